From an optimization exercise on the open Yosys and OpenROAD flow, aimed at small area, a short achievable clock period and few clock cycles per item; shortcuts taken in it are not production practice. At most, simulation tests tie the RTL to the original design; equivalence was not proved. Order is by start time. A run may have started before the one above it ended, and the first run may already hold edits. Some runs may be left out. An edit can pass the tests and still lose a function that they never use. For runs 3 to 6, 23 and 26, only the layout was checked, not whether the RTL still works.

==> flow/design.v <==
module sha256_engine (
    input  wire         clk,
    input  wire         rst,         
    input  wire         start,       
    input  wire [15:0]  msg_len,     
    input  wire         in_valid,
    output wire         in_ready,
    input  wire [31:0]  in_data,
    output wire         busy,
    output reg          done,
    output wire [255:0] digest
);
    localparam [1:0] S_IDLE  = 2'd0,
                     S_LOAD  = 2'd1,
                     S_ROUND = 2'd2,
                     S_FINAL = 2'd3;
    reg [1:0]  state;
    reg [15:0] len;          
    reg [10:0] blk;          
    reg [3:0]  widx;         
    reg [5:0]  rnd;          
    reg [31:0] H [0:7];      
    reg [31:0] a, b, c, d, e, f, g, h;
    reg [31:0] W [0:15];     
    reg [31:0] k_t;
    always @(*) begin
        case (rnd)
            6'd0:  k_t = 32'h428a2f98; 6'd1:  k_t = 32'h71374491;
            6'd2:  k_t = 32'hb5c0fbcf; 6'd3:  k_t = 32'he9b5dba5;
            6'd4:  k_t = 32'h3956c25b; 6'd5:  k_t = 32'h59f111f1;
            6'd6:  k_t = 32'h923f82a4; 6'd7:  k_t = 32'hab1c5ed5;
            6'd8:  k_t = 32'hd807aa98; 6'd9:  k_t = 32'h12835b01;
            6'd10: k_t = 32'h243185be; 6'd11: k_t = 32'h550c7dc3;
            6'd12: k_t = 32'h72be5d74; 6'd13: k_t = 32'h80deb1fe;
            6'd14: k_t = 32'h9bdc06a7; 6'd15: k_t = 32'hc19bf174;
            6'd16: k_t = 32'he49b69c1; 6'd17: k_t = 32'hefbe4786;
            6'd18: k_t = 32'h0fc19dc6; 6'd19: k_t = 32'h240ca1cc;
            6'd20: k_t = 32'h2de92c6f; 6'd21: k_t = 32'h4a7484aa;
            6'd22: k_t = 32'h5cb0a9dc; 6'd23: k_t = 32'h76f988da;
            6'd24: k_t = 32'h983e5152; 6'd25: k_t = 32'ha831c66d;
            6'd26: k_t = 32'hb00327c8; 6'd27: k_t = 32'hbf597fc7;
            6'd28: k_t = 32'hc6e00bf3; 6'd29: k_t = 32'hd5a79147;
            6'd30: k_t = 32'h06ca6351; 6'd31: k_t = 32'h14292967;
            6'd32: k_t = 32'h27b70a85; 6'd33: k_t = 32'h2e1b2138;
            6'd34: k_t = 32'h4d2c6dfc; 6'd35: k_t = 32'h53380d13;
            6'd36: k_t = 32'h650a7354; 6'd37: k_t = 32'h766a0abb;
            6'd38: k_t = 32'h81c2c92e; 6'd39: k_t = 32'h92722c85;
            6'd40: k_t = 32'ha2bfe8a1; 6'd41: k_t = 32'ha81a664b;
            6'd42: k_t = 32'hc24b8b70; 6'd43: k_t = 32'hc76c51a3;
            6'd44: k_t = 32'hd192e819; 6'd45: k_t = 32'hd6990624;
            6'd46: k_t = 32'hf40e3585; 6'd47: k_t = 32'h106aa070;
            6'd48: k_t = 32'h19a4c116; 6'd49: k_t = 32'h1e376c08;
            6'd50: k_t = 32'h2748774c; 6'd51: k_t = 32'h34b0bcb5;
            6'd52: k_t = 32'h391c0cb3; 6'd53: k_t = 32'h4ed8aa4a;
            6'd54: k_t = 32'h5b9cca4f; 6'd55: k_t = 32'h682e6ff3;
            6'd56: k_t = 32'h748f82ee; 6'd57: k_t = 32'h78a5636f;
            6'd58: k_t = 32'h84c87814; 6'd59: k_t = 32'h8cc70208;
            6'd60: k_t = 32'h90befffa; 6'd61: k_t = 32'ha4506ceb;
            6'd62: k_t = 32'hbef9a3f7; default: k_t = 32'hc67178f2;
        endcase
    end
    localparam [31:0] IV0 = 32'h6a09e667, IV1 = 32'hbb67ae85,
                      IV2 = 32'h3c6ef372, IV3 = 32'ha54ff53a,
                      IV4 = 32'h510e527f, IV5 = 32'h9b05688c,
                      IV6 = 32'h1f83d9ab, IV7 = 32'h5be0cd19;
    function [31:0] rotr(input [31:0] x, input integer r);
        rotr = (x >> r) | (x << (32 - r));
    endfunction
    function [31:0] bsig0(input [31:0] x);
        bsig0 = rotr(x, 2) ^ rotr(x, 13) ^ rotr(x, 22);
    endfunction
    function [31:0] bsig1(input [31:0] x);
        bsig1 = rotr(x, 6) ^ rotr(x, 11) ^ rotr(x, 25);
    endfunction
    function [31:0] ssig0(input [31:0] x);
        ssig0 = rotr(x, 7) ^ rotr(x, 18) ^ (x >> 3);
    endfunction
    function [31:0] ssig1(input [31:0] x);
        ssig1 = rotr(x, 17) ^ rotr(x, 19) ^ (x >> 10);
    endfunction
    wire [16:0] len_ext    = {1'b0, len};
    wire [16:0] len_plus   = len_ext + 17'd72;
    wire [10:0] num_blk    = len_plus[16:6];
    wire [14:0] word_pos   = {blk, widx};            
    wire [16:0] byte_pos   = {word_pos, 2'b00};       
    wire        last_blk   = (blk == num_blk - 11'd1);
    wire        len_hi_w   = last_blk && (widx == 4'd14);
    wire        len_lo_w   = last_blk && (widx == 4'd15);
    wire        need_input = (byte_pos < len_ext);    
    wire [18:0] bit_len    = {len, 3'b000};
    reg  [31:0] pad_word;
    integer     i;
    always @(*) begin
        for (i = 0; i < 4; i = i + 1) begin
            if (byte_pos + i < len_ext)
                pad_word[31 - 8*i -: 8] = in_data[31 - 8*i -: 8];
            else if (byte_pos + i == len_ext)
                pad_word[31 - 8*i -: 8] = 8'h80;
            else
                pad_word[31 - 8*i -: 8] = 8'h00;
        end
        if (len_hi_w)
            pad_word = 32'h0;
        else if (len_lo_w)
            pad_word = {13'd0, bit_len};
    end
    wire load_step = (state == S_LOAD) && (!need_input || in_valid);
    assign in_ready = (state == S_LOAD) && need_input;
    assign busy     = (state != S_IDLE);
    assign digest   = {H[0], H[1], H[2], H[3], H[4], H[5], H[6], H[7]};
    wire [31:0] ch     = (e & f) ^ (~e & g);
    wire [31:0] maj    = (a & b) ^ (a & c) ^ (b & c);
    wire [31:0] t1     = h + bsig1(e) + ch + k_t + W[0];
    wire [31:0] t2     = bsig0(a) + maj;
    wire [31:0] w_next = ssig1(W[14]) + W[9] + ssig0(W[1]) + W[0];
    always @(posedge clk) begin
        if (rst) begin
            state <= S_IDLE;
            done  <= 1'b0;
        end else begin
            done <= 1'b0;
            case (state)
                S_IDLE: begin
                    if (start) begin
                        len   <= msg_len;
                        blk   <= 11'd0;
                        widx  <= 4'd0;
                        H[0] <= IV0; H[1] <= IV1; H[2] <= IV2; H[3] <= IV3;
                        H[4] <= IV4; H[5] <= IV5; H[6] <= IV6; H[7] <= IV7;
                        state <= S_LOAD;
                    end
                end
                S_LOAD: begin
                    if (load_step) begin
                        W[widx] <= pad_word;
                        widx    <= widx + 4'd1;
                        if (widx == 4'd15) begin
                            a <= H[0]; b <= H[1]; c <= H[2]; d <= H[3];
                            e <= H[4]; f <= H[5]; g <= H[6]; h <= H[7];
                            rnd   <= 6'd0;
                            state <= S_ROUND;
                        end
                    end
                end
                S_ROUND: begin
                    h <= g; g <= f; f <= e; e <= d + t1;
                    d <= c; c <= b; b <= a; a <= t1 + t2;
                    for (i = 0; i < 15; i = i + 1)
                        W[i] <= W[i + 1];
                    W[15] <= w_next;
                    rnd <= rnd + 6'd1;
                    if (rnd == 6'd63)
                        state <= S_FINAL;
                end
                S_FINAL: begin
                    H[0] <= H[0] + a; H[1] <= H[1] + b;
                    H[2] <= H[2] + c; H[3] <= H[3] + d;
                    H[4] <= H[4] + e; H[5] <= H[5] + f;
                    H[6] <= H[6] + g; H[7] <= H[7] + h;
                    if (last_blk) begin
                        done  <= 1'b1;
                        state <= S_IDLE;
                    end else begin
                        blk   <= blk + 11'd1;
                        widx  <= 4'd0;
                        state <= S_LOAD;
                    end
                end
            endcase
        end
    end
endmodule
==> flow/run.sh <==
#!/bin/bash
# synth_recipe.tcl (not shown) runs the flow's synth.tcl, then flattens the netlist and writes it again
# the make line also repeats each setting of config.mk as NAME=value (left out here)
make -C /OpenROAD-flow-scripts/flow DESIGN_CONFIG=/design/flow/config.mk WORK_HOME=/design/flow/orfs CLKGATE_MAP_FILE= SYNTH_SCRIPT=/design/flow/synth_recipe.tcl finish
==> flow/config.mk <==
export PLATFORM = sky130hd
export DESIGN_NAME = sha256_engine
export DESIGN_NICKNAME = sha256_engine
export VERILOG_FILES = /design/flow/design.v
export SDC_FILE = /design/flow/constraint.sdc
export NUM_CORES = 4
export LEC_CHECK = 0
export CAP_MARGIN = 20
export CORE_MARGIN = 2
export CORE_UTILIZATION = 40
export PLACE_DENSITY = 0.6
export SLEW_MARGIN = 20
==> flow/constraint.sdc <==
create_clock -name core_clock -period 10.0 [get_ports {clk}]
set_input_delay 2.0000 -clock core_clock [delete_from_list [all_inputs] [get_ports {clk}]]
set_output_delay 2.0000 -clock core_clock [all_outputs]
set_load 0.01 [all_outputs]
==> impl_metrics.py, run 1 <==
metrics = {
    "timing": {
        "tightest_slew_ns": 1.35,
        "hold_viol": 0,
        "slew_headroom_pct": 9.88,
        "setup_viol": 0,
        "rsz0062_at_grt": "false",
        "clock_skew_ns": 0.0445,
        "fmax_mhz": 125,
        "fin_tns_setup_ns": 0,
        "fin_crit_sh_pct": 79.9,
        "whs_ns": 0.503,
        "fin_crit_ns": 7.99,
        "finalMaxSlewViolations": 0,
    },
    "floorplanning": {
        "ios": 311,
        "dieArea_um2": 181000,
        "initial_core_util_pct": 40.3,
        "die_x_um": 425,
        "core_um2": 176000,
        "die_h_um": 425,
        "std_cell_rows": 154,
    },
    "drt": {
        "dr_total_vias": 51500,
        "drt-total-wl_mm": 236,
        "routedWlPerCell_um": 26.3,
        "drtIter0Drc": 4848,
        "drcViolationCount": 0,
        "firstDrtPassIters": 7,
        "vias_per_cell": 5.74,
        "antenna_left": 0,
    },
    "clock_network": {
        "cts.sinks": 1096,
        "post-cts-setup-buffers": 0,
        "cts_max_level": 4,
        "root_buffer": "clkbuf_16",
        "clk_path_buf_depth": 3,
        "clk_latency_ns": 0.82,
        "cts_resized": 0,
        "cts-hold-fix-buffers": 0,
        "cts_tree": "done",
        "path_clk_slew_ns": 0.06,
        "numCtsBuffers": 131,
    },
    "job": {
        "maxCapViolations": 0,
    },
    "critical_path": {
        "rrSetupSlack_ns": 2.01,
        "cp.arrival_ns": 8.54,
        "cp_max_fo": 6,
        "critical_path_class": "reg2reg",
        "start_kind": "register",
        "cp-end-kind": "register",
        "required_ns": 10.55,
    },
    "layout": {
        "syn2layout_area_growth_pct": 14.0,
        "final_common_cell": "edfxtp_1",
        "layout.cells.most_common_list": "1061 x edfxtp_1, 651 x a21o_1, 432 x xnor2_1",
        "drive_gt1_share_pct": 8.70,
        "nNetsFinal": 7187,
        "final_cells": 8966,
    },
    "synthesis": {
        "synth.yosys.seq_area_share_pct": 45.9,
        "synthDominantCellAreaShare_pct": 44.9,
        "ys_ff_latch": 1096,
        "synth_cells": 6317,
        "ys_types": 89,
        "synthesis.nets": 6980,
        "synth_edf_count": 1061,
        "syn_avg_cell_area_um2": 11.2,
        "synth_flop_cell": "edfxtp_1",
        "async_reset_ff_share_pct": 0,
        "synth_area_leader_cell": "edfxtp_1",
        "ys_top_cells_by_area": "edfxtp_1 45%, ha_1 7.3%, a21o_1 6.9%",
        "yosys_warnings": 2,
        "synthesis.area_um2": 71000,
    },
    "place": {
        "place_congestion": 0.953,
        "hpwl_mm": 176,
        "placed_cells": 8731,
        "port_buffers": 310,
    },
    "global_routing": {
        "grt_usage_pct": 25.6,
        "grt_max_degree": 144,
        "grt_pass1_wl_mm": 343,
        "grt_pass1_vias": 50100,
        "antenna_found_initial": 6,
        "gr-total-overflow": 0,
    },
    "outcome": {
        "status": "timing/DRC/antenna clean",
    },
    "worst_hold_path": {
        "hold_class": "reg2reg",
    },
}
[logic make-up (layout without fill, tap and decap cells)]
group	after synthesis	count (layout)	synth area share, %
other	0	2	0
AO/OA/AOI/OAI	1778	1778	16.9
multiplexers	292	292	4.57
adder cells (fa/ha/maj)	641	641	13.3
AND/OR/NAND/NOR	1300	1300	8.67
buffers and inverters	630	937	3.51
flip-flops	1096	1096	45.9
XOR/XNOR	580	580	7.16
[final cells by class]
type / instances / area [µm²]
clock buffer: 159 / 3400
timing repair buffer: 383 / 3690
fill: 16400 / 95200
antenna: 2 / 5.00
clock inverter: 74 / 962
sequential: 1096 / 32600
inverter: 321 / 1210
multi-input combinational: 4591 / 36100
tap: 2340 / 2930
[synth_stat cells, drive strengths merged (30+ instances only)]
master / instances
and3: 33
a211oi: 61
a21o: 651
edfxtp: 1061
buf: 65
nor2: 373
fa: 195
o21ai: 276
xnor2: 432
mux2: 253
nand2b: 78
and2: 48
nand3: 103
nor3: 97
a31oi: 50
nand2: 384
a21oi: 347
xor2: 148
o21bai: 48
nor2b: 65
o211ai: 54
maj3: 30
inv: 319
ha: 416
o21a: 52
o31ai: 30
mux2i: 39
dfxtp: 35
clkbuf: 244
[worst paths after layout]
check             cells past startpoint                from                  to
setup reg to reg                     24      e[1]$_DFFE_PP_     a[31]$_DFFE_PP_
setup / recovery                     24      e[1]$_DFFE_PP_     a[31]$_DFFE_PP_
hold reg to reg                       1  W[2][26]$_DFFE_PP_  W[1][26]$_DFFE_PP_
hold / removal                        1  W[2][26]$_DFFE_PP_  W[1][26]$_DFFE_PP_
[per-stage QoR]
step,setup WS (ns),utilization (%),instance area [µm²]
after floorplan,0.656,-,71000
after global placement,2.23,43.4,76500
after detailed placement,2.16,43.4,76500
after CTS,2.13,45.9,80900
after global routing,1.59,45.9,80900
final,2.01,45.9,80900
[critical path: stages (launching register included)]
cell       delay [ns]
edfxtp_1         0.55
mux2i_1          0.28
fa_1             0.49
fa_1             0.52
fa_1             0.51
inv_1            0.04
ha_1             0.21
fa_1             0.40
a21oi_1          0.24
nor2_1           0.10
o32ai_1          0.62
o211ai_1         0.14
a21oi_1          0.20
xnor2_1          0.15
fa_1             0.42
ha_1             0.36
a21o_1           0.26
or3_1            0.32
nor3b_1          0.63
nor2_1           0.14
o221ai_1         0.41
o2111ai_1        0.19
a21oi_1          0.20
xnor2_1          0.09
mux2_2           0.26
[metal layers]
| layer | track usage, % | vias to the layer above | part of all wire, % |
|---|---|---|---|
| li1 | - | 23500 | - |
| met1 | 34.0 | 25800 | 43 |
| met2 | 41.9 | 1746 | 47 |
| met3 | 3.76 | 415 | 5.7 |
| met4 | 10.7 | 4 | 4.5 |
| met5 | 0 | - | 0.014 |
[sequential cells by signal, indices dropped and copies added, names as in the netlist, 11 cells and up]
| name | count |
|---|---|
| H | 256 |
| W | 512 |
| a | 32 |
| b | 32 |
| blk | 11 |
| c | 32 |
| d | 32 |
| e | 32 |
| f | 32 |
| g | 32 |
| h | 32 |
| k_t | 32 |
| len | 16 |
Testbench counts, summed over its fixed seeds: cycles 265,433, items 960.
Power of run 1 is not shown: default switching activity piles up to over one toggle a cycle in this logic, so the estimate is an artifact.
==> run 2, diff against run 1 <==
==> flow/design.v (replaced) <==
module sha256_engine (
    input  wire         clk,
    input  wire         rst,         
    input  wire         start,       
    input  wire [15:0]  msg_len,     
    input  wire         in_valid,
    output wire         in_ready,
    input  wire [31:0]  in_data,
    output reg          busy,
    output reg          done,
    output wire [255:0] digest
);
    reg [31:0] R [0:15];         
    reg [31:0] a, b, c, d, e, f, g, h;
    reg [31:0] HA0, HA1, HA2, HA3, HE0, HE1, HE2, HE3;
    reg        first;            
    reg        running;          
    reg        grp;              
    reg [6:0]  rv;               
    reg [3:0]  pos;              
    reg [4:0]  nrx;              
    reg [10:0] bl;               
    reg [14:0] wleft;            
    reg [1:0]  lrem;             
    reg        p80;              
    reg [15:0] len;
    assign digest = {HA0, HA1, HA2, HA3, HE0, HE1, HE2, HE3};
    reg [31:0] k_t;
    always @(*) begin
        case (rv[5:0])
            6'd0:  k_t = 32'h428a2f98; 6'd1:  k_t = 32'h71374491;
            6'd2:  k_t = 32'hb5c0fbcf; 6'd3:  k_t = 32'he9b5dba5;
            6'd4:  k_t = 32'h3956c25b; 6'd5:  k_t = 32'h59f111f1;
            6'd6:  k_t = 32'h923f82a4; 6'd7:  k_t = 32'hab1c5ed5;
            6'd8:  k_t = 32'hd807aa98; 6'd9:  k_t = 32'h12835b01;
            6'd10: k_t = 32'h243185be; 6'd11: k_t = 32'h550c7dc3;
            6'd12: k_t = 32'h72be5d74; 6'd13: k_t = 32'h80deb1fe;
            6'd14: k_t = 32'h9bdc06a7; 6'd15: k_t = 32'hc19bf174;
            6'd16: k_t = 32'he49b69c1; 6'd17: k_t = 32'hefbe4786;
            6'd18: k_t = 32'h0fc19dc6; 6'd19: k_t = 32'h240ca1cc;
            6'd20: k_t = 32'h2de92c6f; 6'd21: k_t = 32'h4a7484aa;
            6'd22: k_t = 32'h5cb0a9dc; 6'd23: k_t = 32'h76f988da;
            6'd24: k_t = 32'h983e5152; 6'd25: k_t = 32'ha831c66d;
            6'd26: k_t = 32'hb00327c8; 6'd27: k_t = 32'hbf597fc7;
            6'd28: k_t = 32'hc6e00bf3; 6'd29: k_t = 32'hd5a79147;
            6'd30: k_t = 32'h06ca6351; 6'd31: k_t = 32'h14292967;
            6'd32: k_t = 32'h27b70a85; 6'd33: k_t = 32'h2e1b2138;
            6'd34: k_t = 32'h4d2c6dfc; 6'd35: k_t = 32'h53380d13;
            6'd36: k_t = 32'h650a7354; 6'd37: k_t = 32'h766a0abb;
            6'd38: k_t = 32'h81c2c92e; 6'd39: k_t = 32'h92722c85;
            6'd40: k_t = 32'ha2bfe8a1; 6'd41: k_t = 32'ha81a664b;
            6'd42: k_t = 32'hc24b8b70; 6'd43: k_t = 32'hc76c51a3;
            6'd44: k_t = 32'hd192e819; 6'd45: k_t = 32'hd6990624;
            6'd46: k_t = 32'hf40e3585; 6'd47: k_t = 32'h106aa070;
            6'd48: k_t = 32'h19a4c116; 6'd49: k_t = 32'h1e376c08;
            6'd50: k_t = 32'h2748774c; 6'd51: k_t = 32'h34b0bcb5;
            6'd52: k_t = 32'h391c0cb3; 6'd53: k_t = 32'h4ed8aa4a;
            6'd54: k_t = 32'h5b9cca4f; 6'd55: k_t = 32'h682e6ff3;
            6'd56: k_t = 32'h748f82ee; 6'd57: k_t = 32'h78a5636f;
            6'd58: k_t = 32'h84c87814; 6'd59: k_t = 32'h8cc70208;
            6'd60: k_t = 32'h90befffa; 6'd61: k_t = 32'ha4506ceb;
            6'd62: k_t = 32'hbef9a3f7; default: k_t = 32'hc67178f2;
        endcase
    end
    function [31:0] rotr(input [31:0] x, input integer r);
        rotr = (x >> r) | (x << (32 - r));
    endfunction
    function [31:0] bsig0(input [31:0] x);
        bsig0 = rotr(x, 2) ^ rotr(x, 13) ^ rotr(x, 22);
    endfunction
    function [31:0] bsig1(input [31:0] x);
        bsig1 = rotr(x, 6) ^ rotr(x, 11) ^ rotr(x, 25);
    endfunction
    function [31:0] ssig0(input [31:0] x);
        ssig0 = rotr(x, 7) ^ rotr(x, 18) ^ (x >> 3);
    endfunction
    function [31:0] ssig1(input [31:0] x);
        ssig1 = rotr(x, 17) ^ rotr(x, 19) ^ (x >> 10);
    endfunction
    function [31:0] csa_s(input [31:0] x, input [31:0] y, input [31:0] z);
        csa_s = x ^ y ^ z;
    endfunction
    function [31:0] csa_c(input [31:0] x, input [31:0] y, input [31:0] z);
        csa_c = ((x & y) | (x & z) | (y & z)) << 1;
    endfunction
    wire [31:0] s1  = bsig1(e);
    wire [31:0] s0  = bsig0(a);
    wire [31:0] ch  = (e & f) | (~e & g);
    wire [31:0] maj = (a & b) | (a & c) | (b & c);
    wire [31:0] wt  = R[15];
    wire [31:0] p0s = csa_s(h, k_t, wt),  p0c = csa_c(h, k_t, wt);
    wire [31:0] e1s = csa_s(p0s, p0c, d), e1c = csa_c(p0s, p0c, d);
    wire [31:0] e2s = csa_s(e1s, e1c, ch), e2c = csa_c(e1s, e1c, ch);
    wire [31:0] e3s = csa_s(e2s, e2c, s1), e3c = csa_c(e2s, e2c, s1);
    wire [31:0] e_new = e3s + e3c;
    wire [31:0] a1s = csa_s(p0s, p0c, ch), a1c = csa_c(p0s, p0c, ch);
    wire [31:0] a2s = csa_s(a1s, a1c, maj), a2c = csa_c(a1s, a1c, maj);
    wire [31:0] a3s = csa_s(a2s, a2c, s1), a3c = csa_c(a2s, a2c, s1);
    wire [31:0] a4s = csa_s(a3s, a3c, s0), a4c = csa_c(a3s, a3c, s0);
    wire [31:0] a_new = a4s + a4c;
    wire [31:0] w1s = csa_s(R[0], R[9], ssig0(R[1]));
    wire [31:0] w1c = csa_c(R[0], R[9], ssig0(R[1]));
    wire [31:0] w2s = csa_s(w1s, w1c, ssig1(R[14]));
    wire [31:0] w2c = csa_c(w1s, w1c, ssig1(R[14]));
    wire [31:0] w_next = w2s + w2c;
    wire start_acc = start && !busy;
    wire ffin      = running && rv[6];               
    wire sched     = running && !rv[6] && (rv[5:4] != 2'b00 || rv[3:0] == 4'd15)
                     && rv[5:0] != 6'd63;            
    wire last_blk  = (bl == 11'd0);
    wire [3:0] pos_nx  = ffin ? 4'd0 : pos + 4'd1;
    wire [4:0] nrx_eff = ffin ? 5'd0 : nrx;
    wire fill_ok   = busy && !(running && !rv[6] && (rv[5:4] != 2'b00 || rv[3:0] == 4'd15))
                     && !(ffin && last_blk);
    wire want_new  = fill_ok && !nrx_eff[4] && (pos_nx == nrx_eff[3:0]);
    wire msg_word  = (wleft != 15'd0);
    assign in_ready = want_new && msg_word;
    wire wr        = want_new && (!msg_word || in_valid);
    reg [31:0] pad_word;
    integer    i;
    always @(*) begin
        if (wleft > 15'd1)
            pad_word = in_data;
        else if (wleft == 15'd1) begin
            for (i = 0; i < 4; i = i + 1) begin
                if (lrem == 2'd0 || i < lrem)
                    pad_word[31 - 8*i -: 8] = in_data[31 - 8*i -: 8];
                else if (i == lrem)
                    pad_word[31 - 8*i -: 8] = 8'h80;
                else
                    pad_word[31 - 8*i -: 8] = 8'h00;
            end
        end else
            pad_word = p80 ? 32'h80000000 : 32'h0;
        if (last_blk && nrx_eff == 5'd14)
            pad_word = 32'h0;
        else if (last_blk && nrx_eff == 5'd15)
            pad_word = {13'd0, len, 3'b000};
    end
    wire       rot   = (running && rv[6:2] == 5'b01111 && rv[1:0] != 2'b00) || ffin
                       || (busy && !running && grp) || start_acc;
    wire [1:0] kidx  = running ? (rv[1:0] - 2'd1) : (busy ? pos[1:0] : 2'd0);
    wire       load  = rot && (kidx == 2'd3);
    reg  [31:0] iva, ive;
    always @(*) begin
        case (kidx)
            2'd0: begin iva = 32'ha54ff53a; ive = 32'h5be0cd19; end
            2'd1: begin iva = 32'h3c6ef372; ive = 32'h1f83d9ab; end
            2'd2: begin iva = 32'hbb67ae85; ive = 32'h9b05688c; end
            default: begin iva = 32'h6a09e667; ive = 32'h510e527f; end
        endcase
    end
    wire [31:0] tapa = first ? iva : HA3;
    wire [31:0] tape = first ? ive : HE3;
    wire [31:0] suma = tapa + (running ? a : 32'd0);
    wire [31:0] sume = tape + (running ? e : 32'd0);
    wire [4:0] nrx_nx     = nrx_eff + {4'd0, wr};
    wire       running_nx = running ? (rv[6] ? (!last_blk && wr) :
                                       (rv[5:0] < 6'd15) ? ({1'b0, rv[3:0]} + 5'd1 < nrx_nx) : 1'b1)
                                    : (busy && grp && pos == 4'd15 && nrx_nx != 5'd0);
    always @(posedge clk) begin
        for (i = 0; i < 15; i = i + 1)
            R[i] <= R[i + 1];
        R[15] <= wr ? pad_word : (sched ? w_next : R[0]);
        if (load) begin
            a <= suma; b <= HA0; c <= HA1; d <= HA2;
            e <= sume; f <= HE0; g <= HE1; h <= HE2;
        end else begin
            h <= g; g <= f; f <= e; e <= e_new;
            d <= c; c <= b; b <= a; a <= a_new;
        end
        if (rot) begin
            HA0 <= suma; HA1 <= HA0; HA2 <= HA1; HA3 <= HA2;
            HE0 <= sume; HE1 <= HE0; HE2 <= HE1; HE3 <= HE2;
        end
        if (start_acc) begin
            len   <= msg_len;
            lrem  <= msg_len[1:0];
            p80   <= (msg_len[1:0] == 2'd0);
            wleft <= {1'b0, msg_len[15:2]} + {14'd0, (msg_len[1:0] != 2'd0)};
            bl    <= msg_len[15:6] + {9'd0, (msg_len[5:0] >= 6'd56)};
        end else begin
            if (wr) begin
                if (msg_word)
                    wleft <= wleft - 15'd1;
                else
                    p80 <= 1'b0;
            end
            if (ffin && !last_blk)
                bl <= bl - 11'd1;
        end
        if (rst) begin
            busy    <= 1'b0;
            done    <= 1'b0;
            first   <= 1'b1;
            running <= 1'b0;
            grp     <= 1'b0;
            rv      <= 7'd0;
            pos     <= 4'd0;
            nrx     <= 5'd0;
        end else begin
            done    <= ffin && last_blk;
            running <= running_nx;
            rv      <= running_nx ? (running ? (rv[6] ? 7'd0 : rv + 7'd1) : 7'd0) : 7'd0;
            if (start_acc) begin
                busy  <= 1'b1;
                first <= 1'b1;
                pos   <= 4'd13;
                grp   <= 1'b1;
                nrx   <= 5'd0;
            end else begin
                if (ffin) begin
                    first <= last_blk;
                    if (last_blk)
                        busy <= 1'b0;
                end
                pos <= pos_nx;
                nrx <= nrx_nx;
                grp <= busy && !(ffin && last_blk) && !running_nx &&
                       (pos_nx == 4'd12 || (grp && pos_nx[3:2] == 2'b11));
            end
        end
    end
endmodule
==> impl_metrics.py, run 2 <==
metrics = {
    "drt": {
        "drcViolationCount": 0,
        "antenna_left": 0,
        "vias_per_cell": 5.32,
        "dr_total_vias": 38000,
        "drt-total-wl_mm": 177,
        "firstDrtPassIters": 6,
        "routedWlPerCell_um": 24.8,
        "drtIter0Drc": 3591,
    },
    "synthesis": {
        "yosys.area_share.simple_pct": 11.2,
        "ys_types": 88,
        "synth_comb_area_leader": "adder cells",
        "synth.yosys.seq_area_share_pct": 48.3,
        "synth_cells": 5041,
        "yosys-top-cells-count": "821 x dfxtp_1, 820 x nand2_1, 359 x inv_1",
        "ys_top_cells_by_area": "dfxtp_1 31%, edfxtp_1 17%, fa_1 12%",
        "syn_avg_cell_area_um2": 10.4,
        "ys_ff_latch": 1120,
        "synth_flop_cell": "dfxtp_1",
        "synth_edf_count": 299,
        "synthesis.area_um2": 52600,
        "async_reset_ff_share_pct": 0,
        "synthesis.nets": 5600,
        "synthDominantCellAreaShare_pct": 31.3,
        "synth_adder_area_share_pct": 16.5,
        "synthMuxAreaShare_pct": 0.918,
        "synthXorXnorAreaFrac_pct": 7.38,
        "yosysMostFrequentCell": "dfxtp_1",
        "yosys_warnings": 2,
        "synth_area_leader_cell": "dfxtp_1",
        "synth_compound_area_share_pct": 11.3,
    },
    "job": {
        "maxCapViolations": 0,
    },
    "critical_path": {
        "cp-end-kind": "register",
        "critPathLaunch": "in_valid",
        "required_ns": 10.60,
        "critical_path_class": "in2reg",
        "r2r_cells": 25,
        "cp.arrival_ns": 8.20,
        "r2r-start": "bl[0]$_DFFE_PP_",
        "cp_max_fo": 25,
        "start_kind": "primary input",
    },
    "floorplanning": {
        "core_um2": 131000,
        "initial_core_util_pct": 40.2,
        "die_h_um": 367,
        "std_cell_rows": 133,
        "die_x_um": 367,
        "ios": 311,
        "dieArea_um2": 134000,
    },
    "timing": {
        "whs_ns": 0.308,
        "fin_crit_ns": 7.59,
        "clock_skew_ns": 0.0536,
        "fin_crit_sh_pct": 75.9,
        "tightest_slew_ns": 1.16,
        "rsz0062_at_grt": "false",
        "finalMaxSlewViolations": 0,
        "setup_viol": 0,
        "hold_viol": 0,
        "fmax_mhz": 132,
        "slew_headroom_pct": 22.6,
    },
    "clock_network": {
        "cts.sinks": 1120,
        "cts-hold-fix-buffers": 0,
        "clk_latency_ns": 0.76,
        "cts_max_level": 3,
        "clk_path_buf_depth": 3,
        "cts_tree": "done",
        "post-cts-setup-buffers": 0,
        "cts_resized": 0,
        "root_buffer": "clkbuf_16",
        "numCtsBuffers": 114,
        "path_clk_slew_ns": 0.06,
    },
    "worst_hold_path": {
        "hold_depth": 0,
        "hold_start": "R[13][22]$_DFF_P_",
        "hold_class": "reg2reg",
    },
    "layout": {
        "seq_area_um2": 25400,
        "multi_input_area_um2": 25000,
        "final_cells": 7138,
        "nNetsFinal": 5834,
        "syn2layout_area_growth_pct": 16.6,
        "layout.cells.most_common_list": "819 x nand2_1, 818 x dfxtp_1, 359 x inv_1",
        "drive_gt1_share_pct": 5.45,
        "final_common_cell": "nand2_1",
        "top_register": "R",
        "fillers": 12300,
        "largest_reg_flops": 512,
    },
    "outcome": {
        "status": "timing/DRC/antenna clean",
    },
    "global_routing": {
        "grt_pass1_wl_mm": 257,
        "gr-total-overflow": 0,
        "antenna_found_initial": 6,
        "grt_max_degree": 167,
        "grt_usage_pct": 26.0,
        "grt_pass1_vias": 37400,
    },
    "place": {
        "placed_cells": 6914,
        "port_buffers": 310,
        "place_congestion": 0.947,
        "hpwl_mm": 135,
    },
}
## run 2: cell types whose count changed in the layout (fill, tap and decap cells not counted), moves of 45 or more
cell      change
dfxtp_1     +783
edfxtp_1    -762
a21o_1      -546
nand2_1     +435
mux2_2      -243
ha_1        -214
nor2_1      -137
fa_1        +112
xnor2_1     -111
o21ai_0      -96
o21ai_1      +83
a21oi_1      -82
nand3_1      -45
nor3_1       -45
## run 2: layer usage
metal  up-vias  track usage (%)  wire [µm]
met5         -                0         18
met4         4             9.39       6540
met3       287             4.80      13900
met2      1523             40.1      79400
met1     18900             36.4      77200
li1      17300                -          -
## run 2: kinds of logic after synthesis
group,after synthesis
DFF,1120
xor gates and xnor gates,443
buffers and inverters,601
adders and majority gates,510
and+or+nand+nor,1379
AOI/OAI and AO/OA,941
muxes,47
## run 2: worst max-delay path, cell delays in order
cell,delay [ns]
clkdlybuf4s50_1,0.46
o21ai_2,0.56
inv_2,0.37
ha_1,0.34
ha_1,0.30
inv_1,0.05
ha_1,0.27
a21boi_1,0.12
o21a_1,0.19
o21a_1,0.18
o2111a_1,0.26
nor3_2,0.13
buf_4,0.35
nand2_1,0.38
inv_1,0.31
ha_1,0.88
a21oi_1,0.20
a221oi_1,0.71
a21oi_1,0.09
## run 2: path summary, 6_finish.rpt
| path | to | slack, ns |
|---|---|---|
| hold reg to reg | R[12][22]$_DFF_P_ | 0.31 |
| setup reg to reg | k_t[0]$_DFF_P_ | 2.46 |
| hold / removal | R[12][22]$_DFF_P_ | 0.31 |
| setup / recovery | k_t[0]$_DFF_P_ | 2.41 |
## run 2: layout make-up
type	instances	share of cell area, %
clock inverter	55	0.808
clock buffer	160	5.48
tap	1755	3.58
antenna	9	0.0367
sequential	1120	41.5
inverter	366	2.24
multi-input combinational	3320	40.7
timing repair buffer	353	5.66
## run 2: stage by stage
step | setup slack [ns] | setup TNS, ns | area (µm²) | util [%]
floorplan | -6.04 | -2392.18 | 52600 | -
global placement | 1.86 | 0 | 57400 | 43.8
detailed placement | 1.77 | 0 | 57400 | 43.8
CTS | 2.58 | 0 | 61300 | 46.8
global route | 2.08 | 0 | 61300 | 46.8
finish | 2.41 | 0 | 61300 | 46.8
Testbench counts for the RTL of run 2, summed over its fixed seeds: cycles 216,073, items 960.
Power of run 2 is left out for the same reason.
==> run 3, diff against run 2 <==
--- a/flow/design.v
+++ b/flow/design.v
@@ -203,3 +203,3 @@
             running <= running_nx;
-            rv      <= running_nx ? (running ? (rv[6] ? 7'd0 : rv + 7'd1) : 7'd0) : 7'd0;
+            rv      <= (running && !rv[6]) ? rv + 7'd1 : 7'd0;
             if (start_acc) begin
==> impl_metrics.py, run 3 <==
metrics = {
    "drt": {
        "vias_per_cell": 5.31,
        "firstDrtPassIters": 6,
        "antenna_left": 0,
        "drt-total-wl_mm": 177,
        "drcViolationCount": 0,
        "routedWlPerCell_um": 24.3,
        "dr_total_vias": 38700,
        "drtIter0Drc": 3778,
    },
    "clock_network": {
        "cts_resized": 0,
        "path_clk_slew_ns": 0.06,
        "numCtsBuffers": 113,
        "post-cts-setup-buffers": 0,
        "root_buffer": "clkbuf_16",
        "cts_tree": "done",
        "cts-hold-fix-buffers": 0,
        "clk_latency_ns": 0.78,
        "cts.sinks": 1120,
        "cts_max_level": 3,
        "clk_path_buf_depth": 3,
    },
    "synthesis": {
        "synth_area_leader_cell": "dfxtp_1",
        "synthesis.area_um2": 53300,
        "syn_avg_cell_area_um2": 10.3,
        "synth.yosys.seq_area_share_pct": 47.7,
        "yosys_warnings": 2,
        "ys_top_cells_by_area": "dfxtp_1 31%, edfxtp_1 17%, fa_1 11%",
        "synthDominantCellAreaShare_pct": 30.8,
        "yosys-top-cells-count": "821 x dfxtp_1, 821 x nand2_1, 414 x inv_1",
        "synth_cells": 5199,
        "synth_edf_count": 299,
        "synth_flop_cell": "dfxtp_1",
        "ys_types": 86,
        "async_reset_ff_share_pct": 0,
        "ys_ff_latch": 1120,
        "synthesis.nets": 5738,
    },
    "worst_hold_path": {
        "hold_class": "reg2reg",
    },
    "critical_path": {
        "cp-end-kind": "register",
        "cp_max_fo": 37,
        "start_kind": "register",
        "critical_path_class": "reg2reg",
        "cp.arrival_ns": 7.27,
        "required_ns": 10.66,
    },
    "layout": {
        "seq_area_um2": 25400,
        "final_cell_area_um2": 62100,
        "top_register": "R",
        "largest_reg_flops": 512,
        "nNetsFinal": 5971,
        "drive_gt1_share_pct": 5.52,
        "syn2layout_area_growth_pct": 16.5,
        "final_common_cell": "dfxtp_1",
        "multi_input_area_um2": 25500,
        "layout.cells.most_common_list": "819 x dfxtp_1, 817 x nand2_1, 413 x inv_1",
        "fillers": 12300,
    },
    "timing": {
        "fin_ws_ns": 3.39,
        "rsz0062_at_grt": "false",
        "tightest_slew_ns": 1.16,
        "fin_crit_sh_pct": 66.1,
        "clock_skew_ns": 0.0722,
        "slew_headroom_pct": 22.2,
        "setup_viol": 0,
        "hold_viol": 0,
        "fmax_mhz": 151,
        "fin_tns_setup_ns": 0,
        "whs_ns": 0.303,
        "finalMaxSlewViolations": 0,
        "fin_crit_ns": 6.61,
    },
    "place": {
        "post-place-ws_ns": 3.18,
        "hpwl_mm": 139,
        "dpl-instance-area_um2": 58100,
        "place_congestion": 0.961,
        "port_buffers": 310,
    },
    "floorplanning": {
        "std_cell_rows": 133,
        "die_h_um": 369,
        "core_um2": 132000,
        "die_x_um": 369,
        "ios": 311,
        "initial_core_util_pct": 40.4,
        "dieArea_um2": 136000,
    },
    "global_routing": {
        "grt_pass1_wl_mm": 257,
        "grt_usage_pct": 25.7,
        "antenna_found_initial": 14,
        "grt_max_degree": 96,
        "gr-total-overflow": 0,
        "grt_pass1_vias": 37600,
    },
    "outcome": {
        "status": "timing/DRC/antenna clean",
    },
    "job": {
        "maxCapViolations": 0,
    },
}
run 3: changes by cell type after synthesis, sizes merged, moves of 11 or more:
cell   previous run  this run
inv             366       417
xnor2           322       366
fa              307       283
o21ai           260       236
a21oi           259       278
a22oi            25         9
xor2            121       106
mux2             10        24
maj3              3        15
nor2            230       241
run 3: logic make-up (layout without fill, tap and decap cells):
group                    after synthesis  in the layout  synth area share, %
other                                  0              4                    0
XOR/XNOR                             472            472                 7.75
flip-flops                          1120           1120                 47.7
buffers and inverters                655            986                 4.63
adder cells (fa/ha/maj)              502            502                 15.7
AO/OA/AOI/OAI                        946            946                 11.2
AND/OR/NAND/NOR                     1433           1433                 11.7
multiplexers                          71             71                 1.41
run 3: path summary, 6_finish.rpt:
| path | start | endpoint | slack [ns] | depth (start not counted) |
|---|---|---|---|---|
| setup / recovery | rv[0]$_SDFF_PP0_ | e[30]$_DFF_P_ | 3.39 | 19 |
| hold / removal | R[13][18]$_DFF_P_ | R[12][18]$_DFF_P_ | 0.30 | 0 |
| setup reg to reg | rv[0]$_SDFF_PP0_ | e[30]$_DFF_P_ | 3.39 | 19 |
| hold reg to reg | R[13][18]$_DFF_P_ | R[12][18]$_DFF_P_ | 0.30 | 0 |
run 3: per-stage QoR:
| step | utilization (%) | cells |
|---|---|---|
| 2_1_floorplan | - | 5199 |
| 5_1_grt | 47.1 | 7287 |
| 3_5_place_dp | 44.1 | 7072 |
| 3_3_place_gp | 44.0 | 7070 |
| 4_1_cts | 47.1 | 7285 |
| 6_report | 47.1 | 7289 |
run 3: critical path, stage by stage, from the launching register on:
cell,delay (ns)
dfxtp_1,0.30
buf_4,0.37
inv_1,0.18
ha_1,0.32
buf_4,0.25
mux2i_1,0.31
ha_1,0.33
nand2b_1,0.40
nor2_1,0.95
nor2_1,0.13
ha_1,0.40
and3_1,0.25
nand3_1,0.11
or2_2,0.29
a2111oi_1,0.78
nor3_1,0.20
o31ai_1,0.40
o41ai_1,0.13
xnor2_1,0.16
mux2_2,0.28
run 3: per-layer routing:
| metal | vias to the layer above | part of all wire [%] | global-route usage, % |
|---|---|---|---|
| met2 | 1616 | 44 | 39.2 |
| met3 | 300 | 7.7 | 4.26 |
| li1 | 17800 | - | - |
| met5 | - | 0.015 | 0 |
| met1 | 18900 | 44 | 36.6 |
| met4 | 4 | 4.1 | 9.49 |
run 3: cell type report:
| type | instances | area share, % |
|---|---|---|
| flip-flops and latches | 1120 | 40.9 |
| multi-input cells | 3424 | 41.1 |
| repair buffers | 355 | 5.54 |
| clock inverters | 53 | 1.07 |
| well taps | 1755 | 3.54 |
| diodes | 4 | 0.0161 |
| clock buffers | 160 | 5.32 |
| inverters | 418 | 2.53 |
Power of run 3 is left out for the same reason.
==> run 4, diff against run 3 <==
--- a/flow/config.mk
+++ b/flow/config.mk
@@ -7,2 +7,3 @@
 export LEC_CHECK = 0
+export ABC_CLOCK_PERIOD_IN_PS = 4000
 export CAP_MARGIN = 20
==> impl_metrics.py, run 4 <==
metrics = {
    "outcome": {
        "status": "timing/DRC/antenna clean",
    },
    "clock_network": {
        "cts_max_level": 3,
        "cts-hold-fix-buffers": 0,
        "cts_resized": 0,
        "post-cts-setup-buffers": 0,
        "numCtsBuffers": 113,
        "cts_tree": "done",
        "root_buffer": "clkbuf_16",
        "clk_latency_ns": 0.78,
        "cts.sinks": 1120,
        "clk_path_buf_depth": 3,
        "path_clk_slew_ns": 0.06,
    },
    "floorplanning": {
        "initial_core_util_pct": 40.4,
        "core_um2": 132000,
        "ios": 311,
        "dieArea_um2": 136000,
        "die_x_um": 369,
        "die_h_um": 369,
        "std_cell_rows": 133,
    },
    "timing": {
        "fin_ws_ns": 3.39,
        "clock_skew_ns": 0.0722,
        "fin_tns_setup_ns": 0,
        "fmax_mhz": 151,
        "slew_headroom_pct": 22.2,
        "hold_viol": 0,
        "fin_crit_ns": 6.61,
        "fin_crit_sh_pct": 66.1,
        "finalMaxSlewViolations": 0,
        "rsz0062_at_grt": "false",
        "setup_viol": 0,
        "tightest_slew_ns": 1.16,
        "whs_ns": 0.303,
    },
    "global_routing": {
        "gr-total-overflow": 0,
        "grt_max_degree": 96,
        "grt_usage_pct": 25.7,
        "antenna_found_initial": 14,
        "grt_pass1_wl_mm": 257,
        "grt_pass1_vias": 37600,
    },
    "drt": {
        "drtIter0Drc": 3778,
        "firstDrtPassIters": 6,
        "dr_total_vias": 38700,
        "top_layer": "met5",
        "routedWlPerCell_um": 24.3,
        "wl_met1_mm": 78.8,
        "vias_per_cell": 5.31,
        "antenna_left": 0,
        "wl_met3_mm": 13.6,
        "wl_met2_mm": 77.5,
        "drcViolationCount": 0,
        "drt-total-wl_mm": 177,
    },
    "synthesis": {
        "synthesis.area_um2": 53300,
        "yosys_warnings": 2,
        "synth_edf_count": 299,
        "synthesis.nets": 5738,
        "synth.yosys.seq_area_share_pct": 47.7,
        "synth_cells": 5199,
        "async_reset_ff_share_pct": 0,
        "ys_ff_latch": 1120,
        "ys_top_cells_by_area": "dfxtp_1 31%, edfxtp_1 17%, fa_1 11%",
        "synthDominantCellAreaShare_pct": 30.8,
        "synth_flop_cell": "dfxtp_1",
        "yosys-top-cells-count": "821 x dfxtp_1, 821 x nand2_1, 414 x inv_1",
        "synth_area_leader_cell": "dfxtp_1",
        "syn_avg_cell_area_um2": 10.3,
        "ys_types": 86,
    },
    "worst_hold_path": {
        "hold_class": "reg2reg",
    },
    "critical_path": {
        "start_kind": "register",
        "cp-end-kind": "register",
        "critical_path_class": "reg2reg",
        "required_ns": 10.66,
        "cp_max_fo": 37,
        "cp.arrival_ns": 7.27,
    },
    "layout": {
        "layout.cells.most_common_list": "819 x dfxtp_1, 817 x nand2_1, 413 x inv_1",
        "nNetsFinal": 5971,
        "largest_reg_flops": 512,
        "top_register": "R",
        "drive_gt1_share_pct": 5.52,
        "syn2layout_area_growth_pct": 16.5,
        "final_common_cell": "dfxtp_1",
    },
    "place": {
        "place_congestion": 0.961,
        "post-place-ws_ns": 3.18,
        "port_buffers": 310,
        "hpwl_mm": 139,
    },
    "job": {
        "maxCapViolations": 0,
    },
}
-- run 4: cell type report --
class                      instances  area, µm²
clock inverter                    53        663
inverter                         418       1570
sequential                      1120      25400
multi-input combinational       3424      25500
timing repair buffer             355       3440
antenna                            4       10.0
fill                           12300      69800
tap                             1755       2200
clock buffer                     160       3300
-- run 4: logic make-up after synthesis --
| logic type | count (synthesis) | synth area share, % |
|---|---|---|
| buffers and inverters | 655 | 4.63 |
| DFF | 1120 | 47.7 |
| and+or+nand+nor | 1433 | 11.7 |
| adders and majority gates | 502 | 15.7 |
| xor gates and xnor gates | 472 | 7.75 |
| AOI/OAI and AO/OA | 946 | 11.2 |
| muxes | 71 | 1.41 |
-- run 4: worst max-delay path: stages, from the launching register on --
cell       delay, ns
dfxtp_1         0.30
buf_4           0.37
inv_1           0.18
ha_1            0.32
buf_4           0.25
mux2i_1         0.31
ha_1            0.33
nand2b_1        0.40
nor2_1          0.95
nor2_1          0.13
ha_1            0.40
and3_1          0.25
nand3_1         0.11
or2_2           0.29
a2111oi_1       0.78
nor3_1          0.20
o31ai_1         0.40
o41ai_1         0.13
xnor2_1         0.16
mux2_2          0.28
-- run 4: final timing paths --
kind	cells after the start	slack, ns	endpoint	start
max	19	3.39	e[30]$_DFF_P_	rv[0]$_SDFF_PP0_
min	0	0.30	R[12][18]$_DFF_P_	R[13][18]$_DFF_P_
max reg2reg	19	3.39	e[30]$_DFF_P_	rv[0]$_SDFF_PP0_
min reg2reg	0	0.30	R[12][18]$_DFF_P_	R[13][18]$_DFF_P_
-- run 4: routing by layer --
metal,track usage [%],vias up
li1,-,17800
met1,36.6,18900
met2,39.2,1616
met3,4.26,300
met4,9.49,4
met5,0,-
-- run 4: per-stage QoR --
step	area [µm²]	util, %	cells
after detailed placement	58100	44.1	7072
after floorplan	53300	-	5199
after global placement	58100	44.0	7070
after CTS	62100	47.1	7285
final	62100	47.1	7289
after global routing	62100	47.1	7287
Power of run 4 is left out for the same reason.
==> run 5, diff against run 4 <==
--- a/flow/design.v
+++ b/flow/design.v
@@ -21,3 +21,3 @@
     reg [4:0]  nrx;              
-    reg [10:0] bl;               
+    reg        lastf;            
     reg [14:0] wleft;            
@@ -109,3 +109,3 @@
                      && rv[5:0] != 6'd63;            
-    wire last_blk  = (bl == 11'd0);
+    wire last_blk  = lastf;
     wire [3:0] pos_nx  = ffin ? 4'd0 : pos + 4'd1;
@@ -141,3 +141,3 @@
                        || (busy && !running && grp) || start_acc;
-    wire [1:0] kidx  = running ? (rv[1:0] - 2'd1) : (busy ? pos[1:0] : 2'd0);
+    wire [1:0] kidx  = pos[1:0] - {1'b0, running};
     wire       load  = rot && (kidx == 2'd3);
@@ -180,3 +180,3 @@
             wleft <= {1'b0, msg_len[15:2]} + {14'd0, (msg_len[1:0] != 2'd0)};
-            bl    <= msg_len[15:6] + {9'd0, (msg_len[5:0] >= 6'd56)};
+            lastf <= (msg_len < 16'd56);
         end else begin
@@ -188,4 +188,4 @@
             end
-            if (ffin && !last_blk)
-                bl <= bl - 11'd1;
+            if (ffin)
+                lastf <= (wleft < 15'd14) || (wleft == 15'd14 && lrem != 2'd0);
         end
@@ -198,3 +198,3 @@
             rv      <= 7'd0;
-            pos     <= 4'd0;
+            pos     <= 4'd12;
             nrx     <= 5'd0;
@@ -216,3 +216,6 @@
                 end
-                pos <= pos_nx;
+                if (busy && !(ffin && last_blk))
+                    pos <= pos_nx;
+                else
+                    pos <= 4'd12;
                 nrx <= nrx_nx;
--- a/flow/config.mk
+++ b/flow/config.mk
@@ -7,3 +7,2 @@
 export LEC_CHECK = 0
-export ABC_CLOCK_PERIOD_IN_PS = 4000
 export CAP_MARGIN = 20
==> impl_metrics.py, run 5 <==
metrics = {
    "critical_path": {
        "critical_path_class": "reg2reg",
        "cp-end-kind": "register",
        "required_ns": 10.66,
        "rrSetupSlack_ns": 3.74,
        "slowest_stage": "a2111oi_0",
        "r2r-start": "k_t[1]$_DFF_P_",
        "r2r_cells": 19,
        "cp_top_family": "adder cells",
        "r2r_end": "a[31]$_DFF_P_",
        "worst-path-buf-inv": 1,
        "path_common_cell": "fa_1",
        "cp_max_fo": 3,
        "crit_path_cell_trace": "inv_1, fa_1, xnor2_1, xnor2_1, fa_1, fa_1, fa_1, ha_1, fa_1, a21oi_1, o21bai_1, a21oi_2, o21ai_0, a2111oi_0, nor2_1, o41ai_2, o21ai_1, xnor2_1, mux2_2",
        "cp_slowest_stage_delay_ns": 0.74,
        "cp.arrival_ns": 6.92,
        "start_kind": "register",
    },
    "clock_network": {
        "cts_tree": "done",
        "cts_max_level": 3,
        "cts_resized": 0,
        "cts.sinks": 1110,
        "clk_latency_ns": 0.78,
        "clk_path_buf_depth": 3,
        "root_buffer": "clkbuf_16",
        "cts-hold-fix-buffers": 0,
        "post-cts-setup-buffers": 0,
        "numCtsBuffers": 116,
        "path_clk_slew_ns": 0.06,
    },
    "layout": {
        "top_register": "R",
        "largest_reg_flops": 512,
        "drive_gt1_share_pct": 5.95,
        "nNetsFinal": 5886,
        "layout.cells.most_common_list": "818 x dfxtp_1, 799 x nand2_1, 415 x inv_1",
        "final_common_cell": "dfxtp_1",
        "final_cells": 7207,
        "final_cell_area_um2": 61500,
        "syn2layout_area_growth_pct": 16.9,
    },
    "drt": {
        "dr_total_vias": 37800,
        "routedWlPerCell_um": 24.2,
        "antenna_left": 0,
        "top_layer": "met4",
        "wl_met2_mm": 76.4,
        "drt-total-wl_mm": 175,
        "vias_per_cell": 5.24,
        "firstDrtPassIters": 6,
        "wl_met3_mm": 12.5,
        "drtIter0Drc": 3603,
        "wl_met1_mm": 77.6,
        "drcViolationCount": 0,
    },
    "synthesis": {
        "ys_ff_latch": 1110,
        "yosys-top-cells-count": "821 x dfxtp_1, 801 x nand2_1, 419 x inv_1",
        "synth_cells": 5109,
        "ys_top_cells_by_area": "dfxtp_1 31%, edfxtp_1 16%, fa_1 11%",
        "synthesis.area_um2": 52600,
        "synth_area_leader_cell": "dfxtp_1",
        "synth.yosys.seq_area_share_pct": 47.7,
        "ys_types": 93,
        "async_reset_ff_share_pct": 0,
        "synth_flop_cell": "dfxtp_1",
        "synth_edf_count": 289,
        "yosysMostFrequentCell": "dfxtp_1",
        "synthDominantCellAreaShare_pct": 31.2,
        "yosys_warnings": 2,
        "syn_avg_cell_area_um2": 10.3,
        "synthesis.nets": 5648,
    },
    "timing": {
        "slew_headroom_pct": 32.2,
        "fmax_mhz": 160,
        "fin_tns_setup_ns": 0,
        "setup_viol": 0,
        "tightest_slew_ns": 1.01,
        "fin_crit_sh_pct": 62.6,
        "fin_crit_ns": 6.26,
        "clock_skew_ns": 0.0655,
        "finalMaxSlewViolations": 0,
        "rsz0062_at_grt": "false",
        "hold_viol": 0,
    },
    "global_routing": {
        "grt_pass1_wl_mm": 254,
        "grt_usage_pct": 25.6,
        "antenna_found_initial": 8,
        "gr-total-overflow": 0,
        "grt_pass1_vias": 36900,
        "grt_max_degree": 92,
    },
    "place": {
        "dpl-instance-area_um2": 57400,
        "port_buffers": 310,
        "place_congestion": 0.992,
        "hpwl_mm": 136,
        "placed_cells": 6984,
    },
    "outcome": {
        "status": "timing/DRC/antenna clean",
    },
    "job": {
        "maxCapViolations": 0,
    },
    "worst_hold_path": {
        "hold_depth": 0,
        "hold_class": "reg2reg",
        "hold-path-endpoint": "R[7][31]$_DFF_P_",
        "hold_start": "R[8][31]$_DFF_P_",
    },
    "floorplanning": {
        "dieArea_um2": 134000,
        "die_x_um": 367,
        "std_cell_rows": 133,
        "initial_core_util_pct": 40.2,
        "ios": 311,
        "core_um2": 131000,
        "die_h_um": 367,
    },
}
run 5: changes by cell type after synthesis, moves of 9 or more:
cell	change
clkbuf_1	-12
o21ai_1	+16
nand2_1	-20
a211oi_1	-11
and3_1	-9
a21oi_1	-22
xnor2_1	-15
buf_2	+12
a31oi_1	+13
nor2_1	-17
xor2_1	+11
o31ai_1	-11
edfxtp_1	-10
mux2i_1	-9
run 5: cell families (layout without fill, tap and decap cells):
kind of cell    after synthesis  count (layout)  share of synthesized area (%)
simple gates               1381            1381                           11.3
flops                      1110            1110                           47.7
compound gates              935             935                           11.4
buf+inv                     657             996                           4.74
fa+ha+maj                   502             502                           15.9
xor+xnor                    471             471                           7.88
mux                          53              53                           1.05
other cells                   0               4                              0
run 5: area by class of cell:
type,instances,area [µm²]
inverter,422,1590
sequential,1110,25100
multi-input combinational,3342,25100
clock inverter,62,747
antenna,4,10.0
tap,1755,2200
timing repair buffer,355,3440
clock buffer,157,3320
fill,12200,69500
run 5: through the flow:
stage          hold slack, ns  utilization (%)  worst slack [ns]
2_1_floorplan           0.310                -            -0.165
5_1_grt                 0.310             46.9              3.40
4_1_cts                 0.294             46.9              3.75
6_report                0.295             46.9              3.74
3_5_place_dp            0.312             43.8              3.70
3_3_place_gp            0.310             43.8              3.64
run 5: worst reg2reg max path, stage by stage, from the launching register on:
cell and delay, ns:
dfxtp_1 0.31, inv_1 0.08, fa_1 0.56, xnor2_1 0.31
xnor2_1 0.18, fa_1 0.47, fa_1 0.52, fa_1 0.43
ha_1 0.25, fa_1 0.46, a21oi_1 0.16, o21bai_1 0.15
a21oi_2 0.25, o21ai_0 0.21, a2111oi_0 0.74, nor2_1 0.19
o41ai_2 0.37, o21ai_1 0.15, xnor2_1 0.15, mux2_2 0.26
run 5: worst max-delay path by stage:
stage	startpoint	end	slack, ns	depth (start not counted)
final	k_t[1]$_DFF_P_	a[31]$_DFF_P_	3.74	19
after global routing	k_t[1]$_DFF_P_	a[31]$_DFF_P_	3.40	19
after CTS	k_t[1]$_DFF_P_	a[31]$_DFF_P_	3.75	19
after detailed placement	in_valid	grp$_SDFF_PP0_	3.70	16
after global placement	in_valid	grp$_SDFF_PP0_	3.64	16
after floorplan	rv[0]$_SDFF_PP0_	a[28]$_DFF_P_	-0.16	10
run 5: per-layer routing:
layer  vias up  track usage (%)
met4         0             11.2
met3       273             3.89
met2      1512             39.0
li1      17500                -
met5         -                0
met1     18500             36.0
Power of run 5 is left out for the same reason.
==> run 6, diff against run 5 <==
--- a/flow/config.mk
+++ b/flow/config.mk
@@ -11,2 +11,3 @@
 export PLACE_DENSITY = 0.6
+export SETUP_SLACK_MARGIN = 4.5
 export SLEW_MARGIN = 20
==> impl_metrics.py, run 6 <==
metrics = {
    "outcome": {
        "status": "timing/DRC/antenna clean",
    },
    "clock_network": {
        "cts_max_level": 3,
        "cts-hold-fix-buffers": 0,
        "root_buffer": "clkbuf_16",
        "clk_path_buf_depth": 3,
        "cts_tree": "done",
        "cts.sinks": 1110,
        "clk_latency_ns": 0.79,
        "numCtsBuffers": 116,
        "path_clk_slew_ns": 0.06,
    },
    "synthesis": {
        "yosys-top-cells-count": "821 x dfxtp_1, 801 x nand2_1, 419 x inv_1",
        "synthDominantCellAreaShare_pct": 31.2,
        "syn_avg_cell_area_um2": 10.3,
        "synthesis.area_um2": 52600,
        "synth_cells": 5109,
        "synth_edf_count": 289,
        "ys_ff_latch": 1110,
        "ys_types": 93,
        "synthesis.nets": 5648,
        "yosys_warnings": 2,
        "yosysMostFrequentCell": "dfxtp_1",
        "async_reset_ff_share_pct": 0,
        "synth.yosys.seq_area_share_pct": 47.7,
        "synth_area_leader_cell": "dfxtp_1",
        "synth_flop_cell": "dfxtp_1",
        "ys_top_cells_by_area": "dfxtp_1 31%, edfxtp_1 16%, fa_1 11%",
    },
    "floorplanning": {
        "core_um2": 131000,
        "die_x_um": 367,
        "dieArea_um2": 134000,
        "initial_core_util_pct": 40.2,
        "std_cell_rows": 133,
        "ios": 311,
        "die_h_um": 367,
    },
    "timing": {
        "fmax_mhz": 182,
        "tightest_slew_ns": 1.05,
        "finalMaxSlewViolations": 0,
        "rsz0062_at_grt": "true",
        "clock_skew_ns": 0.0681,
        "whs_ns": 0.295,
        "slew_headroom_pct": 28.4,
        "fin_crit_ns": 5.51,
        "hold_viol": 0,
        "setup_viol": 0,
        "fin_crit_sh_pct": 55.1,
    },
    "place": {
        "port_buffers": 310,
        "hpwl_mm": 136,
        "dpl-instance-area_um2": 57400,
        "place_congestion": 0.992,
    },
    "drt": {
        "drt-total-wl_mm": 177,
        "routedWlPerCell_um": 24.4,
        "drcViolationCount": 0,
        "antenna_left": 0,
        "vias_per_cell": 5.27,
        "firstDrtPassIters": 6,
        "dr_total_vias": 38100,
        "drtIter0Drc": 3456,
    },
    "critical_path": {
        "r2r-start": "k_t[9]$_DFF_P_",
        "cp.arrival_ns": 6.17,
        "cp-end-kind": "register",
        "r2r_cells": 20,
        "required_ns": 10.67,
        "rrSetupSlack_ns": 4.49,
        "cp_max_fo": 7,
        "cp_top_family": "adder cells",
        "cp_slowest_stage_delay_ns": 0.63,
        "r2r_end": "a[31]$_DFF_P_",
        "slowest_stage": "fa_2",
        "worst-path-buf-inv": 3,
        "start_kind": "register",
        "path_common_cell": "fa_1",
        "crit_path_cell_trace": "inv_1, fa_2, a21oi_1, a21oi_2, fa_1, fa_1, inv_1, fa_1, ha_2, a21o_1, a21oi_1, nor2b_1, o21ai_4, a2111oi_4, nor2_2, o41ai_2, buf_4, o21ai_2, xnor2_1, mux2_4",
        "critical_path_class": "reg2reg",
    },
    "worst_hold_path": {
        "hold_class": "reg2reg",
        "hold_start": "R[8][31]$_DFF_P_",
        "hold_depth": 0,
        "hold-path-endpoint": "R[7][31]$_DFF_P_",
    },
    "global_routing": {
        "gr-total-overflow": 0,
        "grt_pass1_wl_mm": 254,
        "grt_max_degree": 92,
        "grt_usage_pct": 25.6,
        "antenna_found_initial": 7,
        "grt_pass1_vias": 37000,
    },
    "layout": {
        "top_register": "R",
        "fillers": 12100,
        "final_common_cell": "dfxtp_1",
        "syn2layout_area_growth_pct": 18.7,
        "largest_reg_flops": 512,
        "utilization_pct": 47.7,
        "final_cell_area_um2": 62500,
        "nNetsFinal": 5913,
        "drive_gt1_share_pct": 8.86,
        "layout.cells.most_common_list": "808 x dfxtp_1, 799 x nand2_1, 409 x inv_1",
    },
    "job": {
        "maxCapViolations": 0,
    },
}
-- run 6: cell counts after synthesis --
No cell type changed its count.
-- run 6: cell families (layout without fill, tap and decap cells) --
logic type	count (synthesis)	after routing	share of synthesized area (%)
multiplexers	53	53	1.05
buffers and inverters	657	1022	4.74
AO/OA/AOI/OAI	935	936	11.4
flip-flops	1110	1110	47.7
XOR/XNOR	471	471	7.88
other	0	2	0
AND/OR/NAND/NOR	1381	1381	11.3
adder cells (fa/ha/maj)	502	502	15.9
-- run 6: timing repair --
action                     4_1_cts  5_1_grt
cloned                           0        2
setup endpoints to repair       28       36
gates resized for setup         54      112
setup buffers                    4       21
pin swaps                       10       52
-- run 6: stage by stage --
stage / setup slack, ns / setup TNS [ns] / instances
2_1_floorplan: -0.165 / -29.19 / 5109
3_3_place_gp: 3.64 / 0 / 6984
3_5_place_dp: 3.70 / 0 / 6984
4_1_cts: 4.36 / 0 / 7207
5_1_grt: 4.33 / 0 / 7230
6_report: 4.49 / 0 / 7232
-- run 6: area by class of cell --
type | count | area, µm² | area share [%]
Clock inverter | 62 | 747 | 1.20
Clock buffer | 157 | 3320 | 5.32
Tap cell | 1755 | 2200 | 3.52
Antenna cell | 2 | 5.00 | 0.00801
Sequential cell | 1110 | 25100 | 40.2
Inverter | 422 | 1590 | 2.55
Multi-Input combinational cell | 3343 | 25800 | 41.3
Timing Repair Buffer | 380 | 3650 | 5.84
Timing Repair inverter | 1 | 5.00 | 0.00801
-- run 6: how the worst max path moves through the flow --
| stage | start | endpoint | slack [ns] | cells after the start |
|---|---|---|---|---|
| floorplan | rv[0]$_SDFF_PP0_ | a[28]$_DFF_P_ | -0.16 | 10 |
| global placement | in_valid | grp$_SDFF_PP0_ | 3.64 | 16 |
| detailed placement | in_valid | grp$_SDFF_PP0_ | 3.70 | 16 |
| CTS | h[21]$_DFF_P_ | a[31]$_DFF_P_ | 4.36 | 18 |
| global route | k_t[9]$_DFF_P_ | a[31]$_DFF_P_ | 4.33 | 20 |
| finish | k_t[9]$_DFF_P_ | a[31]$_DFF_P_ | 4.49 | 20 |
-- run 6: worst reg2reg max path: stages, from the launching register on --
cell       delay [ns]
dfxtp_2          0.39
inv_1            0.09
fa_2             0.63
a21oi_1          0.11
a21oi_2          0.22
fa_1             0.46
fa_1             0.50
inv_1            0.05
fa_1             0.49
ha_2             0.34
a21o_1           0.21
a21oi_1          0.23
nor2b_1          0.26
o21ai_4          0.11
a2111oi_4        0.39
nor2_2           0.09
o41ai_2          0.22
buf_4            0.18
o21ai_2          0.06
xnor2_1          0.13
mux2_4           0.25
-- run 6: metal layers --
metal / track usage, % / vias up / routed length, µm
li1: - / 17600 / -
met5: 0 / - / 13
met3: 3.98 / 298 / 12400
met2: 39.2 / 1537 / 77800
met4: 11.1 / 2 / 8240
met1: 36.0 / 18700 / 78200
Power of run 6 is left out for the same reason.
==> run 7, diff against run 6 <==
--- a/flow/design.v
+++ b/flow/design.v
@@ -27,39 +27,40 @@
     assign digest = {HA0, HA1, HA2, HA3, HE0, HE1, HE2, HE3};
-    reg [31:0] k_t;
+    reg [31:0] k_nx;
     always @(*) begin
         case (rv[5:0])
-            6'd0:  k_t = 32'h428a2f98; 6'd1:  k_t = 32'h71374491;
-            6'd2:  k_t = 32'hb5c0fbcf; 6'd3:  k_t = 32'he9b5dba5;
-            6'd4:  k_t = 32'h3956c25b; 6'd5:  k_t = 32'h59f111f1;
-            6'd6:  k_t = 32'h923f82a4; 6'd7:  k_t = 32'hab1c5ed5;
-            6'd8:  k_t = 32'hd807aa98; 6'd9:  k_t = 32'h12835b01;
-            6'd10: k_t = 32'h243185be; 6'd11: k_t = 32'h550c7dc3;
-            6'd12: k_t = 32'h72be5d74; 6'd13: k_t = 32'h80deb1fe;
-            6'd14: k_t = 32'h9bdc06a7; 6'd15: k_t = 32'hc19bf174;
-            6'd16: k_t = 32'he49b69c1; 6'd17: k_t = 32'hefbe4786;
-            6'd18: k_t = 32'h0fc19dc6; 6'd19: k_t = 32'h240ca1cc;
-            6'd20: k_t = 32'h2de92c6f; 6'd21: k_t = 32'h4a7484aa;
-            6'd22: k_t = 32'h5cb0a9dc; 6'd23: k_t = 32'h76f988da;
-            6'd24: k_t = 32'h983e5152; 6'd25: k_t = 32'ha831c66d;
-            6'd26: k_t = 32'hb00327c8; 6'd27: k_t = 32'hbf597fc7;
-            6'd28: k_t = 32'hc6e00bf3; 6'd29: k_t = 32'hd5a79147;
-            6'd30: k_t = 32'h06ca6351; 6'd31: k_t = 32'h14292967;
-            6'd32: k_t = 32'h27b70a85; 6'd33: k_t = 32'h2e1b2138;
-            6'd34: k_t = 32'h4d2c6dfc; 6'd35: k_t = 32'h53380d13;
-            6'd36: k_t = 32'h650a7354; 6'd37: k_t = 32'h766a0abb;
-            6'd38: k_t = 32'h81c2c92e; 6'd39: k_t = 32'h92722c85;
-            6'd40: k_t = 32'ha2bfe8a1; 6'd41: k_t = 32'ha81a664b;
-            6'd42: k_t = 32'hc24b8b70; 6'd43: k_t = 32'hc76c51a3;
-            6'd44: k_t = 32'hd192e819; 6'd45: k_t = 32'hd6990624;
-            6'd46: k_t = 32'hf40e3585; 6'd47: k_t = 32'h106aa070;
-            6'd48: k_t = 32'h19a4c116; 6'd49: k_t = 32'h1e376c08;
-            6'd50: k_t = 32'h2748774c; 6'd51: k_t = 32'h34b0bcb5;
-            6'd52: k_t = 32'h391c0cb3; 6'd53: k_t = 32'h4ed8aa4a;
-            6'd54: k_t = 32'h5b9cca4f; 6'd55: k_t = 32'h682e6ff3;
-            6'd56: k_t = 32'h748f82ee; 6'd57: k_t = 32'h78a5636f;
-            6'd58: k_t = 32'h84c87814; 6'd59: k_t = 32'h8cc70208;
-            6'd60: k_t = 32'h90befffa; 6'd61: k_t = 32'ha4506ceb;
-            6'd62: k_t = 32'hbef9a3f7; default: k_t = 32'hc67178f2;
+            6'd0: k_nx = 32'h71374491; 6'd1: k_nx = 32'hb5c0fbcf;
+            6'd2: k_nx = 32'he9b5dba5; 6'd3: k_nx = 32'h3956c25b;
+            6'd4: k_nx = 32'h59f111f1; 6'd5: k_nx = 32'h923f82a4;
+            6'd6: k_nx = 32'hab1c5ed5; 6'd7: k_nx = 32'hd807aa98;
+            6'd8: k_nx = 32'h12835b01; 6'd9: k_nx = 32'h243185be;
+            6'd10: k_nx = 32'h550c7dc3; 6'd11: k_nx = 32'h72be5d74;
+            6'd12: k_nx = 32'h80deb1fe; 6'd13: k_nx = 32'h9bdc06a7;
+            6'd14: k_nx = 32'hc19bf174; 6'd15: k_nx = 32'he49b69c1;
+            6'd16: k_nx = 32'hefbe4786; 6'd17: k_nx = 32'h0fc19dc6;
+            6'd18: k_nx = 32'h240ca1cc; 6'd19: k_nx = 32'h2de92c6f;
+            6'd20: k_nx = 32'h4a7484aa; 6'd21: k_nx = 32'h5cb0a9dc;
+            6'd22: k_nx = 32'h76f988da; 6'd23: k_nx = 32'h983e5152;
+            6'd24: k_nx = 32'ha831c66d; 6'd25: k_nx = 32'hb00327c8;
+            6'd26: k_nx = 32'hbf597fc7; 6'd27: k_nx = 32'hc6e00bf3;
+            6'd28: k_nx = 32'hd5a79147; 6'd29: k_nx = 32'h06ca6351;
+            6'd30: k_nx = 32'h14292967; 6'd31: k_nx = 32'h27b70a85;
+            6'd32: k_nx = 32'h2e1b2138; 6'd33: k_nx = 32'h4d2c6dfc;
+            6'd34: k_nx = 32'h53380d13; 6'd35: k_nx = 32'h650a7354;
+            6'd36: k_nx = 32'h766a0abb; 6'd37: k_nx = 32'h81c2c92e;
+            6'd38: k_nx = 32'h92722c85; 6'd39: k_nx = 32'ha2bfe8a1;
+            6'd40: k_nx = 32'ha81a664b; 6'd41: k_nx = 32'hc24b8b70;
+            6'd42: k_nx = 32'hc76c51a3; 6'd43: k_nx = 32'hd192e819;
+            6'd44: k_nx = 32'hd6990624; 6'd45: k_nx = 32'hf40e3585;
+            6'd46: k_nx = 32'h106aa070; 6'd47: k_nx = 32'h19a4c116;
+            6'd48: k_nx = 32'h1e376c08; 6'd49: k_nx = 32'h2748774c;
+            6'd50: k_nx = 32'h34b0bcb5; 6'd51: k_nx = 32'h391c0cb3;
+            6'd52: k_nx = 32'h4ed8aa4a; 6'd53: k_nx = 32'h5b9cca4f;
+            6'd54: k_nx = 32'h682e6ff3; 6'd55: k_nx = 32'h748f82ee;
+            6'd56: k_nx = 32'h78a5636f; 6'd57: k_nx = 32'h84c87814;
+            6'd58: k_nx = 32'h8cc70208; 6'd59: k_nx = 32'h90befffa;
+            6'd60: k_nx = 32'ha4506ceb; 6'd61: k_nx = 32'hbef9a3f7;
+            6'd62: k_nx = 32'hc67178f2; default: k_nx = 32'h428a2f98;
         endcase
     end
+    reg [31:0] k_t;             
     function [31:0] rotr(input [31:0] x, input integer r);
@@ -95,7 +96,7 @@
     wire [31:0] e_new = e3s + e3c;
-    wire [31:0] a1s = csa_s(p0s, p0c, ch), a1c = csa_c(p0s, p0c, ch);
-    wire [31:0] a2s = csa_s(a1s, a1c, maj), a2c = csa_c(a1s, a1c, maj);
-    wire [31:0] a3s = csa_s(a2s, a2c, s1), a3c = csa_c(a2s, a2c, s1);
-    wire [31:0] a4s = csa_s(a3s, a3c, s0), a4c = csa_c(a3s, a3c, s0);
-    wire [31:0] a_new = a4s + a4c;
+    wire [31:0] q1s = csa_s(s1, s0, ch),    q1c = csa_c(s1, s0, ch);
+    wire [31:0] a1s = csa_s(p0s, p0c, maj), a1c = csa_c(p0s, p0c, maj);
+    wire [31:0] a2s = csa_s(a1s, a1c, q1s), a2c = csa_c(a1s, a1c, q1s);
+    wire [31:0] a3s = csa_s(a2s, a2c, q1c), a3c = csa_c(a2s, a2c, q1c);
+    wire [31:0] a_new = a3s + a3c;
     wire [31:0] w1s = csa_s(R[0], R[9], ssig0(R[1]));
@@ -164,2 +165,3 @@
         R[15] <= wr ? pad_word : (sched ? w_next : R[0]);
+        k_t   <= (running && !rv[6]) ? k_nx : 32'h428a2f98;
         if (load) begin
==> impl_metrics.py, run 7 <==
metrics = {
    "synthesis": {
        "synth_area_leader_cell": "dfxtp_1",
        "yosys_warnings": 2,
        "synth_edf_count": 289,
        "async_reset_ff_share_pct": 0,
        "synthesis.nets": 5628,
        "synthesis.area_um2": 52500,
        "synth_flop_cell": "dfxtp_1",
        "ys_types": 88,
        "syn_avg_cell_area_um2": 10.3,
        "yosysMostFrequentCell": "dfxtp_1",
        "ys_top_cells_by_area": "dfxtp_1 31%, edfxtp_1 17%, fa_1 11%",
        "yosys-top-cells-count": "821 x dfxtp_1, 808 x nand2_1, 424 x inv_1",
        "synthDominantCellAreaShare_pct": 31.3,
        "synth.yosys.seq_area_share_pct": 47.9,
        "ys_ff_latch": 1110,
        "synth_cells": 5092,
    },
    "clock_network": {
        "path_clk_slew_ns": 0.07,
        "cts_tree": "done",
        "clk_latency_ns": 0.77,
        "root_buffer": "clkbuf_16",
        "numCtsBuffers": 112,
        "cts.sinks": 1110,
        "cts_max_level": 3,
        "clk_path_buf_depth": 3,
    },
    "job": {
        "maxCapViolations": 0,
    },
    "layout": {
        "syn2layout_area_growth_pct": 16.8,
        "final_cells": 7156,
        "final_common_cell": "nand2_1",
        "layout.cells.most_common_list": "806 x nand2_1, 797 x dfxtp_1, 419 x inv_1",
        "nNetsFinal": 5849,
        "drive_gt1_share_pct": 6.84,
        "utilization_pct": 47.2,
        "largest_reg_flops": 512,
        "final_cell_area_um2": 61300,
        "top_register": "R",
    },
    "timing": {
        "tightest_slew_ns": 1.24,
        "fin_crit_ns": 5.49,
        "clock_skew_ns": 0.0456,
        "hold_viol": 0,
        "fin_crit_sh_pct": 54.9,
        "rsz0062_at_grt": "true",
        "setup_viol": 0,
        "slew_headroom_pct": 16.6,
        "finalMaxSlewViolations": 0,
        "fmax_mhz": 182,
    },
    "drt": {
        "drtIter0Drc": 3603,
        "drt-total-wl_mm": 179,
        "antenna_left": 0,
        "routedWlPerCell_um": 25.0,
        "drcViolationCount": 0,
        "firstDrtPassIters": 6,
        "dr_total_vias": 37700,
        "vias_per_cell": 5.26,
    },
    "place": {
        "hpwl_mm": 139,
        "placed_cells": 6939,
        "place_congestion": 0.967,
        "dpl-instance-area_um2": 57200,
        "port_buffers": 310,
    },
    "global_routing": {
        "gr-total-overflow": 0,
        "antenna_found_initial": 6,
        "grt_pass1_wl_mm": 257,
        "grt_usage_pct": 26.1,
        "grt_max_degree": 201,
        "grt_pass1_vias": 36900,
    },
    "critical_path": {
        "required_ns": 10.64,
        "cp-end-kind": "register",
        "cp_max_fo": 6,
        "critical_path_class": "reg2reg",
        "start_kind": "register",
        "path_common_cell": "fa_1",
        "slowest_stage": "dfxtp_1",
        "crit_path_cell_trace": "xnor2_1, fa_1, inv_1, fa_1, inv_1, fa_1, ha_1, o211ai_1, a2111oi_1, a22oi_2, o21ai_1, nand4_1, nand4_1, o211ai_1, o21ai_0, xnor2_1, mux2_2",
        "cp.arrival_ns": 6.13,
        "cp_slowest_stage_delay_ns": 0.75,
    },
    "floorplanning": {
        "core_um2": 130000,
        "die_h_um": 366,
        "initial_core_util_pct": 40.4,
        "die_x_um": 366,
        "std_cell_rows": 132,
        "dieArea_um2": 134000,
        "ios": 311,
    },
    "outcome": {
        "status": "timing/DRC/antenna clean",
    },
    "worst_hold_path": {
        "hold_class": "reg2reg",
    },
}
[run 7: changes by cell type after synthesis, sizes merged, moves of 18 or more]
| cell | delta |
|---|---|
| a211oi | +23 |
| nand3 | -18 |
| mux2 | +30 |
| mux2i | -26 |
| a21o | -21 |
| a21oi | -25 |
| o21ai | -24 |
[run 7: cell families (layout without fill, tap and decap cells)]
kind of cell / after synthesis / in the layout / synth area share (%)
xor gates and xnor gates: 462 / 462 / 7.71
muxes: 59 / 59 / 1.28
adders and majority gates: 515 / 515 / 16.2
DFF: 1110 / 1110 / 47.9
and+or+nand+nor: 1410 / 1410 / 11.7
AOI/OAI and AO/OA: 872 / 872 / 10.5
other: 0 / 3 / 0
buffers and inverters: 664 / 983 / 4.77
[run 7: worst max-delay path: cells and delay by family, from the launching register on]
kind / cells / cell delay [ns]
compound gates: 6 / 1.60
mux: 1 / 0.26
buf+inv: 2 / 0.11
fa+ha+maj: 4 / 1.94
xor+xnor: 2 / 0.42
flops: 1 / 0.75
simple gates: 2 / 0.31
[run 7: final cells by class]
type	instances	area, µm²
antenna	3	7.51
clock buffer	160	3180
clock inverter	52	664
fill	12200	68500
inverter	426	1610
multi-input combinational	3318	25100
sequential	1110	25200
tap	1742	2180
timing repair buffer	345	3400
[run 7: worst paths after layout]
| path | startpoint | endpoint | slack, ns | cells after the start |
|---|---|---|---|---|
| worst max-delay path | e[31]$_DFF_P_ | a[31]$_DFF_P_ | 4.51 | 17 |
| worst min-delay path | R[13][23]$_DFF_P_ | R[12][23]$_DFF_P_ | 0.32 | 0 |
| worst max register to register | e[31]$_DFF_P_ | a[31]$_DFF_P_ | 4.51 | 17 |
| worst min register to register | R[13][23]$_DFF_P_ | R[12][23]$_DFF_P_ | 0.32 | 0 |
[run 7: routing by layer]
layer / global-route usage [%] / vias up / wire, µm
met3: 4.47 / 290 / 11500
met5: 0 / - / 13
li1: - / 17400 / -
met1: 35.6 / 18600 / 78100
met4: 10.4 / 2 / 7740
met2: 41.4 / 1344 / 81200
[run 7: timing repair]
item	in CTS	in global routing
hold buffers	0	0
gates resized for setup	26	37
endpoints found under the setup margin	44	19
pin swaps	1	2
setup buffers	1	1
[run 7: metrics by stage]
stage               setup slack, ns  hold WS, ns  setup TNS, ns
floorplan                    -0.279        0.310         -48.39
global placement               3.93        0.310              0
detailed placement             3.92        0.312              0
CTS                            4.36        0.313              0
global route                   4.38        0.323              0
finish                         4.51        0.318              0
Testbench counts for the RTL of run 7, summed over its fixed seeds: cycles 216,073, items 960.
Power of run 7 is left out for the same reason.
==> run 8, diff against run 7 <==
--- a/flow/config.mk
+++ b/flow/config.mk
@@ -11,3 +11,3 @@
 export PLACE_DENSITY = 0.6
-export SETUP_SLACK_MARGIN = 4.5
+export SETUP_SLACK_MARGIN = 5
 export SLEW_MARGIN = 20
==> impl_metrics.py, run 8 <==
metrics = {
    "clock_network": {
        "cts_tree": "done",
        "cts.sinks": 1110,
        "numCtsBuffers": 112,
        "cts-hold-fix-buffers": 0,
        "path_clk_slew_ns": 0.07,
        "cts_max_level": 3,
        "root_buffer": "clkbuf_16",
        "clk_latency_ns": 0.77,
        "clk_path_buf_depth": 3,
    },
    "global_routing": {
        "grt_usage_pct": 26.3,
        "antenna_found_initial": 10,
        "grt_max_degree": 201,
        "gr-total-overflow": 0,
        "grt_pass1_wl_mm": 259,
        "grt_pass1_vias": 37200,
    },
    "critical_path": {
        "cp.arrival_ns": 5.64,
        "cp_slowest_stage_delay_ns": 0.54,
        "required_ns": 10.64,
        "cp_top_family": "adder cells",
        "critical_path_class": "reg2reg",
        "crit_path_cell_trace": "mux2_4, fa_1, inv_1, fa_1, inv_1, fa_1, ha_4, o211ai_1, a2111oi_4, a22oi_2, o21ai_2, buf_4, nand4_1, nand4_1, o211ai_1, o21ai_1, xnor2_1, mux2_2",
        "r2r-start": "e[8]$_DFF_P_",
        "path_common_cell": "fa_1",
        "worst-path-buf-inv": 3,
        "cp-end-kind": "register",
        "start_kind": "register",
        "slowest_stage": "fa_1",
        "critPathLaunch": "e[8]$_DFF_P_",
        "cp_max_fo": 6,
    },
    "timing": {
        "tightest_slew_ns": 1.20,
        "clock_skew_ns": 0.0456,
        "fmax_mhz": 200,
        "hold_viol": 0,
        "slew_headroom_pct": 19.2,
        "fin_crit_ns": 5.00,
        "rsz0062_at_grt": "true",
        "setup_viol": 0,
        "fin_crit_sh_pct": 50.0,
        "finalMaxSlewViolations": 0,
    },
    "floorplanning": {
        "dieArea_um2": 134000,
        "die_h_um": 366,
        "core_um2": 130000,
        "ios": 311,
        "initial_core_util_pct": 40.4,
        "die_x_um": 366,
        "std_cell_rows": 132,
    },
    "synthesis": {
        "yosys_warnings": 2,
        "synth_cells": 5092,
        "synth_flop_cell": "dfxtp_1",
        "synth_area_leader_cell": "dfxtp_1",
        "yosysMostFrequentCell": "dfxtp_1",
        "ys_top_cells_by_area": "dfxtp_1 31%, edfxtp_1 17%, fa_1 11%",
        "ys_ff_latch": 1110,
        "async_reset_ff_share_pct": 0,
        "yosys-top-cells-count": "821 x dfxtp_1, 808 x nand2_1, 424 x inv_1",
        "synth.yosys.seq_area_share_pct": 47.9,
        "syn_avg_cell_area_um2": 10.3,
        "synthesis.nets": 5628,
        "synthesis.area_um2": 52500,
        "ys_types": 88,
        "synthDominantCellAreaShare_pct": 31.3,
        "synth_edf_count": 289,
    },
    "place": {
        "place_congestion": 0.967,
        "port_buffers": 310,
        "hpwl_mm": 139,
        "dpl-instance-area_um2": 57200,
    },
    "worst_hold_path": {
        "hold_class": "reg2reg",
        "hold_start": "R[4][5]$_DFF_P_",
    },
    "layout": {
        "final_cell_area_um2": 62800,
        "syn2layout_area_growth_pct": 19.7,
        "multi_input_area_um2": 26100,
        "top_register": "R",
        "nNetsFinal": 5895,
        "layout.cells.most_common_list": "803 x nand2_1, 737 x dfxtp_1, 409 x inv_1",
        "fillers": 12000,
        "drive_gt1_share_pct": 11.3,
        "seq_area_um2": 25300,
        "largest_reg_flops": 512,
        "final_common_cell": "nand2_1",
    },
    "job": {
        "maxCapViolations": 0,
    },
    "drt": {
        "drtIter0Drc": 3605,
        "firstDrtPassIters": 5,
        "drt-total-wl_mm": 181,
        "routedWlPerCell_um": 25.1,
        "antenna_left": 0,
        "vias_per_cell": 5.28,
        "drcViolationCount": 0,
        "dr_total_vias": 38000,
    },
    "outcome": {
        "status": "timing/DRC/antenna clean",
    },
}
-- run 8: cell counts after synthesis --
Identical to the previous run, type by type.
-- run 8: routing by layer --
metal | routed length [µm] | vias up | global-route usage, %
met1 | 78300 | 18800 | 35.8
met4 | 9010 | 6 | 11.1
li1 | - | 17500 | -
met2 | 81000 | 1421 | 41.4
met5 | 41 | - | 0
met3 | 12300 | 343 | 4.63
-- run 8: final timing paths --
path	to	slack [ns]	depth (start not counted)
setup / recovery	a[31]$_DFF_P_	5.00	18
hold / removal	R[3][5]$_DFF_P_	0.32	0
setup reg to reg	a[31]$_DFF_P_	5.00	18
hold reg to reg	R[3][5]$_DFF_P_	0.32	0
-- run 8: logic make-up (layout without fill, tap and decap cells) --
| group | count (synthesis) | after routing | share of synthesized area (%) |
|---|---|---|---|
| and+or+nand+nor | 1410 | 1410 | 11.7 |
| DFF | 1110 | 1110 | 47.9 |
| AOI/OAI and AO/OA | 872 | 872 | 10.5 |
| buffers and inverters | 664 | 1029 | 4.77 |
| adders and majority gates | 515 | 515 | 16.2 |
| xor gates and xnor gates | 462 | 462 | 7.71 |
| muxes | 59 | 59 | 1.28 |
| other | 0 | 3 | 0 |
-- run 8: layout make-up --
type	count	area share, %
Sequential cell	1110	40.2
Antenna cell	3	0.0119
Tap cell	1742	3.47
Timing Repair Buffer	391	6.00
Inverter	426	2.57
Clock inverter	52	1.06
Clock buffer	160	5.07
Multi-Input combinational cell	3318	41.6
-- run 8: stage by stage --
stage                     setup WS (ns)  cells  utilization, %  hold WS [ns]  TNS, ns
after floorplan                  -0.279   5092               -         0.310   -48.39
after global placement             3.93   6938            44.1         0.310        0
after detailed placement           3.92   6939            44.1         0.312        0
after CTS                          4.80   7160            47.7         0.313        0
after global routing               4.89   7199            48.4         0.323        0
final                              5.00   7202            48.4         0.315        0
-- run 8: what timing repair did --
action                                  CTS  global route
resized for setup                       202           148
setup buffers                             9            39
endpoints found under the setup margin   91            51
pin swaps                                20            92
endpoints found under the hold margin     0             0
Power of run 8 is left out for the same reason.
==> run 9, diff against run 8 <==
--- a/flow/config.mk
+++ b/flow/config.mk
@@ -10,2 +10,3 @@
 export CORE_UTILIZATION = 40
+export CTS_BUF_LIST = sky130_fd_sc_hd__clkbuf_4 sky130_fd_sc_hd__clkbuf_8
 export PLACE_DENSITY = 0.6
==> impl_metrics.py, run 9 <==
metrics = {
    "synthesis": {
        "ys_top_cells_by_area": "dfxtp_1 31%, edfxtp_1 17%, fa_1 11%",
        "ys_types": 88,
        "yosys.area_share.simple_pct": 11.7,
        "synthesis.nets": 5628,
        "yosys_warnings": 2,
        "synth_flop_cell": "dfxtp_1",
        "synthXorXnorAreaFrac_pct": 7.71,
        "synth_adder_area_share_pct": 16.2,
        "synth_cells": 5092,
        "synthesis.area_um2": 52500,
        "synth.yosys.seq_area_share_pct": 47.9,
        "yosysMostFrequentCell": "dfxtp_1",
        "synthDominantCellAreaShare_pct": 31.3,
        "async_reset_ff_share_pct": 0,
        "ys_ff_latch": 1110,
        "synthMuxAreaShare_pct": 1.28,
        "syn_avg_cell_area_um2": 10.3,
        "yosys-top-cells-count": "821 x dfxtp_1, 808 x nand2_1, 424 x inv_1",
        "synth_compound_area_share_pct": 10.5,
        "synth_comb_area_leader": "adder cells",
        "synth_edf_count": 289,
        "synth_area_leader_cell": "dfxtp_1",
    },
    "critical_path": {
        "cp_max_fo": 3,
        "cp-end-kind": "register",
        "start_kind": "register",
        "critical_path_class": "reg2reg",
        "required_ns": 10.82,
        "cp.arrival_ns": 5.81,
    },
    "timing": {
        "slew_headroom_pct": 17.5,
        "clock_skew_ns": 0.0466,
        "tightest_slew_ns": 1.23,
        "fin_crit_ns": 4.99,
        "fin_crit_sh_pct": 49.9,
        "rsz0062_at_grt": "true",
        "hold_viol": 0,
        "fmax_mhz": 200,
        "finalMaxSlewViolations": 0,
        "setup_viol": 0,
    },
    "floorplanning": {
        "std_cell_rows": 132,
        "ios": 311,
        "die_h_um": 366,
        "initial_core_util_pct": 40.4,
        "core_um2": 130000,
        "die_x_um": 366,
        "dieArea_um2": 134000,
    },
    "job": {
        "maxCapViolations": 0,
    },
    "layout": {
        "nNetsFinal": 5973,
        "final_cells": 7334,
        "drive_gt1_share_pct": 13.6,
        "top_register": "R",
        "syn2layout_area_growth_pct": 20.3,
        "final_common_cell": "nand2_1",
        "layout.cells.most_common_list": "802 x nand2_1, 742 x dfxtp_1, 411 x inv_1",
        "largest_reg_flops": 512,
    },
    "clock_network": {
        "numCtsBuffers": 181,
        "cts_tree": "done",
        "cts.sinks": 1110,
        "path_clk_slew_ns": 0.07,
        "cts_max_level": 4,
        "clk_latency_ns": 0.94,
        "clk_path_buf_depth": 3,
        "root_buffer": "clkbuf_8",
    },
    "drt": {
        "drt-total-wl_mm": 182,
        "drcViolationCount": 0,
        "drtIter0Drc": 3375,
        "dr_total_vias": 38600,
        "firstDrtPassIters": 6,
        "antenna_left": 0,
        "routedWlPerCell_um": 24.8,
        "vias_per_cell": 5.26,
    },
    "place": {
        "port_buffers": 310,
        "place_congestion": 0.967,
        "placed_cells": 6939,
        "hpwl_mm": 139,
    },
    "outcome": {
        "status": "timing/DRC/antenna clean",
    },
    "worst_hold_path": {
        "hold_class": "reg2reg",
    },
    "global_routing": {
        "grt_usage_pct": 26.5,
        "grt_max_degree": 201,
        "antenna_found_initial": 11,
        "gr-total-overflow": 0,
        "grt_pass1_vias": 37900,
        "grt_pass1_wl_mm": 261,
    },
}
## run 9: cell counts after synthesis
Identical to the previous run, type by type.
## run 9: per-layer routing
layer / GRT usage [%] / vias up / wire, µm
li1: - / 17700 / -
met1: 35.7 / 19100 / 78700
met2: 41.9 / 1475 / 82700
met3: 5.19 / 330 / 12500
met4: 10.8 / 8 / 7830
met5: 0 / - / 54
## run 9: through the flow
stage / area (µm²) / setup WS (ns) / setup TNS (ns) / hold WS (ns) / utilization, %
floorplan: 52700 / -0.279 / -48.39 / 0.310 / -
global placement: 57200 / 3.93 / 0 / 0.310 / 44.1
detailed placement: 57200 / 3.92 / 0 / 0.312 / 44.1
CTS: 62200 / 4.81 / 0 / 0.276 / 47.9
global route: 63100 / 4.84 / 0 / 0.292 / 48.6
finish: 63100 / 5.01 / 0 / 0.300 / 48.6
## run 9: cell families (layout without fill, tap and decap cells)
kind of cell	Yosys count	after routing
compound gates	872	872
simple gates	1410	1410
flops	1110	1110
fa+ha+maj	515	515
mux	59	59
xor+xnor	462	462
other cells	0	5
buf+inv	664	1159
## run 9: what timing repair did
action	CTS	global route
resized for setup	200	148
hold buffers	0	0
endpoints found under the setup margin	96	43
setup buffers	15	42
gates cloned	0	0
pin swaps	25	92
## run 9: final cells by class
cell class / instances / area, µm²
antenna: 5 / 12.5
clock buffer: 284 / 3550
clock inverter: 49 / 534
fill: 12000 / 66700
inverter: 426 / 1620
multi-input combinational: 3318 / 26100
sequential: 1110 / 25300
tap: 1742 / 2180
timing repair buffer: 400 / 3850
## run 9: worst paths after layout
check	start	endpoint	cells after the start	slack (ns)
max	R[15][1]$_DFF_P_	e[31]$_DFF_P_	20	5.01
min	R[8][20]$_DFF_P_	R[7][20]$_DFF_P_	0	0.30
max reg2reg	R[15][1]$_DFF_P_	e[31]$_DFF_P_	20	5.01
min reg2reg	R[8][20]$_DFF_P_	R[7][20]$_DFF_P_	0	0.30
## run 9: critical path: stages, from the launching register on
cell and delay (ns):
dfxtp_2 0.33, inv_2 0.04, fa_2 0.62, xor2_2 0.23
xnor2_2 0.15, fa_1 0.46, fa_1 0.49, ha_2 0.20
inv_2 0.05, fa_2 0.22, nor2b_4 0.06, o31ai_4 0.26
a31oi_4 0.15, buf_6 0.15, a41oi_4 0.21, a221oi_2 0.10
buf_4 0.17, a211o_1 0.33, a221oi_2 0.27, xnor2_1 0.10
mux2_2 0.27
Power of run 9 is left out for the same reason.
==> run 10, diff against run 9 <==
--- a/flow/config.mk
+++ b/flow/config.mk
@@ -7,2 +7,3 @@
 export LEC_CHECK = 0
+export ABC_AREA = 1
 export CAP_MARGIN = 20
@@ -10,3 +11,2 @@
 export CORE_UTILIZATION = 40
-export CTS_BUF_LIST = sky130_fd_sc_hd__clkbuf_4 sky130_fd_sc_hd__clkbuf_8
 export PLACE_DENSITY = 0.6
==> impl_metrics.py, run 10 <==
metrics = {
    "clock_network": {
        "numCtsBuffers": 112,
        "cts_max_level": 3,
        "cts_tree": "done",
        "cts.sinks": 1110,
        "path_clk_slew_ns": 0.07,
        "clk_path_buf_depth": 3,
        "clk_latency_ns": 0.75,
        "root_buffer": "clkbuf_16",
    },
    "critical_path": {
        "cp.arrival_ns": 5.57,
        "critical_path_class": "reg2reg",
        "cp_max_fo": 5,
        "cp-end-kind": "register",
        "required_ns": 10.63,
        "start_kind": "register",
    },
    "timing": {
        "fin_crit_ns": 4.93,
        "fin_crit_sh_pct": 49.3,
        "rsz0062_at_grt": "true",
        "hold_viol": 0,
        "slew_headroom_pct": 22.7,
        "finalMaxSlewViolations": 0,
        "fmax_mhz": 203,
        "tightest_slew_ns": 1.15,
        "fin_ws_ns": 5.07,
        "setup_viol": 0,
        "clock_skew_ns": 0.0522,
    },
    "synthesis": {
        "ys_top_cells_by_area": "dfxtp_1 29%, edfxtp_1 16%, nand2_1 12%",
        "yosysMostFrequentCell": "nand2_1",
        "synthDominantCellAreaShare_pct": 29.5,
        "synth.yosys.seq_area_share_pct": 45.0,
        "ys_ff_latch": 1110,
        "synth_edf_count": 289,
        "synthesis.nets": 6993,
        "syn_avg_cell_area_um2": 8.63,
        "async_reset_ff_share_pct": 0,
        "yosys-top-cells-count": "1733 x nand2_1, 960 x inv_1, 821 x dfxtp_1",
        "yosys_warnings": 2,
        "synth_cells": 6457,
        "synthesis.area_um2": 55800,
        "synth_flop_cell": "dfxtp_1",
        "synth_area_leader_cell": "dfxtp_1",
        "ys_types": 56,
    },
    "floorplanning": {
        "dieArea_um2": 142000,
        "die_h_um": 377,
        "die_x_um": 377,
        "core_um2": 138000,
        "initial_core_util_pct": 40.4,
        "ios": 311,
        "std_cell_rows": 136,
    },
    "global_routing": {
        "grt_usage_pct": 30.2,
        "antenna_found_initial": 10,
        "grt_pass1_wl_mm": 309,
        "grt_pass1_vias": 44100,
        "grt_max_degree": 134,
        "gr-total-overflow": 0,
    },
    "layout": {
        "top_register": "R",
        "syn2layout_area_growth_pct": 16.9,
        "nNetsFinal": 7292,
        "largest_reg_flops": 512,
        "final_common_cell": "nand2_1",
        "drive_gt1_share_pct": 5.30,
        "layout.cells.most_common_list": "1726 x nand2_1, 957 x inv_1, 798 x dfxtp_1",
    },
    "drt": {
        "firstDrtPassIters": 6,
        "drcViolationCount": 0,
        "vias_per_cell": 5.18,
        "drtIter0Drc": 4140,
        "dr_total_vias": 44800,
        "antenna_left": 0,
        "routedWlPerCell_um": 25.2,
        "drt-total-wl_mm": 218,
    },
    "outcome": {
        "status": "timing/DRC/antenna clean",
    },
    "place": {
        "port_buffers": 310,
        "post-place-ws_ns": 3.61,
        "hpwl_mm": 174,
        "place_congestion": 0.985,
    },
    "worst_hold_path": {
        "hold_class": "reg2reg",
    },
    "job": {
        "maxCapViolations": 0,
    },
}
run 10: path summary, 6_finish.rpt:
path,start,slack (ns),cells past startpoint,endpoint
max,e[4]$_DFF_P_,5.07,18,a[28]$_DFF_P_
min,R[12][20]$_DFF_P_,0.30,0,R[11][20]$_DFF_P_
max reg2reg,e[4]$_DFF_P_,5.07,18,a[28]$_DFF_P_
min reg2reg,R[12][20]$_DFF_P_,0.30,0,R[11][20]$_DFF_P_
run 10: through the flow:
stage	TNS [ns]	cells	utilization, %	area, µm²	hold slack [ns]
2_1_floorplan	-1164.85	6457	-	55800	0.310
3_3_place_gp	0	8418	44.0	60700	0.310
3_5_place_dp	0	8418	44.0	60700	0.312
4_1_cts	0	8636	47.0	64800	0.295
5_1_grt	0	8649	47.3	65200	0.304
6_report	0	8651	47.3	65200	0.298
run 10: timing repair:
| action | 4_1_cts | 5_1_grt |
|---|---|---|
| pin swaps | 3 | 5 |
| hold buffers | 0 | 0 |
| gates cloned | 4 | 0 |
| resized for setup | 38 | 55 |
| setup buffers | 3 | 11 |
| setup endpoints to repair | 276 | 169 |
run 10: area by class of cell:
cell class                      instances  area, µm²
Fill cell                           13500      72600
Clock inverter                         52        547
Sequential cell                      1110      25200
Antenna cell                            4       10.0
Tap cell                             1794       2240
Inverter                              967       3660
Multi-Input combinational cell       4200      26500
Timing Repair Buffer                  364       3700
Timing Repair inverter                  1       5.00
Clock buffer                          159       3320
run 10: critical path, cell delays in order (launching register included):
cell and delay (ns):
dfxtp_1 0.57, inv_1 0.28, xor2_1 0.55, inv_1 0.14, fa_1 0.50, inv_1 0.05
fa_1 0.54, inv_1 0.06, fa_1 0.46, ha_1 0.44, nand2_1 0.18, nor2_1 0.22
nand2_1 0.15, nor3_1 0.15, nand2_1 0.15, nand3_1 0.10, nand2_1 0.10, nand3_1 0.10
nand2_1 0.06
run 10: cell families (layout without fill, tap and decap cells):
logic type	after synthesis	after routing	synth area share [%]
xor+xnor	347	347	5.45
simple gates	2655	2655	19.6
fa+ha+maj	507	507	15.1
buf+inv	1147	1543	7.88
flops	1110	1110	45.0
other cells	0	4	0
compound gates	691	691	6.98
run 10: layer usage:
metal  GRT usage (%)  share of wire (%)  vias up  routed length (µm)
li1                -                  -    20900                   -
met1            38.1                 41    21900               89100
met2            50.8                 47     1682              103000
met3            4.78                6.3      399               13700
met4            13.9                5.3        8               11600
met5               0              0.020        -                  43
Power of run 10 is left out for the same reason.
==> run 11, diff against run 10 <==
--- a/flow/config.mk
+++ b/flow/config.mk
@@ -7,7 +7,6 @@
 export LEC_CHECK = 0
-export ABC_AREA = 1
 export CAP_MARGIN = 20
 export CORE_MARGIN = 2
-export CORE_UTILIZATION = 40
-export PLACE_DENSITY = 0.6
+export CORE_UTILIZATION = 60
+export PLACE_DENSITY = 0.75
 export SETUP_SLACK_MARGIN = 5
==> impl_metrics.py, run 11 <==
metrics = {
    "critical_path": {
        "worst-path-buf-inv": 0,
        "start_kind": "register",
        "r2r-start": "R[1][14]$_DFF_P_",
        "cp_max_fo": 6,
        "critical_path_class": "reg2reg",
        "r2r_end": "R[15][24]$_DFF_P_",
        "cp-end-kind": "register",
        "path_depth": 14,
        "cp.arrival_ns": 5.52,
        "rrSetupSlack_ns": 5.00,
        "cp_slowest_stage_delay_ns": 0.58,
        "required_ns": 10.52,
        "crit_path_cell_trace": "xnor2_1, fa_1, fa_1, ha_2, a211oi_4, o211ai_1, a31o_1, a41o_1, a31o_2, a41o_1, o21a_1, o21ai_1, mux2i_1, o21ai_0",
        "cp_top_family": "compound AO/OA/AOI/OAI gates",
        "slowest_stage": "dfxtp_1",
        "r2r_cells": 14,
    },
    "clock_network": {
        "clk_path_buf_depth": 3,
        "cts.sinks": 1110,
        "numCtsBuffers": 109,
        "cts_tree": "done",
        "path_clk_slew_ns": 0.06,
        "cts_max_level": 3,
        "root_buffer": "clkbuf_16",
        "clk_latency_ns": 0.72,
        "cts-hold-fix-buffers": 0,
    },
    "timing": {
        "fmax_mhz": 200,
        "hold_viol": 0,
        "finalMaxSlewViolations": 0,
        "rsz0062_at_grt": "true",
        "slew_headroom_pct": 25.2,
        "fin_crit_ns": 5.00,
        "fin_crit_sh_pct": 50.0,
        "setup_viol": 0,
        "tightest_slew_ns": 1.12,
        "clock_skew_ns": 0.0497,
    },
    "place": {
        "port_buffers": 310,
        "hpwl_mm": 130,
        "place_congestion": 1.03,
    },
    "synthesis": {
        "synth_cells": 5092,
        "synth_flop_cell": "dfxtp_1",
        "ys_ff_latch": 1110,
        "synth_area_leader_cell": "dfxtp_1",
        "yosys-top-cells-count": "821 x dfxtp_1, 808 x nand2_1, 424 x inv_1",
        "ys_types": 88,
        "async_reset_ff_share_pct": 0,
        "synthesis.area_um2": 52500,
        "synth.yosys.seq_area_share_pct": 47.9,
        "yosysMostFrequentCell": "dfxtp_1",
        "synthesis.nets": 5628,
        "synthDominantCellAreaShare_pct": 31.3,
        "syn_avg_cell_area_um2": 10.3,
        "synth_edf_count": 289,
        "yosys_warnings": 2,
        "ys_top_cells_by_area": "dfxtp_1 31%, edfxtp_1 17%, fa_1 11%",
    },
    "floorplanning": {
        "core_um2": 86800,
        "initial_core_util_pct": 60.5,
        "ios": 311,
        "die_x_um": 300,
        "dieArea_um2": 89800,
        "std_cell_rows": 108,
        "die_h_um": 300,
    },
    "layout": {
        "nNetsFinal": 5900,
        "utilization_pct": 71.6,
        "fillers": 6239,
        "top_register": "R",
        "final_common_cell": "nand2_1",
        "syn2layout_area_growth_pct": 18.4,
        "drive_gt1_share_pct": 11.1,
        "largest_reg_flops": 512,
        "layout.cells.most_common_list": "801 x nand2_1, 749 x dfxtp_1, 408 x inv_1",
    },
    "drt": {
        "routedWlPerCell_um": 26.4,
        "drcViolationCount": 0,
        "firstDrtPassIters": 8,
        "dr_total_vias": 39000,
        "antenna_left": 0,
        "drt-total-wl_mm": 175,
        "drtIter0Drc": 4059,
        "vias_per_cell": 5.90,
    },
    "global_routing": {
        "grt_usage_pct": 38.1,
        "grt_max_degree": 217,
        "grt_pass1_wl_mm": 250,
        "grt_pass1_vias": 38000,
        "antenna_found_initial": 5,
        "gr-total-overflow": 0,
    },
    "job": {
        "maxCapViolations": 0,
    },
    "worst_hold_path": {
        "hold_start": "R[11][7]$_DFF_P_",
        "hold_depth": 0,
        "hold_class": "reg2reg",
        "hold-path-endpoint": "R[10][7]$_DFF_P_",
    },
    "outcome": {
        "status": "timing/DRC/antenna clean",
    },
}
[run 11: per-stage QoR]
stage	TNS [ns]	cell area, µm²	hold WS (ns)	setup slack (ns)	instances
after floorplan	-48.39	52700	0.310	-0.279	5092
after global placement	0	56500	0.310	3.81	6353
after detailed placement	0	56500	0.312	3.74	6354
after CTS	0	61300	0.313	4.94	6584
after global routing	0	62100	0.324	4.82	6612
final	0	62100	0.311	5.00	6615
[run 11: worst max-delay path by stage]
stage,start,endpoint,slack [ns]
floorplan,rv[1]$_SDFF_PP0_,a[2]$_DFF_P_,-0.28
global placement,pos[0]$_SDFF_PP0_,e[30]$_DFF_P_,3.81
detailed placement,pos[0]$_SDFF_PP0_,e[30]$_DFF_P_,3.74
CTS,pos[0]$_SDFF_PP0_,e[30]$_DFF_P_,4.94
global route,R[15][7]$_DFF_P_,a[31]$_DFF_P_,4.82
finish,R[1][14]$_DFF_P_,R[15][24]$_DFF_P_,5.00
[run 11: worst reg2reg max path, cell delays in order (launching register included)]
cell	delay, ns
dfxtp_1	0.58
xnor2_1	0.18
fa_1	0.56
fa_1	0.58
ha_2	0.33
a211oi_4	0.29
o211ai_1	0.25
a31o_1	0.32
a41o_1	0.30
a31o_2	0.29
a41o_1	0.30
o21a_1	0.20
o21ai_1	0.19
mux2i_1	0.24
o21ai_0	0.19
[run 11: cell type report]
| cell class | instances | area [µm²] | share of cell area (%) |
|---|---|---|---|
| antenna | 3 | 7.51 | 0.0121 |
| timing repair buffer | 398 | 3930 | 6.33 |
| clock buffer | 142 | 3080 | 4.95 |
| clock inverter | 62 | 779 | 1.25 |
| inverter | 426 | 1610 | 2.60 |
| sequential | 1110 | 25200 | 40.6 |
| tap | 1155 | 1450 | 2.33 |
| multi-input combinational | 3319 | 26000 | 41.9 |
[run 11: cell families after synthesis]
family | synth area share (%)
compound gates | 10.5
xor+xnor | 7.71
buf+inv | 4.77
flops | 47.9
fa+ha+maj | 16.2
mux | 1.28
simple gates | 11.7
[run 11: what timing repair did]
| item | CTS | global route |
|---|---|---|
| pin swaps | 32 | 85 |
| setup buffers | 25 | 25 |
| gates cloned | 1 | 3 |
| resized for setup | 192 | 139 |
| setup endpoints to repair | 175 | 55 |
[run 11: metal layers]
metal | vias up | global-route usage [%] | part of all wire [%]
li1 | 17500 | - | -
met4 | 2 | 24.2 | 7.4
met2 | 2092 | 60.5 | 46
met1 | 19000 | 48.7 | 38
met5 | - | 0 | 0.0046
met3 | 484 | 6.59 | 8.8
Power of run 11 is left out for the same reason.
==> run 12, diff against run 11 <==
--- a/flow/design.v
+++ b/flow/design.v
@@ -6,3 +6,3 @@
     input  wire         in_valid,
-    output wire         in_ready,
+    output reg          in_ready,
     input  wire [31:0]  in_data,
@@ -92,5 +92,5 @@
     wire [31:0] p0s = csa_s(h, k_t, wt),  p0c = csa_c(h, k_t, wt);
-    wire [31:0] e1s = csa_s(p0s, p0c, d), e1c = csa_c(p0s, p0c, d);
-    wire [31:0] e2s = csa_s(e1s, e1c, ch), e2c = csa_c(e1s, e1c, ch);
-    wire [31:0] e3s = csa_s(e2s, e2c, s1), e3c = csa_c(e2s, e2c, s1);
+    wire [31:0] e1s = csa_s(d, ch, s1),     e1c = csa_c(d, ch, s1);
+    wire [31:0] e2s = csa_s(p0s, p0c, e1s), e2c = csa_c(p0s, p0c, e1s);
+    wire [31:0] e3s = csa_s(e2s, e2c, e1c), e3c = csa_c(e2s, e2c, e1c);
     wire [31:0] e_new = e3s + e3c;
@@ -117,3 +117,2 @@
     wire msg_word  = (wleft != 15'd0);
-    assign in_ready = want_new && msg_word;
     wire wr        = want_new && (!msg_word || in_valid);
@@ -161,2 +160,22 @@
                                     : (busy && grp && pos == 4'd15 && nrx_nx != 5'd0);
+    wire       stop_nx   = ffin && last_blk;
+    wire       n_busy    = !rst && (start_acc || (busy && !stop_nx));
+    wire       n_first   = rst || start_acc || (ffin ? last_blk : first);
+    wire       n_running = !rst && running_nx;
+    wire [6:0] n_rv      = (!rst && running && !rv[6]) ? rv + 7'd1 : 7'd0;
+    wire [3:0] n_pos     = (rst || (!start_acc && !(busy && !stop_nx))) ? 4'd12 :
+                           start_acc ? 4'd13 : pos_nx;
+    wire [4:0] n_nrx     = (rst || start_acc) ? 5'd0 : nrx_nx;
+    wire       n_grp     = !rst && (start_acc || (busy && !stop_nx && !running_nx &&
+                           (pos_nx == 4'd12 || (grp && pos_nx[3:2] == 2'b11))));
+    wire       n_lastf   = start_acc ? (msg_len < 16'd56) :
+                           ffin ? ((wleft < 15'd14) || (wleft == 15'd14 && lrem != 2'd0)) : lastf;
+    wire       n_msgword = start_acc ? (msg_len != 16'd0) :
+                           (wr && msg_word) ? (wleft != 15'd1) : msg_word;
+    wire       n_ffin    = n_running && n_rv[6];
+    wire       n_fill_ok = n_busy && !(n_running && !n_rv[6] && (n_rv[5:4] != 2'b00 || n_rv[3:0] == 4'd15))
+                           && !(n_ffin && n_lastf);
+    wire [3:0] n_pos_nx  = n_ffin ? 4'd0 : n_pos + 4'd1;
+    wire [4:0] n_nrx_eff = n_ffin ? 5'd0 : n_nrx;
+    wire       n_want    = n_fill_ok && !n_nrx_eff[4] && (n_pos_nx == n_nrx_eff[3:0]);
     always @(posedge clk) begin
@@ -177,2 +196,3 @@
         end
+        lastf <= n_lastf;
         if (start_acc) begin
@@ -182,3 +202,2 @@
             wleft <= {1'b0, msg_len[15:2]} + {14'd0, (msg_len[1:0] != 2'd0)};
-            lastf <= (msg_len < 16'd56);
         end else begin
@@ -190,39 +209,12 @@
             end
-            if (ffin)
-                lastf <= (wleft < 15'd14) || (wleft == 15'd14 && lrem != 2'd0);
         end
-        if (rst) begin
-            busy    <= 1'b0;
-            done    <= 1'b0;
-            first   <= 1'b1;
-            running <= 1'b0;
-            grp     <= 1'b0;
-            rv      <= 7'd0;
-            pos     <= 4'd12;
-            nrx     <= 5'd0;
-        end else begin
-            done    <= ffin && last_blk;
-            running <= running_nx;
-            rv      <= (running && !rv[6]) ? rv + 7'd1 : 7'd0;
-            if (start_acc) begin
-                busy  <= 1'b1;
-                first <= 1'b1;
-                pos   <= 4'd13;
-                grp   <= 1'b1;
-                nrx   <= 5'd0;
-            end else begin
-                if (ffin) begin
-                    first <= last_blk;
-                    if (last_blk)
-                        busy <= 1'b0;
-                end
-                if (busy && !(ffin && last_blk))
-                    pos <= pos_nx;
-                else
-                    pos <= 4'd12;
-                nrx <= nrx_nx;
-                grp <= busy && !(ffin && last_blk) && !running_nx &&
-                       (pos_nx == 4'd12 || (grp && pos_nx[3:2] == 2'b11));
-            end
-        end
+        busy     <= n_busy;
+        done     <= !rst && ffin && last_blk;
+        first    <= n_first;
+        running  <= n_running;
+        grp      <= n_grp;
+        rv       <= n_rv;
+        pos      <= n_pos;
+        nrx      <= n_nrx;
+        in_ready <= n_want && n_msgword;
     end
==> flow/flow/run.sh (new file) <==
#!/bin/bash
# Standard layout, with a tighter setup target for timing repair and the
# smallest buffer on the ports. Each tool's output goes to the ORFS logs
# under orfs/logs; make's own output goes to make.log here.
set -euo pipefail
bash standard.sh SETUP_SLACK_MARGIN=6 "BUFFER_PORTS_ARGS=-buffer_cell sky130_fd_sc_hd__buf_1" finish > make.log 2>&1
==> flow/standard.sh (new file) <==
#!/bin/bash
# synth_recipe.tcl (not shown) runs the flow's synth.tcl, then flattens the netlist and writes it again
# the make line also repeats each setting of config.mk as NAME=value (left out here)
make -C /OpenROAD-flow-scripts/flow DESIGN_CONFIG=/design/flow/config.mk WORK_HOME=/design/flow/orfs CLKGATE_MAP_FILE= SYNTH_SCRIPT=/design/flow/synth_recipe.tcl "${@:-finish}"
--- a/flow/config.mk
+++ b/flow/config.mk
@@ -9,5 +9,4 @@
 export CORE_MARGIN = 2
-export CORE_UTILIZATION = 60
-export PLACE_DENSITY = 0.75
-export SETUP_SLACK_MARGIN = 5
+export CORE_UTILIZATION = 40
+export PLACE_DENSITY = 0.6
 export SLEW_MARGIN = 20
removed: flow/run.sh
==> impl_metrics.py, run 12 <==
metrics = {
    "outcome": {
        "status": "timing/DRC/antenna clean",
    },
    "critical_path": {
        "cp_max_fo": 5,
        "cp_top_family": "adder cells",
        "cp_slowest_stage_delay_ns": 0.56,
        "crit_end": "e[31]$_DFF_P_",
        "start_kind": "register",
        "required_ns": 10.62,
        "slowest_stage": "fa_1",
        "path_depth": 19,
        "rrSetupSlack_ns": 5.06,
        "worst-path-buf-inv": 3,
        "crit_path_cell_trace": "xnor2_4, xnor2_4, inv_2, fa_1, fa_1, inv_1, fa_1, ha_4, a21oi_4, nor2_4, a211oi_4, nor3_4, a221oi_4, buf_6, o21ai_4, o22a_2, a221oi_2, xnor2_1, a211o_1",
        "critical_path_class": "reg2reg",
        "r2r_cells": 19,
        "critPathLaunch": "e[14]$_DFF_P_",
        "r2r-start": "e[14]$_DFF_P_",
        "path_common_cell": "fa_1",
        "cp-end-kind": "register",
        "r2r_end": "e[31]$_DFF_P_",
        "cp.arrival_ns": 5.56,
    },
    "layout": {
        "largest_reg_flops": 512,
        "layout.cells.most_common_list": "779 x nand2_1, 729 x dfxtp_1, 445 x inv_1",
        "fillers": 11700,
        "syn2layout_area_growth_pct": 24.0,
        "final_cells": 7337,
        "final_common_cell": "nand2_1",
        "nNetsFinal": 6049,
        "top_register": "R",
        "drive_gt1_share_pct": 18.7,
    },
    "synthesis": {
        "synth_flop_cell": "dfxtp_1",
        "synth_edf_count": 288,
        "syn_avg_cell_area_um2": 10.4,
        "yosysMostFrequentCell": "dfxtp_1",
        "yosys_warnings": 2,
        "ys_top_cells_by_area": "dfxtp_1 31%, edfxtp_1 17%, fa_1 12%",
        "yosys-top-cells-count": "823 x dfxtp_1, 793 x nand2_1, 473 x inv_1",
        "synthesis.nets": 5614,
        "synthesis.area_um2": 52400,
        "ys_types": 84,
        "synth.yosys.seq_area_share_pct": 47.9,
        "synth_cells": 5055,
        "synthDominantCellAreaShare_pct": 31.4,
        "synth_area_leader_cell": "dfxtp_1",
        "ys_ff_latch": 1111,
        "async_reset_ff_share_pct": 0,
    },
    "drt": {
        "routedWlPerCell_um": 25.2,
        "drtIter0Drc": 4354,
        "dr_total_vias": 39700,
        "antenna_left": 0,
        "firstDrtPassIters": 8,
        "drcViolationCount": 0,
        "drt-total-wl_mm": 185,
        "vias_per_cell": 5.41,
    },
    "timing": {
        "fmax_mhz": 202,
        "clock_skew_ns": 0.0939,
        "fin_crit_ns": 4.94,
        "setup_viol": 0,
        "fin_crit_sh_pct": 49.4,
        "hold_viol": 0,
        "rsz0062_at_grt": "true",
        "slew_headroom_pct": 38.8,
        "finalMaxSlewViolations": 0,
        "fin_tns_setup_ns": 0,
        "tightest_slew_ns": 0.917,
    },
    "floorplanning": {
        "dieArea_um2": 134000,
        "std_cell_rows": 132,
        "die_h_um": 366,
        "die_x_um": 366,
        "initial_core_util_pct": 40.4,
        "core_um2": 130000,
        "ios": 311,
    },
    "global_routing": {
        "grt_pass1_vias": 38400,
        "grt_pass1_wl_mm": 263,
        "antenna_found_initial": 5,
        "grt_max_degree": 102,
        "gr-total-overflow": 0,
        "grt_usage_pct": 26.7,
    },
    "clock_network": {
        "cts.sinks": 1111,
        "clk_latency_ns": 0.80,
        "root_buffer": "clkbuf_16",
        "numCtsBuffers": 113,
        "cts_max_level": 3,
        "clk_path_buf_depth": 3,
        "cts_tree": "done",
        "path_clk_slew_ns": 0.07,
    },
    "worst_hold_path": {
        "hold_class": "reg2reg",
    },
    "place": {
        "hpwl_mm": 132,
        "port_buffers": 310,
        "place_congestion": 0.973,
        "placed_cells": 6907,
    },
    "job": {
        "maxCapViolations": 0,
    },
}
## run 12: cell count changes after synthesis, sizes merged, moves of 19 or more
| cell | previous run | this run |
|---|---|---|
| a21oi | 237 | 256 |
| a31oi | 24 | 43 |
| fa | 282 | 309 |
| inv | 425 | 473 |
| maj3 | 31 | 4 |
| mux2 | 46 | 15 |
| mux2i | 11 | 40 |
| nor2 | 236 | 204 |
| o22ai | 26 | 4 |
## run 12: layout make-up
class	count	area [µm²]	share of cell area [%]
antenna	5	12.5	0.0193
clock buffer	159	3260	5.01
clock inverter	56	748	1.15
inverter	473	1790	2.76
multi-input combinational	3242	28000	43.1
sequential	1111	25300	39.0
tap	1742	2180	3.35
timing repair buffer	549	3620	5.56
## run 12: worst min path at each step
stage                      start                 to  slack (ns)  depth (start not counted)
4_1_cts        R[13][28]$_DFF_P_  R[12][28]$_DFF_P_        0.26                          0
5_1_grt        R[13][28]$_DFF_P_  R[12][28]$_DFF_P_        0.26                          0
2_1_floorplan   R[11][0]$_DFF_P_   R[10][0]$_DFF_P_        0.31                          0
3_3_place_gp    R[4][20]$_DFF_P_   R[3][20]$_DFF_P_        0.31                          0
6_report       R[13][28]$_DFF_P_  R[12][28]$_DFF_P_        0.26                          0
3_5_place_dp     R[2][3]$_DFF_P_    R[1][3]$_DFF_P_        0.31                          0
## run 12: cell families after synthesis
kind of cell / Yosys count / share of synthesized area [%]
compound gates: 881 / 10.7
xor+xnor: 435 / 7.27
fa+ha+maj: 511 / 16.6
buf+inv: 705 / 5.07
flops: 1111 / 47.9
mux: 58 / 1.22
simple gates: 1354 / 11.2
## run 12: per-layer routing
metal / up-vias / wire length (µm) / track usage (%)
li1: 17600 / - / -
met1: 19700 / 79300 / 37.9
met3: 347 / 16600 / 4.63
met5: - / 0 / 0
met4: 0 / 8010 / 10.7
met2: 2012 / 81200 / 40.2
## run 12: timing repair
action	in CTS	in global routing
setup buffers	124	72
cloned	13	1
gates resized for setup	569	269
setup endpoints to repair	446	234
pin swaps	212	198
hold buffers	0	0
## run 12: stage by stage
stage	cell area (µm²)	setup WS (ns)	hold WS, ns	util, %
finish	65000	5.06	0.257	50.1
global route	65000	4.94	0.264	50.1
CTS	63200	5.12	0.263	48.7
detailed placement	55300	3.74	0.312	42.6
global placement	55300	3.92	0.310	42.6
floorplan	52700	3.68	0.310	-
Testbench counts for the RTL of run 12, summed over its fixed seeds: cycles 216,073, items 960.
Power of run 12 is left out for the same reason.
==> run 13, diff against run 12 <==
==> flow/run.sh (new file) <==
#!/bin/bash
# synth_recipe.tcl (not shown) runs the flow's synth.tcl, then flattens the netlist and writes it again
# the make line also repeats each setting of config.mk as NAME=value (left out here)
make -C /OpenROAD-flow-scripts/flow DESIGN_CONFIG=/design/flow/config.mk WORK_HOME=/design/flow/orfs CLKGATE_MAP_FILE= SYNTH_SCRIPT=/design/flow/synth_recipe.tcl finish
--- a/flow/config.mk
+++ b/flow/config.mk
@@ -11,2 +11,3 @@
 export PLACE_DENSITY = 0.6
+export SETUP_SLACK_MARGIN = 5
 export SLEW_MARGIN = 20
removed: flow/flow/run.sh
removed: flow/standard.sh
==> impl_metrics.py, run 13 <==
metrics = {
    "outcome": {
        "status": "timing/DRC/antenna clean",
    },
    "place": {
        "port_buffers": 310,
        "place_congestion": 0.983,
        "hpwl_mm": 132,
    },
    "layout": {
        "drive_gt1_share_pct": 11.7,
        "final_common_cell": "nand2_1",
        "top_register": "R",
        "largest_reg_flops": 512,
        "nNetsFinal": 5917,
        "layout.cells.most_common_list": "789 x nand2_1, 757 x dfxtp_1, 452 x inv_1",
        "syn2layout_area_growth_pct": 21.0,
    },
    "synthesis": {
        "yosys_warnings": 2,
        "synth.yosys.seq_area_share_pct": 47.9,
        "synthesis.area_um2": 52400,
        "synthDominantCellAreaShare_pct": 31.4,
        "synth_area_leader_cell": "dfxtp_1",
        "syn_avg_cell_area_um2": 10.4,
        "ys_ff_latch": 1111,
        "ys_types": 84,
        "yosysMostFrequentCell": "dfxtp_1",
        "synth_flop_cell": "dfxtp_1",
        "synthesis.nets": 5614,
        "async_reset_ff_share_pct": 0,
        "synth_edf_count": 288,
        "synth_cells": 5055,
        "yosys-top-cells-count": "823 x dfxtp_1, 793 x nand2_1, 473 x inv_1",
        "ys_top_cells_by_area": "dfxtp_1 31%, edfxtp_1 17%, fa_1 12%",
    },
    "timing": {
        "setup_viol": 0,
        "fin_crit_sh_pct": 50.4,
        "hold_viol": 0,
        "clock_skew_ns": 0.0734,
        "rsz0062_at_grt": "true",
        "slew_headroom_pct": 23.7,
        "fin_crit_ns": 5.04,
        "fin_tns_setup_ns": 0,
        "fmax_mhz": 198,
        "finalMaxSlewViolations": 0,
        "tightest_slew_ns": 1.14,
    },
    "critical_path": {
        "cp-end-kind": "register",
        "required_ns": 10.62,
        "r2r_cells": 18,
        "cp_max_fo": 5,
        "cp.arrival_ns": 5.66,
        "r2r-start": "e[16]$_DFF_P_",
        "r2r_end": "e[31]$_DFF_P_",
        "critical_path_class": "reg2reg",
        "critPathLaunch": "e[16]$_DFF_P_",
        "crit_end": "e[31]$_DFF_P_",
        "start_kind": "register",
        "rrSetupSlack_ns": 4.96,
    },
    "clock_network": {
        "cts_max_level": 3,
        "clk_latency_ns": 0.78,
        "numCtsBuffers": 112,
        "path_clk_slew_ns": 0.07,
        "clk_path_buf_depth": 3,
        "cts-hold-fix-buffers": 0,
        "cts_tree": "done",
        "cts.sinks": 1111,
        "root_buffer": "clkbuf_16",
    },
    "global_routing": {
        "grt_max_degree": 206,
        "antenna_found_initial": 9,
        "gr-total-overflow": 0,
        "grt_usage_pct": 25.2,
        "grt_pass1_vias": 37100,
        "grt_pass1_wl_mm": 250,
    },
    "floorplanning": {
        "dieArea_um2": 134000,
        "die_h_um": 366,
        "std_cell_rows": 132,
        "initial_core_util_pct": 40.4,
        "die_x_um": 366,
        "ios": 311,
        "core_um2": 130000,
    },
    "worst_hold_path": {
        "hold_class": "reg2reg",
    },
    "drt": {
        "antenna_left": 0,
        "vias_per_cell": 5.27,
        "dr_total_vias": 37900,
        "firstDrtPassIters": 6,
        "drtIter0Drc": 4086,
        "routedWlPerCell_um": 24.3,
        "drt-total-wl_mm": 175,
        "drcViolationCount": 0,
    },
    "job": {
        "maxCapViolations": 0,
    },
}
==> run 13: cell counts after synthesis <==
No cell type changed its count.
==> run 13: layer usage <==
metal	up-vias	share of wire [%]	GRT usage (%)
li1	17300	-	-
met4	2	3.3	7.64
met2	1555	44	38.8
met5	-	0.0074	0
met1	18800	44	36.2
met3	284	8.0	4.49
==> run 13: worst min path at each step <==
stage	to	slack, ns	startpoint	cells after the start
after floorplan	R[10][0]$_DFF_P_	0.31	R[11][0]$_DFF_P_	0
after global placement	R[3][25]$_DFF_P_	0.31	R[4][25]$_DFF_P_	0
after detailed placement	R[10][0]$_DFF_P_	0.31	R[11][0]$_DFF_P_	0
after CTS	R[11][22]$_DFF_P_	0.31	R[12][22]$_DFF_P_	0
after global routing	R[11][25]$_DFF_P_	0.32	R[12][25]$_DFF_P_	0
final	R[6][18]$_DFF_P_	0.32	R[7][18]$_DFF_P_	0
==> run 13: stage by stage <==
stage               hold slack [ns]  instance area [µm²]  utilization [%]  instances  setup slack, ns
finish                        0.319                63400             48.9       7193             4.96
global route                  0.317                63400             48.9       7192             4.89
CTS                           0.309                62300             48.0       7153             4.98
detailed placement            0.312                57300             44.1       6910             3.69
floorplan                     0.310                52700                -       5055             3.68
global placement              0.310                57200             44.1       6909             3.81
==> run 13: final cells by class <==
cell class | instances | area (µm²)
Fill cell | 12000 | 66400
Multi-Input combinational cell | 3239 | 26200
Sequential cell | 1111 | 25300
Timing Repair Buffer | 421 | 4110
Clock buffer | 158 | 3190
Tap cell | 1742 | 2180
Inverter | 473 | 1780
Clock inverter | 48 | 687
Antenna cell | 1 | 2.50
==> run 13: worst max-delay path: stages (launching register included) <==
cell and delay (ns):
dfxtp_4 0.42, xnor2_4 0.17, xnor2_2 0.26, inv_2 0.07
fa_1 0.49, fa_1 0.49, inv_1 0.06, fa_1 0.57
ha_4 0.23, a21o_1 0.24, a211oi_4 0.30, nor3_4 0.10
a221oi_4 0.27, buf_6 0.17, o21ai_4 0.07, o22a_2 0.26
a221oi_4 0.36, xnor2_2 0.13, a211o_1 0.26
==> run 13: logic make-up after synthesis <==
logic type / share of synthesized area (%)
DFF: 47.9
adders and majority gates: 16.6
xor gates and xnor gates: 7.27
and+or+nand+nor: 11.2
muxes: 1.22
AOI/OAI and AO/OA: 10.7
buffers and inverters: 5.07
==> run 13: repair_timing <==
action,in CTS,in global routing
hold endpoints to repair,0,0
endpoints found under the setup margin,95,55
setup buffers,37,37
cloned,0,2
pin swaps,31,98
resized for setup,200,177
Power of run 13 is left out for the same reason.
==> run 14, diff against run 13 <==
==> flow/flow/run.sh (new file) <==
#!/bin/bash
# Standard layout, but synthesis leaves full adders to ABC instead of mapping
# them to the library's adder cells. Tool output: orfs/logs (per step) and
# make.log here.
set -euo pipefail
bash standard.sh ADDER_MAP_FILE= finish > make.log 2>&1
==> flow/standard.sh (new file) <==
#!/bin/bash
# synth_recipe.tcl (not shown) runs the flow's synth.tcl, then flattens the netlist and writes it again
# the make line also repeats each setting of config.mk as NAME=value (left out here)
make -C /OpenROAD-flow-scripts/flow DESIGN_CONFIG=/design/flow/config.mk WORK_HOME=/design/flow/orfs CLKGATE_MAP_FILE= SYNTH_SCRIPT=/design/flow/synth_recipe.tcl "${@:-finish}"
removed: flow/run.sh
==> impl_metrics.py, run 14 <==
metrics = {
    "clock_network": {
        "numCtsBuffers": 115,
        "root_buffer": "clkbuf_16",
        "clk_path_buf_depth": 3,
        "path_clk_slew_ns": 0.07,
        "cts_tree": "done",
        "clk_latency_ns": 0.76,
        "cts_max_level": 3,
        "cts.sinks": 1111,
    },
    "layout": {
        "final_common_cell": "nand2_1",
        "largest_reg_flops": 512,
        "nNetsFinal": 6654,
        "utilization_pct": 48.9,
        "layout.cells.most_common_list": "1081 x nand2_1, 745 x dfxtp_1, 490 x xnor2_1",
        "drive_gt1_share_pct": 13.1,
        "syn2layout_area_growth_pct": 21.2,
        "top_register": "R",
    },
    "global_routing": {
        "antenna_found_initial": 8,
        "grt_pass1_wl_mm": 306,
        "grt_usage_pct": 28.3,
        "grt_max_degree": 156,
        "gr-total-overflow": 0,
        "grt_pass1_vias": 44700,
    },
    "synthesis": {
        "synth_compound_area_share_pct": 14.7,
        "yosys.area_share.simple_pct": 15.0,
        "synthMuxAreaShare_pct": 1.19,
        "synthesis.area_um2": 58000,
        "synthDominantCellAreaShare_pct": 28.4,
        "yosysMostFrequentCell": "nand2_1",
        "ys_top_cells_by_area": "dfxtp_1 28%, edfxtp_1 15%, xnor2_1 8.2%",
        "synth_adder_area_share_pct": 4.69,
        "synth_area_leader_cell": "dfxtp_1",
        "synthXorXnorAreaFrac_pct": 18.4,
        "yosys_warnings": 2,
        "synth.yosys.seq_area_share_pct": 43.3,
        "synth_flop_cell": "dfxtp_1",
        "synth_edf_count": 288,
        "ys_ff_latch": 1111,
        "synth_cells": 6222,
        "async_reset_ff_share_pct": 0,
        "yosys-top-cells-count": "1087 x nand2_1, 823 x dfxtp_1, 544 x xnor2_1",
        "synthesis.nets": 6274,
        "synth_comb_area_leader": "XOR/XNOR gates",
        "ys_types": 103,
        "syn_avg_cell_area_um2": 9.32,
    },
    "drt": {
        "routedWlPerCell_um": 25.2,
        "antenna_left": 0,
        "drt-total-wl_mm": 217,
        "drcViolationCount": 0,
        "drtIter0Drc": 4764,
        "vias_per_cell": 5.59,
        "dr_total_vias": 48100,
        "firstDrtPassIters": 7,
    },
    "timing": {
        "fmax_mhz": 196,
        "rsz0062_at_grt": "true",
        "setup_viol": 0,
        "clock_skew_ns": 0.0333,
        "fin_tns_setup_ns": 0,
        "finalMaxSlewViolations": 0,
        "hold_viol": 0,
        "fin_crit_ns": 5.11,
        "fin_crit_sh_pct": 51.1,
        "slew_headroom_pct": 16.0,
        "tightest_slew_ns": 1.24,
    },
    "worst_hold_path": {
        "hold_class": "reg2reg",
    },
    "critical_path": {
        "required_ns": 10.62,
        "critical_path_class": "reg2reg",
        "start_kind": "register",
        "cp.arrival_ns": 5.73,
        "rrSetupSlack_ns": 4.89,
        "cp-end-kind": "register",
        "cp_max_fo": 11,
    },
    "floorplanning": {
        "initial_core_util_pct": 40.3,
        "die_h_um": 385,
        "core_um2": 144000,
        "ios": 311,
        "std_cell_rows": 139,
        "dieArea_um2": 148000,
        "die_x_um": 385,
    },
    "place": {
        "hpwl_mm": 162,
        "place_congestion": 0.984,
        "port_buffers": 310,
    },
    "job": {
        "maxCapViolations": 0,
    },
    "outcome": {
        "status": "timing/DRC/antenna clean",
    },
}
==> run 14: cell types whose count changed after synthesis, moves of 198 or more <==
cell and delta:
xnor2_1 +199, ha_1 -198, nand2_1 +294, fa_1 -309, nor2_1 +290, xor2_1 +225, inv_1 -360, maj3_1 +262
==> run 14: metal layers <==
metal	vias up	track usage, %	wire length (µm)
met5	-	0	0
met4	0	14.2	13000
met1	23200	37.1	90800
li1	22400	-	-
met2	2039	44.8	96500
met3	445	4.89	16300
==> run 14: critical path, cell delays in order (launching register included) <==
cell and delay, ns:
dfxtp_1 0.35, buf_12 0.19, xnor3_1 0.37, xnor3_2 0.40, xnor3_2 0.28, a21oi_2 0.14
o21a_2 0.15, o211ai_1 0.14, maj3_2 0.36, maj3_2 0.34, a2111o_1 0.43, and2_4 0.17
maj3_2 0.34, a41oi_4 0.24, buf_12 0.16, a21oi_4 0.07, o22a_4 0.27, o21bai_1 0.16
xnor2_1 0.13, mux2_4 0.27
==> run 14: cells by family after synthesis <==
| kind of cell | count (synthesis) |
|---|---|
| flops | 1111 |
| simple gates | 2036 |
| buf+inv | 397 |
| compound gates | 1343 |
| mux | 66 |
| fa+ha+maj | 271 |
| xor+xnor | 998 |
==> run 14: what timing repair did <==
action | CTS | global route
setup buffers | 92 | 49
pin swaps | 88 | 44
resized for setup | 279 | 193
setup endpoints to repair | 79 | 123
hold buffers | 0 | 0
gates cloned | 0 | 2
==> run 14: worst paths after layout <==
kind | depth (start not counted) | start | end
worst max-delay path | 19 | a[14]$_DFF_P_ | a[26]$_DFF_P_
worst min-delay path | 0 | R[3][20]$_DFF_P_ | R[2][20]$_DFF_P_
worst min register to register | 0 | R[3][20]$_DFF_P_ | R[2][20]$_DFF_P_
worst max register to register | 19 | a[14]$_DFF_P_ | a[26]$_DFF_P_
==> run 14: final cells by class <==
class	count	area, µm²
flip-flops and latches	1111	25300
multi-input cells	4714	32800
clock inverters	63	857
diodes	3	7.51
repair buffers	541	5180
clock buffers	155	3390
fillers	13200	73500
well taps	1903	2380
inverters	119	455
==> run 14: per-stage QoR <==
step	area, µm²	hold slack (ns)	std cells	setup slack (ns)
after floorplan	58100	0.310	6222	-6.34
after global placement	63100	0.310	8245	3.00
after detailed placement	63100	0.312	8245	2.98
after CTS	69100	0.312	8555	4.88
after global routing	70300	0.326	8607	4.73
final	70300	0.319	8609	4.89
Power of run 14 is left out for the same reason.
==> run 15, diff against run 14 <==
==> flow/run.sh (new file) <==
#!/bin/bash
# synth_recipe.tcl (not shown) runs the flow's synth.tcl, then flattens the netlist and writes it again
# the make line also repeats each setting of config.mk as NAME=value (left out here)
make -C /OpenROAD-flow-scripts/flow DESIGN_CONFIG=/design/flow/config.mk WORK_HOME=/design/flow/orfs CLKGATE_MAP_FILE= SYNTH_SCRIPT=/design/flow/synth_recipe.tcl finish
--- a/flow/config.mk
+++ b/flow/config.mk
@@ -10,2 +10,4 @@
 export CORE_UTILIZATION = 40
+export CTS_CLUSTER_DIAMETER = 100
+export CTS_CLUSTER_SIZE = 25
 export PLACE_DENSITY = 0.6
removed: flow/flow/run.sh
removed: flow/standard.sh
==> impl_metrics.py, run 15 <==
metrics = {
    "outcome": {
        "status": "timing/DRC/antenna clean",
    },
    "critical_path": {
        "rrSetupSlack_ns": 4.85,
        "cp_max_fo": 6,
        "crit_path_cell_trace": "xnor2_2, xnor2_2, inv_1, fa_1, fa_1, inv_1, fa_1, ha_1, and2_2, a221o_2, a221oi_4, o21ai_2, o22a_2, a221oi_4, xnor2_2, a211o_1",
        "critical_path_class": "reg2reg",
        "r2r-start": "e[4]$_DFF_P_",
        "cp_slowest_stage_delay_ns": 0.55,
        "cp-end-kind": "register",
        "cp.arrival_ns": 5.72,
        "r2r_end": "e[31]$_DFF_P_",
        "r2r_cells": 16,
        "required_ns": 10.57,
        "slowest_stage": "fa_1",
        "start_kind": "register",
    },
    "synthesis": {
        "ys_top_cells_by_area": "dfxtp_1 31%, edfxtp_1 17%, fa_1 12%",
        "synthesis.area_um2": 52400,
        "synth_compound_area_share_pct": 10.7,
        "synth.yosys.seq_area_share_pct": 47.9,
        "synth_flop_cell": "dfxtp_1",
        "ys_ff_latch": 1111,
        "synthXorXnorAreaFrac_pct": 7.27,
        "synth_cells": 5055,
        "synth_area_leader_cell": "dfxtp_1",
        "synth_edf_count": 288,
        "yosysMostFrequentCell": "dfxtp_1",
        "synth_adder_area_share_pct": 16.6,
        "yosys-top-cells-count": "823 x dfxtp_1, 793 x nand2_1, 473 x inv_1",
        "yosys_warnings": 2,
        "synthesis.nets": 5614,
        "synthDominantCellAreaShare_pct": 31.4,
        "ys_types": 84,
        "async_reset_ff_share_pct": 0,
        "yosys.area_share.simple_pct": 11.2,
        "synth_comb_area_leader": "adder cells",
        "syn_avg_cell_area_um2": 10.4,
        "synthMuxAreaShare_pct": 1.22,
    },
    "place": {
        "place_congestion": 0.983,
        "port_buffers": 310,
        "hpwl_mm": 132,
    },
    "timing": {
        "fin_crit_ns": 5.15,
        "fmax_mhz": 194,
        "tightest_slew_ns": 1.10,
        "hold_viol": 0,
        "fin_crit_sh_pct": 51.5,
        "whs_ns": 0.299,
        "slew_headroom_pct": 26.0,
        "finalMaxSlewViolations": 0,
        "fin_tns_setup_ns": 0,
        "setup_viol": 0,
        "rsz0062_at_grt": "true",
        "clock_skew_ns": 0.0509,
    },
    "drt": {
        "drcViolationCount": 0,
        "routedWlPerCell_um": 24.4,
        "drtIter0Drc": 4150,
        "vias_per_cell": 5.28,
        "antenna_left": 0,
        "firstDrtPassIters": 5,
        "dr_total_vias": 37400,
        "drt-total-wl_mm": 173,
    },
    "floorplanning": {
        "initial_core_util_pct": 40.4,
        "ios": 311,
        "die_h_um": 366,
        "core_um2": 130000,
        "dieArea_um2": 134000,
        "die_x_um": 366,
        "std_cell_rows": 132,
    },
    "layout": {
        "final_common_cell": "nand2_1",
        "top_register": "R",
        "drive_gt1_share_pct": 10.2,
        "largest_reg_flops": 512,
        "layout.cells.most_common_list": "789 x nand2_1, 753 x dfxtp_1, 451 x inv_1",
        "syn2layout_area_growth_pct": 17.1,
        "nNetsFinal": 5876,
        "utilization_pct": 47.3,
    },
    "clock_network": {
        "numCtsBuffers": 53,
        "clk_path_buf_depth": 3,
        "clk_latency_ns": 0.72,
        "cts_max_level": 2,
        "cts.sinks": 1111,
        "cts_tree": "done",
        "root_buffer": "clkbuf_16",
        "path_clk_slew_ns": 0.10,
    },
    "global_routing": {
        "antenna_found_initial": 7,
        "grt_pass1_vias": 36300,
        "grt_max_degree": 206,
        "grt_usage_pct": 24.9,
        "grt_pass1_wl_mm": 246,
        "gr-total-overflow": 0,
    },
    "worst_hold_path": {
        "hold_start": "R[12][4]$_DFF_P_",
        "hold-path-endpoint": "R[11][4]$_DFF_P_",
        "hold_class": "reg2reg",
        "hold_depth": 0,
    },
    "job": {
        "maxCapViolations": 0,
    },
}
## run 15: cell types whose count changed after synthesis, sizes merged, moves of 42 or more
cell	change
a21o	+42
a21oi	-89
fa	+309
ha	+198
inv	+359
maj3	-267
nand2	-293
nor2	-290
o21ai	-180
o22ai	-55
xnor2	-202
xnor3	-83
xor2	-226
xor3	-52
## run 15: layer usage
metal	up-vias	GRT usage (%)	share of wire (%)
met5	-	0	0
met4	0	6.84	3.1
met3	228	3.87	7.5
met2	1471	38.6	44
met1	18600	35.9	45
li1	17200	-	-
## run 15: layout make-up
| cell class | count | area (µm²) |
|---|---|---|
| diodes | 1 | 2.50 |
| clock buffers | 73 | 1410 |
| clock inverters | 11 | 193 |
| fillers | 12200 | 68400 |
| inverters | 473 | 1780 |
| multi-input cells | 3239 | 26200 |
| flip-flops and latches | 1111 | 25300 |
| well taps | 1742 | 2180 |
| repair buffers | 439 | 4300 |
## run 15: stage by stage
step                area [µm²]  cells  worst slack, ns
detailed placement       57300   6910             3.69
CTS                      59900   7024             4.96
finish                   61400   7089             4.85
floorplan                52700   5055             3.68
global route             61400   7088             4.77
global placement         57200   6909             3.81
## run 15: cell families after synthesis
group | Yosys count
AND/OR/NAND/NOR | 1354
flip-flops | 1111
AO/OA/AOI/OAI | 881
buffers and inverters | 705
adder cells (fa/ha/maj) | 511
XOR/XNOR | 435
multiplexers | 58
## run 15: worst max path at each step
stage | from | end | slack, ns | cells past startpoint
floorplan | start | b[0]$_DFF_P_ | 3.68 | 8
global placement | running$_DFF_P_ | e[30]$_DFF_P_ | 3.81 | 17
detailed placement | running$_DFF_P_ | e[30]$_DFF_P_ | 3.69 | 17
CTS | e[14]$_DFF_P_ | e[31]$_DFF_P_ | 4.96 | 18
global route | e[4]$_DFF_P_ | e[31]$_DFF_P_ | 4.77 | 16
finish | e[4]$_DFF_P_ | e[31]$_DFF_P_ | 4.85 | 16
## run 15: repair_timing
action / 4_1_cts / 5_1_grt
gates resized for setup: 192 / 195
cloned: 0 / 3
hold buffers: 0 / 0
setup endpoints to repair: 94 / 76
pin swaps: 25 / 107
setup buffers: 30 / 61
endpoints found under the hold margin: 0 / 0
## run 15: worst max-delay path, delay by kind of cell (launching register included)
family	cells	cell delay, ns
buf+inv	2	0.12
compound gates	6	1.95
simple gates	1	0.22
xor+xnor	3	0.50
flops	1	0.42
fa+ha+maj	4	1.81
Power of run 15 is left out for the same reason.
==> run 16, diff against run 15 <==
--- a/flow/config.mk
+++ b/flow/config.mk
@@ -10,4 +10,4 @@
 export CORE_UTILIZATION = 40
-export CTS_CLUSTER_DIAMETER = 100
-export CTS_CLUSTER_SIZE = 25
+export CTS_CLUSTER_DIAMETER = 80
+export CTS_CLUSTER_SIZE = 30
 export PLACE_DENSITY = 0.6
==> impl_metrics.py, run 16 <==
metrics = {
    "synthesis": {
        "synthesis.area_um2": 52400,
        "synth_edf_count": 288,
        "synth_cells": 5055,
        "ys_ff_latch": 1111,
        "ys_types": 84,
        "async_reset_ff_share_pct": 0,
        "synth_area_leader_cell": "dfxtp_1",
        "syn_avg_cell_area_um2": 10.4,
        "ys_top_cells_by_area": "dfxtp_1 31%, edfxtp_1 17%, fa_1 12%",
        "yosys-top-cells-count": "823 x dfxtp_1, 793 x nand2_1, 473 x inv_1",
        "synthDominantCellAreaShare_pct": 31.4,
        "synthesis.nets": 5614,
        "yosysMostFrequentCell": "dfxtp_1",
        "synth.yosys.seq_area_share_pct": 47.9,
        "synth_flop_cell": "dfxtp_1",
        "yosys_warnings": 2,
    },
    "global_routing": {
        "grt_usage_pct": 25.0,
        "antenna_found_initial": 8,
        "grt_pass1_wl_mm": 248,
        "grt_max_degree": 206,
        "grt_pass1_vias": 36500,
        "gr-total-overflow": 0,
    },
    "floorplanning": {
        "die_x_um": 366,
        "initial_core_util_pct": 40.4,
        "dieArea_um2": 134000,
        "std_cell_rows": 132,
        "die_h_um": 366,
        "core_um2": 130000,
        "ios": 311,
    },
    "layout": {
        "utilization_pct": 47.6,
        "nNetsFinal": 5876,
        "drive_gt1_share_pct": 10.8,
        "final_common_cell": "nand2_1",
        "top_register": "R",
        "syn2layout_area_growth_pct": 18.0,
        "fillers": 12100,
        "largest_reg_flops": 512,
        "layout.cells.most_common_list": "790 x nand2_1, 749 x dfxtp_1, 446 x inv_1",
    },
    "clock_network": {
        "cts_tree": "done",
        "cts.sinks": 1111,
        "clk_latency_ns": 0.76,
        "clk_path_buf_depth": 3,
        "path_clk_slew_ns": 0.11,
        "numCtsBuffers": 58,
        "cts-hold-fix-buffers": 0,
        "cts_max_level": 2,
        "root_buffer": "clkbuf_16",
    },
    "critical_path": {
        "crit_end": "e[31]$_DFF_P_",
        "critical_path_class": "reg2reg",
        "r2r-start": "e[15]$_DFF_P_",
        "critPathLaunch": "e[15]$_DFF_P_",
        "rrSetupSlack_ns": 4.87,
        "r2r_end": "e[31]$_DFF_P_",
        "start_kind": "register",
        "required_ns": 10.59,
        "cp_max_fo": 4,
        "cp.arrival_ns": 5.72,
        "cp-end-kind": "register",
        "r2r_cells": 17,
    },
    "timing": {
        "fin_ws_ns": 4.87,
        "slew_headroom_pct": 22.0,
        "clock_skew_ns": 0.0623,
        "fin_crit_ns": 5.13,
        "tightest_slew_ns": 1.16,
        "fin_crit_sh_pct": 51.3,
        "fmax_mhz": 195,
        "finalMaxSlewViolations": 0,
        "rsz0062_at_grt": "true",
        "hold_viol": 0,
        "fin_tns_setup_ns": 0,
        "setup_viol": 0,
    },
    "drt": {
        "dr_total_vias": 37600,
        "antenna_left": 0,
        "drcViolationCount": 0,
        "vias_per_cell": 5.29,
        "drtIter0Drc": 4226,
        "drt-total-wl_mm": 173,
        "routedWlPerCell_um": 24.4,
        "firstDrtPassIters": 6,
    },
    "outcome": {
        "status": "timing/DRC/antenna clean",
    },
    "job": {
        "maxCapViolations": 0,
    },
    "worst_hold_path": {
        "hold_depth": 0,
        "hold_class": "reg2reg",
    },
    "place": {
        "hpwl_mm": 132,
        "place_congestion": 0.983,
        "port_buffers": 310,
        "post-place-ws_ns": 3.69,
    },
}
## run 16: cell count changes in the layout (fill, tap and decap cells not counted), moves of 5 or more
| cell | change |
|---|---|
| clkinv_16 | +8 |
| inv_12 | +6 |
| xnor2_1 | +5 |
| inv_1 | -5 |
| clkbuf_1 | -12 |
| dfxtp_2 | +5 |
## run 16: worst max-delay path, stage by stage, from the launching register on
cell and delay, ns:
dfxtp_4 0.39, buf_4 0.16, xnor2_2 0.15, xnor2_1 0.23
inv_1 0.09, fa_1 0.49, fa_1 0.55, inv_1 0.05
fa_1 0.41, ha_4 0.27, and2_4 0.15, a221o_1 0.42
a221oi_4 0.48, o21ai_2 0.14, o22a_2 0.27, a221oi_4 0.35
xnor2_2 0.13, a211o_1 0.26
## run 16: cells by family after synthesis
kind of cell               synth area share, %
xor gates and xnor gates                  7.27
and+or+nand+nor                           11.2
muxes                                     1.22
AOI/OAI and AO/OA                         10.7
adders and majority gates                 16.6
DFF                                       47.9
buffers and inverters                     5.07
## run 16: layout make-up
type	instances	area, µm²	area share (%)
Antenna cell	3	7.51	0.0121
Clock inverter	37	662	1.07
Clock buffer	65	1480	2.39
Timing Repair Buffer	434	4230	6.85
Sequential cell	1111	25300	40.9
Multi-Input combinational cell	3239	26200	42.4
Inverter	473	1780	2.88
Tap cell	1742	2180	3.52
## run 16: timing repair
item	4_1_cts	5_1_grt
resized for setup	210	189
gates cloned	0	2
setup buffers	37	50
endpoints found under the hold margin	0	0
pin swaps	40	114
endpoints found under the setup margin	92	54
## run 16: per-layer routing
layer | track usage, % | vias to the layer above | wire, µm
met5 | 0 | - | 24
met4 | 7.72 | 4 | 6270
met3 | 3.66 | 254 | 13100
met2 | 38.4 | 1525 | 76200
met1 | 36.2 | 18600 | 77600
li1 | - | 17200 | -
## run 16: how the worst min path moves through the flow
stage | start | end | slack [ns]
5_1_grt | R[12][31]$_DFF_P_ | R[11][31]$_DFF_P_ | 0.32
2_1_floorplan | R[11][0]$_DFF_P_ | R[10][0]$_DFF_P_ | 0.31
3_5_place_dp | R[11][0]$_DFF_P_ | R[10][0]$_DFF_P_ | 0.31
3_3_place_gp | R[4][25]$_DFF_P_ | R[3][25]$_DFF_P_ | 0.31
6_report | R[12][31]$_DFF_P_ | R[11][31]$_DFF_P_ | 0.31
4_1_cts | R[3][21]$_DFF_P_ | R[2][21]$_DFF_P_ | 0.31
## run 16: stage by stage
step                cell area, µm²  instances  hold slack [ns]
floorplan                    52700       5055            0.310
global placement             57200       6909            0.310
detailed placement           57300       6910            0.312
CTS                          60600       7049            0.310
global route                 61800       7101            0.315
finish                       61800       7104            0.308
Power of run 16 is left out for the same reason.
==> run 17, diff against run 16 <==
==> flow/flow/run.sh (new file) <==
#!/bin/bash
# Standard layout (standard.sh), with the smallest buffer on the
# ports. Per-step tool logs land in orfs/logs; make's output is in make.log.
set -euo pipefail
bash standard.sh "BUFFER_PORTS_ARGS=-buffer_cell sky130_fd_sc_hd__buf_1" finish > make.log 2>&1
==> flow/standard.sh (new file) <==
#!/bin/bash
# synth_recipe.tcl (not shown) runs the flow's synth.tcl, then flattens the netlist and writes it again
# the make line also repeats each setting of config.mk as NAME=value (left out here)
make -C /OpenROAD-flow-scripts/flow DESIGN_CONFIG=/design/flow/config.mk WORK_HOME=/design/flow/orfs CLKGATE_MAP_FILE= SYNTH_SCRIPT=/design/flow/synth_recipe.tcl "${@:-finish}"
--- a/flow/config.mk
+++ b/flow/config.mk
@@ -10,4 +10,2 @@
 export CORE_UTILIZATION = 40
-export CTS_CLUSTER_DIAMETER = 80
-export CTS_CLUSTER_SIZE = 30
 export PLACE_DENSITY = 0.6
removed: flow/run.sh
==> impl_metrics.py, run 17 <==
metrics = {
    "critical_path": {
        "cp-end-kind": "register",
        "start_kind": "register",
        "critical_path_class": "reg2reg",
        "path_common_cell": "fa_1",
        "cp_top_family": "adder cells",
        "crit_path_cell_trace": "xnor2_1, xnor2_2, inv_1, fa_1, fa_1, inv_1, fa_1, ha_1, a21o_1, a21oi_4, buf_4, and3_2, nand3_2, nand2_2, nor3_4, nor4b_4, o31ai_2, xor2_1, mux2_2",
        "cp_max_fo": 6,
        "required_ns": 10.64,
        "cp_slowest_stage_delay_ns": 0.51,
        "rrSetupSlack_ns": 4.96,
        "slowest_stage": "dfxtp_2",
        "cp.arrival_ns": 5.67,
        "worst-path-buf-inv": 3,
    },
    "drt": {
        "antenna_left": 0,
        "firstDrtPassIters": 6,
        "vias_per_cell": 5.29,
        "drt-total-wl_mm": 174,
        "routedWlPerCell_um": 24.2,
        "drtIter0Drc": 3914,
        "dr_total_vias": 38100,
        "drcViolationCount": 0,
    },
    "global_routing": {
        "gr-usage-met3_pct": 3.72,
        "grt_pass1_wl_mm": 248,
        "gr-total-overflow": 0,
        "antenna_found_initial": 7,
        "grt_busiest_layer": "met2",
        "grt_pass1_vias": 36700,
        "grt_util_met2_pct": 38.5,
        "grt_usage_pct": 25.1,
        "grt_max_degree": 202,
        "grt_util_met1_pct": 36.5,
    },
    "synthesis": {
        "synthesis.nets": 5614,
        "yosys_warnings": 2,
        "ys_types": 84,
        "synthDominantCellAreaShare_pct": 31.4,
        "ys_ff_latch": 1111,
        "async_reset_ff_share_pct": 0,
        "synth_flop_cell": "dfxtp_1",
        "yosys-top-cells-count": "823 x dfxtp_1, 793 x nand2_1, 473 x inv_1",
        "synthesis.area_um2": 52400,
        "ys_top_cells_by_area": "dfxtp_1 31%, edfxtp_1 17%, fa_1 12%",
        "synth_cells": 5055,
        "synth_edf_count": 288,
        "syn_avg_cell_area_um2": 10.4,
        "synth.yosys.seq_area_share_pct": 47.9,
        "synth_area_leader_cell": "dfxtp_1",
        "yosysMostFrequentCell": "dfxtp_1",
    },
    "clock_network": {
        "numCtsBuffers": 113,
        "clk_latency_ns": 0.79,
        "cts.sinks": 1111,
        "path_clk_slew_ns": 0.07,
        "cts_tree": "done",
        "cts-hold-fix-buffers": 0,
        "cts_max_level": 3,
        "root_buffer": "clkbuf_16",
        "clk_path_buf_depth": 3,
    },
    "layout": {
        "largest_reg_flops": 512,
        "nNetsFinal": 5910,
        "top_register": "R",
        "syn2layout_area_growth_pct": 17.2,
        "drive_gt1_share_pct": 11.2,
        "layout.cells.most_common_list": "789 x nand2_1, 759 x dfxtp_1, 464 x inv_1",
        "final_common_cell": "nand2_1",
    },
    "timing": {
        "fin_crit_ns": 5.04,
        "fmax_mhz": 199,
        "tightest_slew_ns": 1.12,
        "finalMaxSlewViolations": 0,
        "hold_viol": 0,
        "rsz0062_at_grt": "true",
        "fin_tns_setup_ns": 0,
        "fin_crit_sh_pct": 50.4,
        "setup_viol": 0,
        "slew_headroom_pct": 25.7,
        "clock_skew_ns": 0.0842,
    },
    "floorplanning": {
        "die_h_um": 366,
        "initial_core_util_pct": 40.4,
        "die_x_um": 366,
        "dieArea_um2": 134000,
        "std_cell_rows": 132,
        "core_um2": 130000,
        "ios": 311,
    },
    "place": {
        "place_congestion": 0.973,
        "port_buffers": 310,
        "hpwl_mm": 132,
    },
    "worst_hold_path": {
        "hold_class": "reg2reg",
    },
    "job": {
        "maxCapViolations": 0,
    },
    "outcome": {
        "status": "timing/DRC/antenna clean",
    },
}
==> run 17: area by class of cell <==
class                           count  area [µm²]
Fill cell                       12100       68400
Antenna cell                        5        12.5
Sequential cell                  1111       25300
Tap cell                         1742        2180
Timing Repair Buffer              412        2130
Multi-Input combinational cell   3240       26000
Clock buffer                      159        3260
Clock inverter                     56         748
Inverter                          473        1780
==> run 17: metrics by stage <==
stage          utilization (%)  setup WS (ns)  std cells  hold WS (ns)  cell area [µm²]
4_1_cts                   46.3           4.94       7136         0.263            60200
3_5_place_dp              42.6           3.74       6907         0.312            55300
6_report                  47.3           4.96       7198         0.260            61400
2_1_floorplan                -           3.68       5055         0.310            52700
5_1_grt                   47.3           4.86       7193         0.264            61400
3_3_place_gp              42.6           3.92       6906         0.310            55300
==> run 17: cell families after synthesis <==
group / share of synthesized area, %
DFF: 47.9
muxes: 1.22
AOI/OAI and AO/OA: 10.7
xor gates and xnor gates: 7.27
buffers and inverters: 5.07
adders and majority gates: 16.6
and+or+nand+nor: 11.2
==> run 17: per-layer routing <==
metal | wire, µm | vias up
li1 | - | 17300
met1 | 77100 | 18900
met2 | 76700 | 1636
met3 | 14300 | 259
met4 | 6000 | 2
met5 | 13 | -
==> run 17: final timing paths <==
check / to / startpoint / cells past startpoint
max reg2reg: e[30]$_DFF_P_ / e[23]$_DFF_P_ / 19
min: R[12][28]$_DFF_P_ / R[13][28]$_DFF_P_ / 0
min reg2reg: R[12][28]$_DFF_P_ / R[13][28]$_DFF_P_ / 0
max: e[30]$_DFF_P_ / e[23]$_DFF_P_ / 19
==> run 17: worst register-to-register path, stage by stage, from the launching register on <==
cell	delay, ns
dfxtp_2	0.51
xnor2_1	0.22
xnor2_2	0.39
inv_1	0.11
fa_1	0.47
fa_1	0.42
inv_1	0.08
fa_1	0.43
ha_1	0.37
a21o_1	0.20
a21oi_4	0.17
buf_4	0.16
and3_2	0.25
nand3_2	0.14
nand2_2	0.14
nor3_4	0.06
nor4b_4	0.31
o31ai_2	0.10
xor2_1	0.15
mux2_2	0.27
==> run 17: repair_timing <==
action	4_1_cts	5_1_grt
cloned	0	4
endpoints found under the setup margin	104	102
setup buffers	14	53
resized for setup	174	166
pin swaps	21	65
Power of run 17 is left out for the same reason.
==> run 18, diff against run 17 <==
--- a/flow/config.mk
+++ b/flow/config.mk
@@ -10,2 +10,4 @@
 export CORE_UTILIZATION = 40
+export CTS_CLUSTER_DIAMETER = 100
+export CTS_CLUSTER_SIZE = 25
 export PLACE_DENSITY = 0.6
==> impl_metrics.py, run 18 <==
metrics = {
    "timing": {
        "hold_viol": 0,
        "fmax_mhz": 199,
        "fin_crit_ns": 5.02,
        "slew_headroom_pct": 26.5,
        "tightest_slew_ns": 1.10,
        "rsz0062_at_grt": "true",
        "fin_tns_setup_ns": 0,
        "finalMaxSlewViolations": 0,
        "setup_viol": 0,
        "clock_skew_ns": 0.0716,
        "fin_crit_sh_pct": 50.2,
    },
    "outcome": {
        "status": "timing/DRC/antenna clean",
    },
    "clock_network": {
        "root_buffer": "clkbuf_16",
        "numCtsBuffers": 54,
        "clk_path_buf_depth": 3,
        "clk_latency_ns": 0.72,
        "cts_tree": "done",
        "cts.sinks": 1111,
        "path_clk_slew_ns": 0.10,
        "cts_max_level": 2,
        "cts-hold-fix-buffers": 0,
    },
    "floorplanning": {
        "die_h_um": 366,
        "dieArea_um2": 134000,
        "std_cell_rows": 132,
        "ios": 311,
        "core_um2": 130000,
        "initial_core_util_pct": 40.4,
        "die_x_um": 366,
    },
    "drt": {
        "drcViolationCount": 0,
        "firstDrtPassIters": 8,
        "dr_total_vias": 37600,
        "antenna_left": 0,
        "routedWlPerCell_um": 24.3,
        "drt-total-wl_mm": 172,
        "vias_per_cell": 5.32,
        "drtIter0Drc": 3935,
    },
    "layout": {
        "fillers": 12300,
        "syn2layout_area_growth_pct": 12.5,
        "final_common_cell": "nand2_1",
        "drive_gt1_share_pct": 9.23,
        "top_register": "R",
        "nNetsFinal": 5848,
        "multi_input_area_um2": 26000,
        "seq_area_um2": 25300,
        "layout.cells.most_common_list": "790 x nand2_1, 755 x dfxtp_1, 463 x inv_1",
        "largest_reg_flops": 512,
    },
    "critical_path": {
        "r2r-start": "R[15][20]$_DFF_P_",
        "cp_max_fo": 4,
        "start_kind": "register",
        "required_ns": 10.59,
        "critical_path_class": "reg2reg",
        "cp.arrival_ns": 5.61,
        "critPathLaunch": "R[15][20]$_DFF_P_",
        "cp-end-kind": "register",
    },
    "global_routing": {
        "grt_max_degree": 202,
        "grt_pass1_wl_mm": 245,
        "antenna_found_initial": 9,
        "gr-total-overflow": 0,
        "grt_pass1_vias": 36100,
        "grt_usage_pct": 24.8,
    },
    "worst_hold_path": {
        "hold_class": "reg2reg",
        "hold_start": "R[13][28]$_DFF_P_",
    },
    "synthesis": {
        "synthXorXnorAreaFrac_pct": 7.27,
        "synth_area_leader_cell": "dfxtp_1",
        "ys_top_cells_by_area": "dfxtp_1 31%, edfxtp_1 17%, fa_1 12%",
        "yosys.area_share.simple_pct": 11.2,
        "synthDominantCellAreaShare_pct": 31.4,
        "synth_comb_area_leader": "adder cells",
        "synth.yosys.seq_area_share_pct": 47.9,
        "yosysMostFrequentCell": "dfxtp_1",
        "yosys_warnings": 2,
        "synthesis.nets": 5614,
        "synth_cells": 5055,
        "synth_edf_count": 288,
        "async_reset_ff_share_pct": 0,
        "synthesis.area_um2": 52400,
        "synth_flop_cell": "dfxtp_1",
        "yosys-top-cells-count": "823 x dfxtp_1, 793 x nand2_1, 473 x inv_1",
        "synth_compound_area_share_pct": 10.7,
        "synthMuxAreaShare_pct": 1.22,
        "ys_ff_latch": 1111,
        "synth_adder_area_share_pct": 16.6,
        "ys_types": 84,
        "syn_avg_cell_area_um2": 10.4,
    },
    "place": {
        "place_congestion": 0.973,
        "port_buffers": 310,
        "hpwl_mm": 132,
    },
    "job": {
        "maxCapViolations": 0,
    },
}
run 18: cell counts after synthesis:
No cell type changed its count.
run 18: per-stage QoR:
step	instance area [µm²]	hold slack, ns	worst slack, ns	utilization [%]	cells
2_1_floorplan	52700	0.310	3.68	-	5055
3_3_place_gp	55300	0.310	3.92	42.6	6906
3_5_place_dp	55300	0.312	3.74	42.6	6907
4_1_cts	58000	0.269	4.97	44.7	7023
5_1_grt	59000	0.284	4.82	45.4	7063
6_report	59000	0.284	4.98	45.4	7067
run 18: worst paths after layout:
| check | to | slack [ns] | cells past startpoint |
|---|---|---|---|
| max | a[29]$_DFF_P_ | 4.98 | 16 |
| min | R[12][28]$_DFF_P_ | 0.28 | 0 |
| max reg2reg | a[29]$_DFF_P_ | 4.98 | 16 |
| min reg2reg | R[12][28]$_DFF_P_ | 0.28 | 0 |
run 18: metal layers:
metal | track usage (%) | vias up | part of all wire [%]
met4 | 7.93 | 4 | 3.6
met3 | 3.84 | 246 | 8.3
met5 | 0 | - | 0.016
met1 | 35.8 | 18600 | 44
met2 | 38.1 | 1618 | 44
li1 | - | 17100 | -
run 18: worst max-delay path, stage by stage (launching register included):
cell	delay, ns
dfxtp_2	0.36
clkinvlp_4	0.23
fa_2	0.65
fa_1	0.44
fa_1	0.49
inv_1	0.05
fa_1	0.56
ha_4	0.23
and3_4	0.16
a311oi_2	0.32
o2111ai_2	0.16
o211ai_1	0.19
nor3_2	0.09
or3_4	0.42
a31oi_4	0.22
xnor2_2	0.07
mux2_2	0.26
run 18: kinds of logic (layout without fill, tap and decap cells):
| group | Yosys count | after routing |
|---|---|---|
| AO/OA/AOI/OAI | 881 | 881 |
| XOR/XNOR | 435 | 435 |
| adder cells (fa/ha/maj) | 511 | 511 |
| buffers and inverters | 705 | 970 |
| flip-flops | 1111 | 1111 |
| multiplexers | 58 | 58 |
| other | 0 | 4 |
| AND/OR/NAND/NOR | 1354 | 1355 |
run 18: cell type report:
cell class	count	area share, %
tap	1742	3.70
timing repair buffer	409	3.53
multi-input combinational	3240	44.1
clock buffer	73	2.43
antenna	4	0.0170
clock inverter	15	0.376
inverter	473	3.02
sequential	1111	42.9
run 18: what timing repair did:
action,4_1_cts,5_1_grt
pin swaps,30,74
setup buffers,27,38
resized for setup,189,154
endpoints found under the setup margin,100,69
gates cloned,1,2
Power of run 18 is left out for the same reason.
==> run 19, diff against run 18 <==
--- a/flow/config.mk
+++ b/flow/config.mk
@@ -9,6 +9,7 @@
 export CORE_MARGIN = 2
-export CORE_UTILIZATION = 40
+export CORE_UTILIZATION = 75
+export CTS_BUF_LIST = sky130_fd_sc_hd__clkbuf_8
 export CTS_CLUSTER_DIAMETER = 100
 export CTS_CLUSTER_SIZE = 25
-export PLACE_DENSITY = 0.6
+export PLACE_DENSITY = 0.88
 export SETUP_SLACK_MARGIN = 5
==> impl_metrics.py, run 19 <==
metrics = {
    "clock_network": {
        "cts_max_level": 2,
        "cts.sinks": 1111,
        "numCtsBuffers": 51,
        "cts-hold-fix-buffers": 0,
        "root_buffer": "clkbuf_8",
        "clk_path_buf_depth": 3,
    },
    "floorplanning": {
        "die_h_um": 268,
        "initial_core_util_pct": 76.0,
        "die_x_um": 268,
        "ios": 311,
        "std_cell_rows": 96,
    },
    "timing": {
        "crit_endpoint": "a[30]$_DFF_P_/D",
        "worst-ep-kind": "register input",
    },
    "synthesis": {
        "synth.yosys.seq_area_share_pct": 47.9,
        "async_reset_ff_share_pct": 0,
        "yosys_warnings": 2,
        "ys_types": 84,
        "synthDominantCellAreaShare_pct": 31.4,
        "syn_avg_cell_area_um2": 10.4,
        "synth_flop_cell": "dfxtp_1",
        "synthesis.area_um2": 52400,
        "synth_cells": 5055,
        "yosysMostFrequentCell": "dfxtp_1",
        "synth_area_leader_cell": "dfxtp_1",
        "synth_edf_count": 288,
        "ys_top_cells_by_area": "dfxtp_1 31%, edfxtp_1 17%, fa_1 12%",
        "synthesis.nets": 5614,
        "yosys-top-cells-count": "823 x dfxtp_1, 793 x nand2_1, 473 x inv_1",
        "ys_ff_latch": 1111,
    },
    "place": {
        "hpwl_mm": 131,
        "port_buffers": 310,
        "place_congestion": 1.06,
    },
    "global_routing": {
        "grt_max_degree": 182,
        "grt_usage_pct": 75.7,
        "gr-total-overflow": 330,
    },
    "outcome": {
        "status": "stopped before the end",
        "tool.error": "[ERROR GRT-0232] Routing congestion too high. Check the congestion heatmap in the GUI.",
        "stop_stage": "global routing (5_1_grt)",
    },
}
==> run 19: cell counts after synthesis <==
No cell type changed its count.
==> run 19: repair_timing <==
action / in CTS
setup endpoints to repair: 252
setup buffers: 32
pin swaps: 31
resized for setup: 221
==> run 19: worst max-delay path by stage <==
stage,startpoint,endpoint,slack [ns],depth (start not counted)
3_5_place_dp,e[2]$_DFF_P_,a[30]$_DFF_P_,3.92,20
4_1_cts,e[14]$_DFF_P_,e[31]$_DFF_P_,4.98,18
2_1_floorplan,start,b[0]$_DFF_P_,3.68,8
3_3_place_gp,running$_DFF_P_,HE0[31]$_DFFE_PP_,4.20,17
==> run 19: per-layer routing <==
layer / overflow / track usage [%]
met1: 57 / 80.0
met2: 126 / 88.8
met3: 59 / 64.6
met4: 84 / 63.5
met5: 4 / 40.5
==> run 19: stage by stage <==
stage                     cells  cell area [µm²]  util [%]  worst slack (ns)  hold slack, ns
after floorplan            5055            52700         -              3.68           0.310
after global placement     6094            54200      78.7              4.20           0.310
after detailed placement   6094            54200      78.7              3.92           0.312
after CTS                  6206            56300      81.6              4.98           0.324
==> run 19: logic make-up after synthesis <==
logic type / count (synthesis) / share of synthesized area [%]
xor+xnor: 435 / 7.27
flops: 1111 / 47.9
simple gates: 1354 / 11.2
mux: 58 / 1.22
fa+ha+maj: 511 / 16.6
buf+inv: 705 / 5.07
compound gates: 881 / 10.7
==> run 20, diff against run 19 <==
==> flow/flow/run.sh (replaced) <==
#!/bin/bash
# The standard layout (standard.sh) with two changes: Yosys's synth runs
# without its internal pre-mapping ABC pass (-noabc), so the full adders are
# extracted from the plain gate netlist without polarity inverters; and the
# ports get the smallest buffer. Registers are unchanged. Per-step tool logs
# are in orfs/logs; make's output is in make.log here.
set -euo pipefail
bash standard.sh SYNTH_ARGS=-noabc "BUFFER_PORTS_ARGS=-buffer_cell sky130_fd_sc_hd__buf_1" finish > make.log 2>&1
--- a/flow/config.mk
+++ b/flow/config.mk
@@ -9,7 +9,6 @@
 export CORE_MARGIN = 2
-export CORE_UTILIZATION = 75
-export CTS_BUF_LIST = sky130_fd_sc_hd__clkbuf_8
+export CORE_UTILIZATION = 60
 export CTS_CLUSTER_DIAMETER = 100
 export CTS_CLUSTER_SIZE = 25
-export PLACE_DENSITY = 0.88
+export PLACE_DENSITY = 0.75
 export SETUP_SLACK_MARGIN = 5
==> impl_metrics.py, run 20 <==
metrics = {
    "layout": {
        "utilization_pct": 66.5,
        "seq_area_um2": 25300,
        "syn2layout_area_growth_pct": 10.2,
        "drive_gt1_share_pct": 9.20,
        "layout.cells.most_common_list": "788 x nand2_1, 750 x dfxtp_1, 310 x buf_1",
        "fillers": 6660,
        "final_common_cell": "nand2_1",
        "final_cells": 6112,
        "largest_reg_flops": 512,
        "top_register": "R",
        "multi_input_area_um2": 25800,
        "nNetsFinal": 5482,
    },
    "critical_path": {
        "required_ns": 10.57,
        "cp_max_fo": 6,
        "cp-end-kind": "register",
        "cp_top_family": "adder cells",
        "rrSetupSlack_ns": 5.01,
        "r2r_cells": 18,
        "r2r_end": "e[30]$_DFF_P_",
        "slowest_stage": "fa_1",
        "start_kind": "register",
        "path_common_cell": "fa_1",
        "worst-path-buf-inv": 2,
        "cp.arrival_ns": 5.56,
        "r2r-start": "e[13]$_DFF_P_",
        "cp_slowest_stage_delay_ns": 0.52,
        "crit_path_cell_trace": "xnor2_4, xnor2_2, buf_4, fa_1, fa_1, fa_1, ha_1, fa_2, a211oi_2, o21a_1, o21ai_2, a22oi_2, buf_4, a211oi_4, o41ai_4, o21a_1, xnor2_1, mux2_2",
        "critical_path_class": "reg2reg",
    },
    "worst_hold_path": {
        "hold-path-endpoint": "R[1][29]$_DFF_P_",
        "hold_class": "reg2reg",
        "hold_depth": 0,
        "hold_start": "R[2][29]$_DFF_P_",
    },
    "timing": {
        "setup_viol": 0,
        "fin_crit_sh_pct": 49.9,
        "clock_skew_ns": 0.0352,
        "fin_crit_ns": 4.99,
        "fin_ws_ns": 5.01,
        "fmax_mhz": 201,
        "hold_viol": 0,
        "tightest_slew_ns": 1.22,
        "finalMaxSlewViolations": 0,
        "rsz0062_at_grt": "true",
        "slew_headroom_pct": 16.7,
    },
    "synthesis": {
        "synth_comb_area_leader": "adder cells",
        "synth_adder_area_share_pct": 17.3,
        "yosys.area_share.simple_pct": 11.9,
        "synth.yosys.seq_area_share_pct": 49.0,
        "ys_ff_latch": 1111,
        "yosys_warnings": 2,
        "synth_area_leader_cell": "dfxtp_1",
        "synth_compound_area_share_pct": 10.8,
        "ys_top_cells_by_area": "dfxtp_1 32%, edfxtp_1 17%, fa_1 12%",
        "synthDominantCellAreaShare_pct": 32.2,
        "yosys-top-cells-count": "823 x dfxtp_1, 788 x nand2_1, 345 x xnor2_1",
        "synth_edf_count": 288,
        "syn_avg_cell_area_um2": 10.9,
        "synth_cells": 4717,
        "synthesis.area_um2": 51200,
        "synthXorXnorAreaFrac_pct": 7.36,
        "ys_types": 89,
        "synthesis.nets": 5265,
        "async_reset_ff_share_pct": 0,
        "yosysMostFrequentCell": "dfxtp_1",
        "synthMuxAreaShare_pct": 1.28,
        "synth_flop_cell": "dfxtp_1",
    },
    "drt": {
        "antenna_left": 0,
        "drcViolationCount": 0,
        "routedWlPerCell_um": 26.0,
        "drt-total-wl_mm": 159,
        "firstDrtPassIters": 6,
        "vias_per_cell": 6.00,
        "drtIter0Drc": 3970,
        "dr_total_vias": 36700,
    },
    "place": {
        "place_congestion": 1.05,
        "placed_cells": 5971,
        "post-place-ws_ns": 3.12,
        "hpwl_mm": 120,
        "port_buffers": 310,
    },
    "global_routing": {
        "antenna_found_initial": 3,
        "gr-total-overflow": 0,
        "grt_pass1_wl_mm": 226,
        "grt_max_degree": 207,
        "grt_usage_pct": 35.3,
        "grt_pass1_vias": 34100,
    },
    "clock_network": {
        "path_clk_slew_ns": 0.11,
        "cts.sinks": 1111,
        "cts_tree": "done",
        "root_buffer": "clkbuf_16",
        "cts-hold-fix-buffers": 0,
        "clk_path_buf_depth": 3,
        "clk_latency_ns": 0.69,
        "cts_max_level": 2,
        "numCtsBuffers": 53,
    },
    "floorplanning": {
        "die_h_um": 296,
        "std_cell_rows": 107,
        "dieArea_um2": 87700,
        "initial_core_util_pct": 60.4,
        "core_um2": 84900,
        "ios": 311,
        "die_x_um": 296,
    },
    "outcome": {
        "status": "timing/DRC/antenna clean",
    },
    "job": {
        "maxCapViolations": 0,
    },
}
[run 20: cell count changes after synthesis, sizes merged, moves of 28 or more]
cell   change
inv      -389
nor2      +39
o22ai     +32
mux2      +30
a21oi     -28
maj3      +28
[run 20: worst reg2reg max path: cells and delay by family (launching register included)]
kind            cells  cell delay, ns
mux                 1            0.26
fa+ha+maj           5            2.08
buf+inv             2            0.34
compound gates      7            1.40
xor+xnor            3            0.39
flops               1            0.41
[run 20: through the flow]
step,TNS [ns],cell area (µm²),hold WS [ns]
after CTS,0,55500,0.321
after floorplan,-156.07,51400,0.310
final,0,56500,0.316
after global routing,0,56400,0.329
after global placement,0,53300,0.310
after detailed placement,0,53300,0.312
[run 20: layout make-up]
cell class              count  share of cell area [%]
flip-flops and latches   1111                    44.8
clock buffers              78                    2.53
diodes                      1                 0.00443
multi-input cells        3282                    45.7
repair buffers            400                    3.53
inverters                  86                   0.603
clock inverters            10                   0.313
well taps                1144                    2.54
[run 20: kinds of logic after synthesis]
family | count (synthesis)
adders and majority gates | 528
xor gates and xnor gates | 428
and+or+nand+nor | 1390
muxes | 60
buffers and inverters | 325
AOI/OAI and AO/OA | 875
DFF | 1111
[run 20: how the worst max path moves through the flow]
stage,start,end,slack [ns],cells past startpoint
final,e[13]$_DFF_P_,e[30]$_DFF_P_,5.01,18
after detailed placement,start,e[16]$_DFF_P_,3.12,9
after CTS,e[13]$_DFF_P_,e[30]$_DFF_P_,4.84,17
after global placement,start,e[23]$_DFF_P_,3.24,11
after floorplan,rv[0]$_DFF_P_,a[24]$_DFF_P_,-0.75,9
after global routing,R[15][2]$_DFF_P_,a[30]$_DFF_P_,4.91,16
[run 20: timing repair]
action / CTS / global route
gates cloned: 1 / 3
resized for setup: 119 / 142
endpoints found under the setup margin: 385 / 56
pin swaps: 17 / 55
setup buffers: 19 / 29
hold endpoints to repair: 0 / 0
[run 20: layer usage]
metal,up-vias,part of all wire (%),routed length [µm],GRT usage (%)
met2,1829,45,71100,54.1
met1,18000,41,64700,49.0
met5,-,0.017,27,0
li1,16500,-,-,-
met4,4,6.4,10300,19.4
met3,367,8.2,13000,4.44
Power of run 20 is left out for the same reason.
==> run 21, diff against run 20 <==
--- a/flow/config.mk
+++ b/flow/config.mk
@@ -9,6 +9,6 @@
 export CORE_MARGIN = 2
-export CORE_UTILIZATION = 60
+export CORE_UTILIZATION = 40
 export CTS_CLUSTER_DIAMETER = 100
 export CTS_CLUSTER_SIZE = 25
-export PLACE_DENSITY = 0.75
+export PLACE_DENSITY = 0.6
 export SETUP_SLACK_MARGIN = 5
==> impl_metrics.py, run 21 <==
metrics = {
    "worst_hold_path": {
        "hold_class": "reg2reg",
        "hold_start": "R[2][11]$_DFF_P_",
        "hold_depth": 0,
    },
    "place": {
        "placed_cells": 6494,
        "port_buffers": 310,
        "place_congestion": 0.978,
        "dpl-instance-area_um2": 54000,
        "hpwl_mm": 130,
        "post-place-ws_ns": 3.80,
    },
    "synthesis": {
        "synth_area_leader_cell": "dfxtp_1",
        "synth_edf_count": 288,
        "synth_cells": 4717,
        "syn_avg_cell_area_um2": 10.9,
        "synthDominantCellAreaShare_pct": 32.2,
        "yosys_warnings": 2,
        "yosysMostFrequentCell": "dfxtp_1",
        "synth_flop_cell": "dfxtp_1",
        "ys_ff_latch": 1111,
        "yosys-top-cells-count": "823 x dfxtp_1, 788 x nand2_1, 345 x xnor2_1",
        "async_reset_ff_share_pct": 0,
        "synthesis.nets": 5265,
        "ys_top_cells_by_area": "dfxtp_1 32%, edfxtp_1 17%, fa_1 12%",
        "synthesis.area_um2": 51200,
        "ys_types": 89,
        "synth.yosys.seq_area_share_pct": 49.0,
    },
    "layout": {
        "syn2layout_area_growth_pct": 11.6,
        "nNetsFinal": 5479,
        "largest_reg_flops": 512,
        "drive_gt1_share_pct": 9.73,
        "final_cells": 6631,
        "layout.cells.most_common_list": "787 x nand2_1, 744 x dfxtp_1, 310 x buf_1",
        "top_register": "R",
        "final_common_cell": "nand2_1",
        "final_cell_area_um2": 57200,
    },
    "clock_network": {
        "cts_max_level": 2,
        "clk_latency_ns": 0.71,
        "clk_path_buf_depth": 3,
        "root_buffer": "clkbuf_16",
        "cts.sinks": 1111,
        "numCtsBuffers": 54,
        "path_clk_slew_ns": 0.10,
        "cts_tree": "done",
    },
    "global_routing": {
        "grt_pass1_vias": 34600,
        "grt_max_degree": 182,
        "grt_pass1_wl_mm": 242,
        "antenna_found_initial": 5,
        "gr-total-overflow": 0,
        "grt_usage_pct": 25.2,
    },
    "timing": {
        "fin_crit_sh_pct": 49.4,
        "rsz0062_at_grt": "true",
        "slew_headroom_pct": 24.2,
        "hold_viol": 0,
        "finalMaxSlewViolations": 0,
        "fmax_mhz": 202,
        "tightest_slew_ns": 1.13,
        "fin_ws_ns": 5.06,
        "clock_skew_ns": 0.0374,
        "setup_viol": 0,
        "fin_crit_ns": 4.94,
    },
    "drt": {
        "vias_per_cell": 5.42,
        "antenna_left": 0,
        "drt-total-wl_mm": 168,
        "firstDrtPassIters": 5,
        "routedWlPerCell_um": 25.4,
        "drtIter0Drc": 3231,
        "dr_total_vias": 36000,
        "drcViolationCount": 0,
    },
    "floorplanning": {
        "die_h_um": 362,
        "die_x_um": 362,
        "std_cell_rows": 131,
        "initial_core_util_pct": 40.2,
        "dieArea_um2": 131000,
        "core_um2": 127000,
        "ios": 311,
    },
    "critical_path": {
        "cp.arrival_ns": 5.53,
        "start_kind": "register",
        "r2r_cells": 16,
        "r2r-start": "e[16]$_DFF_P_",
        "required_ns": 10.59,
        "cp-end-kind": "register",
        "critPathLaunch": "e[16]$_DFF_P_",
        "critical_path_class": "reg2reg",
        "cp_max_fo": 6,
    },
    "outcome": {
        "status": "timing/DRC/antenna clean",
    },
    "job": {
        "maxCapViolations": 0,
    },
}
run 21: cell counts after synthesis:
Identical to the previous run, type by type.
run 21: worst paths after layout:
path              slack (ns)          endpoint
setup / recovery        5.06     a[30]$_DFF_P_
hold / removal          0.32  R[1][11]$_DFF_P_
setup reg to reg        5.06     a[30]$_DFF_P_
hold reg to reg         0.32  R[1][11]$_DFF_P_
run 21: cell type report:
type | instances | area [µm²]
antenna | 5 | 12.5
clock buffer | 72 | 1440
clock inverter | 17 | 200
fill | 11900 | 70200
inverter | 86 | 335
multi-input combinational | 3283 | 25900
sequential | 1111 | 25300
tap | 1662 | 2080
timing repair buffer | 395 | 1920
run 21: cell families (layout without fill, tap and decap cells):
logic type	Yosys count	after routing	synth area share, %
adder cells (fa/ha/maj)	528	528	17.3
buffers and inverters	325	570	2.42
multiplexers	60	60	1.28
AO/OA/AOI/OAI	875	875	10.8
flip-flops	1111	1111	49.0
other	0	5	0
XOR/XNOR	428	428	7.36
AND/OR/NAND/NOR	1390	1392	11.9
run 21: stage by stage:
| stage | TNS [ns] | util, % | hold WS [ns] |
|---|---|---|---|
| after floorplan | -156.07 | - | 0.310 |
| after global placement | 0 | 42.4 | 0.310 |
| after detailed placement | 0 | 42.4 | 0.312 |
| after CTS | 0 | 44.4 | 0.326 |
| after global routing | 0 | 44.9 | 0.330 |
| final | 0 | 44.9 | 0.321 |
run 21: per-layer routing:
layer,vias to the layer above,track usage (%),routed length [µm]
met4,0,11.2,8430
met3,282,3.67,11700
li1,16500,-,-
met2,1469,38.0,73000
met5,-,0,0
met1,17800,35.9,75100
run 21: repair_timing:
item                                    4_1_cts  5_1_grt
endpoints found under the setup margin      169      123
hold buffers                                  0        0
setup buffers                                22       18
pin swaps                                    30       55
cloned                                        2        1
gates resized for setup                     165      115
run 21: worst max-delay path: stages, from the launching register on:
cell and delay [ns]:
dfxtp_4 0.40, xnor2_2 0.23, xnor2_2 0.13, buf_4 0.16
fa_1 0.56, fa_1 0.59, fa_1 0.44, ha_1 0.37
and3_1 0.24, and3_1 0.23, o221ai_4 0.08, o211ai_1 0.26
a221oi_2 0.43, o21a_1 0.20, o21ai_1 0.08, xor2_1 0.15
mux2_2 0.27
Power of run 21 is left out for the same reason.
==> run 22, diff against run 21 <==
--- a/flow/design.v
+++ b/flow/design.v
@@ -22,4 +22,4 @@
     reg        lastf;            
-    reg [14:0] wleft;            
-    reg [1:0]  lrem;             
+    reg [13:0] wfull;            
+    reg        tailw;            
     reg        p80;              
@@ -86,2 +86,24 @@
     endfunction
+    function [31:0] padd(input [31:0] x, input [31:0] y);
+        reg [31:0] g, p, gg, pp, gn, pn;
+        integer l, j;
+        begin
+            g = x & y; p = x ^ y; gg = g; pp = p;
+            for (l = 0; l < 5; l = l + 1) begin
+                gn = gg; pn = pp;
+                for (j = 0; j < 32; j = j + 1)
+                    if (1 == 0 ? (j >= (1 << l)) : (((j >> l) & 1) == 1)) begin
+                        if (1 == 0) begin
+                            gn[j] = gg[j] | (pp[j] & gg[j - (1 << l)]);
+                            pn[j] = pp[j] & pp[j - (1 << l)];
+                        end else begin
+                            gn[j] = gg[j] | (pp[j] & gg[((j >> l) << l) - 1]);
+                            pn[j] = pp[j] & pp[((j >> l) << l) - 1];
+                        end
+                    end
+                gg = gn; pp = pn;
+            end
+            padd = p ^ {gg[30:0], 1'b0};
+        end
+    endfunction
     wire [31:0] s1  = bsig1(e);
@@ -116,3 +138,4 @@
     wire want_new  = fill_ok && !nrx_eff[4] && (pos_nx == nrx_eff[3:0]);
-    wire msg_word  = (wleft != 15'd0);
+    wire full_word = (wfull != 14'd0);
+    wire msg_word  = full_word || tailw;
     wire wr        = want_new && (!msg_word || in_valid);
@@ -121,9 +144,9 @@
     always @(*) begin
-        if (wleft > 15'd1)
+        if (full_word)
             pad_word = in_data;
-        else if (wleft == 15'd1) begin
+        else if (tailw) begin
             for (i = 0; i < 4; i = i + 1) begin
-                if (lrem == 2'd0 || i < lrem)
+                if (i < len[1:0])
                     pad_word[31 - 8*i -: 8] = in_data[31 - 8*i -: 8];
-                else if (i == lrem)
+                else if (i == len[1:0])
                     pad_word[31 - 8*i -: 8] = 8'h80;
@@ -154,7 +177,7 @@
     wire [31:0] tape = first ? ive : HE3;
-    wire [31:0] suma = tapa + (running ? a : 32'd0);
-    wire [31:0] sume = tape + (running ? e : 32'd0);
+    wire [31:0] suma = padd(tapa, running ? a : 32'd0);
+    wire [31:0] sume = padd(tape, running ? e : 32'd0);
     wire [4:0] nrx_nx     = nrx_eff + {4'd0, wr};
     wire       running_nx = running ? (rv[6] ? (!last_blk && wr) :
-                                       (rv[5:0] < 6'd15) ? ({1'b0, rv[3:0]} + 5'd1 < nrx_nx) : 1'b1)
+                                       (rv[5:4] == 2'b00 && rv[3:0] != 4'd15) ? (!want_new || wr) : 1'b1)
                                     : (busy && grp && pos == 4'd15 && nrx_nx != 5'd0);
@@ -170,6 +193,6 @@
                            (pos_nx == 4'd12 || (grp && pos_nx[3:2] == 2'b11))));
-    wire       n_lastf   = start_acc ? (msg_len < 16'd56) :
-                           ffin ? ((wleft < 15'd14) || (wleft == 15'd14 && lrem != 2'd0)) : lastf;
+    wire       n_lastf   = start_acc ? (msg_len[15:6] == 10'd0 && msg_len[5:3] != 3'b111) :
+                           ffin ? (wfull[13:4] == 10'd0 && wfull[3:1] != 3'b111) : lastf;
     wire       n_msgword = start_acc ? (msg_len != 16'd0) :
-                           (wr && msg_word) ? (wleft != 15'd1) : msg_word;
+                           (wr && msg_word) ? (full_word && (wfull != 14'd1 || tailw)) : msg_word;
     wire       n_ffin    = n_running && n_rv[6];
@@ -199,9 +222,11 @@
             len   <= msg_len;
-            lrem  <= msg_len[1:0];
             p80   <= (msg_len[1:0] == 2'd0);
-            wleft <= {1'b0, msg_len[15:2]} + {14'd0, (msg_len[1:0] != 2'd0)};
+            wfull <= msg_len[15:2];
+            tailw <= (msg_len[1:0] != 2'd0);
         end else begin
             if (wr) begin
-                if (msg_word)
-                    wleft <= wleft - 15'd1;
+                if (full_word)
+                    wfull <= wfull - 14'd1;
+                else if (tailw)
+                    tailw <= 1'b0;
                 else
==> impl_metrics.py, run 22 <==
metrics = {
    "clock_network": {
        "cts_tree": "done",
        "path_clk_slew_ns": 0.11,
        "cts.sinks": 1111,
        "cts_max_level": 2,
        "clk_path_buf_depth": 3,
        "numCtsBuffers": 52,
        "cts-hold-fix-buffers": 0,
        "clk_latency_ns": 0.71,
        "root_buffer": "clkbuf_16",
    },
    "synthesis": {
        "yosysMostFrequentCell": "dfxtp_1",
        "synthesis.area_um2": 50100,
        "synth_flop_cell": "dfxtp_1",
        "synthDominantCellAreaShare_pct": 32.9,
        "yosys_warnings": 2,
        "synth_edf_count": 288,
        "yosys-top-cells-count": "823 x dfxtp_1, 787 x nand2_1, 338 x xnor2_1",
        "synth_cells": 4528,
        "synth_area_leader_cell": "dfxtp_1",
        "synth.yosys.seq_area_share_pct": 50.2,
        "syn_avg_cell_area_um2": 11.1,
        "ys_types": 90,
        "ys_ff_latch": 1111,
        "synthesis.nets": 5068,
        "ys_top_cells_by_area": "dfxtp_1 33%, edfxtp_1 17%, fa_1 13%",
        "async_reset_ff_share_pct": 0,
    },
    "drt": {
        "drtIter0Drc": 3513,
        "drt-total-wl_mm": 167,
        "routedWlPerCell_um": 26.0,
        "drcViolationCount": 0,
        "firstDrtPassIters": 7,
        "vias_per_cell": 5.41,
        "dr_total_vias": 34700,
        "antenna_left": 0,
    },
    "floorplanning": {
        "die_x_um": 358,
        "ios": 311,
        "core_um2": 124000,
        "dieArea_um2": 128000,
        "initial_core_util_pct": 40.4,
        "die_h_um": 358,
        "std_cell_rows": 129,
    },
    "timing": {
        "slew_headroom_pct": 23.4,
        "finalMaxSlewViolations": 0,
        "fin_crit_ns": 5.05,
        "fin_tns_setup_ns": 0,
        "tightest_slew_ns": 1.14,
        "clock_skew_ns": 0.0565,
        "setup_viol": 0,
        "hold_viol": 0,
        "rsz0062_at_grt": "true",
        "fmax_mhz": 198,
        "fin_crit_sh_pct": 50.5,
    },
    "outcome": {
        "status": "timing/DRC/antenna clean",
    },
    "global_routing": {
        "grt_usage_pct": 25.6,
        "grt_max_degree": 103,
        "gr-total-overflow": 0,
        "grt_pass1_wl_mm": 239,
        "antenna_found_initial": 10,
        "grt_pass1_vias": 34000,
    },
    "critical_path": {
        "cp-end-kind": "register",
        "r2r_end": "a[29]$_DFF_P_",
        "r2r-start": "k_t[3]$_SDFF_PN1_",
        "rrSetupSlack_ns": 4.95,
        "cp_max_fo": 4,
        "required_ns": 10.57,
        "start_kind": "register",
        "cp.arrival_ns": 5.62,
        "critical_path_class": "reg2reg",
        "r2r_cells": 14,
    },
    "layout": {
        "syn2layout_area_growth_pct": 10.8,
        "multi_input_area_um2": 24500,
        "top_register": "R",
        "largest_reg_flops": 512,
        "final_common_cell": "nand2_1",
        "layout.cells.most_common_list": "785 x nand2_1, 758 x dfxtp_1, 310 x buf_1",
        "seq_area_um2": 25200,
        "nNetsFinal": 5280,
        "drive_gt1_share_pct": 8.32,
        "fillers": 11700,
    },
    "worst_hold_path": {
        "hold_start": "R[7][30]$_DFF_P_",
        "hold_class": "reg2reg",
        "hold_depth": 0,
        "hold-path-endpoint": "R[6][30]$_DFF_P_",
    },
    "place": {
        "port_buffers": 310,
        "place_congestion": 0.987,
        "hpwl_mm": 130,
    },
    "job": {
        "maxCapViolations": 0,
    },
}
## run 22: cell types whose count changed after synthesis, moves of 9 or more
cell	delta
o21ai_0	-15
nor2b_1	-15
nand2b_1	-26
o211ai_1	-9
o21a_1	-13
a21o_1	-9
ha_1	-16
o21ai_1	+17
a211oi_1	-26
and2_1	-11
o22ai_1	-10
or2_2	-12
nor2_1	-34
o21bai_1	+9
## run 22: per-layer routing
layer | share of wire [%] | track usage [%]
met1 | 44 | 36.1
met2 | 44 | 39.2
met3 | 6.9 | 3.69
met4 | 4.8 | 11.3
met5 | 0.016 | 0
## run 22: worst max-delay path, cell delays in order (launching register included)
cell,delay (ns)
dfxtp_2,0.34
fa_2,0.63
fa_1,0.47
fa_1,0.51
fa_1,0.44
ha_1,0.31
a211o_1,0.13
o211ai_1,0.25
a2111oi_4,0.50
o221ai_2,0.21
o31a_1,0.36
o21ai_2,0.22
a31oi_1,0.13
xnor2_1,0.15
mux2_2,0.26
## run 22: repair_timing
action | in CTS | in global routing
setup endpoints to repair | 87 | 60
gates cloned | 0 | 1
setup buffers | 22 | 16
gates resized for setup | 129 | 64
pin swaps | 40 | 38
## run 22: stage by stage
step / util, % / setup WS (ns) / hold slack [ns] / std cells / area [µm²]
2_1_floorplan: - / 4.46 / 0.310 / 4528 / 50300
3_3_place_gp: 42.6 / 4.10 / 0.310 / 6284 / 52800
3_5_place_dp: 42.6 / 4.00 / 0.312 / 6284 / 52800
4_1_cts: 44.4 / 5.00 / 0.321 / 6389 / 55000
5_1_grt: 44.8 / 4.84 / 0.323 / 6406 / 55500
6_report: 44.8 / 4.95 / 0.314 / 6410 / 55500
## run 22: worst max path at each step
stage                            from            end  slack (ns)
floorplan                       start  a[31]$_DFF_P_        4.46
global placement      running$_DFF_P_  a[31]$_DFF_P_        4.10
detailed placement    running$_DFF_P_  a[31]$_DFF_P_        4.00
CTS                 k_t[3]$_SDFF_PN1_  a[31]$_DFF_P_        5.00
global route            e[15]$_DFF_P_  a[28]$_DFF_P_        4.84
finish              k_t[3]$_SDFF_PN1_  a[29]$_DFF_P_        4.95
## run 22: layout make-up
cell class / count / share of cell area (%)
multi-input cells: 3093 / 44.1
clock inverters: 9 / 0.244
flip-flops and latches: 1111 / 45.5
clock buffers: 74 / 2.55
inverters: 91 / 0.622
well taps: 1637 / 3.69
repair buffers: 391 / 3.27
diodes: 4 / 0.0180
## run 22: cell families (layout without fill, tap and decap cells)
| group | after synthesis | count (layout) | share of synthesized area (%) |
|---|---|---|---|
| other | 0 | 4 | 0 |
| AO/OA/AOI/OAI | 817 | 817 | 10.3 |
| AND/OR/NAND/NOR | 1284 | 1285 | 11.0 |
| flip-flops | 1111 | 1111 | 50.2 |
| multiplexers | 57 | 57 | 1.25 |
| adder cells (fa/ha/maj) | 520 | 520 | 17.6 |
| buffers and inverters | 325 | 565 | 2.46 |
| XOR/XNOR | 414 | 414 | 7.27 |
Testbench counts for the RTL of run 22, summed over its fixed seeds: cycles 216,073, items 960.
Power of run 22 is left out for the same reason.
==> run 23, diff against run 22 <==
--- a/flow/design.v
+++ b/flow/design.v
@@ -13,3 +13,4 @@
     reg [31:0] R [0:15];         
-    reg [31:0] a, b, c, d, e, f, g, h;
+    reg [31:0] a, b, c, d, e, f, g;
+    reg [31:0] hk;               
     reg [31:0] HA0, HA1, HA2, HA3, HE0, HE1, HE2, HE3;
@@ -22,2 +23,3 @@
     reg        lastf;            
+    reg [1:0]  kq;               
     reg [13:0] wfull;            
@@ -64,3 +66,2 @@
     end
-    reg [31:0] k_t;             
     function [31:0] rotr(input [31:0] x, input integer r);
@@ -113,9 +114,8 @@
     wire [31:0] wt  = R[15];
-    wire [31:0] p0s = csa_s(h, k_t, wt),  p0c = csa_c(h, k_t, wt);
-    wire [31:0] e1s = csa_s(d, ch, s1),     e1c = csa_c(d, ch, s1);
-    wire [31:0] e2s = csa_s(p0s, p0c, e1s), e2c = csa_c(p0s, p0c, e1s);
-    wire [31:0] e3s = csa_s(e2s, e2c, e1c), e3c = csa_c(e2s, e2c, e1c);
+    wire [31:0] e1s = csa_s(d, hk, wt),     e1c = csa_c(d, hk, wt);
+    wire [31:0] e2s = csa_s(e1s, e1c, ch),  e2c = csa_c(e1s, e1c, ch);
+    wire [31:0] e3s = csa_s(e2s, e2c, s1),  e3c = csa_c(e2s, e2c, s1);
     wire [31:0] e_new = e3s + e3c;
     wire [31:0] q1s = csa_s(s1, s0, ch),    q1c = csa_c(s1, s0, ch);
-    wire [31:0] a1s = csa_s(p0s, p0c, maj), a1c = csa_c(p0s, p0c, maj);
+    wire [31:0] a1s = csa_s(hk, wt, maj),   a1c = csa_c(hk, wt, maj);
     wire [31:0] a2s = csa_s(a1s, a1c, q1s), a2c = csa_c(a1s, a1c, q1s);
@@ -164,4 +164,4 @@
                        || (busy && !running && grp) || start_acc;
-    wire [1:0] kidx  = pos[1:0] - {1'b0, running};
-    wire       load  = rot && (kidx == 2'd3);
+    wire [1:0] kidx  = kq;
+    wire       load  = ffin || (busy && !running && grp && pos[1:0] == 2'b11);
     reg  [31:0] iva, ive;
@@ -203,2 +203,3 @@
     wire       n_want    = n_fill_ok && !n_nrx_eff[4] && (n_pos_nx == n_nrx_eff[3:0]);
+    wire [1:0] n_kidx    = n_pos[1:0] - {1'b0, n_running};
     always @(posedge clk) begin
@@ -207,8 +208,8 @@
         R[15] <= wr ? pad_word : (sched ? w_next : R[0]);
-        k_t   <= (running && !rv[6]) ? k_nx : 32'h428a2f98;
+        hk    <= (load ? HE2 : g) + ((running && !rv[6]) ? k_nx : 32'h428a2f98);
         if (load) begin
             a <= suma; b <= HA0; c <= HA1; d <= HA2;
-            e <= sume; f <= HE0; g <= HE1; h <= HE2;
+            e <= sume; f <= HE0; g <= HE1;
         end else begin
-            h <= g; g <= f; f <= e; e <= e_new;
+            g <= f; f <= e; e <= e_new;
             d <= c; c <= b; b <= a; a <= a_new;
@@ -244,2 +245,3 @@
         in_ready <= n_want && n_msgword;
+        kq       <= n_kidx;
     end
--- a/flow/config.mk
+++ b/flow/config.mk
@@ -15 +15,2 @@
 export SLEW_MARGIN = 20
+export TNS_END_PERCENT = 0
==> impl_metrics.py, run 23 <==
metrics = {
    "outcome": {
        "status": "timing/DRC/antenna clean",
    },
    "timing": {
        "fin_crit_sh_pct": 50.7,
        "fmax_mhz": 197,
        "setup_viol": 0,
        "tightest_slew_ns": 1.15,
        "fin_crit_ns": 5.07,
        "rsz0062_at_grt": "true",
        "clock_skew_ns": 0.0537,
        "slew_headroom_pct": 23.5,
        "whs_ns": 0.306,
        "finalMaxSlewViolations": 0,
        "hold_viol": 0,
    },
    "layout": {
        "layout.cells.most_common_list": "808 x nand2_1, 761 x dfxtp_1, 323 x xnor2_1",
        "syn2layout_area_growth_pct": 10.5,
        "fillers": 12000,
        "largest_reg_flops": 512,
        "drive_gt1_share_pct": 7.29,
        "top_register": "R",
        "nNetsFinal": 5469,
        "final_common_cell": "nand2_1",
        "final_cells": 6629,
        "utilization_pct": 44.4,
    },
    "critical_path": {
        "cp.arrival_ns": 5.71,
        "r2r_end": "a[26]$_DFF_P_",
        "crit_path_cell_trace": "xnor2_2, xnor2_2, fa_1, fa_1, fa_1, ha_2, fa_2, a21oi_2, nor2_1, o31a_1, o31ai_4, o31ai_2, o41a_1, a21oi_2, nor2b_1, o31a_1, mux2_2",
        "rrSetupSlack_ns": 4.93,
        "cp_max_fo": 6,
        "r2r-start": "a[15]$_DFF_P_",
        "start_kind": "register",
        "cp_slowest_stage_delay_ns": 0.53,
        "slowest_stage": "fa_1",
        "critPathLaunch": "a[15]$_DFF_P_",
        "critical_path_class": "reg2reg",
        "cp-end-kind": "register",
        "r2r_cells": 17,
        "path_common_cell": "fa_1",
        "required_ns": 10.63,
    },
    "clock_network": {
        "root_buffer": "clkbuf_16",
        "cts_tree": "done",
        "path_clk_slew_ns": 0.10,
        "cts_max_level": 2,
        "numCtsBuffers": 54,
        "clk_latency_ns": 0.73,
        "cts.sinks": 1113,
        "clk_path_buf_depth": 3,
    },
    "drt": {
        "drtIter0Drc": 3982,
        "routedWlPerCell_um": 25.4,
        "vias_per_cell": 5.39,
        "antenna_left": 0,
        "firstDrtPassIters": 8,
        "dr_total_vias": 35700,
        "drcViolationCount": 0,
        "drt-total-wl_mm": 169,
    },
    "synthesis": {
        "synthDominantCellAreaShare_pct": 32.4,
        "synthXorXnorAreaFrac_pct": 7.63,
        "synthMuxAreaShare_pct": 1.23,
        "async_reset_ff_share_pct": 0,
        "synth_compound_area_share_pct": 10.9,
        "synth.yosys.seq_area_share_pct": 49.3,
        "synthesis.nets": 5254,
        "yosysMostFrequentCell": "dfxtp_1",
        "synthesis.area_um2": 51100,
        "ys_ff_latch": 1113,
        "synth_adder_area_share_pct": 16.9,
        "synth_comb_area_leader": "adder cells",
        "syn_avg_cell_area_um2": 10.8,
        "ys_types": 87,
        "synth_edf_count": 288,
        "synth_area_leader_cell": "dfxtp_1",
        "yosys_warnings": 2,
        "ys_top_cells_by_area": "dfxtp_1 32%, edfxtp_1 17%, fa_1 11%",
        "yosys.area_share.simple_pct": 11.7,
        "yosys-top-cells-count": "825 x dfxtp_1, 810 x nand2_1, 365 x xnor2_1",
        "synth_flop_cell": "dfxtp_1",
        "synth_cells": 4711,
    },
    "worst_hold_path": {
        "hold_class": "reg2reg",
        "hold-path-endpoint": "R[9][25]$_DFF_P_",
        "hold_depth": 0,
        "hold_start": "R[10][25]$_DFF_P_",
    },
    "floorplanning": {
        "ios": 311,
        "core_um2": 127000,
        "initial_core_util_pct": 40.2,
        "dieArea_um2": 130000,
        "die_h_um": 361,
        "std_cell_rows": 131,
        "die_x_um": 361,
    },
    "global_routing": {
        "grt_pass1_vias": 34200,
        "grt_max_degree": 130,
        "antenna_found_initial": 9,
        "gr-total-overflow": 0,
        "grt_pass1_wl_mm": 241,
        "grt_usage_pct": 25.4,
    },
    "place": {
        "hpwl_mm": 133,
        "place_congestion": 0.990,
        "port_buffers": 310,
        "placed_cells": 6503,
    },
    "job": {
        "maxCapViolations": 0,
    },
}
-- run 23: layer usage --
metal	vias up	track usage [%]	part of all wire [%]
li1	16500	-	-
met1	17700	36.8	45
met4	0	9.97	4.5
met3	220	3.27	6.7
met2	1360	38.4	44
met5	-	0	0
-- run 23: final cells by class --
cell class / count / area, µm² / area share [%]
Clock buffer: 77 / 1440 / 2.55
Inverter: 91 / 342 / 0.606
Multi-Input combinational cell: 3283 / 25300 / 44.8
Clock inverter: 16 / 253 / 0.448
Tap cell: 1662 / 2080 / 3.69
Sequential cell: 1113 / 25300 / 44.8
Antenna cell: 4 / 10.0 / 0.0178
Timing Repair Buffer: 383 / 1740 / 3.08
-- run 23: per-stage QoR --
step	TNS [ns]	instance area (µm²)	setup slack, ns
4_1_cts	0	56100	4.99
3_3_place_gp	0	53900	4.02
3_5_place_dp	0	53900	3.99
6_report	0	56400	4.93
2_1_floorplan	-917.96	51100	-3.59
5_1_grt	0	56400	4.81
-- run 23: logic make-up after synthesis --
logic type	after synthesis
AND/OR/NAND/NOR	1375
buffers and inverters	316
adder cells (fa/ha/maj)	523
XOR/XNOR	443
multiplexers	57
AO/OA/AOI/OAI	884
flip-flops	1113
-- run 23: critical path, delay by kind of cell (launching register included) --
family          cells  cell delay [ns]
flops               1             0.39
fa+ha+maj           5             2.05
simple gates        2             0.14
compound gates      7             1.74
xor+xnor            2             0.44
mux                 1             0.26
-- run 23: how the worst max path moves through the flow --
stage | to | cells past startpoint
6_report | a[26]$_DFF_P_ | 17
5_1_grt | a[31]$_DFF_P_ | 16
4_1_cts | e[31]$_DFF_P_ | 15
3_5_place_dp | a[30]$_DFF_P_ | 17
3_3_place_gp | a[30]$_DFF_P_ | 17
2_1_floorplan | HA0[0]$_DFFE_PP_ | 4
-- run 23: timing repair --
action,CTS,global route
endpoints found under the setup margin,72,36
setup buffers,17,11
cloned,1,0
resized for setup,108,46
hold buffers,0,0
pin swaps,30,21
Power of run 23 is left out for the same reason.
==> run 24, diff against run 23 <==
==> flow/design.v: back to that of run 22 <==
==> impl_metrics.py, run 24 <==
metrics = {
    "outcome": {
        "status": "timing/DRC/antenna clean",
    },
    "worst_hold_path": {
        "hold-path-endpoint": "R[5][11]$_DFF_P_",
        "hold_depth": 0,
        "hold_class": "reg2reg",
        "hold_start": "R[6][11]$_DFF_P_",
    },
    "synthesis": {
        "ys_types": 90,
        "synth_cells": 4528,
        "ys_top_cells_by_area": "dfxtp_1 33%, edfxtp_1 17%, fa_1 13%",
        "ys_ff_latch": 1111,
        "synth_edf_count": 288,
        "synth_flop_cell": "dfxtp_1",
        "yosys_warnings": 2,
        "yosysMostFrequentCell": "dfxtp_1",
        "yosys-top-cells-count": "823 x dfxtp_1, 787 x nand2_1, 338 x xnor2_1",
        "synth_area_leader_cell": "dfxtp_1",
        "synth.yosys.seq_area_share_pct": 50.2,
        "synthesis.nets": 5068,
        "synthesis.area_um2": 50100,
        "async_reset_ff_share_pct": 0,
        "synthDominantCellAreaShare_pct": 32.9,
        "syn_avg_cell_area_um2": 11.1,
    },
    "critical_path": {
        "cp.arrival_ns": 5.62,
        "r2r-start": "e[2]$_DFF_P_",
        "rrSetupSlack_ns": 4.99,
        "start_kind": "register",
        "cp-end-kind": "register",
        "critical_path_class": "reg2reg",
        "r2r_end": "e[30]$_DFF_P_",
        "required_ns": 10.61,
        "cp_max_fo": 6,
        "r2r_cells": 16,
    },
    "place": {
        "post-place-ws_ns": 4.02,
        "hpwl_mm": 130,
        "place_congestion": 0.996,
        "port_buffers": 310,
    },
    "layout": {
        "utilization_pct": 44.5,
        "nNetsFinal": 5262,
        "syn2layout_area_growth_pct": 10.2,
        "drive_gt1_share_pct": 7.23,
        "fillers": 11700,
        "largest_reg_flops": 512,
        "layout.cells.most_common_list": "785 x nand2_1, 769 x dfxtp_1, 310 x xnor2_1, 310 x buf_1, 306 x fa_1",
        "top_register": "R",
        "final_common_cell": "nand2_1",
    },
    "floorplanning": {
        "core_um2": 124000,
        "dieArea_um2": 128000,
        "die_x_um": 358,
        "std_cell_rows": 129,
        "die_h_um": 358,
        "initial_core_util_pct": 40.4,
        "ios": 311,
    },
    "timing": {
        "finalMaxSlewViolations": 0,
        "clock_skew_ns": 0.0461,
        "fin_ws_ns": 4.99,
        "fin_crit_sh_pct": 50.1,
        "tightest_slew_ns": 1.07,
        "slew_headroom_pct": 28.1,
        "fmax_mhz": 200,
        "setup_viol": 0,
        "fin_tns_setup_ns": 0,
        "fin_crit_ns": 5.01,
        "hold_viol": 0,
        "rsz0062_at_grt": "true",
    },
    "global_routing": {
        "grt_pass1_wl_mm": 237,
        "grt_usage_pct": 25.5,
        "grt_pass1_vias": 33500,
        "grt_max_degree": 137,
        "antenna_found_initial": 5,
        "gr-total-overflow": 0,
    },
    "drt": {
        "drcViolationCount": 0,
        "routedWlPerCell_um": 25.9,
        "dr_total_vias": 34700,
        "antenna_left": 0,
        "drtIter0Drc": 3433,
        "drt-total-wl_mm": 166,
        "vias_per_cell": 5.42,
        "firstDrtPassIters": 8,
    },
    "clock_network": {
        "cts.sinks": 1111,
        "cts_tree": "done",
        "cts_max_level": 2,
        "cts-hold-fix-buffers": 0,
        "path_clk_slew_ns": 0.10,
        "clk_path_buf_depth": 3,
        "root_buffer": "clkbuf_16",
        "clk_latency_ns": 0.72,
        "numCtsBuffers": 55,
    },
    "job": {
        "maxCapViolations": 0,
    },
}
[run 24: cell families after synthesis]
kind of cell             Yosys count  share of synthesized area (%)
buffers and inverters            325                           2.46
adder cells (fa/ha/maj)          520                           17.6
multiplexers                      57                           1.25
XOR/XNOR                         414                           7.27
AO/OA/AOI/OAI                    817                           10.3
flip-flops                      1111                           50.2
AND/OR/NAND/NOR                 1284                           11.0
[run 24: routing by layer]
metal / vias up / GRT usage (%) / routed length, µm
li1: 15700 / - / -
met1: 17200 / 36.5 / 74100
met2: 1450 / 38.7 / 72200
met3: 276 / 3.37 / 11200
met4: 0 / 11.1 / 8280
met5: - / 0 / 0
[run 24: layout make-up]
type / instances / area, µm² / share of cell area (%)
Timing Repair Buffer: 371 / 1670 / 3.02
Sequential cell: 1111 / 25200 / 45.7
Antenna cell: 3 / 7.51 / 0.0136
Clock inverter: 15 / 239 / 0.433
Inverter: 91 / 345 / 0.626
Multi-Input combinational cell: 3092 / 24200 / 43.9
Tap cell: 1637 / 2050 / 3.71
Clock buffer: 76 / 1470 / 2.65
[run 24: how the worst max path moves through the flow]
| stage | startpoint | endpoint | slack [ns] |
|---|---|---|---|
| CTS | h[2]$_DFF_P_ | a[24]$_DFF_P_ | 4.96 |
| finish | e[2]$_DFF_P_ | e[30]$_DFF_P_ | 4.99 |
| global route | e[14]$_DFF_P_ | a[31]$_DFF_P_ | 4.82 |
| detailed placement | pos[0]$_DFF_P_ | a[31]$_DFF_P_ | 4.02 |
| global placement | pos[0]$_DFF_P_ | a[31]$_DFF_P_ | 4.17 |
| floorplan | start | a[31]$_DFF_P_ | 4.46 |
[run 24: critical path: stages (launching register included)]
cell and delay, ns:
dfxtp_4 0.40, mux2_2 0.38, fa_1 0.57, fa_1 0.45
fa_1 0.48, ha_2 0.23, fa_2 0.40, a211oi_4 0.26
o21ai_2 0.12, a211oi_2 0.25, nor2_2 0.12, a21o_1 0.24
o41ai_4 0.30, buf_4 0.19, o211ai_1 0.11, xor2_1 0.16
mux2_2 0.26
[run 24: repair_timing]
action                     4_1_cts  5_1_grt
setup buffers                   11       14
gates resized for setup         78       57
pin swaps                       15       26
setup endpoints to repair       89       52
[run 24: stage by stage]
| step | area, µm² | hold slack [ns] | cells |
|---|---|---|---|
| floorplan | 50100 | 0.310 | 4528 |
| global placement | 52800 | 0.310 | 6277 |
| detailed placement | 52800 | 0.312 | 6277 |
| CTS | 54800 | 0.292 | 6379 |
| global route | 55200 | 0.311 | 6393 |
| finish | 55200 | 0.291 | 6396 |
Testbench counts for the RTL of run 24, summed over its fixed seeds: cycles 216,073, items 960.
Power of run 24 is left out for the same reason.
==> run 25, diff against run 24 <==
--- a/flow/design.v
+++ b/flow/design.v
@@ -22,2 +22,3 @@
     reg        lastf;            
+    reg [1:0]  kq;               
     reg [13:0] wfull;            
@@ -117,3 +118,3 @@
     wire [31:0] e3s = csa_s(e2s, e2c, e1c), e3c = csa_c(e2s, e2c, e1c);
-    wire [31:0] e_new = e3s + e3c;
+    wire [31:0] e_new = padd(e3s, e3c);
     wire [31:0] q1s = csa_s(s1, s0, ch),    q1c = csa_c(s1, s0, ch);
@@ -122,3 +123,3 @@
     wire [31:0] a3s = csa_s(a2s, a2c, q1c), a3c = csa_c(a2s, a2c, q1c);
-    wire [31:0] a_new = a3s + a3c;
+    wire [31:0] a_new = padd(a3s, a3c);
     wire [31:0] w1s = csa_s(R[0], R[9], ssig0(R[1]));
@@ -164,4 +165,4 @@
                        || (busy && !running && grp) || start_acc;
-    wire [1:0] kidx  = pos[1:0] - {1'b0, running};
-    wire       load  = rot && (kidx == 2'd3);
+    wire [1:0] kidx  = kq;
+    wire       load  = ffin || (busy && !running && grp && pos[1:0] == 2'b11);
     reg  [31:0] iva, ive;
@@ -203,2 +204,3 @@
     wire       n_want    = n_fill_ok && !n_nrx_eff[4] && (n_pos_nx == n_nrx_eff[3:0]);
+    wire [1:0] n_kidx    = n_pos[1:0] - {1'b0, n_running};
     always @(posedge clk) begin
@@ -244,2 +246,3 @@
         in_ready <= n_want && n_msgword;
+        kq       <= n_kidx;
     end
==> impl_metrics.py, run 25 <==
metrics = {
    "critical_path": {
        "critPathLaunch": "e[4]$_DFF_P_",
        "crit_end": "a[31]$_DFF_P_",
        "path_depth": 16,
        "cp_slowest_stage_delay_ns": 0.58,
        "required_ns": 10.59,
        "rrSetupSlack_ns": 5.07,
        "crit_path_cell_trace": "mux2_2, fa_1, fa_1, fa_1, ha_1, a21o_1, a21oi_2, o21a_1, nor3_4, o2111ai_4, a21boi_2, o21bai_2, a31oi_4, a31oi_4, xnor2_1, mux2_2",
        "r2r_end": "a[31]$_DFF_P_",
        "path_common_cell": "fa_1",
        "cp_max_fo": 6,
        "worst-path-buf-inv": 0,
        "cp.arrival_ns": 5.52,
        "start_kind": "register",
        "slowest_stage": "dfxtp_1",
        "critical_path_class": "reg2reg",
        "r2r-start": "e[4]$_DFF_P_",
        "cp-end-kind": "register",
        "cp_top_family": "adder cells",
        "r2r_cells": 16,
    },
    "synthesis": {
        "synth_adder_area_share_pct": 18.0,
        "ys_ff_latch": 1113,
        "synthesis.area_um2": 49500,
        "synth_compound_area_share_pct": 9.55,
        "syn_avg_cell_area_um2": 12.5,
        "synthXorXnorAreaFrac_pct": 7.37,
        "synthesis.nets": 4520,
        "synth.yosys.seq_area_share_pct": 50.8,
        "yosys-top-cells-count": "825 x dfxtp_1, 337 x xnor2_1, 323 x fa_1",
        "yosys_warnings": 2,
        "ys_top_cells_by_area": "dfxtp_1 33%, edfxtp_1 17%, fa_1 13%",
        "synth_comb_area_leader": "adder cells",
        "yosys.area_share.simple_pct": 6.17,
        "synthMuxAreaShare_pct": 5.87,
        "synthDominantCellAreaShare_pct": 33.4,
        "synth_flop_cell": "dfxtp_1",
        "ys_types": 90,
        "yosysMostFrequentCell": "dfxtp_1",
        "synth_edf_count": 288,
        "async_reset_ff_share_pct": 0,
        "synth_area_leader_cell": "dfxtp_1",
        "synth_cells": 3976,
    },
    "drt": {
        "vias_per_cell": 5.37,
        "routedWlPerCell_um": 25.7,
        "antenna_left": 0,
        "drcViolationCount": 0,
        "drt-total-wl_mm": 150,
        "dr_total_vias": 31500,
        "drtIter0Drc": 3255,
        "firstDrtPassIters": 6,
    },
    "floorplanning": {
        "dieArea_um2": 127000,
        "std_cell_rows": 129,
        "initial_core_util_pct": 40.2,
        "die_x_um": 356,
        "die_h_um": 356,
        "ios": 311,
        "core_um2": 123000,
    },
    "layout": {
        "drive_gt1_share_pct": 13.8,
        "layout.cells.most_common_list": "763 x dfxtp_1, 310 x buf_1, 307 x fa_1",
        "top_register": "R",
        "fillers": 11500,
        "syn2layout_area_growth_pct": 10.7,
        "final_common_cell": "dfxtp_1",
        "largest_reg_flops": 512,
        "nNetsFinal": 4732,
    },
    "timing": {
        "fmax_mhz": 203,
        "fin_tns_setup_ns": 0,
        "rsz0062_at_grt": "true",
        "setup_viol": 0,
        "slew_headroom_pct": 28.1,
        "fin_crit_sh_pct": 49.3,
        "clock_skew_ns": 0.0503,
        "finalMaxSlewViolations": 0,
        "fin_crit_ns": 4.93,
        "tightest_slew_ns": 1.08,
        "hold_viol": 0,
    },
    "place": {
        "port_buffers": 310,
        "hpwl_mm": 117,
        "place_congestion": 0.937,
    },
    "global_routing": {
        "grt_usage_pct": 23.3,
        "grt_max_degree": 104,
        "grt_pass1_wl_mm": 214,
        "grt_pass1_vias": 31000,
        "antenna_found_initial": 15,
        "gr-total-overflow": 0,
    },
    "clock_network": {
        "cts_tree": "done",
        "numCtsBuffers": 54,
        "cts.sinks": 1113,
        "clk_path_buf_depth": 3,
        "root_buffer": "clkbuf_16",
        "cts_max_level": 2,
        "cts-hold-fix-buffers": 0,
        "path_clk_slew_ns": 0.10,
        "clk_latency_ns": 0.72,
    },
    "outcome": {
        "status": "timing/DRC/antenna clean",
    },
    "job": {
        "maxCapViolations": 0,
    },
    "worst_hold_path": {
        "hold_class": "reg2reg",
    },
}
[run 25: cell count changes in the layout (fill, tap and decap cells not counted), sizes merged, moves of 14 or more]
cell / change
nor2: -44
nand2: -608
a211oi: +14
a21oi: -54
mux2: +207
nand3: -16
nand2b: +15
[run 25: area by class of cell]
class                      count  area (µm²)  area share, %
antenna                        2        5.00        0.00913
clock buffer                  73        1450           2.65
clock inverter                12         245          0.447
inverter                      82         313          0.571
multi-input combinational   2568       23800           43.5
sequential                  1113       25300           46.1
tap                         1637        2050           3.74
timing repair buffer         369        1650           3.00
[run 25: kinds of logic after synthesis]
| kind of cell | after synthesis |
|---|---|
| DFF | 1113 |
| AOI/OAI and AO/OA | 742 |
| and+or+nand+nor | 628 |
| adders and majority gates | 524 |
| xor gates and xnor gates | 415 |
| buffers and inverters | 295 |
| muxes | 259 |
[run 25: how the worst min path moves through the flow]
stage	from	endpoint	slack (ns)	cells past startpoint
global placement	R[5][15]$_DFF_P_	R[4][15]$_DFF_P_	0.31	0
floorplan	R[11][0]$_DFF_P_	R[10][0]$_DFF_P_	0.31	0
global route	R[13][2]$_DFF_P_	R[12][2]$_DFF_P_	0.30	0
detailed placement	R[12][0]$_DFF_P_	R[11][0]$_DFF_P_	0.31	0
finish	R[2][3]$_DFF_P_	R[1][3]$_DFF_P_	0.31	0
CTS	R[13][2]$_DFF_P_	R[12][2]$_DFF_P_	0.31	0
[run 25: repair_timing]
item / 4_1_cts / 5_1_grt
hold endpoints to repair: 0 / 0
gates resized for setup: 77 / 92
setup buffers: 14 / 13
pin swaps: 30 / 41
setup endpoints to repair: 60 / 38
[run 25: metrics by stage]
step                setup slack (ns)  utilization [%]  instance area [µm²]  instances  hold WS (ns)
finish                          5.07             44.4                54800       5856         0.313
global route                    4.91             44.4                54800       5854         0.299
CTS                             4.95             44.1                54300       5841         0.310
detailed placement              4.19             42.4                52200       5742         0.312
global placement                4.23             42.4                52200       5742         0.310
floorplan                       4.28                -                49600       3976         0.310
[run 25: metal layers]
layer	track usage, %	up-vias	part of all wire, %
met3	3.49	177	6.6
met2	36.5	1171	45
met1	33.4	15900	45
met4	6.49	4	3.2
li1	-	14200	-
met5	0	-	0.015
Testbench counts for the RTL of run 25, summed over its fixed seeds: cycles 216,073, items 960.
Power of run 25 is left out for the same reason.
==> run 26, diff against run 25 <==
--- a/flow/design.v
+++ b/flow/design.v
@@ -128,3 +128,3 @@
     wire [31:0] w2c = csa_c(w1s, w1c, ssig1(R[14]));
-    wire [31:0] w_next = w2s + w2c;
+    wire [31:0] w_next = padd(w2s, w2c);
     wire start_acc = start && !busy;
==> impl_metrics.py, run 26 <==
metrics = {
    "drt": {
        "vias_per_cell": 5.30,
        "drtIter0Drc": 3321,
        "dr_total_vias": 33200,
        "routedWlPerCell_um": 25.7,
        "antenna_left": 0,
        "drcViolationCount": 0,
        "drt-total-wl_mm": 161,
        "firstDrtPassIters": 6,
    },
    "clock_network": {
        "root_buffer": "clkbuf_16",
        "path_clk_slew_ns": 0.10,
        "cts.sinks": 1113,
        "cts_max_level": 2,
        "cts_tree": "done",
        "numCtsBuffers": 55,
        "cts-hold-fix-buffers": 0,
        "clk_latency_ns": 0.73,
        "clk_path_buf_depth": 3,
    },
    "global_routing": {
        "grt_pass1_vias": 32300,
        "gr-total-overflow": 0,
        "antenna_found_initial": 8,
        "grt_usage_pct": 25.2,
        "grt_pass1_wl_mm": 231,
        "grt_max_degree": 139,
    },
    "worst_hold_path": {
        "hold-path-endpoint": "R[10][22]$_DFF_P_",
        "hold_depth": 0,
        "hold_start": "R[11][22]$_DFF_P_",
        "hold_class": "reg2reg",
    },
    "critical_path": {
        "cp_max_fo": 5,
        "cp.arrival_ns": 5.68,
        "rrSetupSlack_ns": 4.93,
        "r2r_cells": 14,
        "required_ns": 10.60,
        "start_kind": "register",
        "r2r_end": "a[31]$_DFF_P_",
        "critical_path_class": "reg2reg",
        "r2r-start": "h[17]$_DFF_P_",
        "cp-end-kind": "register",
    },
    "floorplanning": {
        "die_x_um": 356,
        "initial_core_util_pct": 40.2,
        "dieArea_um2": 127000,
        "core_um2": 123000,
        "ios": 311,
        "die_h_um": 356,
        "std_cell_rows": 129,
    },
    "synthesis": {
        "synthesis.nets": 4952,
        "synth_edf_count": 288,
        "synth_area_leader_cell": "dfxtp_1",
        "synth_flop_cell": "dfxtp_1",
        "yosys-top-cells-count": "825 x dfxtp_1, 789 x nand2_1, 333 x xnor2_1",
        "yosys_warnings": 2,
        "synth_cells": 4405,
        "synthDominantCellAreaShare_pct": 33.3,
        "synthesis.area_um2": 49500,
        "ys_top_cells_by_area": "dfxtp_1 33%, edfxtp_1 17%, fa_1 13%",
        "synth.yosys.seq_area_share_pct": 50.8,
        "ys_ff_latch": 1113,
        "syn_avg_cell_area_um2": 11.2,
        "yosysMostFrequentCell": "dfxtp_1",
        "async_reset_ff_share_pct": 0,
        "ys_types": 92,
    },
    "place": {
        "dpl-instance-area_um2": 52200,
        "place_congestion": 0.974,
        "hpwl_mm": 126,
        "port_buffers": 310,
        "placed_cells": 6164,
    },
    "layout": {
        "layout.cells.most_common_list": "792 x dfxtp_1, 789 x nand2_1, 324 x fa_1",
        "final_cell_area_um2": 54200,
        "drive_gt1_share_pct": 6.04,
        "syn2layout_area_growth_pct": 9.41,
        "final_cells": 6260,
        "top_register": "R",
        "final_common_cell": "dfxtp_1",
        "nNetsFinal": 5134,
        "largest_reg_flops": 512,
    },
    "timing": {
        "tightest_slew_ns": 1.07,
        "fin_crit_sh_pct": 50.7,
        "fmax_mhz": 197,
        "slew_headroom_pct": 28.9,
        "setup_viol": 0,
        "whs_ns": 0.301,
        "clock_skew_ns": 0.0561,
        "fin_crit_ns": 5.07,
        "hold_viol": 0,
        "finalMaxSlewViolations": 0,
        "rsz0062_at_grt": "true",
    },
    "job": {
        "maxCapViolations": 0,
    },
    "outcome": {
        "status": "timing/DRC/antenna clean",
    },
}
-- run 26: cell types whose count changed after synthesis, sizes merged, moves of 7 or more --
cell,change
o211ai,+21
a21o,-18
inv,+7
buf,+17
and3,-7
nand3,+9
mux2,-201
nand2b,-11
a21oi,-16
nand2,+610
nor2,+36
a31oi,-7
-- run 26: layer usage --
layer	GRT usage (%)	vias to the layer above	share of wire [%]
met5	0	-	0.0068
met4	7.24	2	3.1
met3	4.01	211	7.0
met2	38.9	1262	45
met1	36.4	16500	45
li1	-	15200	-
-- run 26: logic make-up (layout without fill, tap and decap cells) --
group / Yosys count / after routing / share of synthesized area (%)
adders and majority gates: 527 / 527 / 18.1
muxes: 63 / 63 / 1.40
and+or+nand+nor: 1258 / 1258 / 10.8
other: 0 / 1 / 0
xor gates and xnor gates: 405 / 405 / 7.19
DFF: 1113 / 1113 / 50.8
buffers and inverters: 318 / 535 / 2.45
AOI/OAI and AO/OA: 721 / 721 / 9.26
-- run 26: how the worst max path moves through the flow --
stage / startpoint / end / slack [ns]
after global routing: h[17]$_DFF_P_ / a[31]$_DFF_P_ / 4.70
after CTS: a[9]$_DFF_P_ / a[23]$_DFF_P_ / 4.99
final: h[17]$_DFF_P_ / a[31]$_DFF_P_ / 4.93
after global placement: e[27]$_DFF_P_ / e[31]$_DFF_P_ / 4.49
after floorplan: running$_DFF_P_ / HA0[0]$_DFFE_PP_ / -3.45
after detailed placement: e[27]$_DFF_P_ / e[31]$_DFF_P_ / 4.48
-- run 26: what timing repair did --
action                     CTS  global route
setup endpoints to repair   23            26
gates resized for setup     60             1
pin swaps                    5             0
setup buffers                3             0
-- run 26: metrics by stage --
step | setup WS, ns | utilization, % | setup TNS, ns
2_1_floorplan | -3.45 | - | -883.36
3_3_place_gp | 4.49 | 42.4 | 0
3_5_place_dp | 4.48 | 42.4 | 0
4_1_cts | 4.99 | 43.9 | 0
5_1_grt | 4.70 | 44.0 | 0
6_report | 4.93 | 44.0 | 0
-- run 26: critical path: stages, from the launching register on --
cell and delay, ns:
dfxtp_1 0.33, fa_1 0.74, fa_1 0.51, fa_1 0.57, fa_1 0.43, ha_1 0.38
a21oi_1 0.19, o21ai_1 0.17, a2111oi_1 0.49, a31oi_2 0.24, a211oi_2 0.37, a21oi_1 0.14
xnor2_1 0.18, nor2_1 0.06, a21o_1 0.17
-- run 26: final cells by class --
cell class | count | area, µm²
fill | 11700 | 69100
sequential | 1113 | 25200
multi-input combinational | 2974 | 23400
tap | 1637 | 2050
timing repair buffer | 353 | 1510
clock buffer | 74 | 1460
inverter | 90 | 340
clock inverter | 18 | 253
antenna | 1 | 2.50
Power of run 26 is left out for the same reason.
==> run 27, diff against run 26 <==
--- a/flow/design.v
+++ b/flow/design.v
@@ -128,3 +128,3 @@
     wire [31:0] w2c = csa_c(w1s, w1c, ssig1(R[14]));
-    wire [31:0] w_next = padd(w2s, w2c);
+    wire [31:0] w_next = w2s + w2c;
     wire start_acc = start && !busy;
--- a/flow/config.mk
+++ b/flow/config.mk
@@ -9,6 +9,6 @@
 export CORE_MARGIN = 2
-export CORE_UTILIZATION = 40
+export CORE_UTILIZATION = 55
 export CTS_CLUSTER_DIAMETER = 100
 export CTS_CLUSTER_SIZE = 25
-export PLACE_DENSITY = 0.6
+export PLACE_DENSITY = 0.7
 export SETUP_SLACK_MARGIN = 5
==> impl_metrics.py, run 27 <==
metrics = {
    "outcome": {
        "status": "timing/DRC/antenna clean",
    },
    "critical_path": {
        "start_kind": "register",
        "cp_max_fo": 6,
        "cp-end-kind": "register",
        "r2r-start": "a[2]$_DFF_P_",
        "r2r_cells": 16,
        "crit_end": "a[17]$_DFF_P_",
        "critPathLaunch": "a[2]$_DFF_P_",
        "rrSetupSlack_ns": 4.97,
        "r2r_end": "a[17]$_DFF_P_",
        "required_ns": 10.59,
        "cp.arrival_ns": 5.62,
        "critical_path_class": "reg2reg",
    },
    "layout": {
        "drive_gt1_share_pct": 13.0,
        "layout.cells.most_common_list": "772 x dfxtp_1, 312 x fa_1, 310 x buf_1",
        "largest_reg_flops": 512,
        "nNetsFinal": 4727,
        "final_common_cell": "dfxtp_1",
        "top_register": "R",
        "syn2layout_area_growth_pct": 8.95,
    },
    "timing": {
        "fin_crit_sh_pct": 50.3,
        "rsz0062_at_grt": "true",
        "fmax_mhz": 199,
        "fin_crit_ns": 5.03,
        "fin_tns_setup_ns": 0,
        "slew_headroom_pct": 28.7,
        "finalMaxSlewViolations": 0,
        "tightest_slew_ns": 1.07,
        "setup_viol": 0,
        "hold_viol": 0,
        "clock_skew_ns": 0.0570,
    },
    "synthesis": {
        "yosys-top-cells-count": "825 x dfxtp_1, 337 x xnor2_1, 323 x fa_1",
        "synthesis.area_um2": 49500,
        "ys_ff_latch": 1113,
        "yosysMostFrequentCell": "dfxtp_1",
        "synth_area_leader_cell": "dfxtp_1",
        "synthesis.nets": 4520,
        "async_reset_ff_share_pct": 0,
        "ys_top_cells_by_area": "dfxtp_1 33%, edfxtp_1 17%, fa_1 13%",
        "yosys_warnings": 2,
        "ys_types": 90,
        "synth_edf_count": 288,
        "synth_cells": 3976,
        "synth.yosys.seq_area_share_pct": 50.8,
        "synth_flop_cell": "dfxtp_1",
        "syn_avg_cell_area_um2": 12.5,
        "synthDominantCellAreaShare_pct": 33.4,
    },
    "floorplanning": {
        "initial_core_util_pct": 55.3,
        "dieArea_um2": 92500,
        "ios": 311,
        "die_h_um": 304,
        "die_x_um": 304,
        "std_cell_rows": 110,
        "core_um2": 89600,
    },
    "clock_network": {
        "clk_path_buf_depth": 3,
        "cts.sinks": 1113,
        "root_buffer": "clkbuf_16",
        "clk_latency_ns": 0.72,
        "cts_max_level": 2,
        "cts-hold-fix-buffers": 0,
        "cts_tree": "done",
        "numCtsBuffers": 52,
        "path_clk_slew_ns": 0.11,
    },
    "global_routing": {
        "grt_pass1_wl_mm": 207,
        "grt_max_degree": 82,
        "grt_usage_pct": 30.5,
        "grt_util_met1_pct": 44.1,
        "grt_pass1_vias": 31100,
        "antenna_found_initial": 10,
        "gr-usage-met3_pct": 5.96,
        "gr-total-overflow": 0,
        "grt_busiest_layer": "met2",
        "grt_util_met2_pct": 46.8,
    },
    "drt": {
        "antenna_left": 0,
        "drcViolationCount": 0,
        "drtIter0Drc": 3890,
        "drt-total-wl_mm": 143,
        "routedWlPerCell_um": 26.5,
        "firstDrtPassIters": 7,
        "vias_per_cell": 5.89,
        "dr_total_vias": 31800,
    },
    "job": {
        "maxCapViolations": 0,
    },
    "worst_hold_path": {
        "hold_class": "reg2reg",
    },
    "place": {
        "place_congestion": 0.972,
        "hpwl_mm": 110,
        "port_buffers": 310,
    },
}
## run 27: changes by cell type after synthesis, sizes merged, moves of 7 or more
cell	delta
a21o	+18
a21oi	+16
a31oi	+7
and3	+7
buf	-17
inv	-7
mux2	+201
nand2	-610
nand2b	+11
nand3	-9
nor2	-36
o211ai	-21
## run 27: kinds of logic after synthesis
kind of cell | count (synthesis) | share of synthesized area (%)
DFF | 1113 | 50.8
AOI/OAI and AO/OA | 742 | 9.55
and+or+nand+nor | 628 | 6.17
adders and majority gates | 524 | 18.0
xor gates and xnor gates | 415 | 7.37
buffers and inverters | 295 | 2.25
muxes | 259 | 5.87
## run 27: per-layer routing
layer | wire length (µm) | part of all wire [%]
met2 | 63900 | 45
met5 | 13 | 0.0091
met4 | 4700 | 3.3
met1 | 60800 | 43
met3 | 13300 | 9.3
## run 27: worst max-delay path, stage by stage, from the launching register on
cell     delay (ns)
dfxtp_1        0.43
maj3_1         0.44
fa_1           0.58
fa_1           0.44
fa_1           0.48
ha_1           0.24
fa_2           0.35
a21o_1         0.18
a21oi_2        0.17
o21a_1         0.21
nor3_4         0.07
nor3_2         0.24
o21ai_1        0.12
a21o_1         0.22
fa_2           0.36
xor2_1         0.15
mux2_2         0.25
## run 27: per-stage QoR
step / hold WS [ns] / instance area, µm² / cells / utilization, % / worst slack, ns
4_1_cts: 0.331 / 53600 / 5381 / 59.9 / 4.99
5_1_grt: 0.334 / 53900 / 5391 / 60.2 / 4.81
2_1_floorplan: 0.310 / 49600 / 3976 / - / 4.28
3_5_place_dp: 0.312 / 51700 / 5281 / 57.7 / 4.24
6_report: 0.330 / 54000 / 5394 / 60.2 / 4.97
3_3_place_gp: 0.310 / 51700 / 5281 / 57.7 / 4.25
## run 27: how the worst min path moves through the flow
stage / from / endpoint / slack, ns / depth (start not counted)
2_1_floorplan: R[11][0]$_DFF_P_ / R[10][0]$_DFF_P_ / 0.31 / 0
3_3_place_gp: R[4][13]$_DFF_P_ / R[3][13]$_DFF_P_ / 0.31 / 0
3_5_place_dp: R[11][10]$_DFF_P_ / R[10][10]$_DFF_P_ / 0.31 / 0
4_1_cts: R[4][28]$_DFF_P_ / R[3][28]$_DFF_P_ / 0.33 / 0
5_1_grt: R[10][23]$_DFF_P_ / R[9][23]$_DFF_P_ / 0.33 / 0
6_report: R[11][17]$_DFF_P_ / R[10][17]$_DFF_P_ / 0.33 / 0
## run 27: what timing repair did
| item | CTS | global route |
|---|---|---|
| pin swaps | 27 | 30 |
| endpoints found under the setup margin | 37 | 35 |
| gates resized for setup | 85 | 53 |
| setup buffers | 14 | 10 |
| endpoints found under the hold margin | 0 | 0 |
## run 27: final cells by class
cell class / count / area (µm²)
fillers: 7261 / 35600
flip-flops and latches: 1113 / 25300
multi-input cells: 2568 / 23700
repair buffers: 366 / 1590
well taps: 1176 / 1470
clock buffers: 77 / 1410
inverters: 82 / 313
clock inverters: 9 / 154
diodes: 3 / 7.51
Testbench counts for the RTL of run 27, summed over its fixed seeds: cycles 216,073, items 960.
Power of run 27 is left out for the same reason.

==> afterwards: timing with drivers on the ports <==
The flow's constraints put no driver on any port. The routed layouts listed below were extracted and timed again, unchanged, in two steps.
Step 1: set_driving_cell puts a clkbuf_16 on clk and a buf_2 on each other input, an assumption about the parent block.
Step 2, shift: input delay + t, output delay - t, t = (earliest + latest rising clock arrival at the registers) / 2. This alone moves slack from input paths to output paths.
a / b / c = ideal ports / drivers / drivers and shift; a / b = the first two.
run | t, ns | slack for setup (ns) | hold slack, ns | latest minus earliest clock arrival (ns) | worst data-port slew with drivers (ns)
run 1 | 0.873 | 2.014 / 2.014 / 2.014 | 0.503 / 0.503 / 0.503 | 0.057 / 0.057 | 0.05
run 2 | 0.807 | 2.407 / 2.457 / 1.651 | 0.308 / 0.308 / 0.308 | 0.054 / 0.054 | 0.05
run 3 | 0.818 | 3.394 / 3.394 / 3.394 | 0.303 / 0.303 / 0.303 | 0.072 / 0.073 | 0.05
run 4 | 0.818 | 3.394 / 3.394 / 3.394 | 0.303 / 0.303 / 0.303 | 0.072 / 0.073 | 0.05
run 5 | 0.824 | 3.742 / 3.742 / 3.705 | 0.295 / 0.295 / 0.295 | 0.070 / 0.070 | 0.04
run 6 | 0.835 | 4.491 / 4.491 / 3.845 | 0.295 / 0.295 / 0.295 | 0.073 / 0.074 | 0.04
run 7 | 0.827 | 4.509 / 4.509 / 4.220 | 0.318 / 0.318 / 0.318 | 0.045 / 0.046 | 0.05
run 8 | 0.829 | 5.004 / 5.004 / 4.427 | 0.315 / 0.315 / 0.315 | 0.045 / 0.046 | 0.05
run 9 | 0.996 | 5.011 / 5.011 / 4.331 | 0.300 / 0.300 / 0.300 | 0.059 / 0.059 | 0.05
run 10 | 0.816 | 5.066 / 5.066 / 4.435 | 0.298 / 0.298 / 0.298 | 0.056 / 0.056 | 0.09
run 11 | 0.773 | 5.000 / 4.976 / 4.525 | 0.311 / 0.311 / 0.311 | 0.057 / 0.056 | 0.07
run 12 | 0.830 | 5.059 / 5.059 / 5.059 | 0.257 / 0.257 / 0.257 | 0.094 / 0.094 | 0.06
run 13 | 0.822 | 4.956 / 4.956 / 4.340 | 0.319 / 0.319 / 0.319 | 0.074 / 0.074 | 0.05
run 14 | 0.835 | 4.890 / 4.890 / 4.304 | 0.319 / 0.319 / 0.319 | 0.033 / 0.033 | 0.09
run 15 | 0.784 | 4.845 / 4.845 / 4.417 | 0.299 / 0.299 / 0.299 | 0.057 / 0.057 | 0.05
run 16 | 0.799 | 4.866 / 4.866 / 4.429 | 0.308 / 0.308 / 0.308 | 0.063 / 0.063 | 0.05
run 17 | 0.829 | 4.964 / 4.964 / 4.616 | 0.260 / 0.260 / 0.260 | 0.085 / 0.086 | 0.06
run 18 | 0.772 | 4.983 / 4.983 / 4.598 | 0.284 / 0.284 / 0.284 | 0.083 / 0.082 | 0.06
run 20 | 0.744 | 5.013 / 5.013 / 4.820 | 0.316 / 0.316 / 0.316 | 0.035 / 0.035 | 0.07
run 21 | 0.768 | 5.060 / 5.060 / 4.517 | 0.321 / 0.321 / 0.321 | 0.042 / 0.042 | 0.06
run 22 | 0.760 | 4.950 / 4.950 / 4.816 | 0.314 / 0.314 / 0.314 | 0.064 / 0.064 | 0.05
run 23 | 0.778 | 4.926 / 4.926 / 4.926 | 0.306 / 0.306 / 0.306 | 0.055 / 0.055 | 0.08
run 24 | 0.766 | 4.988 / 4.988 / 4.663 | 0.291 / 0.291 / 0.291 | 0.065 / 0.066 | 0.06
run 25 | 0.767 | 5.070 / 5.070 / 4.623 | 0.313 / 0.313 / 0.313 | 0.052 / 0.052 | 0.07
run 26 | 0.773 | 4.928 / 4.928 / 4.806 | 0.301 / 0.301 / 0.301 | 0.058 / 0.058 | 0.12
run 27 | 0.758 | 4.965 / 4.965 / 4.965 | 0.330 / 0.330 / 0.330 | 0.057 / 0.057 | 0.04
After both steps every run listed still meets setup and hold. The setup slack of run 2, which loses most, moves by +0.050 ns with the drivers and by -0.756 ns with both steps.
